This is an optimization exercise on Yosys and OpenROAD, whose aim is small area, a short achievable clock period and few clock cycles, not a production implementation.
In this exercise RTL edits were held to simulation tests only and were not proved equivalent to the original.
Runs are listed by start time; runs that overlapped did not see each other's results, and the first one shown may already differ from the original design.
Some runs may be left out. An edit can pass the tests and still lose a function that they never use.

### flow/design.v
module obc_scr (
    input  wire       clk,
    input  wire       rst,
    input  wire       do_seed,    
    input  wire       do_step,    
    input  wire [7:0] imm,
    input  wire       gen,        
    output wire       bit_out
);
    reg  [6:0] lfsr;
    wire       fb = lfsr[6] ^ lfsr[3];
    assign bit_out = fb ^ (imm[0] & ~gen);
    always @(posedge clk) begin
        if (rst)
            lfsr <= 7'd0;
        else if (do_seed)
            lfsr <= imm[6:0];
        else if (do_step)
            lfsr <= {lfsr[5:0], fb};
    end
endmodule
module obc_enc (
    input  wire       clk,
    input  wire       rst,
    input  wire       do_clr,     
    input  wire       do_bit,     
    input  wire       b,
    output wire [1:0] code        
);
    reg [5:0] hist;               
    assign code[0] = b ^ hist[1] ^ hist[2] ^ hist[4] ^ hist[5];
    assign code[1] = b ^ hist[0] ^ hist[1] ^ hist[2] ^ hist[5];
    always @(posedge clk) begin
        if (rst || do_clr)
            hist <= 6'd0;
        else if (do_bit)
            hist <= {hist[4:0], b};
    end
endmodule
module obc_pun (
    input  wire       clk,
    input  wire       rst,
    input  wire       do_start,   
    input  wire       do_bit,     
    input  wire [1:0] rate_in,
    output reg        keep        
);
    reg [1:0] rate;
    reg [2:0] phase;
    reg [2:0] period;
    always @(*) begin
        case (rate)
            2'd1:    begin period = 3'd4; keep = (phase != 3'd3); end
            2'd2:    begin period = 3'd6; keep = (phase != 3'd3) && (phase != 3'd4); end
            default: begin period = 3'd1; keep = 1'b1; end
        endcase
    end
    always @(posedge clk) begin
        if (rst) begin
            rate  <= 2'd0;
            phase <= 3'd0;
        end else if (do_start) begin
            rate  <= rate_in;
            phase <= 3'd0;
        end else if (do_bit) begin
            if (phase + 3'd1 == period)
                phase <= 3'd0;
            else
                phase <= phase + 3'd1;
        end
    end
endmodule
module obc_ilv (
    input  wire         clk,
    input  wire         rst,
    input  wire         do_cfg,     
    input  wire         do_bit,     
    input  wire         do_end,     
    input  wire [1:0]   mod_in,
    input  wire         b,
    output wire [8:0]   fill_out,
    output wire         emit,       
    output wire [8:0]   ncbps_out,
    output reg  [287:0] sym         
);
    reg [1:0]   mod;
    reg [8:0]   fill;
    reg [287:0] buffer;
    reg [8:0]   ncbps;
    reg [8:0]   j;
    integer     n;
    assign fill_out  = fill;
    assign ncbps_out = ncbps;
    always @(*) begin
        case (mod)
            2'd0: ncbps = 9'd48;
            2'd1: ncbps = 9'd96;
            2'd2: ncbps = 9'd192;
            default: ncbps = 9'd288;
        endcase
    end
    assign emit = (fill + 9'd1 == ncbps);
    reg [8:0] i_bpsk, i_qpsk, i_16, i_64;
    reg [8:0] j_16, j_64;
    always @(*) begin
        i_bpsk = 9'd3  * fill[3:0] + fill[8:4];
        i_qpsk = 9'd6  * fill[3:0] + fill[8:4];
        i_16   = 9'd12 * fill[3:0] + fill[8:4];
        i_64   = 9'd18 * fill[3:0] + fill[8:4];
        j_16   = 9'd2 * (i_16 / 9'd2) + 9'(({1'b0, i_16} + 10'd192 - {1'b0, i_16 / 9'd12}) % 10'd2);
        j_64   = 9'd3 * (i_64 / 9'd3) + 9'(({1'b0, i_64} + 10'd288 - {1'b0, i_64 / 9'd18}) % 10'd3);
        case (mod)
            2'd0: j = i_bpsk;
            2'd1: j = i_qpsk;
            2'd2: j = j_16;
            default: j = j_64;
        endcase
    end
    always @(*) begin
        for (n = 0; n < 288; n = n + 1)
            sym[n] = (j == n) ? b : buffer[n];
    end
    always @(posedge clk) begin
        if (rst) begin
            mod    <= 2'd0;
            fill   <= 9'd0;
            buffer <= 288'd0;
        end else if (do_cfg) begin
            mod <= mod_in;
        end else if (do_end) begin
            fill <= 9'd0;
        end else if (do_bit) begin
            buffer <= sym;
            fill   <= emit ? 9'd0 : fill + 9'd1;
        end
    end
endmodule
module obc_map (
    input  wire       clk,
    input  wire       rst,
    input  wire       do_cfg,     
    input  wire       do_bit,     
    input  wire       do_end,     
    input  wire [1:0] mod_in,
    input  wire       b,
    output wire [2:0] fill_out,
    output wire       emit,       
    output reg  [3:0] lvl_i,      
    output reg  [3:0] lvl_q
);
    reg [1:0] mod;
    reg [2:0] fill;
    reg [5:0] acc;
    reg [2:0] nbpsc;
    reg [5:0] g;                  
    integer   n;
    assign fill_out = fill;
    always @(*) begin
        case (mod)
            2'd0: nbpsc = 3'd1;
            2'd1: nbpsc = 3'd2;
            2'd2: nbpsc = 3'd4;
            default: nbpsc = 3'd6;
        endcase
    end
    assign emit = (fill + 3'd1 == nbpsc);
    always @(*) begin
        for (n = 0; n < 6; n = n + 1)
            g[n] = (fill == n) ? b : acc[n];
    end
    function [3:0] l1(input x);
        l1 = x ? 4'sd1 : -4'sd1;
    endfunction
    function [3:0] l2(input x0, input x1);
        case ({x0, x1})
            2'b00: l2 = -4'sd3;
            2'b01: l2 = -4'sd1;
            2'b10: l2 = 4'sd3;
            default: l2 = 4'sd1;
        endcase
    endfunction
    function [3:0] l3(input x0, input x1, input x2);
        case ({x0, x1, x2})
            3'b000: l3 = -4'sd7;
            3'b001: l3 = -4'sd5;
            3'b010: l3 = -4'sd1;
            3'b011: l3 = -4'sd3;
            3'b100: l3 = 4'sd7;
            3'b101: l3 = 4'sd5;
            3'b110: l3 = 4'sd1;
            default: l3 = 4'sd3;
        endcase
    endfunction
    always @(*) begin
        case (mod)
            2'd0: begin lvl_i = l1(g[0]);             lvl_q = 4'd0; end
            2'd1: begin lvl_i = l1(g[0]);             lvl_q = l1(g[1]); end
            2'd2: begin lvl_i = l2(g[0], g[1]);       lvl_q = l2(g[2], g[3]); end
            default: begin lvl_i = l3(g[0], g[1], g[2]); lvl_q = l3(g[3], g[4], g[5]); end
        endcase
    end
    always @(posedge clk) begin
        if (rst) begin
            mod  <= 2'd0;
            fill <= 3'd0;
            acc  <= 6'd0;
        end else if (do_cfg) begin
            mod <= mod_in;
        end else if (do_end) begin
            fill <= 3'd0;
        end else if (do_bit) begin
            acc  <= g;
            fill <= emit ? 3'd0 : fill + 3'd1;
        end
    end
endmodule
module obc_crc (
    input  wire        clk,
    input  wire        rst,
    input  wire        do_init,    
    input  wire        do_byte,    
    input  wire [7:0]  data,
    output wire [31:0] crc_out     
);
    reg [31:0] crc;
    function [31:0] crc_table(input [7:0] idx);
        case (idx)
            8'h00: crc_table = 32'h00000000;
            8'h01: crc_table = 32'h77073096;
            8'h02: crc_table = 32'hEE0E612C;
            8'h03: crc_table = 32'h990951BA;
            8'h04: crc_table = 32'h076DC419;
            8'h05: crc_table = 32'h706AF48F;
            8'h06: crc_table = 32'hE963A535;
            8'h07: crc_table = 32'h9E6495A3;
            8'h08: crc_table = 32'h0EDB8832;
            8'h09: crc_table = 32'h79DCB8A4;
            8'h0A: crc_table = 32'hE0D5E91E;
            8'h0B: crc_table = 32'h97D2D988;
            8'h0C: crc_table = 32'h09B64C2B;
            8'h0D: crc_table = 32'h7EB17CBD;
            8'h0E: crc_table = 32'hE7B82D07;
            8'h0F: crc_table = 32'h90BF1D91;
            8'h10: crc_table = 32'h1DB71064;
            8'h11: crc_table = 32'h6AB020F2;
            8'h12: crc_table = 32'hF3B97148;
            8'h13: crc_table = 32'h84BE41DE;
            8'h14: crc_table = 32'h1ADAD47D;
            8'h15: crc_table = 32'h6DDDE4EB;
            8'h16: crc_table = 32'hF4D4B551;
            8'h17: crc_table = 32'h83D385C7;
            8'h18: crc_table = 32'h136C9856;
            8'h19: crc_table = 32'h646BA8C0;
            8'h1A: crc_table = 32'hFD62F97A;
            8'h1B: crc_table = 32'h8A65C9EC;
            8'h1C: crc_table = 32'h14015C4F;
            8'h1D: crc_table = 32'h63066CD9;
            8'h1E: crc_table = 32'hFA0F3D63;
            8'h1F: crc_table = 32'h8D080DF5;
            8'h20: crc_table = 32'h3B6E20C8;
            8'h21: crc_table = 32'h4C69105E;
            8'h22: crc_table = 32'hD56041E4;
            8'h23: crc_table = 32'hA2677172;
            8'h24: crc_table = 32'h3C03E4D1;
            8'h25: crc_table = 32'h4B04D447;
            8'h26: crc_table = 32'hD20D85FD;
            8'h27: crc_table = 32'hA50AB56B;
            8'h28: crc_table = 32'h35B5A8FA;
            8'h29: crc_table = 32'h42B2986C;
            8'h2A: crc_table = 32'hDBBBC9D6;
            8'h2B: crc_table = 32'hACBCF940;
            8'h2C: crc_table = 32'h32D86CE3;
            8'h2D: crc_table = 32'h45DF5C75;
            8'h2E: crc_table = 32'hDCD60DCF;
            8'h2F: crc_table = 32'hABD13D59;
            8'h30: crc_table = 32'h26D930AC;
            8'h31: crc_table = 32'h51DE003A;
            8'h32: crc_table = 32'hC8D75180;
            8'h33: crc_table = 32'hBFD06116;
            8'h34: crc_table = 32'h21B4F4B5;
            8'h35: crc_table = 32'h56B3C423;
            8'h36: crc_table = 32'hCFBA9599;
            8'h37: crc_table = 32'hB8BDA50F;
            8'h38: crc_table = 32'h2802B89E;
            8'h39: crc_table = 32'h5F058808;
            8'h3A: crc_table = 32'hC60CD9B2;
            8'h3B: crc_table = 32'hB10BE924;
            8'h3C: crc_table = 32'h2F6F7C87;
            8'h3D: crc_table = 32'h58684C11;
            8'h3E: crc_table = 32'hC1611DAB;
            8'h3F: crc_table = 32'hB6662D3D;
            8'h40: crc_table = 32'h76DC4190;
            8'h41: crc_table = 32'h01DB7106;
            8'h42: crc_table = 32'h98D220BC;
            8'h43: crc_table = 32'hEFD5102A;
            8'h44: crc_table = 32'h71B18589;
            8'h45: crc_table = 32'h06B6B51F;
            8'h46: crc_table = 32'h9FBFE4A5;
            8'h47: crc_table = 32'hE8B8D433;
            8'h48: crc_table = 32'h7807C9A2;
            8'h49: crc_table = 32'h0F00F934;
            8'h4A: crc_table = 32'h9609A88E;
            8'h4B: crc_table = 32'hE10E9818;
            8'h4C: crc_table = 32'h7F6A0DBB;
            8'h4D: crc_table = 32'h086D3D2D;
            8'h4E: crc_table = 32'h91646C97;
            8'h4F: crc_table = 32'hE6635C01;
            8'h50: crc_table = 32'h6B6B51F4;
            8'h51: crc_table = 32'h1C6C6162;
            8'h52: crc_table = 32'h856530D8;
            8'h53: crc_table = 32'hF262004E;
            8'h54: crc_table = 32'h6C0695ED;
            8'h55: crc_table = 32'h1B01A57B;
            8'h56: crc_table = 32'h8208F4C1;
            8'h57: crc_table = 32'hF50FC457;
            8'h58: crc_table = 32'h65B0D9C6;
            8'h59: crc_table = 32'h12B7E950;
            8'h5A: crc_table = 32'h8BBEB8EA;
            8'h5B: crc_table = 32'hFCB9887C;
            8'h5C: crc_table = 32'h62DD1DDF;
            8'h5D: crc_table = 32'h15DA2D49;
            8'h5E: crc_table = 32'h8CD37CF3;
            8'h5F: crc_table = 32'hFBD44C65;
            8'h60: crc_table = 32'h4DB26158;
            8'h61: crc_table = 32'h3AB551CE;
            8'h62: crc_table = 32'hA3BC0074;
            8'h63: crc_table = 32'hD4BB30E2;
            8'h64: crc_table = 32'h4ADFA541;
            8'h65: crc_table = 32'h3DD895D7;
            8'h66: crc_table = 32'hA4D1C46D;
            8'h67: crc_table = 32'hD3D6F4FB;
            8'h68: crc_table = 32'h4369E96A;
            8'h69: crc_table = 32'h346ED9FC;
            8'h6A: crc_table = 32'hAD678846;
            8'h6B: crc_table = 32'hDA60B8D0;
            8'h6C: crc_table = 32'h44042D73;
            8'h6D: crc_table = 32'h33031DE5;
            8'h6E: crc_table = 32'hAA0A4C5F;
            8'h6F: crc_table = 32'hDD0D7CC9;
            8'h70: crc_table = 32'h5005713C;
            8'h71: crc_table = 32'h270241AA;
            8'h72: crc_table = 32'hBE0B1010;
            8'h73: crc_table = 32'hC90C2086;
            8'h74: crc_table = 32'h5768B525;
            8'h75: crc_table = 32'h206F85B3;
            8'h76: crc_table = 32'hB966D409;
            8'h77: crc_table = 32'hCE61E49F;
            8'h78: crc_table = 32'h5EDEF90E;
            8'h79: crc_table = 32'h29D9C998;
            8'h7A: crc_table = 32'hB0D09822;
            8'h7B: crc_table = 32'hC7D7A8B4;
            8'h7C: crc_table = 32'h59B33D17;
            8'h7D: crc_table = 32'h2EB40D81;
            8'h7E: crc_table = 32'hB7BD5C3B;
            8'h7F: crc_table = 32'hC0BA6CAD;
            8'h80: crc_table = 32'hEDB88320;
            8'h81: crc_table = 32'h9ABFB3B6;
            8'h82: crc_table = 32'h03B6E20C;
            8'h83: crc_table = 32'h74B1D29A;
            8'h84: crc_table = 32'hEAD54739;
            8'h85: crc_table = 32'h9DD277AF;
            8'h86: crc_table = 32'h04DB2615;
            8'h87: crc_table = 32'h73DC1683;
            8'h88: crc_table = 32'hE3630B12;
            8'h89: crc_table = 32'h94643B84;
            8'h8A: crc_table = 32'h0D6D6A3E;
            8'h8B: crc_table = 32'h7A6A5AA8;
            8'h8C: crc_table = 32'hE40ECF0B;
            8'h8D: crc_table = 32'h9309FF9D;
            8'h8E: crc_table = 32'h0A00AE27;
            8'h8F: crc_table = 32'h7D079EB1;
            8'h90: crc_table = 32'hF00F9344;
            8'h91: crc_table = 32'h8708A3D2;
            8'h92: crc_table = 32'h1E01F268;
            8'h93: crc_table = 32'h6906C2FE;
            8'h94: crc_table = 32'hF762575D;
            8'h95: crc_table = 32'h806567CB;
            8'h96: crc_table = 32'h196C3671;
            8'h97: crc_table = 32'h6E6B06E7;
            8'h98: crc_table = 32'hFED41B76;
            8'h99: crc_table = 32'h89D32BE0;
            8'h9A: crc_table = 32'h10DA7A5A;
            8'h9B: crc_table = 32'h67DD4ACC;
            8'h9C: crc_table = 32'hF9B9DF6F;
            8'h9D: crc_table = 32'h8EBEEFF9;
            8'h9E: crc_table = 32'h17B7BE43;
            8'h9F: crc_table = 32'h60B08ED5;
            8'hA0: crc_table = 32'hD6D6A3E8;
            8'hA1: crc_table = 32'hA1D1937E;
            8'hA2: crc_table = 32'h38D8C2C4;
            8'hA3: crc_table = 32'h4FDFF252;
            8'hA4: crc_table = 32'hD1BB67F1;
            8'hA5: crc_table = 32'hA6BC5767;
            8'hA6: crc_table = 32'h3FB506DD;
            8'hA7: crc_table = 32'h48B2364B;
            8'hA8: crc_table = 32'hD80D2BDA;
            8'hA9: crc_table = 32'hAF0A1B4C;
            8'hAA: crc_table = 32'h36034AF6;
            8'hAB: crc_table = 32'h41047A60;
            8'hAC: crc_table = 32'hDF60EFC3;
            8'hAD: crc_table = 32'hA867DF55;
            8'hAE: crc_table = 32'h316E8EEF;
            8'hAF: crc_table = 32'h4669BE79;
            8'hB0: crc_table = 32'hCB61B38C;
            8'hB1: crc_table = 32'hBC66831A;
            8'hB2: crc_table = 32'h256FD2A0;
            8'hB3: crc_table = 32'h5268E236;
            8'hB4: crc_table = 32'hCC0C7795;
            8'hB5: crc_table = 32'hBB0B4703;
            8'hB6: crc_table = 32'h220216B9;
            8'hB7: crc_table = 32'h5505262F;
            8'hB8: crc_table = 32'hC5BA3BBE;
            8'hB9: crc_table = 32'hB2BD0B28;
            8'hBA: crc_table = 32'h2BB45A92;
            8'hBB: crc_table = 32'h5CB36A04;
            8'hBC: crc_table = 32'hC2D7FFA7;
            8'hBD: crc_table = 32'hB5D0CF31;
            8'hBE: crc_table = 32'h2CD99E8B;
            8'hBF: crc_table = 32'h5BDEAE1D;
            8'hC0: crc_table = 32'h9B64C2B0;
            8'hC1: crc_table = 32'hEC63F226;
            8'hC2: crc_table = 32'h756AA39C;
            8'hC3: crc_table = 32'h026D930A;
            8'hC4: crc_table = 32'h9C0906A9;
            8'hC5: crc_table = 32'hEB0E363F;
            8'hC6: crc_table = 32'h72076785;
            8'hC7: crc_table = 32'h05005713;
            8'hC8: crc_table = 32'h95BF4A82;
            8'hC9: crc_table = 32'hE2B87A14;
            8'hCA: crc_table = 32'h7BB12BAE;
            8'hCB: crc_table = 32'h0CB61B38;
            8'hCC: crc_table = 32'h92D28E9B;
            8'hCD: crc_table = 32'hE5D5BE0D;
            8'hCE: crc_table = 32'h7CDCEFB7;
            8'hCF: crc_table = 32'h0BDBDF21;
            8'hD0: crc_table = 32'h86D3D2D4;
            8'hD1: crc_table = 32'hF1D4E242;
            8'hD2: crc_table = 32'h68DDB3F8;
            8'hD3: crc_table = 32'h1FDA836E;
            8'hD4: crc_table = 32'h81BE16CD;
            8'hD5: crc_table = 32'hF6B9265B;
            8'hD6: crc_table = 32'h6FB077E1;
            8'hD7: crc_table = 32'h18B74777;
            8'hD8: crc_table = 32'h88085AE6;
            8'hD9: crc_table = 32'hFF0F6A70;
            8'hDA: crc_table = 32'h66063BCA;
            8'hDB: crc_table = 32'h11010B5C;
            8'hDC: crc_table = 32'h8F659EFF;
            8'hDD: crc_table = 32'hF862AE69;
            8'hDE: crc_table = 32'h616BFFD3;
            8'hDF: crc_table = 32'h166CCF45;
            8'hE0: crc_table = 32'hA00AE278;
            8'hE1: crc_table = 32'hD70DD2EE;
            8'hE2: crc_table = 32'h4E048354;
            8'hE3: crc_table = 32'h3903B3C2;
            8'hE4: crc_table = 32'hA7672661;
            8'hE5: crc_table = 32'hD06016F7;
            8'hE6: crc_table = 32'h4969474D;
            8'hE7: crc_table = 32'h3E6E77DB;
            8'hE8: crc_table = 32'hAED16A4A;
            8'hE9: crc_table = 32'hD9D65ADC;
            8'hEA: crc_table = 32'h40DF0B66;
            8'hEB: crc_table = 32'h37D83BF0;
            8'hEC: crc_table = 32'hA9BCAE53;
            8'hED: crc_table = 32'hDEBB9EC5;
            8'hEE: crc_table = 32'h47B2CF7F;
            8'hEF: crc_table = 32'h30B5FFE9;
            8'hF0: crc_table = 32'hBDBDF21C;
            8'hF1: crc_table = 32'hCABAC28A;
            8'hF2: crc_table = 32'h53B39330;
            8'hF3: crc_table = 32'h24B4A3A6;
            8'hF4: crc_table = 32'hBAD03605;
            8'hF5: crc_table = 32'hCDD70693;
            8'hF6: crc_table = 32'h54DE5729;
            8'hF7: crc_table = 32'h23D967BF;
            8'hF8: crc_table = 32'hB3667A2E;
            8'hF9: crc_table = 32'hC4614AB8;
            8'hFA: crc_table = 32'h5D681B02;
            8'hFB: crc_table = 32'h2A6F2B94;
            8'hFC: crc_table = 32'hB40BBE37;
            8'hFD: crc_table = 32'hC30C8EA1;
            8'hFE: crc_table = 32'h5A05DF1B;
            8'hFF: crc_table = 32'h2D02EF8D;
            default: crc_table = 32'h00000000;
        endcase
    endfunction
    assign crc_out = ~crc;
    always @(posedge clk) begin
        if (rst || do_init)
            crc <= 32'hFFFFFFFF;
        else if (do_byte)
            crc <= crc_table(crc[7:0] ^ data) ^ {8'h00, crc[31:8]};
    end
endmodule
module ofdm_bit_core (
    input  wire         clk,
    input  wire         rst,           
    input  wire         req_valid,
    output wire         req_ready,
    input  wire [15:0]  req_cmd,
    output reg          rsp_valid,
    output reg  [2:0]   rsp_status,
    output reg  [8:0]   rsp_len,       
    output reg  [287:0] rsp_dout
);
    localparam [2:0] ST_OK        = 3'd0;
    localparam [2:0] ST_BADRATE   = 3'd1;
    localparam [2:0] ST_MALFORMED = 3'd3;
    localparam [2:0] ST_ILLEGAL   = 3'd4;
    wire [3:0] unit = req_cmd[15:12];
    wire [3:0] op   = req_cmd[11:8];
    wire [7:0] imm  = req_cmd[7:0];
    assign req_ready = 1'b1;
    wire fire = req_valid & req_ready;
    wire scr_seed = (unit == 4'd1) && (op == 4'd0) && (imm[7] == 1'b0);
    wire scr_bit  = (unit == 4'd1) && (op == 4'd1) && (imm[7:1] == 7'd0);
    wire scr_gen  = (unit == 4'd1) && (op == 4'd2) && (imm == 8'd0);
    wire enc_clr  = (unit == 4'd2) && (op == 4'd0) && (imm == 8'd0);
    wire enc_bit  = (unit == 4'd2) && (op == 4'd1) && (imm[7:1] == 7'd0);
    wire pun_strt = (unit == 4'd3) && (op == 4'd0) && (imm[7:2] == 6'd0);
    wire pun_bit  = (unit == 4'd3) && (op == 4'd1) && (imm[7:1] == 7'd0);
    wire ilv_cfg  = (unit == 4'd4) && (op == 4'd0) && (imm[7:2] == 6'd0);
    wire ilv_bit  = (unit == 4'd4) && (op == 4'd1) && (imm[7:1] == 7'd0);
    wire ilv_end  = (unit == 4'd4) && (op == 4'd2) && (imm == 8'd0);
    wire map_cfg  = (unit == 4'd5) && (op == 4'd0) && (imm[7:2] == 6'd0);
    wire map_bit  = (unit == 4'd5) && (op == 4'd1) && (imm[7:1] == 7'd0);
    wire map_end  = (unit == 4'd5) && (op == 4'd2) && (imm == 8'd0);
    wire crc_init = (unit == 4'd9) && (op == 4'd0) && (imm == 8'd0);
    wire crc_byte = (unit == 4'd9) && (op == 4'd1);
    wire crc_fin  = (unit == 4'd9) && (op == 4'd2) && (imm == 8'd0);
    wire legal = scr_seed | scr_bit | scr_gen | enc_clr | enc_bit | pun_strt | pun_bit |
                 ilv_cfg | ilv_bit | ilv_end | map_cfg | map_bit | map_end |
                 crc_init | crc_byte | crc_fin;
    wire        pun_rate_ok = (imm[1:0] != 2'd3);
    wire [8:0]  ilv_fill;
    wire [2:0]  map_fill;
    wire        ilv_idle = (ilv_fill == 9'd0);
    wire        map_idle = (map_fill == 3'd0);
    wire        scr_out;
    wire [1:0]  enc_out;
    wire        pun_keep;
    wire        ilv_emit;
    wire [8:0]  ilv_n;
    wire [287:0] ilv_sym;
    wire        map_emit;
    wire [3:0]  map_i, map_q;
    wire [31:0] crc_val;
    obc_scr u_scr (
        .clk(clk), .rst(rst),
        .do_seed(fire & scr_seed), .do_step(fire & (scr_bit | scr_gen)),
        .imm(imm), .gen(scr_gen), .bit_out(scr_out)
    );
    obc_enc u_enc (
        .clk(clk), .rst(rst),
        .do_clr(fire & enc_clr), .do_bit(fire & enc_bit),
        .b(imm[0]), .code(enc_out)
    );
    obc_pun u_pun (
        .clk(clk), .rst(rst),
        .do_start(fire & pun_strt & pun_rate_ok), .do_bit(fire & pun_bit),
        .rate_in(imm[1:0]), .keep(pun_keep)
    );
    obc_ilv u_ilv (
        .clk(clk), .rst(rst),
        .do_cfg(fire & ilv_cfg & ilv_idle), .do_bit(fire & ilv_bit), .do_end(fire & ilv_end),
        .mod_in(imm[1:0]), .b(imm[0]),
        .fill_out(ilv_fill), .emit(ilv_emit), .ncbps_out(ilv_n), .sym(ilv_sym)
    );
    obc_map u_map (
        .clk(clk), .rst(rst),
        .do_cfg(fire & map_cfg & map_idle), .do_bit(fire & map_bit), .do_end(fire & map_end),
        .mod_in(imm[1:0]), .b(imm[0]),
        .fill_out(map_fill), .emit(map_emit), .lvl_i(map_i), .lvl_q(map_q)
    );
    obc_crc u_crc (
        .clk(clk), .rst(rst),
        .do_init(fire & crc_init), .do_byte(fire & crc_byte),
        .data(imm), .crc_out(crc_val)
    );
    reg [2:0]   nxt_status;
    reg [8:0]   nxt_len;
    reg [287:0] nxt_dout;
    always @(*) begin
        nxt_status = ST_OK;
        nxt_len    = 9'd0;
        nxt_dout   = 288'd0;
        if (!legal) begin
            nxt_status = ST_ILLEGAL;
        end else if (scr_bit || scr_gen) begin
            nxt_len      = 9'd1;
            nxt_dout[0]  = scr_out;
        end else if (enc_bit) begin
            nxt_len       = 9'd2;
            nxt_dout[1:0] = enc_out;
        end else if (pun_strt) begin
            if (!pun_rate_ok)
                nxt_status = ST_BADRATE;
        end else if (pun_bit) begin
            if (pun_keep) begin
                nxt_len     = 9'd1;
                nxt_dout[0] = imm[0];
            end
        end else if (ilv_cfg || ilv_end) begin
            if (!ilv_idle)
                nxt_status = ST_MALFORMED;
        end else if (ilv_bit) begin
            if (ilv_emit) begin
                nxt_len  = ilv_n;
                nxt_dout = ilv_sym;
            end
        end else if (map_cfg || map_end) begin
            if (!map_idle)
                nxt_status = ST_MALFORMED;
        end else if (map_bit) begin
            if (map_emit) begin
                nxt_len       = 9'd8;
                nxt_dout[7:0] = {map_q, map_i};
            end
        end else if (crc_fin) begin
            nxt_len        = 9'd32;
            nxt_dout[31:0] = crc_val;
        end
    end
    always @(posedge clk) begin
        if (rst) begin
            rsp_valid  <= 1'b0;
            rsp_status <= ST_OK;
            rsp_len    <= 9'd0;
            rsp_dout   <= 288'd0;
        end else begin
            rsp_valid <= fire;
            if (fire) begin
                rsp_status <= nxt_status;
                rsp_len    <= nxt_len;
                rsp_dout   <= nxt_dout;
            end
        end
    end
endmodule
### flow/config.mk
export PLATFORM = sky130hd
export DESIGN_NAME = ofdm_bit_core
export DESIGN_NICKNAME = ofdm_bit_core
export VERILOG_FILES = /design/flow/design.v
export SDC_FILE = /design/flow/constraint.sdc
export NUM_CORES = 4
export LEC_CHECK = 0
export CAP_MARGIN = 20
export CORE_MARGIN = 2
export CORE_UTILIZATION = 40
export PLACE_DENSITY = 0.6
export SLEW_MARGIN = 20
export SYNTH_MEMORY_MAX_BITS = 16384
### flow/run.sh
#!/bin/bash
# synth_recipe.tcl (not shown) runs the flow's synth.tcl, then flattens the netlist and writes it again
# the make line also repeats each setting of config.mk as NAME=value (left out here)
make -C /OpenROAD-flow-scripts/flow DESIGN_CONFIG=/design/flow/config.mk WORK_HOME=/design/flow/orfs CLKGATE_MAP_FILE= SYNTH_SCRIPT=/design/flow/synth_recipe.tcl finish
### flow/constraint.sdc
create_clock -name core_clock -period 16.0 [get_ports {clk}]
set_input_delay 3.2000 -clock core_clock [delete_from_list [all_inputs] [get_ports {clk}]]
set_output_delay 3.2000 -clock core_clock [all_outputs]
set_load 0.01 [all_outputs]
==> results of run 1 <==
## through the flow
stage	hold WS, ns	cell area [um^2]	utilization, %	cells	setup slack (ns)
6_report	0.4490	41580	48.60	5785	1.076
5_1_grt	0.4751	41580	48.60	5785	0.0005347
4_1_cts	0.4521	41570	48.59	5785	1.118
3_5_place_dp	0.4386	38990	45.57	5651	1.226
3_3_place_gp	0.4344	38990	45.57	5651	1.397
2_1_floorplan	0.4493	34660	-	4469	2.029
## cells in the mapped netlist, drive strengths merged (20+ instances only)
cell type | n | area (um^2)
a211oi | 38 | 290.3
a21oi | 346 | 1732
a31oi | 39 | 244.0
and2 | 20 | 127.6
buf | 63 | 326.6
clkbuf | 359 | 1348
dfxtp | 660 | 13210
ha | 78 | 975.9
inv | 79 | 296.5
mux2i | 94 | 953.4
nand2 | 469 | 1770
nand3 | 786 | 3934
nor2 | 224 | 840.8
nor3 | 85 | 505.5
nor4 | 22 | 158.9
o211ai | 273 | 2049
o21a | 24 | 180.2
o21ai | 353 | 1767
or3 | 22 | 137.6
xnor2 | 102 | 900.9
xor2 | 37 | 339.1
## worst paths after layout
kind                                                  from                        endpoint  slack, ns  cells past startpoint
worst max register to register  u_ilv.fill[0]$_SDFFE_PP0P_  u_ilv.buffer[123]$_SDFFE_PP0P_       1.08                     60
worst min register to register  rsp_dout[285]$_SDFFE_PP0P_      rsp_dout[285]$_SDFFE_PP0P_       0.45                      2
worst max-delay path            u_ilv.fill[0]$_SDFFE_PP0P_  u_ilv.buffer[123]$_SDFFE_PP0P_       1.08                     60
worst min-delay path            rsp_dout[285]$_SDFFE_PP0P_      rsp_dout[285]$_SDFFE_PP0P_       0.45                      2
## critical path, delay by kind of cell, from the launching register on
family	cells	cell delay (ns)
mux	1	0.30
xor+xnor	3	0.48
flops	1	0.53
buf+inv	7	1.17
compound gates	22	4.92
fa+ha+maj	13	4.04
simple gates	14	3.32
## cells by family (layout without fill, tap and decap cells)
group | count (synthesis) | count (layout) | synth area share [%]
AND/OR/NAND/NOR | 1716 | 1716 | 23.30
AO/OA/AOI/OAI | 1250 | 1250 | 22.65
buffers and inverters | 511 | 683 | 5.808
adder cells (fa/ha/maj) | 95 | 95 | 3.711
other | 2 | 2 | 0.02166
flip-flops | 660 | 660 | 38.12
multiplexers | 96 | 96 | 2.815
XOR/XNOR | 139 | 139 | 3.577
## metal layers
layer  vias to the layer above  wire length (um)  GRT usage, %
met5                         -                 0             0
li1                      16330                 -             -
met1                     16920             56560         38.83
met2                      1528             58710         43.80
met4                         0              5956         12.50
met3                       283             10960         5.162
## state kept, by name, summed over array words and instances (netlist names)
register,count
rsp_dout,288
rsp_len,8
rsp_status,3
rsp_valid,1
u_crc.crc,32
u_enc.hist,6
u_ilv.buffer,288
u_ilv.fill,9
u_ilv.mod,2
u_map.acc,6
u_map.fill,3
u_map.mod,2
u_pun.phase,3
u_pun.rate,2
u_scr.lfsr,7
## timing repair
item,in CTS,in global routing
setup buffers,0,0
endpoints found under the setup margin,0,63
hold buffers,0,0
gates resized for setup,0,3
## area by class of cell
cell class	instances	area share, %
Multi-Input combinational cell	3298	47.28
Sequential cell	660	31.78
Inverter	89	0.8155
Tap cell	1144	3.443
Clock buffer	108	5.414
Clock inverter	26	0.7884
Timing Repair Buffer	460	10.48
==> flow_summary.html, run 1 <==
<table>
<tr><th>Metric</th><th>Value</th></tr>
<tr><th colspan="2">Run status</th></tr>
<tr><td>Result of the run</td><td>finished clean</td></tr>
<tr><th colspan="2">Critical path</th></tr>
<tr><td>Sort of element at the end of the critical path</td><td>register</td></tr>
<tr><td>Most prevalent standard cell on the critical path</td><td>sky130_fd_sc_hd__ha_1</td></tr>
<tr><td>Maximum fanout count along the critical path</td><td>47</td></tr>
<tr><td>Arrival @ worst endpoint</td><td>15.46 ns</td></tr>
<tr><td>CP max-delay cell</td><td>sky130_fd_sc_hd__nand3_4</td></tr>
<tr><td>Highest cell delay on the worst timing path</td><td>0.58 ns</td></tr>
<tr><td>Setup Crit Path Kind</td><td>register to register</td></tr>
<tr><td>Crit start category</td><td>register</td></tr>
<tr><td>Data required time of the worst path</td><td>16.54 ns</td></tr>
<tr><th colspan="2">Die</th></tr>
<tr><td>IO Count</td><td>321</td></tr>
<tr><td>Die width</td><td>298.4 um</td></tr>
<tr><td>Initial Utilization</td><td>40.52%</td></tr>
<tr><td>Placement row count</td><td>107</td></tr>
<tr><td>Total die area</td><td>0.08903 mm^2</td></tr>
<tr><td>Height of the die</td><td>298.4 um</td></tr>
<tr><td>Area of the core region</td><td>0.08555 mm^2</td></tr>
<tr><th colspan="2">Placed design</th></tr>
<tr><td>DP HPWL</td><td>83170 um</td></tr>
<tr><td>Final RePlAce weighted congestion</td><td>0.8809</td></tr>
<tr><td>Number of buffers added on ports</td><td>318</td></tr>
<tr><th colspan="2">Yosys</th></tr>
<tr><td>Mapped Avg Cell Area</td><td>7.757 um^2</td></tr>
<tr><td>Number of enable flip-flop cells after synthesis</td><td>0</td></tr>
<tr><td>Summed instance area of the synthesized netlist</td><td>0.03466 mm^2</td></tr>
<tr><td>Flip-flop and latch count after synthesis</td><td>660</td></tr>
<tr><td>Register area share after synthesis</td><td>38.12%</td></tr>
<tr><td>Ys async rst share</td><td>0%</td></tr>
<tr><td>Synth Net Count</td><td>4580</td></tr>
<tr><td>Synthesized instance count</td><td>4469</td></tr>
<tr><td>Number of warning messages in the yosys log</td><td>7</td></tr>
<tr><td>Post-synth cell types</td><td>100</td></tr>
<tr><td>Most used flip-flop cell after synthesis</td><td>sky130_fd_sc_hd__dfxtp_1</td></tr>
<tr><th colspan="2">Timing</th></tr>
<tr><td>Setup clock skew after layout</td><td>0.02347 ns</td></tr>
<tr><td>Final worst-path cycle share</td><td>93.27%</td></tr>
<tr><td>Post-route setup TNS</td><td>0 ns</td></tr>
<tr><td>Worst max-slew margin expressed relative to the limit</td><td>18.89%</td></tr>
<tr><td>Worst Tran Pin Value</td><td>1.217 ns</td></tr>
<tr><td>Final Hold Vio Count</td><td>0</td></tr>
<tr><td>Timing-limited maximum frequency</td><td>0.06701 GHz</td></tr>
<tr><td>Setup repair after global routing missed its margin</td><td>no</td></tr>
<tr><td>Pins over their slew limit</td><td>0</td></tr>
<tr><td>Post-route minimum period</td><td>14.92 ns</td></tr>
<tr><td>Count of endpoints failing setup in the final report</td><td>0</td></tr>
<tr><th colspan="2">Finish</th></tr>
<tr><td>Layout area overhead</td><td>19.94%</td></tr>
<tr><td>Commonest non-fill, non-tap cells in the layout</td><td>sky130_fd_sc_hd__nand3_1, sky130_fd_sc_hd__dfxtp_1, sky130_fd_sc_hd__nand2_1</td></tr>
<tr><td>Ant diodes</td><td>0</td></tr>
<tr><td>Commonest non-fill, non-tap cell in the layout</td><td>sky130_fd_sc_hd__nand3_1</td></tr>
<tr><td>Proportion of layout cells with a drive suffix above 1</td><td>7.822%</td></tr>
<tr><td>Final nets</td><td>4695</td></tr>
<tr><td>Footprint of the multi-input gates</td><td>0.01966 mm^2</td></tr>
<tr><td>Filler Cell Count</td><td>8247</td></tr>
<tr><td>Sequential cell area</td><td>0.01321 mm^2</td></tr>
<tr><th colspan="2">Global routing</th></tr>
<tr><td>Pin count of the biggest net entering global routing</td><td>218</td></tr>
<tr><td>Global-route wire length before repair</td><td>200700 um</td></tr>
<tr><td>Congestion Overflow GR</td><td>0</td></tr>
<tr><td>Number of global-route vias before repair</td><td>32260</td></tr>
<tr><td>Number of antenna violations at the first check in global routing</td><td>1</td></tr>
<tr><td>Total global routing track utilization</td><td>28.43%</td></tr>
<tr><th colspan="2">Clocking</th></tr>
<tr><td>Clock tree from TritonCTS</td><td>built</td></tr>
<tr><td>Maximum number of buffers from clock root to sink</td><td>3</td></tr>
<tr><td>Clock input transition at the sequential cells of the worst setup and hold paths</td><td>0.06 ns</td></tr>
<tr><td>Root cell of the clock tree</td><td>sky130_fd_sc_hd__clkbuf_16</td></tr>
<tr><td>Inserted Clock Buffers</td><td>75</td></tr>
<tr><td>Later-pin clock latency in the skew report</td><td>0.64 ns</td></tr>
<tr><td>Num Clock Sinks</td><td>660</td></tr>
<tr><td>Number of H-tree branching levels</td><td>3</td></tr>
<tr><th colspan="2">Job</th></tr>
<tr><td>Max_cap viols</td><td>0</td></tr>
<tr><th colspan="2">Routing</th></tr>
<tr><td># DRC</td><td>0</td></tr>
<tr><td>Total routed wirelength</td><td>132200 um</td></tr>
<tr><td>Post-detailed-route via-to-cell ratio</td><td>6.061</td></tr>
<tr><td>Average detailed-routed wire length per instance</td><td>22.85 um</td></tr>
<tr><td>Via count of the routed design</td><td>35060</td></tr>
<tr><td>Number of detailed-routing iterations run before antenna repair</td><td>6</td></tr>
<tr><td>DRT antenna net count</td><td>0</td></tr>
<tr><td>Violation count after the first detailed-route iteration</td><td>3821</td></tr>
<tr><th colspan="2">Min path</th></tr>
<tr><td>Classification of the worst-slack hold path</td><td>register to register</td></tr>
</table>
Testbench counts, summed over its fixed seeds: cycles 35,827.
Power of run 1 is not shown: the default activity estimate is doubtful for this run.
==> run 2, diff against run 1 <==
==> flow/design.v (replaced) <==
module obc_scr (
    input  wire       clk,
    input  wire       rst,
    input  wire       do_seed,    
    input  wire       do_step,    
    input  wire [7:0] imm,
    input  wire       gen,        
    output wire       bit_out
);
    reg  [6:0] lfsr;
    wire       fb = lfsr[6] ^ lfsr[3];
    assign bit_out = fb ^ (imm[0] & ~gen);
    always @(posedge clk) begin
        if (rst)
            lfsr <= 7'd0;
        else if (do_seed)
            lfsr <= imm[6:0];
        else if (do_step)
            lfsr <= {lfsr[5:0], fb};
    end
endmodule
module obc_enc (
    input  wire       clk,
    input  wire       rst,
    input  wire       do_clr,     
    input  wire       do_bit,     
    input  wire       b,
    output wire [1:0] code        
);
    reg [5:0] hist;               
    assign code[0] = b ^ hist[1] ^ hist[2] ^ hist[4] ^ hist[5];
    assign code[1] = b ^ hist[0] ^ hist[1] ^ hist[2] ^ hist[5];
    always @(posedge clk) begin
        if (rst || do_clr)
            hist <= 6'd0;
        else if (do_bit)
            hist <= {hist[4:0], b};
    end
endmodule
module obc_pun (
    input  wire       clk,
    input  wire       rst,
    input  wire       do_start,   
    input  wire       do_bit,     
    input  wire [1:0] rate_in,
    output reg        keep        
);
    reg [1:0] rate;
    reg [2:0] phase;
    reg       wrap;
    always @(*) begin
        case (rate)
            2'd1:    begin wrap = (phase == 3'd3); keep = (phase != 3'd3); end
            2'd2:    begin wrap = (phase == 3'd5); keep = (phase != 3'd3) && (phase != 3'd4); end
            default: begin wrap = 1'b1;            keep = 1'b1; end
        endcase
    end
    always @(posedge clk) begin
        if (rst) begin
            rate  <= 2'd0;
            phase <= 3'd0;
        end else if (do_start) begin
            rate  <= rate_in;
            phase <= 3'd0;
        end else if (do_bit) begin
            phase <= wrap ? 3'd0 : phase + 3'd1;
        end
    end
endmodule
module obc_ilv (
    input  wire         clk,
    input  wire         rst,
    input  wire         do_cfg,     
    input  wire         do_bit,     
    input  wire         do_end,     
    input  wire [1:0]   mod_in,
    input  wire         b,
    output wire         idle,       
    output wire         emit,       
    output reg  [8:0]   ncbps_out,
    output wire [287:0] buf_out
);
    reg [1:0]   mod;
    reg [8:0]   fill;
    reg [287:0] buffer;
    reg [8:0]   j;
    integer     n;
    assign idle    = (fill == 9'd0);
    assign buf_out = buffer;
    always @(*) begin
        case (mod)
            2'd0: ncbps_out = 9'd48;
            2'd1: ncbps_out = 9'd96;
            2'd2: ncbps_out = 9'd192;
            default: ncbps_out = 9'd288;
        endcase
    end
    assign emit = (fill == ncbps_out - 9'd1);
    wire [3:0] fa = fill[3:0];
    wire [4:0] fb = fill[8:4];
    reg  [1:0] bm3, am3, rm3;
    always @(*) begin
        bm3 = 2'(fb % 5'd3);
        am3 = 2'(fa % 4'd3);
        rm3 = (bm3 >= am3) ? bm3 - am3 : bm3 + 2'd3 - am3;
        case (mod)
            2'd0: j = 9'd3 * fa + fb;
            2'd1: j = 9'd6 * fa + fb;
            2'd2: j = 9'd12 * fa + {fb[4:1], fb[0] ^ fa[0]};
            default: j = 9'd18 * fa + (fb - bm3) + rm3;
        endcase
    end
    reg [17:0] row;
    reg [15:0] col;
    always @(*) begin
        for (n = 0; n < 18; n = n + 1)
            row[n] = do_bit && (j[8:4] == n);
        for (n = 0; n < 16; n = n + 1)
            col[n] = (j[3:0] == n);
    end
    always @(posedge clk) begin
        for (n = 0; n < 288; n = n + 1)
            if (row[n / 16] & col[n % 16])
                buffer[n] <= b;
    end
    always @(posedge clk) begin
        if (rst) begin
            mod  <= 2'd0;
            fill <= 9'd0;
        end else if (do_cfg) begin
            if (idle)
                mod <= mod_in;
        end else if (do_end) begin
            fill <= 9'd0;
        end else if (do_bit) begin
            fill <= emit ? 9'd0 : fill + 9'd1;
        end
    end
endmodule
module obc_map (
    input  wire       clk,
    input  wire       rst,
    input  wire       do_cfg,     
    input  wire       do_bit,     
    input  wire       do_end,     
    input  wire [1:0] mod_in,
    input  wire       b,
    output wire       idle,       
    output wire       emit,       
    output reg  [7:0] lvl         
);
    reg [1:0] mod;
    reg [2:0] fill;
    reg [4:0] acc;
    reg [5:0] g;                  
    integer   n;
    assign idle = (fill == 3'd0);
    assign emit = (mod == 2'd0) ? 1'b1 :
                  (mod == 2'd1) ? (fill == 3'd1) :
                  (mod == 2'd2) ? (fill == 3'd3) : (fill == 3'd5);
    always @(*) begin
        for (n = 0; n < 5; n = n + 1)
            g[n] = (fill == n) ? b : acc[n];
        g[5] = b;
    end
    function [3:0] l1(input x);
        l1 = x ? 4'sd1 : -4'sd1;
    endfunction
    function [3:0] l2(input x0, input x1);
        case ({x0, x1})
            2'b00: l2 = -4'sd3;
            2'b01: l2 = -4'sd1;
            2'b10: l2 = 4'sd3;
            default: l2 = 4'sd1;
        endcase
    endfunction
    function [3:0] l3(input x0, input x1, input x2);
        case ({x0, x1, x2})
            3'b000: l3 = -4'sd7;
            3'b001: l3 = -4'sd5;
            3'b010: l3 = -4'sd1;
            3'b011: l3 = -4'sd3;
            3'b100: l3 = 4'sd7;
            3'b101: l3 = 4'sd5;
            3'b110: l3 = 4'sd1;
            default: l3 = 4'sd3;
        endcase
    endfunction
    always @(*) begin
        case (mod)
            2'd0: lvl = {4'd0, l1(g[0])};
            2'd1: lvl = {l1(g[1]), l1(g[0])};
            2'd2: lvl = {l2(g[2], g[3]), l2(g[0], g[1])};
            default: lvl = {l3(g[3], g[4], g[5]), l3(g[0], g[1], g[2])};
        endcase
    end
    always @(posedge clk) begin
        if (do_bit)
            for (n = 0; n < 5; n = n + 1)
                if (fill == n)
                    acc[n] <= b;
    end
    always @(posedge clk) begin
        if (rst) begin
            mod  <= 2'd0;
            fill <= 3'd0;
        end else if (do_cfg) begin
            if (idle)
                mod <= mod_in;
        end else if (do_end) begin
            fill <= 3'd0;
        end else if (do_bit) begin
            fill <= emit ? 3'd0 : fill + 3'd1;
        end
    end
endmodule
module obc_crc (
    input  wire        clk,
    input  wire        rst,
    input  wire        do_init,    
    input  wire        do_byte,    
    input  wire [7:0]  data,
    output wire [31:0] crc_out     
);
    reg [31:0] crcn;
    function [31:0] tab(input [7:0] idx);
        integer k;
        reg [31:0] t;
        begin
            t = 32'd0;
            if (idx[0]) t = t ^ 32'h77073096;
            if (idx[1]) t = t ^ 32'hEE0E612C;
            if (idx[2]) t = t ^ 32'h076DC419;
            if (idx[3]) t = t ^ 32'h0EDB8832;
            if (idx[4]) t = t ^ 32'h1DB71064;
            if (idx[5]) t = t ^ 32'h3B6E20C8;
            if (idx[6]) t = t ^ 32'h76DC4190;
            if (idx[7]) t = t ^ 32'hEDB88320;
            tab = t;
        end
    endfunction
    wire [31:0] crc = ~crcn;
    assign crc_out = crcn;
    always @(posedge clk) begin
        if (rst || do_init)
            crcn <= 32'd0;
        else if (do_byte)
            crcn <= ~(tab(crc[7:0] ^ data) ^ {8'h00, crc[31:8]});
    end
endmodule
module ofdm_bit_core (
    input  wire         clk,
    input  wire         rst,           
    input  wire         req_valid,
    output wire         req_ready,
    input  wire [15:0]  req_cmd,
    output reg          rsp_valid,
    output reg  [2:0]   rsp_status,
    output reg  [8:0]   rsp_len,       
    output wire [287:0] rsp_dout
);
    localparam [2:0] ST_OK        = 3'd0;
    localparam [2:0] ST_BADRATE   = 3'd1;
    localparam [2:0] ST_MALFORMED = 3'd3;
    localparam [2:0] ST_ILLEGAL   = 3'd4;
    assign req_ready = 1'b1;
    reg        cv;
    reg [15:0] cw;
    always @(posedge clk) begin
        cv <= req_valid & ~rst;
        cw <= req_cmd;
    end
    wire [3:0] unit = cw[15:12];
    wire [3:0] op   = cw[11:8];
    wire [7:0] imm  = cw[7:0];
    wire scr_seed = (unit == 4'd1) && (op == 4'd0) && (imm[7] == 1'b0);
    wire scr_bit  = (unit == 4'd1) && (op == 4'd1) && (imm[7:1] == 7'd0);
    wire scr_gen  = (unit == 4'd1) && (op == 4'd2) && (imm == 8'd0);
    wire enc_clr  = (unit == 4'd2) && (op == 4'd0) && (imm == 8'd0);
    wire enc_bit  = (unit == 4'd2) && (op == 4'd1) && (imm[7:1] == 7'd0);
    wire pun_strt = (unit == 4'd3) && (op == 4'd0) && (imm[7:2] == 6'd0);
    wire pun_bit  = (unit == 4'd3) && (op == 4'd1) && (imm[7:1] == 7'd0);
    wire ilv_cfg  = (unit == 4'd4) && (op == 4'd0) && (imm[7:2] == 6'd0);
    wire ilv_bit  = (unit == 4'd4) && (op == 4'd1) && (imm[7:1] == 7'd0);
    wire ilv_end  = (unit == 4'd4) && (op == 4'd2) && (imm == 8'd0);
    wire map_cfg  = (unit == 4'd5) && (op == 4'd0) && (imm[7:2] == 6'd0);
    wire map_bit  = (unit == 4'd5) && (op == 4'd1) && (imm[7:1] == 7'd0);
    wire map_end  = (unit == 4'd5) && (op == 4'd2) && (imm == 8'd0);
    wire crc_init = (unit == 4'd9) && (op == 4'd0) && (imm == 8'd0);
    wire crc_byte = (unit == 4'd9) && (op == 4'd1);
    wire crc_fin  = (unit == 4'd9) && (op == 4'd2) && (imm == 8'd0);
    wire legal = scr_seed | scr_bit | scr_gen | enc_clr | enc_bit | pun_strt | pun_bit |
                 ilv_cfg | ilv_bit | ilv_end | map_cfg | map_bit | map_end |
                 crc_init | crc_byte | crc_fin;
    wire        fire = cv;
    wire        pun_rate_ok = (imm[1:0] != 2'd3);
    wire        ilv_idle;
    wire        map_idle;
    wire        scr_out;
    wire [1:0]  enc_out;
    wire        pun_keep;
    wire        ilv_emit;
    wire [8:0]  ilv_n;
    wire [287:0] ilv_buf;
    wire        map_emit;
    wire [7:0]  map_lvl;
    wire [31:0] crc_val;
    obc_scr u_scr (
        .clk(clk), .rst(rst),
        .do_seed(fire & scr_seed), .do_step(fire & (scr_bit | scr_gen)),
        .imm(imm), .gen(scr_gen), .bit_out(scr_out)
    );
    obc_enc u_enc (
        .clk(clk), .rst(rst),
        .do_clr(fire & enc_clr), .do_bit(fire & enc_bit),
        .b(imm[0]), .code(enc_out)
    );
    obc_pun u_pun (
        .clk(clk), .rst(rst),
        .do_start(fire & pun_strt & pun_rate_ok), .do_bit(fire & pun_bit),
        .rate_in(imm[1:0]), .keep(pun_keep)
    );
    obc_ilv u_ilv (
        .clk(clk), .rst(rst),
        .do_cfg(fire & ilv_cfg), .do_bit(fire & ilv_bit), .do_end(fire & ilv_end),
        .mod_in(imm[1:0]), .b(imm[0]),
        .idle(ilv_idle), .emit(ilv_emit), .ncbps_out(ilv_n), .buf_out(ilv_buf)
    );
    obc_map u_map (
        .clk(clk), .rst(rst),
        .do_cfg(fire & map_cfg), .do_bit(fire & map_bit), .do_end(fire & map_end),
        .mod_in(imm[1:0]), .b(imm[0]),
        .idle(map_idle), .emit(map_emit), .lvl(map_lvl)
    );
    obc_crc u_crc (
        .clk(clk), .rst(rst),
        .do_init(fire & crc_init), .do_byte(fire & crc_byte),
        .data(imm), .crc_out(crc_val)
    );
    reg [2:0] nxt_status;
    reg [8:0] nxt_len;
    always @(*) begin
        nxt_status = ST_OK;
        nxt_len    = 9'd0;
        if (!legal)
            nxt_status = ST_ILLEGAL;
        else if (scr_bit || scr_gen)
            nxt_len = 9'd1;
        else if (enc_bit)
            nxt_len = 9'd2;
        else if (pun_strt) begin
            if (!pun_rate_ok)
                nxt_status = ST_BADRATE;
        end else if (pun_bit) begin
            if (pun_keep)
                nxt_len = 9'd1;
        end else if (ilv_cfg || ilv_end) begin
            if (!ilv_idle)
                nxt_status = ST_MALFORMED;
        end else if (ilv_bit) begin
            if (ilv_emit)
                nxt_len = ilv_n;
        end else if (map_cfg || map_end) begin
            if (!map_idle)
                nxt_status = ST_MALFORMED;
        end else if (map_bit) begin
            if (map_emit)
                nxt_len = 9'd8;
        end else if (crc_fin)
            nxt_len = 9'd32;
    end
    reg [31:0] nxt_lo;
    always @(*) begin
        if (cw[15])
            nxt_lo = crc_val;
        else if (!cw[12])
            nxt_lo = {ilv_buf[31:2], cw[13] ? enc_out : ilv_buf[1:0]};
        else if (cw[14])
            nxt_lo = {ilv_buf[31:8], map_lvl};
        else
            nxt_lo = {ilv_buf[31:1], cw[13] ? imm[0] : scr_out};
    end
    reg [31:0] lo;
    always @(posedge clk) begin
        if (rst)
            rsp_valid <= 1'b0;
        else
            rsp_valid <= fire;
        rsp_status <= nxt_status;
        rsp_len    <= nxt_len;
        lo         <= nxt_lo;
    end
    assign rsp_dout = {ilv_buf[287:32], lo};
endmodule
==> run 2 against run 1 <==
  * First-iteration DRC count down 69%
  * Via count down 58%
  * Maximum frequency up 76%
  * Highest routed layer unchanged
  * Critical path type unchanged
  * Largest cell class is now flip-flops and latches
==> flow_summary.html, run 2 <==
<table>
<tr><th>Metric</th><th>Value</th></tr>
<tr><th colspan="2">Routing</th></tr>
<tr><td>Number of detailed-routing iterations run before antenna repair</td><td>6</td></tr>
<tr><td># DRC</td><td>0</td></tr>
<tr><td>DRT antenna net count</td><td>0</td></tr>
<tr><td>Average detailed-routed wire length per instance</td><td>23.59 um</td></tr>
<tr><td>Via count of the routed design</td><td>14790</td></tr>
<tr><td>Total routed wirelength</td><td>63460 um</td></tr>
<tr><td>Post-detailed-route via-to-cell ratio</td><td>5.499</td></tr>
<tr><td>Violation count after the first detailed-route iteration</td><td>1188</td></tr>
<tr><th colspan="2">Global routing</th></tr>
<tr><td>Number of global-route vias before repair</td><td>14510</td></tr>
<tr><td>Layer with the highest usage after global routing</td><td>met2</td></tr>
<tr><td>Pin count of the biggest net entering global routing</td><td>123</td></tr>
<tr><td>Met2 capacity usage during global routing</td><td>34.01%</td></tr>
<tr><td>Met1 demand-to-capacity share in global routing</td><td>29.38%</td></tr>
<tr><td>Met3 track utilization from global routing</td><td>6.501%</td></tr>
<tr><td>Global-route wire length before repair</td><td>93870 um</td></tr>
<tr><td>Total global routing track utilization</td><td>21.82%</td></tr>
<tr><td>Congestion Overflow GR</td><td>0</td></tr>
<tr><td>Number of antenna violations at the first check in global routing</td><td>1</td></tr>
<tr><th colspan="2">Critical path</th></tr>
<tr><td>Data required time of the worst path</td><td>16.29 ns</td></tr>
<tr><td>CP Buf/Inv Count</td><td>4</td></tr>
<tr><td>Most prevalent standard cell on the critical path</td><td>sky130_fd_sc_hd__ha_1</td></tr>
<tr><td>Setup Crit Path Kind</td><td>register to register</td></tr>
<tr><td>Highest cell delay on the worst timing path</td><td>0.82 ns</td></tr>
<tr><td>Arrival @ worst endpoint</td><td>8.78 ns</td></tr>
<tr><td>Sort of element at the end of the critical path</td><td>register</td></tr>
<tr><td>Crit start category</td><td>register</td></tr>
<tr><td>Maximum fanout count along the critical path</td><td>64</td></tr>
<tr><td>CP max-delay cell</td><td>sky130_fd_sc_hd__o32a_2</td></tr>
<tr><td>Kind of cell with the highest combined delay on the critical path</td><td>compound AO/OA/AOI/OAI gates</td></tr>
<tr><th colspan="2">Placed design</th></tr>
<tr><td>Pre-CTS setup slack</td><td>7.554 ns</td></tr>
<tr><td>Final RePlAce weighted congestion</td><td>0.8934</td></tr>
<tr><td>DP HPWL</td><td>43590 um</td></tr>
<tr><td>Number of buffers added on ports</td><td>318</td></tr>
<tr><th colspan="2">Job</th></tr>
<tr><td>Max_cap viols</td><td>0</td></tr>
<tr><th colspan="2">Timing</th></tr>
<tr><td>Post-route setup TNS</td><td>0 ns</td></tr>
<tr><td>Setup repair after global routing missed its margin</td><td>no</td></tr>
<tr><td>Post-route minimum period</td><td>8.489 ns</td></tr>
<tr><td>Final worst-path cycle share</td><td>53.06%</td></tr>
<tr><td>Timing-limited maximum frequency</td><td>0.1178 GHz</td></tr>
<tr><td>Worst setup slack after layout</td><td>7.511 ns</td></tr>
<tr><td>Worst Tran Pin Value</td><td>1.127 ns</td></tr>
<tr><td>Pins over their slew limit</td><td>0</td></tr>
<tr><td>Worst max-slew margin expressed relative to the limit</td><td>24.89%</td></tr>
<tr><td>Setup clock skew after layout</td><td>0.02433 ns</td></tr>
<tr><td>Final Hold Vio Count</td><td>0</td></tr>
<tr><td>Count of endpoints failing setup in the final report</td><td>0</td></tr>
<tr><th colspan="2">Yosys</th></tr>
<tr><td>Commonest cells in the netlist</td><td>sky130_fd_sc_hd__edfxtp_1, sky130_fd_sc_hd__buf_4, sky130_fd_sc_hd__nor3_1, sky130_fd_sc_hd__dfxtp_1, sky130_fd_sc_hd__nor2_1</td></tr>
<tr><td>Summed instance area of the synthesized netlist</td><td>0.02203 mm^2</td></tr>
<tr><td>Synth area leaders</td><td>sky130_fd_sc_hd__edfxtp_1, sky130_fd_sc_hd__dfxtp_1, sky130_fd_sc_hd__buf_4</td></tr>
<tr><td>Ys async rst share</td><td>0%</td></tr>
<tr><td>Count leader, synth</td><td>sky130_fd_sc_hd__edfxtp_1</td></tr>
<tr><td>Most used flip-flop cell after synthesis</td><td>sky130_fd_sc_hd__edfxtp_1</td></tr>
<tr><td>Synth Net Count</td><td>2039</td></tr>
<tr><td>Flip-flop and latch count after synthesis</td><td>420</td></tr>
<tr><td>Proportion of netlist area held by the largest area contributor</td><td>39.94%</td></tr>
<tr><td>Number of enable flip-flop cells after synthesis</td><td>293</td></tr>
<tr><td>Register area share after synthesis</td><td>51.49%</td></tr>
<tr><td>Synthesized instance count</td><td>1944</td></tr>
<tr><td>Post-synth top area cell</td><td>sky130_fd_sc_hd__edfxtp_1</td></tr>
<tr><td>Mapped Avg Cell Area</td><td>11.33 um^2</td></tr>
<tr><td>Post-synth cell types</td><td>89</td></tr>
<tr><td>Number of warning messages in the yosys log</td><td>7</td></tr>
<tr><th colspan="2">Finish</th></tr>
<tr><td>Largest register FFs</td><td>288</td></tr>
<tr><td>Ant diodes</td><td>0</td></tr>
<tr><td>Largest registers</td><td>u_ilv.buffer (288), lo (32), u_crc.crcn (32)</td></tr>
<tr><td>Sequential cell area</td><td>0.01134 mm^2</td></tr>
<tr><td>Proportion of layout cells with a drive suffix above 1</td><td>12.54%</td></tr>
<tr><td>Filler Cell Count</td><td>4922</td></tr>
<tr><td>Layout area overhead</td><td>15.06%</td></tr>
<tr><td>Final nets</td><td>2044</td></tr>
<tr><td>Footprint of the multi-input gates</td><td>0.008026 mm^2</td></tr>
<tr><td>Commonest non-fill, non-tap cells in the layout</td><td>sky130_fd_sc_hd__clkdlybuf4s50_1, sky130_fd_sc_hd__edfxtp_1, sky130_fd_sc_hd__nor3_1</td></tr>
<tr><td>Commonest non-fill, non-tap cell in the layout</td><td>sky130_fd_sc_hd__clkdlybuf4s50_1</td></tr>
<tr><td>Register containing the most flip-flops in the final layout</td><td>u_ilv.buffer</td></tr>
<tr><th colspan="2">Die</th></tr>
<tr><td>Die width</td><td>238.7 um</td></tr>
<tr><td>Placement row count</td><td>86</td></tr>
<tr><td>Initial Utilization</td><td>40.22%</td></tr>
<tr><td>Total die area</td><td>0.05696 mm^2</td></tr>
<tr><td>Area of the core region</td><td>0.05477 mm^2</td></tr>
<tr><td>Height of the die</td><td>238.7 um</td></tr>
<tr><td>IO Count</td><td>321</td></tr>
<tr><th colspan="2">Clocking</th></tr>
<tr><td>Num Clock Sinks</td><td>420</td></tr>
<tr><td>Maximum number of buffers from clock root to sink</td><td>3</td></tr>
<tr><td>Later-pin clock latency in the skew report</td><td>0.59 ns</td></tr>
<tr><td>Number of buffers inserted by post-CTS setup repair</td><td>0</td></tr>
<tr><td>Clock input transition at the sequential cells of the worst setup and hold paths</td><td>0.06 ns</td></tr>
<tr><td>CTS resizes</td><td>0</td></tr>
<tr><td>Inserted Clock Buffers</td><td>48</td></tr>
<tr><td># hold bufs at CTS</td><td>0</td></tr>
<tr><td>Clock tree from TritonCTS</td><td>built</td></tr>
<tr><td>Number of H-tree branching levels</td><td>2</td></tr>
<tr><td>Root cell of the clock tree</td><td>sky130_fd_sc_hd__clkbuf_16</td></tr>
<tr><th colspan="2">Run status</th></tr>
<tr><td>Result of the run</td><td>finished clean</td></tr>
<tr><th colspan="2">Min path</th></tr>
<tr><td>Classification of the worst-slack hold path</td><td>register to register</td></tr>
</table>
==> run 2: stage by stage <==
stage / std cells / cell area [um^2] / hold slack, ns / util (%)
3_5_place_dp: 2603 / 23740 / 0.4671 / 43.34
5_1_grt: 2690 / 25350 / 0.4944 / 46.28
6_report: 2690 / 25350 / 0.4755 / 46.28
3_3_place_gp: 2603 / 23740 / 0.4609 / 43.34
4_1_cts: 2690 / 25340 / 0.4813 / 46.27
2_1_floorplan: 1944 / 22030 / 0.4494 / -
==> run 2: final cells by class <==
| type | instances | share of cell area (%) |
|---|---|---|
| Sequential cell | 420 | 44.76 |
| Multi-Input combinational cell | 1097 | 31.67 |
| Timing Repair Buffer | 335 | 13.06 |
| Clock buffer | 59 | 5.129 |
| Tap cell | 704 | 3.475 |
| Clock inverter | 28 | 1.209 |
| Inverter | 47 | 0.6961 |
==> run 2: worst register-to-register path, delay by kind of cell (launching register included) <==
kind	cells	cell delay [ns]
AOI/OAI and AO/OA	7	2.06
adders and majority gates	6	1.74
DFF	1	0.58
and+or+nand+nor	6	1.28
xor gates and xnor gates	4	0.69
buffers and inverters	4	1.81
==> run 2: cell families after synthesis <==
logic type | synth area share, %
AOI/OAI and AO/OA | 7.430
xor gates and xnor gates | 4.493
adders and majority gates | 4.521
buffers and inverters | 12.30
DFF | 51.49
muxes | 2.675
other | 0.03409
and+or+nand+nor | 17.06
==> run 2: final timing paths <==
kind	startpoint	end	slack [ns]	cells past startpoint
worst max-delay path	u_ilv.fill[1]$_SDFFE_PP0P_	u_ilv.buffer[62]$_DFFE_PP_	7.51	27
worst min-delay path	u_ilv.buffer[20]$_DFFE_PP_	lo[20]$_DFF_P_	0.48	1
worst max register to register	u_ilv.fill[1]$_SDFFE_PP0P_	u_ilv.buffer[62]$_DFFE_PP_	7.51	27
worst min register to register	u_ilv.buffer[20]$_DFFE_PP_	lo[20]$_DFF_P_	0.48	1
==> run 2: metal layers <==
layer  part of all wire (%)  wire length, um  vias up
met5                      0                0        -
li1                       -                -     6810
met4                    2.6             1637        0
met2                     45            28830      509
met3                    8.6             5472       93
met1                     43            27520     7379
Testbench counts for the RTL of run 2, summed over its fixed seeds: cycles 35,835.
Power of run 2 is not shown: the default activity estimate is doubtful for this run.
==> run 3, diff against run 2 <==
--- a/flow/design.v
+++ b/flow/design.v
@@ -81,35 +81,26 @@
     output wire [287:0] buf_out
 );
     reg [1:0]   mod;
-    reg [8:0]   fill;
-    reg [287:0] buffer;
+    reg [3:0]   fa;
+    reg [4:0]   fb;
     reg [8:0]   j;
+    reg [1:0]   r3;
+    reg [287:0] buffer;
+    reg [4:0]   last_b;
+    reg [4:0]   inc;
     integer     n;
-    assign idle    = (fill == 9'd0);
     assign buf_out = buffer;
+    assign idle    = (fa == 4'd0) && (fb == 5'd0);
     always @(*) begin
         case (mod)
-            2'd0: ncbps_out = 9'd48;
-            2'd1: ncbps_out = 9'd96;
-            2'd2: ncbps_out = 9'd192;
-            default: ncbps_out = 9'd288;
-        endcase
-    end
-    assign emit = (fill == ncbps_out - 9'd1);
-    wire [3:0] fa = fill[3:0];
-    wire [4:0] fb = fill[8:4];
-    reg  [1:0] bm3, am3, rm3;
-    always @(*) begin
-        bm3 = 2'(fb % 5'd3);
-        am3 = 2'(fa % 4'd3);
-        rm3 = (bm3 >= am3) ? bm3 - am3 : bm3 + 2'd3 - am3;
-        case (mod)
-            2'd0: j = 9'd3 * fa + fb;
-            2'd1: j = 9'd6 * fa + fb;
-            2'd2: j = 9'd12 * fa + {fb[4:1], fb[0] ^ fa[0]};
-            default: j = 9'd18 * fa + (fb - bm3) + rm3;
+            2'd0: begin ncbps_out = 9'd48;  last_b = 5'd2;  inc = 5'd3; end
+            2'd1: begin ncbps_out = 9'd96;  last_b = 5'd5;  inc = 5'd6; end
+            2'd2: begin ncbps_out = 9'd192; last_b = 5'd11; inc = (fa[0] ^ fb[0]) ? 5'd11 : 5'd13; end
+            default: begin ncbps_out = 9'd288; last_b = 5'd17; inc = (r3 != 2'd0) ? 5'd17 : 5'd20; end
         endcase
     end
+    wire wrap = (fa == 4'd15);
+    assign emit = wrap && (fb == last_b);
     reg [17:0] row;
     reg [15:0] col;
     always @(*) begin
@@ -125,15 +116,29 @@
     end
     always @(posedge clk) begin
         if (rst) begin
-            mod  <= 2'd0;
-            fill <= 9'd0;
+            mod <= 2'd0;
+            fa  <= 4'd0;
+            fb  <= 5'd0;
+            j   <= 9'd0;
+            r3  <= 2'd0;
         end else if (do_cfg) begin
             if (idle)
                 mod <= mod_in;
-        end else if (do_end) begin
-            fill <= 9'd0;
+        end else if (do_end || (do_bit && emit)) begin
+            fa <= 4'd0;
+            fb <= 5'd0;
+            j  <= 9'd0;
+            r3 <= 2'd0;
         end else if (do_bit) begin
-            fill <= emit ? 9'd0 : fill + 9'd1;
+            fa <= fa + 4'd1;
+            if (wrap) begin
+                fb <= fb + 5'd1;
+                j  <= {4'd0, fb + 5'd1};
+                r3 <= (r3 == 2'd2) ? 2'd0 : r3 + 2'd1;
+            end else begin
+                j  <= j + {4'd0, inc};
+                r3 <= (r3 == 2'd0) ? 2'd2 : r3 - 2'd1;
+            end
         end
     end
 endmodule
==> run 3 against run 2 <==
  * Highest routed layer is now met5
  * Largest cell class unchanged
  * Flip-flop and latch count grew 11
  * Via count shrank 14%
  * Still clean on timing, DRC and antenna
  * Sequential share of layout area grew 5.0 points
==> flow_summary.html, run 3 <==
<table>
<tr><th>Metric</th><th>Value</th></tr>
<tr><th colspan="2">Run status</th></tr>
<tr><td>Result of the run</td><td>finished clean</td></tr>
<tr><th colspan="2">Routing</th></tr>
<tr><td># DRC</td><td>0</td></tr>
<tr><td>Number of detailed-routing iterations run before antenna repair</td><td>7</td></tr>
<tr><td>Average detailed-routed wire length per instance</td><td>20.68 um</td></tr>
<tr><td>DRT antenna net count</td><td>0</td></tr>
<tr><td>Post-detailed-route via-to-cell ratio</td><td>4.996</td></tr>
<tr><td>Via count of the routed design</td><td>12680</td></tr>
<tr><td>Total routed wirelength</td><td>52480 um</td></tr>
<tr><td>Violation count after the first detailed-route iteration</td><td>854</td></tr>
<tr><th colspan="2">Die</th></tr>
<tr><td>Total die area</td><td>0.05108 mm^2</td></tr>
<tr><td>Area of the core region</td><td>0.04875 mm^2</td></tr>
<tr><td>Die width</td><td>226.0 um</td></tr>
<tr><td>Placement row count</td><td>81</td></tr>
<tr><td>Initial Utilization</td><td>40.44%</td></tr>
<tr><td>Height of the die</td><td>226.0 um</td></tr>
<tr><td>IO Count</td><td>321</td></tr>
<tr><th colspan="2">Timing</th></tr>
<tr><td>WHS</td><td>0.4547 ns</td></tr>
<tr><td>Setup repair after global routing missed its margin</td><td>no</td></tr>
<tr><td>Worst max-slew margin expressed relative to the limit</td><td>28.75%</td></tr>
<tr><td>Post-route setup TNS</td><td>0 ns</td></tr>
<tr><td>Setup clock skew after layout</td><td>0.02156 ns</td></tr>
<tr><td>Post-route minimum period</td><td>4.741 ns</td></tr>
<tr><td>Timing-limited maximum frequency</td><td>0.2109 GHz</td></tr>
<tr><td>Pins over their slew limit</td><td>0</td></tr>
<tr><td>Final Hold Vio Count</td><td>0</td></tr>
<tr><td>Worst Tran Pin Value</td><td>1.061 ns</td></tr>
<tr><td>Final worst-path cycle share</td><td>29.63%</td></tr>
<tr><td>Count of endpoints failing setup in the final report</td><td>0</td></tr>
<tr><td>Worst setup slack after layout</td><td>11.26 ns</td></tr>
<tr><th colspan="2">Critical path</th></tr>
<tr><td>Ordered cell list for the critical path</td><td>clkdlybuf4s50_1</td></tr>
<tr><td>Highest cell delay on the worst timing path</td><td>0.57 ns</td></tr>
<tr><td>Maximum fanout count along the critical path</td><td>1</td></tr>
<tr><td>Sort of element at the end of the critical path</td><td>output port</td></tr>
<tr><td>Setup Crit Path Kind</td><td>register to output port</td></tr>
<tr><td>Data required time of the worst path</td><td>12.80 ns</td></tr>
<tr><td>CP max-delay cell</td><td>sky130_fd_sc_hd__clkdlybuf4s50_1</td></tr>
<tr><td>Arrival @ worst endpoint</td><td>1.54 ns</td></tr>
<tr><td>Kind of cell with the highest combined delay on the critical path</td><td>buffers and inverters</td></tr>
<tr><td>CP Buf/Inv Count</td><td>1</td></tr>
<tr><td>Crit start category</td><td>register</td></tr>
<tr><th colspan="2">Global routing</th></tr>
<tr><td>Number of global-route vias before repair</td><td>12550</td></tr>
<tr><td>Pin count of the biggest net entering global routing</td><td>238</td></tr>
<tr><td>Global-route wire length before repair</td><td>76930 um</td></tr>
<tr><td>Number of antenna violations at the first check in global routing</td><td>1</td></tr>
<tr><td>Total global routing track utilization</td><td>20.09%</td></tr>
<tr><td>Congestion Overflow GR</td><td>0</td></tr>
<tr><th colspan="2">Yosys</th></tr>
<tr><td>Count leader, synth</td><td>sky130_fd_sc_hd__nor2_1</td></tr>
<tr><td>Number of enable flip-flop cells after synthesis</td><td>293</td></tr>
<tr><td>Number of warning messages in the yosys log</td><td>7</td></tr>
<tr><td>Mapped Avg Cell Area</td><td>11.04 um^2</td></tr>
<tr><td>Dominant combinational cell family by area after synthesis</td><td>simple AND/OR/NAND/NOR gates</td></tr>
<tr><td>Synth Net Count</td><td>1835</td></tr>
<tr><td>Parity-gate share of the synthesized area counting xor and xnor cells</td><td>4.830%</td></tr>
<tr><td>Flip-flop and latch count after synthesis</td><td>431</td></tr>
<tr><td>Proportion of netlist area held by the largest area contributor</td><td>44.63%</td></tr>
<tr><td>Synthesized instance count</td><td>1786</td></tr>
<tr><td>Multiplexer share of the synthesized area</td><td>2.450%</td></tr>
<tr><td>Most used flip-flop cell after synthesis</td><td>sky130_fd_sc_hd__edfxtp_1</td></tr>
<tr><td>Post-synth cell types</td><td>74</td></tr>
<tr><td>Summed instance area of the synthesized netlist</td><td>0.01972 mm^2</td></tr>
<tr><td>Compound-cell area share of the yosys netlist</td><td>5.667%</td></tr>
<tr><td>Adder-cell share of the synthesized area</td><td>1.942%</td></tr>
<tr><td>Post-synthesis simple-gate area fraction</td><td>14.48%</td></tr>
<tr><td>Ys async rst share</td><td>0%</td></tr>
<tr><td>Register area share after synthesis</td><td>58.64%</td></tr>
<tr><td>Synth area leaders</td><td>sky130_fd_sc_hd__edfxtp_1, sky130_fd_sc_hd__dfxtp_1, sky130_fd_sc_hd__buf_4</td></tr>
<tr><td>Commonest cells in the netlist</td><td>sky130_fd_sc_hd__nor2_1, sky130_fd_sc_hd__edfxtp_1, sky130_fd_sc_hd__buf_4, sky130_fd_sc_hd__nand2_1, sky130_fd_sc_hd__dfxtp_1</td></tr>
<tr><td>Post-synth top area cell</td><td>sky130_fd_sc_hd__edfxtp_1</td></tr>
<tr><th colspan="2">Clocking</th></tr>
<tr><td>Number of buffers inserted by post-CTS setup repair</td><td>0</td></tr>
<tr><td>Clock input transition at the sequential cells of the worst setup and hold paths</td><td>0.06 ns</td></tr>
<tr><td>Num Clock Sinks</td><td>431</td></tr>
<tr><td>Maximum number of buffers from clock root to sink</td><td>3</td></tr>
<tr><td>Root cell of the clock tree</td><td>sky130_fd_sc_hd__clkbuf_16</td></tr>
<tr><td>Inserted Clock Buffers</td><td>47</td></tr>
<tr><td>Clock tree from TritonCTS</td><td>built</td></tr>
<tr><td># hold bufs at CTS</td><td>0</td></tr>
<tr><td>Number of H-tree branching levels</td><td>2</td></tr>
<tr><td>Later-pin clock latency in the skew report</td><td>0.60 ns</td></tr>
<tr><td>CTS resizes</td><td>0</td></tr>
<tr><th colspan="2">Finish</th></tr>
<tr><td>Layout area overhead</td><td>17.79%</td></tr>
<tr><td>Largest register FFs</td><td>288</td></tr>
<tr><td>Final standard cell count with taps included and fillers excluded</td><td>2537</td></tr>
<tr><td>Proportion of layout cells with a drive suffix above 1</td><td>7.368%</td></tr>
<tr><td>Ant diodes</td><td>0</td></tr>
<tr><td>Final nets</td><td>1884</td></tr>
<tr><td>Register containing the most flip-flops in the final layout</td><td>u_ilv.buffer</td></tr>
<tr><td>Commonest non-fill, non-tap cells in the layout</td><td>sky130_fd_sc_hd__nor2_1, sky130_fd_sc_hd__clkdlybuf4s50_1, sky130_fd_sc_hd__edfxtp_1</td></tr>
<tr><td>Largest registers</td><td>u_ilv.buffer (288), lo (32), u_crc.crcn (32)</td></tr>
<tr><td>Filler Cell Count</td><td>4440</td></tr>
<tr><td>Commonest non-fill, non-tap cell in the layout</td><td>sky130_fd_sc_hd__nor2_1</td></tr>
<tr><th colspan="2">Placed design</th></tr>
<tr><td>Final RePlAce weighted congestion</td><td>0.8431</td></tr>
<tr><td>Instance count after placement with tap cells included</td><td>2450</td></tr>
<tr><td>Number of buffers added on ports</td><td>318</td></tr>
<tr><td>DP HPWL</td><td>35580 um</td></tr>
<tr><td>Pre-CTS setup slack</td><td>10.97 ns</td></tr>
<tr><th colspan="2">Min path</th></tr>
<tr><td>Classification of the worst-slack hold path</td><td>register to register</td></tr>
<tr><th colspan="2">Job</th></tr>
<tr><td>Max_cap viols</td><td>0</td></tr>
</table>
run 3: cell families after synthesis:
group / count (synthesis)
buffers and inverters: 365
flip-flops: 431
adder cells (fa/ha/maj): 30
multiplexers: 45
other: 2
XOR/XNOR: 92
AO/OA/AOI/OAI: 168
AND/OR/NAND/NOR: 653
run 3: tightest hold or removal path, stage by stage, from the launching register on:
cell and delay [ns]:
sky130_fd_sc_hd__dfxtp_1 0.31, sky130_fd_sc_hd__nand2_1 0.05, sky130_fd_sc_hd__a21oi_1 0.05
run 3: per-stage QoR:
step	cell area, um^2	util, %
global route	23220	47.64
global placement	21650	44.42
detailed placement	21650	44.42
CTS	23220	47.64
floorplan	19720	-
finish	23220	47.64
run 3: area by class of cell:
cell class	instances	area (um^2)	area share, %
inverters	32	120.1	0.5172
multi-input cells	990	5827	25.09
well taps	664	830.8	3.578
repair buffers	333	3308	14.25
clock inverters	32	322.8	1.390
flip-flops and latches	431	11570	49.81
clock buffers	55	1247	5.372
run 3: worst paths after layout:
check,start,to,slack [ns],cells after the start
max,lo[21]$_DFF_P_,rsp_dout[21],11.26,1
min,u_enc.hist[3]$_SDFFE_PP0P_,u_enc.hist[4]$_SDFFE_PP0P_,0.45,2
max reg2reg,cw[1]$_DFF_P_,u_ilv.buffer[6]$_DFFE_PP_,12.48,6
min reg2reg,u_enc.hist[3]$_SDFFE_PP0P_,u_enc.hist[4]$_SDFFE_PP0P_,0.45,2
run 3: layer usage:
layer	track usage, %	up-vias	wire [um]
met5	0	-	11
met4	6.452	2	1497
met3	5.868	77	3873
met2	33.49	377	25330
met1	25.08	6269	21760
li1	-	5950	-
Testbench counts for the RTL of run 3, summed over its fixed seeds: cycles 35,835.
Power of run 3 is not shown: the default activity estimate is doubtful for this run.
==> run 4, diff against run 3 <==
--- a/flow/config.mk
+++ b/flow/config.mk
@@ -8,6 +8,7 @@
 export CAP_MARGIN = 20
 export CORE_MARGIN = 2
 export CORE_UTILIZATION = 40
+export CTS_BUF_LIST = sky130_fd_sc_hd__clkbuf_4 sky130_fd_sc_hd__clkbuf_8
 export PLACE_DENSITY = 0.6
 export SLEW_MARGIN = 20
 export SYNTH_MEMORY_MAX_BITS = 16384
==> run 4 against run 3 <==
  * Still clean on timing, DRC and antenna
  * First-iteration DRC count is 5.4% higher
  * Via count increased by 1.5%
  * Utilization is 0.12 points lower
  * Area after synthesis unchanged
  * Register-to-register slack hardly changed
  * Routed wire length up 0.88%
  * Cell count up 2.0%
  * Die area unchanged
  * Sequential share of layout area increased by 0.12 points
  * Critical endpoint is now rsp_dout[36]
  * Highest routed layer unchanged
==> flow_summary.html, run 4 <==
<table>
<tr><th>Metric</th><th>Value</th></tr>
<tr><th colspan="2">Run status</th></tr>
<tr><td>Result of the run</td><td>finished clean</td></tr>
<tr><th colspan="2">Placed design</th></tr>
<tr><td>Number of buffers added on ports</td><td>318</td></tr>
<tr><td>Final RePlAce weighted congestion</td><td>0.8431</td></tr>
<tr><td>DP HPWL</td><td>35580 um</td></tr>
<tr><th colspan="2">Global routing</th></tr>
<tr><td>Met1 demand-to-capacity share in global routing</td><td>24.84%</td></tr>
<tr><td>Met2 capacity usage during global routing</td><td>33.79%</td></tr>
<tr><td>Number of global-route vias before repair</td><td>12850</td></tr>
<tr><td>Number of antenna violations at the first check in global routing</td><td>2</td></tr>
<tr><td>Pin count of the biggest net entering global routing</td><td>238</td></tr>
<tr><td>Met3 track utilization from global routing</td><td>6.492%</td></tr>
<tr><td>Total global routing track utilization</td><td>20.41%</td></tr>
<tr><td>Layer with the highest usage after global routing</td><td>met2</td></tr>
<tr><td>Global-route wire length before repair</td><td>77700 um</td></tr>
<tr><td>Congestion Overflow GR</td><td>0</td></tr>
<tr><th colspan="2">Yosys</th></tr>
<tr><td>Number of enable flip-flop cells after synthesis</td><td>293</td></tr>
<tr><td>Post-synth cell types</td><td>74</td></tr>
<tr><td>Synthesized instance count</td><td>1786</td></tr>
<tr><td>Synth Net Count</td><td>1835</td></tr>
<tr><td>Synth area leaders</td><td>sky130_fd_sc_hd__edfxtp_1, sky130_fd_sc_hd__dfxtp_1, sky130_fd_sc_hd__buf_4</td></tr>
<tr><td>Commonest cells in the netlist</td><td>sky130_fd_sc_hd__nor2_1, sky130_fd_sc_hd__edfxtp_1, sky130_fd_sc_hd__buf_4, sky130_fd_sc_hd__nand2_1, sky130_fd_sc_hd__dfxtp_1</td></tr>
<tr><td>Mapped Avg Cell Area</td><td>11.04 um^2</td></tr>
<tr><td>Number of warning messages in the yosys log</td><td>7</td></tr>
<tr><td>Summed instance area of the synthesized netlist</td><td>0.01972 mm^2</td></tr>
<tr><td>Proportion of netlist area held by the largest area contributor</td><td>44.63%</td></tr>
<tr><td>Count leader, synth</td><td>sky130_fd_sc_hd__nor2_1</td></tr>
<tr><td>Flip-flop and latch count after synthesis</td><td>431</td></tr>
<tr><td>Post-synth top area cell</td><td>sky130_fd_sc_hd__edfxtp_1</td></tr>
<tr><td>Ys async rst share</td><td>0%</td></tr>
<tr><td>Register area share after synthesis</td><td>58.64%</td></tr>
<tr><td>Most used flip-flop cell after synthesis</td><td>sky130_fd_sc_hd__edfxtp_1</td></tr>
<tr><th colspan="2">Critical path</th></tr>
<tr><td>Highest cell delay on the worst timing path</td><td>0.62 ns</td></tr>
<tr><td>Crit Reg-Reg Startpoint</td><td>cw[1]$_DFF_P_</td></tr>
<tr><td>Crit start category</td><td>register</td></tr>
<tr><td>Arrival @ worst endpoint</td><td>1.62 ns</td></tr>
<tr><td>Sort of element at the end of the critical path</td><td>output port</td></tr>
<tr><td>Ordered cell list for the critical path</td><td>clkdlybuf4s50_1</td></tr>
<tr><td>Maximum fanout count along the critical path</td><td>1</td></tr>
<tr><td>CP Buf/Inv Count</td><td>1</td></tr>
<tr><td>R2r endpoint</td><td>u_ilv.buffer[3]$_DFFE_PP_</td></tr>
<tr><td>CP max-delay cell</td><td>sky130_fd_sc_hd__clkdlybuf4s50_1</td></tr>
<tr><td>Flop-to-flop setup slack</td><td>12.49 ns</td></tr>
<tr><td>Number of cells on the worst reg-to-reg path</td><td>6</td></tr>
<tr><td>Kind of cell with the highest combined delay on the critical path</td><td>buffers and inverters</td></tr>
<tr><td>Setup Crit Path Kind</td><td>register to output port</td></tr>
<tr><td>Data required time of the worst path</td><td>12.80 ns</td></tr>
<tr><th colspan="2">Timing</th></tr>
<tr><td>Count of endpoints failing setup in the final report</td><td>0</td></tr>
<tr><td>Worst max-slew margin expressed relative to the limit</td><td>28.11%</td></tr>
<tr><td>Timing-limited maximum frequency</td><td>0.2074 GHz</td></tr>
<tr><td>Post-route setup TNS</td><td>0 ns</td></tr>
<tr><td>Setup clock skew after layout</td><td>0.04035 ns</td></tr>
<tr><td>Final Hold Vio Count</td><td>0</td></tr>
<tr><td>Setup repair after global routing missed its margin</td><td>no</td></tr>
<tr><td>Final worst-path cycle share</td><td>30.14%</td></tr>
<tr><td>Worst Tran Pin Value</td><td>1.070 ns</td></tr>
<tr><td>Pins over their slew limit</td><td>0</td></tr>
<tr><td>Post-route minimum period</td><td>4.822 ns</td></tr>
<tr><th colspan="2">Finish</th></tr>
<tr><td>Commonest non-fill, non-tap cell in the layout</td><td>sky130_fd_sc_hd__nor2_1</td></tr>
<tr><td>Commonest non-fill, non-tap cells in the layout</td><td>sky130_fd_sc_hd__nor2_1, sky130_fd_sc_hd__clkdlybuf4s50_1, sky130_fd_sc_hd__edfxtp_1</td></tr>
<tr><td>Register containing the most flip-flops in the final layout</td><td>u_ilv.buffer</td></tr>
<tr><td>Filler Cell Count</td><td>4481</td></tr>
<tr><td>Final nets</td><td>1912</td></tr>
<tr><td>Layout area overhead</td><td>17.50%</td></tr>
<tr><td>Largest register FFs</td><td>288</td></tr>
<tr><td>Proportion of layout cells with a drive suffix above 1</td><td>9.979%</td></tr>
<tr><td>Largest registers</td><td>u_ilv.buffer (288), lo (32), u_crc.crcn (32)</td></tr>
<tr><th colspan="2">Clocking</th></tr>
<tr><td># hold bufs at CTS</td><td>0</td></tr>
<tr><td>Clock input transition at the sequential cells of the worst setup and hold paths</td><td>0.07 ns</td></tr>
<tr><td>Later-pin clock latency in the skew report</td><td>0.66 ns</td></tr>
<tr><td>CTS resizes</td><td>0</td></tr>
<tr><td>Root cell of the clock tree</td><td>sky130_fd_sc_hd__clkbuf_8</td></tr>
<tr><td>Number of H-tree branching levels</td><td>3</td></tr>
<tr><td>Inserted Clock Buffers</td><td>75</td></tr>
<tr><td>Clock tree from TritonCTS</td><td>built</td></tr>
<tr><td>Number of buffers inserted by post-CTS setup repair</td><td>0</td></tr>
<tr><td>Maximum number of buffers from clock root to sink</td><td>3</td></tr>
<tr><td>Num Clock Sinks</td><td>431</td></tr>
<tr><th colspan="2">Routing</th></tr>
<tr><td>DRT antenna net count</td><td>0</td></tr>
<tr><td>Number of detailed-routing iterations run before antenna repair</td><td>5</td></tr>
<tr><td>Total routed wirelength</td><td>52940 um</td></tr>
<tr><td>Average detailed-routed wire length per instance</td><td>20.45 um</td></tr>
<tr><td># DRC</td><td>0</td></tr>
<tr><td>Post-detailed-route via-to-cell ratio</td><td>4.968</td></tr>
<tr><td>Via count of the routed design</td><td>12860</td></tr>
<tr><td>Violation count after the first detailed-route iteration</td><td>900</td></tr>
<tr><th colspan="2">Min path</th></tr>
<tr><td>Destination of the worst hold path</td><td>u_enc.hist[4]$_SDFFE_PP0P_</td></tr>
<tr><td>Classification of the worst-slack hold path</td><td>register to register</td></tr>
<tr><td>Worst Hold Path Cells</td><td>2</td></tr>
<tr><td>Critical hold path startpoint</td><td>u_enc.hist[3]$_SDFFE_PP0P_</td></tr>
<tr><th colspan="2">Die</th></tr>
<tr><td>Total die area</td><td>0.05108 mm^2</td></tr>
<tr><td>Area of the core region</td><td>0.04875 mm^2</td></tr>
<tr><td>Die width</td><td>226.0 um</td></tr>
<tr><td>Placement row count</td><td>81</td></tr>
<tr><td>Initial Utilization</td><td>40.44%</td></tr>
<tr><td>IO Count</td><td>321</td></tr>
<tr><td>Height of the die</td><td>226.0 um</td></tr>
<tr><th colspan="2">Job</th></tr>
<tr><td>Max_cap viols</td><td>0</td></tr>
</table>
==> run 4: kinds of logic (layout without fill, tap and decap cells) <==
group / count (synthesis) / in the layout / share of synthesized area [%]
xor gates and xnor gates: 92 / 92 / 4.830
adders and majority gates: 30 / 30 / 1.942
AOI/OAI and AO/OA: 168 / 168 / 5.667
muxes: 45 / 45 / 2.450
buffers and inverters: 365 / 503 / 11.95
other: 2 / 3 / 0.03809
DFF: 431 / 431 / 58.64
and+or+nand+nor: 653 / 653 / 14.48
==> run 4: worst max-delay path by stage <==
stage	from	end	cells after the start
global route	u_ilv.buffer[38]$_DFFE_PP_	rsp_dout[38]	1
global placement	rst	u_crc.crcn[20]$_SDFFE_PP0P_	6
detailed placement	rst	u_crc.crcn[5]$_SDFFE_PP0P_	6
floorplan	cw[0]$_DFF_P_	u_crc.crcn[4]$_SDFFE_PP0P_	5
CTS	lo[21]$_DFF_P_	rsp_dout[21]	1
finish	u_ilv.buffer[36]$_DFFE_PP_	rsp_dout[36]	1
==> run 4: tightest hold or removal path, stage by stage, from the launching register on <==
cell and delay, ns:
sky130_fd_sc_hd__dfxtp_1 0.31, sky130_fd_sc_hd__nand2_1 0.05, sky130_fd_sc_hd__a21oi_1 0.05
==> run 4: final cells by class <==
type	count	area, um^2	share of cell area [%]
sequential	431	11570	49.93
multi-input combinational	990	5827	25.15
inverter	32	120.1	0.5185
antenna	1	2.502	0.01080
timing repair buffer	333	3308	14.28
clock inverter	28	141.4	0.6103
clock buffer	110	1370	5.914
tap	664	830.8	3.586
==> run 4: per-layer routing <==
layer	up-vias	share of wire (%)	routed length [um]
met4	2	2.9	1538
met3	99	8.2	4353
met5	-	0.021	11
met1	6292	41	21470
li1	6010	-	-
met2	458	48	25570
==> run 4: through the flow <==
| step | hold WS (ns) | cells | cell area [um^2] | worst slack (ns) | utilization, % |
|---|---|---|---|---|---|
| finish | 0.4608 | 2589 | 23170 | 11.18 | 47.52 |
| global route | 0.4952 | 2589 | 23170 | 11.11 | 47.52 |
| CTS | 0.4603 | 2588 | 23160 | 11.13 | 47.52 |
| detailed placement | 0.4465 | 2450 | 21650 | 10.97 | 44.42 |
| global placement | 0.4429 | 2450 | 21650 | 11.01 | 44.42 |
| floorplan | 0.4313 | 1786 | 19720 | 10.31 | - |
Power of run 4 is not shown: the default activity estimate is doubtful for this run.
==> run 5, diff against run 4 <==
==> flow/flow/run.sh (new file) <==
#!/bin/bash
# The standard layout, with the port buffers made from the smallest buffer
# cell instead of the flow's default choice; repair may still upsize them.
set -euo pipefail
export BUFFER_PORTS_ARGS="-buffer_cell sky130_fd_sc_hd__buf_1"
bash standard.sh > standard_flow.log 2>&1
==> flow/standard.sh (new file) <==
#!/bin/bash
# synth_recipe.tcl (not shown) runs the flow's synth.tcl, then flattens the netlist and writes it again
# the make line also repeats each setting of config.mk as NAME=value (left out here)
make -C /OpenROAD-flow-scripts/flow DESIGN_CONFIG=/design/flow/config.mk WORK_HOME=/design/flow/orfs CLKGATE_MAP_FILE= SYNTH_SCRIPT=/design/flow/synth_recipe.tcl "${@:-finish}"
--- a/flow/config.mk
+++ b/flow/config.mk
@@ -8,7 +8,6 @@
 export CAP_MARGIN = 20
 export CORE_MARGIN = 2
 export CORE_UTILIZATION = 40
-export CTS_BUF_LIST = sky130_fd_sc_hd__clkbuf_4 sky130_fd_sc_hd__clkbuf_8
 export PLACE_DENSITY = 0.6
 export SLEW_MARGIN = 20
 export SYNTH_MEMORY_MAX_BITS = 16384
removed: flow/run.sh
==> run 5 against run 4 <==
  * Highest routed layer is now met4
  * First-iteration DRC count shrank 5.8%
  * Register-to-register slack improved by 0.02 ns
  * Utilization decreased by 3.9 points
  * Largest cell class unchanged
  * Flip-flop and latch count unchanged
  * Routed wire length decreased by 4.6%
  * Die area unchanged
  * Non-clock buffer count grew 1
  * Cell count fell by 2.0%
  * Maximum frequency is 10% higher
==> flow_summary.html, run 5 <==
<table>
<tr><th>Metric</th><th>Value</th></tr>
<tr><th colspan="2">Timing</th></tr>
<tr><td>Setup clock skew after layout</td><td>0.01885 ns</td></tr>
<tr><td>WHS</td><td>0.4619 ns</td></tr>
<tr><td>Post-route minimum period</td><td>4.366 ns</td></tr>
<tr><td>Worst max-slew margin expressed relative to the limit</td><td>23.79%</td></tr>
<tr><td>Setup repair after global routing missed its margin</td><td>no</td></tr>
<tr><td>Post-route setup TNS</td><td>0 ns</td></tr>
<tr><td>Pins over their slew limit</td><td>0</td></tr>
<tr><td>Timing-limited maximum frequency</td><td>0.2290 GHz</td></tr>
<tr><td>Worst Tran Pin Value</td><td>1.143 ns</td></tr>
<tr><td>Final worst-path cycle share</td><td>27.29%</td></tr>
<tr><td>Count of endpoints failing setup in the final report</td><td>0</td></tr>
<tr><td>Final Hold Vio Count</td><td>0</td></tr>
<tr><th colspan="2">Global routing</th></tr>
<tr><td>Total global routing track utilization</td><td>19.36%</td></tr>
<tr><td>Number of global-route vias before repair</td><td>12200</td></tr>
<tr><td>Congestion Overflow GR</td><td>0</td></tr>
<tr><td>Global-route wire length before repair</td><td>74530 um</td></tr>
<tr><td>Pin count of the biggest net entering global routing</td><td>238</td></tr>
<tr><td>Number of antenna violations at the first check in global routing</td><td>0</td></tr>
<tr><th colspan="2">Critical path</th></tr>
<tr><td>Number of logic stages on the critical path including buffering</td><td>1</td></tr>
<tr><td>Setup Crit Path Kind</td><td>register to output port</td></tr>
<tr><td>Number of cells on the worst reg-to-reg path</td><td>6</td></tr>
<tr><td>Kind of cell with the highest combined delay on the critical path</td><td>flip-flops</td></tr>
<tr><td>Arrival @ worst endpoint</td><td>1.17 ns</td></tr>
<tr><td>Crit start category</td><td>register</td></tr>
<tr><td>Flop-to-flop setup slack</td><td>12.51 ns</td></tr>
<tr><td>Setup crit end</td><td>rsp_dout[232]</td></tr>
<tr><td>Source of the critical timing path</td><td>u_ilv.buffer[232]$_DFFE_PP_</td></tr>
<tr><td>Ordered cell list for the critical path</td><td>buf_1</td></tr>
<tr><td>CP Buf/Inv Count</td><td>1</td></tr>
<tr><td>R2r endpoint</td><td>u_ilv.buffer[128]$_DFFE_PP_</td></tr>
<tr><td>Data required time of the worst path</td><td>12.80 ns</td></tr>
<tr><td>Maximum fanout count along the critical path</td><td>1</td></tr>
<tr><td>Highest cell delay on the worst timing path</td><td>0.34 ns</td></tr>
<tr><td>CP max-delay cell</td><td>sky130_fd_sc_hd__edfxtp_1</td></tr>
<tr><td>Crit Reg-Reg Startpoint</td><td>cw[1]$_DFF_P_</td></tr>
<tr><td>Sort of element at the end of the critical path</td><td>output port</td></tr>
<tr><th colspan="2">Finish</th></tr>
<tr><td>Proportion of layout cells with a drive suffix above 1</td><td>7.635%</td></tr>
<tr><td>Largest register FFs</td><td>288</td></tr>
<tr><td>Sequential cell area</td><td>0.01157 mm^2</td></tr>
<tr><td>Register containing the most flip-flops in the final layout</td><td>u_ilv.buffer</td></tr>
<tr><td>Ant diodes</td><td>0</td></tr>
<tr><td>Final nets</td><td>1884</td></tr>
<tr><td>Filler Cell Count</td><td>4597</td></tr>
<tr><td>Largest registers</td><td>u_ilv.buffer (288), lo (32), u_crc.crcn (32)</td></tr>
<tr><td>Footprint of the multi-input gates</td><td>0.005832 mm^2</td></tr>
<tr><td>Final standard cell count with taps included and fillers excluded</td><td>2537</td></tr>
<tr><td>Commonest non-fill, non-tap cell in the layout</td><td>sky130_fd_sc_hd__nor2_1</td></tr>
<tr><td>Commonest non-fill, non-tap cells in the layout</td><td>sky130_fd_sc_hd__nor2_1, sky130_fd_sc_hd__buf_1, sky130_fd_sc_hd__edfxtp_1</td></tr>
<tr><td>Layout area overhead</td><td>7.939%</td></tr>
<tr><th colspan="2">Yosys</th></tr>
<tr><td>Register area share after synthesis</td><td>58.64%</td></tr>
<tr><td>Synthesized instance count</td><td>1786</td></tr>
<tr><td>Synth area leaders</td><td>sky130_fd_sc_hd__edfxtp_1, sky130_fd_sc_hd__dfxtp_1, sky130_fd_sc_hd__buf_4</td></tr>
<tr><td>Flip-flop and latch count after synthesis</td><td>431</td></tr>
<tr><td>Commonest cells in the netlist</td><td>sky130_fd_sc_hd__nor2_1, sky130_fd_sc_hd__edfxtp_1, sky130_fd_sc_hd__buf_4, sky130_fd_sc_hd__nand2_1, sky130_fd_sc_hd__dfxtp_1</td></tr>
<tr><td>Number of warning messages in the yosys log</td><td>7</td></tr>
<tr><td>Post-synth cell types</td><td>74</td></tr>
<tr><td>Post-synth top area cell</td><td>sky130_fd_sc_hd__edfxtp_1</td></tr>
<tr><td>Most used flip-flop cell after synthesis</td><td>sky130_fd_sc_hd__edfxtp_1</td></tr>
<tr><td>Synth Net Count</td><td>1835</td></tr>
<tr><td>Ys async rst share</td><td>0%</td></tr>
<tr><td>Summed instance area of the synthesized netlist</td><td>0.01972 mm^2</td></tr>
<tr><td>Count leader, synth</td><td>sky130_fd_sc_hd__nor2_1</td></tr>
<tr><td>Number of enable flip-flop cells after synthesis</td><td>293</td></tr>
<tr><td>Mapped Avg Cell Area</td><td>11.04 um^2</td></tr>
<tr><td>Proportion of netlist area held by the largest area contributor</td><td>44.63%</td></tr>
<tr><th colspan="2">Die</th></tr>
<tr><td>Height of the die</td><td>226.0 um</td></tr>
<tr><td>IO Count</td><td>321</td></tr>
<tr><td>Total die area</td><td>0.05108 mm^2</td></tr>
<tr><td>Area of the core region</td><td>0.04875 mm^2</td></tr>
<tr><td>Die width</td><td>226.0 um</td></tr>
<tr><td>Initial Utilization</td><td>40.44%</td></tr>
<tr><td>Placement row count</td><td>81</td></tr>
<tr><th colspan="2">Placed design</th></tr>
<tr><td>Instance count after placement with tap cells included</td><td>2451</td></tr>
<tr><td>Final RePlAce weighted congestion</td><td>0.8397</td></tr>
<tr><td>DP HPWL</td><td>33900 um</td></tr>
<tr><td>Number of buffers added on ports</td><td>318</td></tr>
<tr><th colspan="2">Job</th></tr>
<tr><td>Max_cap viols</td><td>0</td></tr>
<tr><th colspan="2">Clocking</th></tr>
<tr><td>Number of buffers inserted by post-CTS setup repair</td><td>0</td></tr>
<tr><td># hold bufs at CTS</td><td>0</td></tr>
<tr><td>Number of H-tree branching levels</td><td>2</td></tr>
<tr><td>Inserted Clock Buffers</td><td>46</td></tr>
<tr><td>Clock input transition at the sequential cells of the worst setup and hold paths</td><td>0.07 ns</td></tr>
<tr><td>Later-pin clock latency in the skew report</td><td>0.58 ns</td></tr>
<tr><td>Num Clock Sinks</td><td>431</td></tr>
<tr><td>Maximum number of buffers from clock root to sink</td><td>3</td></tr>
<tr><td>Clock tree from TritonCTS</td><td>built</td></tr>
<tr><td>CTS resizes</td><td>0</td></tr>
<tr><td>Root cell of the clock tree</td><td>sky130_fd_sc_hd__clkbuf_16</td></tr>
<tr><th colspan="2">Min path</th></tr>
<tr><td>Classification of the worst-slack hold path</td><td>register to register</td></tr>
<tr><td>Worst Hold Path Cells</td><td>2</td></tr>
<tr><th colspan="2">Routing</th></tr>
<tr><td># DRC</td><td>0</td></tr>
<tr><td>DRT antenna net count</td><td>0</td></tr>
<tr><td>Via count of the routed design</td><td>12570</td></tr>
<tr><td>Post-detailed-route via-to-cell ratio</td><td>4.953</td></tr>
<tr><td>Violation count after the first detailed-route iteration</td><td>848</td></tr>
<tr><td>Total routed wirelength</td><td>50510 um</td></tr>
<tr><td>Number of detailed-routing iterations run before antenna repair</td><td>5</td></tr>
<tr><td>Average detailed-routed wire length per instance</td><td>19.91 um</td></tr>
<tr><th colspan="2">Run status</th></tr>
<tr><td>Result of the run</td><td>finished clean</td></tr>
</table>
-- run 5: cell counts after synthesis --
Identical to the previous run, type by type.
-- run 5: final cells by class --
type / count / share of cell area, %
Timing Repair Buffer: 334 / 6.232
Inverter: 32 / 0.5644
Clock buffer: 58 / 5.927
Clock inverter: 28 / 1.617
Sequential cell: 431 / 54.35
Multi-Input combinational cell: 990 / 27.40
Tap cell: 664 / 3.904
-- run 5: layer usage --
layer | up-vias | part of all wire [%] | track usage [%]
met5 | - | 0 | 0
met4 | 0 | 2.9 | 6.515
met3 | 85 | 7.0 | 4.736
met2 | 430 | 48 | 31.32
met1 | 6103 | 42 | 25.44
li1 | 5948 | - | -
-- run 5: cell families (layout without fill, tap and decap cells) --
group / after synthesis / count (layout) / share of synthesized area, %
AOI/OAI and AO/OA: 168 / 168 / 5.667
xor gates and xnor gates: 92 / 92 / 4.830
adders and majority gates: 30 / 30 / 1.942
buffers and inverters: 365 / 452 / 11.95
DFF: 431 / 431 / 58.64
muxes: 45 / 45 / 2.450
other: 2 / 2 / 0.03809
and+or+nand+nor: 653 / 653 / 14.48
-- run 5: worst reg2reg max path, stage by stage (launching register included) --
cell and delay (ns):
sky130_fd_sc_hd__dfxtp_1 0.49, sky130_fd_sc_hd__nor3_1 0.44, sky130_fd_sc_hd__nand4_1 0.47, sky130_fd_sc_hd__nor3_2 0.50, sky130_fd_sc_hd__nand2_2 0.57, sky130_fd_sc_hd__buf_4 0.52
sky130_fd_sc_hd__nor2_1 0.21
-- run 5: worst min path at each step --
stage	slack, ns	start	endpoint
global placement	0.44	u_enc.hist[3]$_SDFFE_PP0P_	u_enc.hist[4]$_SDFFE_PP0P_
detailed placement	0.46	u_enc.hist[3]$_SDFFE_PP0P_	u_enc.hist[4]$_SDFFE_PP0P_
CTS	0.46	u_enc.hist[3]$_SDFFE_PP0P_	u_enc.hist[4]$_SDFFE_PP0P_
floorplan	0.43	u_enc.hist[3]$_SDFFE_PP0P_	u_enc.hist[4]$_SDFFE_PP0P_
global route	0.48	u_enc.hist[3]$_SDFFE_PP0P_	u_enc.hist[4]$_SDFFE_PP0P_
finish	0.46	u_enc.hist[3]$_SDFFE_PP0P_	u_enc.hist[4]$_SDFFE_PP0P_
-- run 5: stage by stage --
step / setup WS, ns / util, % / instance area (um^2)
after floorplan: 10.31 / - / 19720
final: 11.63 / 43.65 / 21280
after global placement: 11.39 / 40.35 / 19670
after CTS: 11.62 / 43.64 / 21280
after global routing: 11.60 / 43.65 / 21280
after detailed placement: 11.36 / 40.35 / 19670
Power of run 5 is not shown: the default activity estimate is doubtful for this run.
==> run 6, diff against run 5 <==
--- a/flow/config.mk
+++ b/flow/config.mk
@@ -8,6 +8,8 @@
 export CAP_MARGIN = 20
 export CORE_MARGIN = 2
 export CORE_UTILIZATION = 40
+export CTS_CLUSTER_DIAMETER = 100
+export CTS_CLUSTER_SIZE = 25
 export PLACE_DENSITY = 0.6
 export SLEW_MARGIN = 20
 export SYNTH_MEMORY_MAX_BITS = 16384
==> run 6 against run 5 <==
  * Worst setup slack got worse by 0.0020 ns
  * Routed wire length decreased by 1.6%
  * Die area unchanged
  * Clock skew increased by 0.020 ns
  * Area after synthesis unchanged
  * Sequential share of layout area increased by 2.5 points
  * First-iteration DRC count increased by 7.1%
  * Critical path depth unchanged
  * Clock-buffer cell count decreased by 23
  * Synthesized cell count unchanged
  * Register-to-register slack about the same
  * Design area decreased by 4.4%
  * Largest cell class unchanged
==> flow_summary.html, run 6 <==
<table>
<tr><th>Metric</th><th>Value</th></tr>
<tr><th colspan="2">Yosys</th></tr>
<tr><td>Synthesized instance count</td><td>1786</td></tr>
<tr><td>Register area share after synthesis</td><td>58.64%</td></tr>
<tr><td>Commonest cells in the netlist</td><td>sky130_fd_sc_hd__nor2_1, sky130_fd_sc_hd__edfxtp_1, sky130_fd_sc_hd__buf_4, sky130_fd_sc_hd__nand2_1, sky130_fd_sc_hd__dfxtp_1</td></tr>
<tr><td>Ys async rst share</td><td>0%</td></tr>
<tr><td>Number of enable flip-flop cells after synthesis</td><td>293</td></tr>
<tr><td>Number of warning messages in the yosys log</td><td>7</td></tr>
<tr><td>Synth area leaders</td><td>sky130_fd_sc_hd__edfxtp_1, sky130_fd_sc_hd__dfxtp_1, sky130_fd_sc_hd__buf_4</td></tr>
<tr><td>Post-synth cell types</td><td>74</td></tr>
<tr><td>Most used flip-flop cell after synthesis</td><td>sky130_fd_sc_hd__edfxtp_1</td></tr>
<tr><td>Synth Net Count</td><td>1835</td></tr>
<tr><td>Flip-flop and latch count after synthesis</td><td>431</td></tr>
<tr><td>Mapped Avg Cell Area</td><td>11.04 um^2</td></tr>
<tr><td>Post-synth top area cell</td><td>sky130_fd_sc_hd__edfxtp_1</td></tr>
<tr><td>Summed instance area of the synthesized netlist</td><td>0.01972 mm^2</td></tr>
<tr><td>Count leader, synth</td><td>sky130_fd_sc_hd__nor2_1</td></tr>
<tr><td>Proportion of netlist area held by the largest area contributor</td><td>44.63%</td></tr>
<tr><th colspan="2">Routing</th></tr>
<tr><td>DRT antenna net count</td><td>0</td></tr>
<tr><td>Average detailed-routed wire length per instance</td><td>19.96 um</td></tr>
<tr><td>Total routed wirelength</td><td>49720 um</td></tr>
<tr><td># DRC</td><td>0</td></tr>
<tr><td>Number of detailed-routing iterations run before antenna repair</td><td>5</td></tr>
<tr><td>Via count of the routed design</td><td>12420</td></tr>
<tr><td>Violation count after the first detailed-route iteration</td><td>908</td></tr>
<tr><td>Post-detailed-route via-to-cell ratio</td><td>4.984</td></tr>
<tr><th colspan="2">Clocking</th></tr>
<tr><td>Maximum number of buffers from clock root to sink</td><td>3</td></tr>
<tr><td>Root cell of the clock tree</td><td>sky130_fd_sc_hd__clkbuf_16</td></tr>
<tr><td>Num Clock Sinks</td><td>431</td></tr>
<tr><td>Later-pin clock latency in the skew report</td><td>0.57 ns</td></tr>
<tr><td>Clock tree from TritonCTS</td><td>built</td></tr>
<tr><td>CTS resizes</td><td>0</td></tr>
<tr><td>Number of H-tree branching levels</td><td>1</td></tr>
<tr><td>Inserted Clock Buffers</td><td>22</td></tr>
<tr><td>Number of buffers inserted by post-CTS setup repair</td><td>0</td></tr>
<tr><td># hold bufs at CTS</td><td>0</td></tr>
<tr><td>Clock input transition at the sequential cells of the worst setup and hold paths</td><td>0.10 ns</td></tr>
<tr><th colspan="2">Finish</th></tr>
<tr><td>Ant diodes</td><td>0</td></tr>
<tr><td>Proportion of layout cells with a drive suffix above 1</td><td>5.255%</td></tr>
<tr><td>Sequential cell area</td><td>0.01157 mm^2</td></tr>
<tr><td>Filler Cell Count</td><td>4686</td></tr>
<tr><td>Layout area overhead</td><td>3.167%</td></tr>
<tr><td>Footprint of the multi-input gates</td><td>0.005832 mm^2</td></tr>
<tr><td>Commonest non-fill, non-tap cells in the layout</td><td>sky130_fd_sc_hd__nor2_1, sky130_fd_sc_hd__buf_1, sky130_fd_sc_hd__edfxtp_1</td></tr>
<tr><td>Largest registers</td><td>u_ilv.buffer (288), lo (32), u_crc.crcn (32)</td></tr>
<tr><td>Commonest non-fill, non-tap cell in the layout</td><td>sky130_fd_sc_hd__nor2_1</td></tr>
<tr><td>Final nets</td><td>1860</td></tr>
<tr><td>Register containing the most flip-flops in the final layout</td><td>u_ilv.buffer</td></tr>
<tr><td>Largest register FFs</td><td>288</td></tr>
<tr><th colspan="2">Critical path</th></tr>
<tr><td>Data required time of the worst path</td><td>12.80 ns</td></tr>
<tr><td>Arrival @ worst endpoint</td><td>1.17 ns</td></tr>
<tr><td>Crit start category</td><td>register</td></tr>
<tr><td>Sort of element at the end of the critical path</td><td>output port</td></tr>
<tr><td>Flop-to-flop setup slack</td><td>12.52 ns</td></tr>
<tr><td>Ordered cell list for the critical path</td><td>buf_1</td></tr>
<tr><td>R2r endpoint</td><td>u_ilv.buffer[128]$_DFFE_PP_</td></tr>
<tr><td>Number of cells on the worst reg-to-reg path</td><td>6</td></tr>
<tr><td>CP max-delay cell</td><td>sky130_fd_sc_hd__edfxtp_1</td></tr>
<tr><td>Kind of cell with the highest combined delay on the critical path</td><td>flip-flops</td></tr>
<tr><td>Crit Reg-Reg Startpoint</td><td>cw[1]$_DFF_P_</td></tr>
<tr><td>Highest cell delay on the worst timing path</td><td>0.35 ns</td></tr>
<tr><td>Maximum fanout count along the critical path</td><td>1</td></tr>
<tr><td>CP Buf/Inv Count</td><td>1</td></tr>
<tr><td>Setup Crit Path Kind</td><td>register to output port</td></tr>
<tr><th colspan="2">Timing</th></tr>
<tr><td>Final Hold Vio Count</td><td>0</td></tr>
<tr><td>Worst Tran Pin Value</td><td>1.175 ns</td></tr>
<tr><td>Final worst-path cycle share</td><td>27.30%</td></tr>
<tr><td>Worst max-slew margin expressed relative to the limit</td><td>21.64%</td></tr>
<tr><td>Timing-limited maximum frequency</td><td>0.2289 GHz</td></tr>
<tr><td>Setup clock skew after layout</td><td>0.03883 ns</td></tr>
<tr><td>Setup repair after global routing missed its margin</td><td>no</td></tr>
<tr><td>Count of endpoints failing setup in the final report</td><td>0</td></tr>
<tr><td>Post-route setup TNS</td><td>0 ns</td></tr>
<tr><td>Post-route minimum period</td><td>4.368 ns</td></tr>
<tr><td>Pins over their slew limit</td><td>0</td></tr>
<tr><th colspan="2">Placed design</th></tr>
<tr><td>DP HPWL</td><td>33900 um</td></tr>
<tr><td>Number of buffers added on ports</td><td>318</td></tr>
<tr><td>Final RePlAce weighted congestion</td><td>0.8397</td></tr>
<tr><th colspan="2">Global routing</th></tr>
<tr><td>Number of global-route vias before repair</td><td>11930</td></tr>
<tr><td>Total global routing track utilization</td><td>18.78%</td></tr>
<tr><td>Number of antenna violations at the first check in global routing</td><td>0</td></tr>
<tr><td>Pin count of the biggest net entering global routing</td><td>238</td></tr>
<tr><td>Congestion Overflow GR</td><td>0</td></tr>
<tr><td>Global-route wire length before repair</td><td>73170 um</td></tr>
<tr><th colspan="2">Min path</th></tr>
<tr><td>Destination of the worst hold path</td><td>u_enc.hist[4]$_SDFFE_PP0P_</td></tr>
<tr><td>Critical hold path startpoint</td><td>u_enc.hist[3]$_SDFFE_PP0P_</td></tr>
<tr><td>Classification of the worst-slack hold path</td><td>register to register</td></tr>
<tr><td>Worst Hold Path Cells</td><td>2</td></tr>
<tr><th colspan="2">Die</th></tr>
<tr><td>Die width</td><td>226.0 um</td></tr>
<tr><td>Area of the core region</td><td>0.04875 mm^2</td></tr>
<tr><td>Height of the die</td><td>226.0 um</td></tr>
<tr><td>IO Count</td><td>321</td></tr>
<tr><td>Initial Utilization</td><td>40.44%</td></tr>
<tr><td>Placement row count</td><td>81</td></tr>
<tr><td>Total die area</td><td>0.05108 mm^2</td></tr>
<tr><th colspan="2">Job</th></tr>
<tr><td>Max_cap viols</td><td>0</td></tr>
<tr><th colspan="2">Run status</th></tr>
<tr><td>Result of the run</td><td>finished clean</td></tr>
</table>
==> run 6: kinds of logic (layout without fill, tap and decap cells) <==
family	Yosys count	in the layout	synth area share, %
and+or+nand+nor	653	653	14.48
DFF	431	431	58.64
buffers and inverters	365	406	11.95
AOI/OAI and AO/OA	168	168	5.667
xor gates and xnor gates	92	92	4.830
muxes	45	45	2.450
adders and majority gates	30	30	1.942
other	2	2	0.03809
==> run 6: cell type report <==
cell class	instances	share of cell area, %
Clock buffer	35	2.947
Tap cell	664	4.085
Clock inverter	5	0.3199
Sequential cell	431	56.87
Timing Repair Buffer	334	6.521
Inverter	32	0.5906
Multi-Input combinational cell	990	28.67
==> run 6: metal layers <==
metal	vias up	wire (um)	GRT usage [%]
li1	5862	-	-
met1	6137	21410	25.37
met2	356	24080	31.16
met3	60	3031	3.240
met4	0	1200	5.051
met5	-	0	0
==> run 6: through the flow <==
stage / hold slack [ns] / cell area [um^2] / util, % / setup WS [ns] / cells
floorplan: 0.4313 / 19720 / - / 10.31 / 1786
global placement: 0.4415 / 19670 / 40.35 / 11.39 / 2451
detailed placement: 0.4563 / 19670 / 40.35 / 11.36 / 2451
CTS: 0.4685 / 20330 / 41.71 / 11.60 / 2491
global route: 0.4893 / 20340 / 41.72 / 11.59 / 2491
finish: 0.4698 / 20340 / 41.72 / 11.63 / 2491
==> run 6: worst max path at each step <==
| stage | from | cells past startpoint | slack, ns | to |
|---|---|---|---|---|
| finish | u_ilv.buffer[232]$_DFFE_PP_ | 1 | 11.63 | rsp_dout[232] |
| global route | u_ilv.buffer[232]$_DFFE_PP_ | 1 | 11.59 | rsp_dout[232] |
| CTS | u_ilv.buffer[57]$_DFFE_PP_ | 1 | 11.60 | rsp_dout[57] |
| detailed placement | rst | 6 | 11.36 | u_crc.crcn[19]$_SDFFE_PP0P_ |
| global placement | rst | 6 | 11.39 | u_crc.crcn[20]$_SDFFE_PP0P_ |
| floorplan | cw[0]$_DFF_P_ | 5 | 10.31 | u_crc.crcn[4]$_SDFFE_PP0P_ |
Power of run 6 is not shown: the default activity estimate is doubtful for this run.
==> run 7, diff against run 6 <==
--- a/flow/config.mk
+++ b/flow/config.mk
@@ -8,8 +8,8 @@
 export CAP_MARGIN = 20
 export CORE_MARGIN = 2
 export CORE_UTILIZATION = 40
-export CTS_CLUSTER_DIAMETER = 100
-export CTS_CLUSTER_SIZE = 25
+export CTS_CLUSTER_DIAMETER = 60
+export CTS_CLUSTER_SIZE = 30
 export PLACE_DENSITY = 0.6
 export SLEW_MARGIN = 20
 export SYNTH_MEMORY_MAX_BITS = 16384
==> run 7 against run 6 <==
  * Area after synthesis is the same
  * Utilization grew 1.4 points
  * Global-route usage increased by 0.40 points
  * Synthesized cell count unchanged
  * Register-to-register slack lost 0.02 ns
  * Critical path depth is the same
==> flow_summary.html, run 7 <==
<table>
<tr><th>Metric</th><th>Value</th></tr>
<tr><th colspan="2">Timing</th></tr>
<tr><td>Worst setup slack after layout</td><td>11.64 ns</td></tr>
<tr><td>Final Hold Vio Count</td><td>0</td></tr>
<tr><td>Pins over their slew limit</td><td>0</td></tr>
<tr><td>Count of endpoints failing setup in the final report</td><td>0</td></tr>
<tr><td>Post-route minimum period</td><td>4.359 ns</td></tr>
<tr><td>Timing-limited maximum frequency</td><td>0.2294 GHz</td></tr>
<tr><td>Worst Tran Pin Value</td><td>1.097 ns</td></tr>
<tr><td>Setup repair after global routing missed its margin</td><td>no</td></tr>
<tr><td>Post-route setup TNS</td><td>0 ns</td></tr>
<tr><td>Final worst-path cycle share</td><td>27.24%</td></tr>
<tr><td>WHS</td><td>0.4481 ns</td></tr>
<tr><td>Worst max-slew margin expressed relative to the limit</td><td>26.88%</td></tr>
<tr><td>Setup clock skew after layout</td><td>0.04426 ns</td></tr>
<tr><th colspan="2">Clocking</th></tr>
<tr><td>Number of buffers inserted by post-CTS setup repair</td><td>0</td></tr>
<tr><td>Number of H-tree branching levels</td><td>2</td></tr>
<tr><td>Later-pin clock latency in the skew report</td><td>0.60 ns</td></tr>
<tr><td>Clock input transition at the sequential cells of the worst setup and hold paths</td><td>0.08 ns</td></tr>
<tr><td>Inserted Clock Buffers</td><td>36</td></tr>
<tr><td>Root cell of the clock tree</td><td>sky130_fd_sc_hd__clkbuf_16</td></tr>
<tr><td>Maximum number of buffers from clock root to sink</td><td>3</td></tr>
<tr><td># hold bufs at CTS</td><td>0</td></tr>
<tr><td>Clock tree from TritonCTS</td><td>built</td></tr>
<tr><td>CTS resizes</td><td>0</td></tr>
<tr><td>Num Clock Sinks</td><td>431</td></tr>
<tr><th colspan="2">Critical path</th></tr>
<tr><td>Maximum fanout count along the critical path</td><td>1</td></tr>
<tr><td>Kind of cell with the highest combined delay on the critical path</td><td>flip-flops</td></tr>
<tr><td>CP Buf/Inv Count</td><td>1</td></tr>
<tr><td>Number of cells on the worst reg-to-reg path</td><td>6</td></tr>
<tr><td>Data required time of the worst path</td><td>12.80 ns</td></tr>
<tr><td>Setup Crit Path Kind</td><td>register to output port</td></tr>
<tr><td>Ordered cell list for the critical path</td><td>buf_1</td></tr>
<tr><td>Sort of element at the end of the critical path</td><td>output port</td></tr>
<tr><td>CP max-delay cell</td><td>sky130_fd_sc_hd__edfxtp_1</td></tr>
<tr><td>Arrival @ worst endpoint</td><td>1.16 ns</td></tr>
<tr><td>Highest cell delay on the worst timing path</td><td>0.35 ns</td></tr>
<tr><td>Crit start category</td><td>register</td></tr>
<tr><td>Number of logic stages on the critical path including buffering</td><td>1</td></tr>
<tr><th colspan="2">Yosys</th></tr>
<tr><td>Most used flip-flop cell after synthesis</td><td>sky130_fd_sc_hd__edfxtp_1</td></tr>
<tr><td>Number of warning messages in the yosys log</td><td>7</td></tr>
<tr><td>Summed instance area of the synthesized netlist</td><td>0.01972 mm^2</td></tr>
<tr><td>Flip-flop and latch count after synthesis</td><td>431</td></tr>
<tr><td>Number of enable flip-flop cells after synthesis</td><td>293</td></tr>
<tr><td>Ys async rst share</td><td>0%</td></tr>
<tr><td>Mapped Avg Cell Area</td><td>11.04 um^2</td></tr>
<tr><td>Post-synth top area cell</td><td>sky130_fd_sc_hd__edfxtp_1</td></tr>
<tr><td>Synth area leaders</td><td>sky130_fd_sc_hd__edfxtp_1, sky130_fd_sc_hd__dfxtp_1, sky130_fd_sc_hd__buf_4</td></tr>
<tr><td>Count leader, synth</td><td>sky130_fd_sc_hd__nor2_1</td></tr>
<tr><td>Synthesized instance count</td><td>1786</td></tr>
<tr><td>Register area share after synthesis</td><td>58.64%</td></tr>
<tr><td>Proportion of netlist area held by the largest area contributor</td><td>44.63%</td></tr>
<tr><td>Post-synth cell types</td><td>74</td></tr>
<tr><td>Synth Net Count</td><td>1835</td></tr>
<tr><td>Commonest cells in the netlist</td><td>sky130_fd_sc_hd__nor2_1, sky130_fd_sc_hd__edfxtp_1, sky130_fd_sc_hd__buf_4, sky130_fd_sc_hd__nand2_1, sky130_fd_sc_hd__dfxtp_1</td></tr>
<tr><th colspan="2">Finish</th></tr>
<tr><td>Ant diodes</td><td>0</td></tr>
<tr><td>Sequential cell area</td><td>0.01157 mm^2</td></tr>
<tr><td>Register containing the most flip-flops in the final layout</td><td>u_ilv.buffer</td></tr>
<tr><td>Filler Cell Count</td><td>4619</td></tr>
<tr><td>Final nets</td><td>1874</td></tr>
<tr><td>Commonest non-fill, non-tap cells in the layout</td><td>sky130_fd_sc_hd__nor2_1, sky130_fd_sc_hd__buf_1, sky130_fd_sc_hd__edfxtp_1</td></tr>
<tr><td>Proportion of layout cells with a drive suffix above 1</td><td>7.232%</td></tr>
<tr><td>Final standard cell count with taps included and fillers excluded</td><td>2517</td></tr>
<tr><td>Largest registers</td><td>u_ilv.buffer (288), lo (32), u_crc.crcn (32)</td></tr>
<tr><td>Footprint of the multi-input gates</td><td>0.005832 mm^2</td></tr>
<tr><td>Layout area overhead</td><td>6.664%</td></tr>
<tr><td>Largest register FFs</td><td>288</td></tr>
<tr><td>Commonest non-fill, non-tap cell in the layout</td><td>sky130_fd_sc_hd__nor2_1</td></tr>
<tr><th colspan="2">Die</th></tr>
<tr><td>Placement row count</td><td>81</td></tr>
<tr><td>Initial Utilization</td><td>40.44%</td></tr>
<tr><td>Height of the die</td><td>226.0 um</td></tr>
<tr><td>Die width</td><td>226.0 um</td></tr>
<tr><td>IO Count</td><td>321</td></tr>
<tr><td>Area of the core region</td><td>0.04875 mm^2</td></tr>
<tr><td>Total die area</td><td>0.05108 mm^2</td></tr>
<tr><th colspan="2">Routing</th></tr>
<tr><td>Total routed wirelength</td><td>50100 um</td></tr>
<tr><td>Via count of the routed design</td><td>12570</td></tr>
<tr><td>Post-detailed-route via-to-cell ratio</td><td>4.992</td></tr>
<tr><td># DRC</td><td>0</td></tr>
<tr><td>Average detailed-routed wire length per instance</td><td>19.90 um</td></tr>
<tr><td>Violation count after the first detailed-route iteration</td><td>892</td></tr>
<tr><td>Number of detailed-routing iterations run before antenna repair</td><td>5</td></tr>
<tr><td>DRT antenna net count</td><td>0</td></tr>
<tr><th colspan="2">Placed design</th></tr>
<tr><td>Instance count after placement with tap cells included</td><td>2451</td></tr>
<tr><td>Number of buffers added on ports</td><td>318</td></tr>
<tr><td>DP HPWL</td><td>33900 um</td></tr>
<tr><td>Final RePlAce weighted congestion</td><td>0.8397</td></tr>
<tr><td>Pre-CTS setup slack</td><td>11.36 ns</td></tr>
<tr><th colspan="2">Global routing</th></tr>
<tr><td>Number of global-route vias before repair</td><td>12090</td></tr>
<tr><td>Global-route wire length before repair</td><td>73860 um</td></tr>
<tr><td>Total global routing track utilization</td><td>19.17%</td></tr>
<tr><td>Number of antenna violations at the first check in global routing</td><td>0</td></tr>
<tr><td>Congestion Overflow GR</td><td>0</td></tr>
<tr><td>Pin count of the biggest net entering global routing</td><td>238</td></tr>
<tr><th colspan="2">Run status</th></tr>
<tr><td>Result of the run</td><td>finished clean</td></tr>
<tr><th colspan="2">Min path</th></tr>
<tr><td>Classification of the worst-slack hold path</td><td>register to register</td></tr>
<tr><td>Worst Hold Path Cells</td><td>2</td></tr>
<tr><th colspan="2">Job</th></tr>
<tr><td>Max_cap viols</td><td>0</td></tr>
</table>
==> run 7: cell counts after synthesis <==
No cell type changed its count.
==> run 7: final cells by class <==
type,instances,share of cell area (%)
Tap cell,664,3.951
Inverter,32,0.5712
Clock buffer,37,4.302
Clock inverter,29,2.136
Timing Repair Buffer,334,6.307
Sequential cell,431,55.00
Multi-Input combinational cell,990,27.73
==> run 7: cells by family after synthesis <==
kind of cell             share of synthesized area (%)
multiplexers                                     2.450
AO/OA/AOI/OAI                                    5.667
XOR/XNOR                                         4.830
AND/OR/NAND/NOR                                  14.48
other                                          0.03809
adder cells (fa/ha/maj)                          1.942
buffers and inverters                            11.95
flip-flops                                       58.64
==> run 7: final timing paths <==
| path | to | from | slack (ns) |
|---|---|---|---|
| setup / recovery | rsp_dout[99] | u_ilv.buffer[99]$_DFFE_PP_ | 11.64 |
| hold / removal | u_enc.hist[4]$_SDFFE_PP0P_ | u_enc.hist[3]$_SDFFE_PP0P_ | 0.45 |
| setup reg to reg | u_ilv.buffer[128]$_DFFE_PP_ | cw[1]$_DFF_P_ | 12.50 |
| hold reg to reg | u_enc.hist[4]$_SDFFE_PP0P_ | u_enc.hist[3]$_SDFFE_PP0P_ | 0.45 |
==> run 7: metrics by stage <==
step	cell area, um^2	util (%)
2_1_floorplan	19720	-
3_3_place_gp	19670	40.35
3_5_place_dp	19670	40.35
4_1_cts	21020	43.13
5_1_grt	21030	43.14
6_report	21030	43.14
==> run 7: routing by layer <==
layer / global-route usage [%] / vias to the layer above / wire length (um) / part of all wire (%)
met2: 31.53 / 395 / 24280 / 48
met3: 4.346 / 66 / 3221 / 6.4
met1: 25.33 / 6183 / 21370 / 43
li1: - / 5922 / - / -
met5: 0 / - / 0 / 0
met4: 5.560 / 0 / 1229 / 2.5
Power of run 7 is not shown: the default activity estimate is doubtful for this run.
==> run 8, diff against run 7 <==
--- a/flow/design.v
+++ b/flow/design.v
@@ -81,26 +81,41 @@
     output wire [287:0] buf_out
 );
     reg [1:0]   mod;
-    reg [3:0]   fa;
-    reg [4:0]   fb;
     reg [8:0]   j;
     reg [1:0]   r3;
     reg [287:0] buffer;
-    reg [4:0]   last_b;
-    reg [4:0]   inc;
+    reg [8:0]   step;
+    reg         wrap;
     integer     n;
     assign buf_out = buffer;
-    assign idle    = (fa == 4'd0) && (fb == 5'd0);
+    assign idle    = (j == 9'd0);
     always @(*) begin
         case (mod)
-            2'd0: begin ncbps_out = 9'd48;  last_b = 5'd2;  inc = 5'd3; end
-            2'd1: begin ncbps_out = 9'd96;  last_b = 5'd5;  inc = 5'd6; end
-            2'd2: begin ncbps_out = 9'd192; last_b = 5'd11; inc = (fa[0] ^ fb[0]) ? 5'd11 : 5'd13; end
-            default: begin ncbps_out = 9'd288; last_b = 5'd17; inc = (r3 != 2'd0) ? 5'd17 : 5'd20; end
+            2'd0: begin
+                ncbps_out = 9'd48;
+                wrap = (j >= 9'd45);
+                step = wrap ? 9'd1 - 9'd45 : 9'd3;
+            end
+            2'd1: begin
+                ncbps_out = 9'd96;
+                wrap = (j >= 9'd90);
+                step = wrap ? 9'd1 - 9'd90 : 9'd6;
+            end
+            2'd2: begin
+                ncbps_out = 9'd192;
+                wrap = (j >= 9'd180);
+                step = wrap ? (j[0] ? 9'd0 - 9'd180 : 9'd2 - 9'd180) : (j[0] ? 9'd11 : 9'd13);
+            end
+            default: begin
+                ncbps_out = 9'd288;
+                wrap = (j >= 9'd270);
+                step = wrap ? 9'd1 - 9'd270 : ((r3 != 2'd0) ? 9'd17 : 9'd20);
+            end
         endcase
     end
-    wire wrap = (fa == 4'd15);
-    assign emit = wrap && (fb == last_b);
+    assign emit = (mod == 2'd0) ? (j == 9'd47) :
+                  (mod == 2'd1) ? (j == 9'd95) :
+                  (mod == 2'd2) ? (j == 9'd190) : (j == 9'd287);
     reg [17:0] row;
     reg [15:0] col;
     always @(*) begin
@@ -117,28 +132,20 @@
     always @(posedge clk) begin
         if (rst) begin
             mod <= 2'd0;
-            fa  <= 4'd0;
-            fb  <= 5'd0;
             j   <= 9'd0;
             r3  <= 2'd0;
         end else if (do_cfg) begin
             if (idle)
                 mod <= mod_in;
         end else if (do_end || (do_bit && emit)) begin
-            fa <= 4'd0;
-            fb <= 5'd0;
             j  <= 9'd0;
             r3 <= 2'd0;
         end else if (do_bit) begin
-            fa <= fa + 4'd1;
-            if (wrap) begin
-                fb <= fb + 5'd1;
-                j  <= {4'd0, fb + 5'd1};
+            j <= j + step;
+            if (wrap)
                 r3 <= (r3 == 2'd2) ? 2'd0 : r3 + 2'd1;
-            end else begin
-                j  <= j + {4'd0, inc};
+            else
                 r3 <= (r3 == 2'd0) ? 2'd2 : r3 - 2'd1;
-            end
         end
     end
 endmodule
--- a/flow/config.mk
+++ b/flow/config.mk
@@ -6,10 +6,10 @@
 export NUM_CORES = 4
 export LEC_CHECK = 0
 export CAP_MARGIN = 20
-export CORE_MARGIN = 2
-export CORE_UTILIZATION = 40
-export CTS_CLUSTER_DIAMETER = 60
-export CTS_CLUSTER_SIZE = 30
+export CORE_AREA = 2.3 2.72 223.56 223.04
+export CTS_CLUSTER_DIAMETER = 100
+export CTS_CLUSTER_SIZE = 25
+export DIE_AREA = 0 0 226.01 226.01
 export PLACE_DENSITY = 0.6
 export SLEW_MARGIN = 20
 export SYNTH_MEMORY_MAX_BITS = 16384
==> run 8 against run 7 <==
  * Utilization decreased by 3.1 points
  * Critical path depth did not move
  * Routed wire length down 6.0%
  * Non-clock buffer count decreased by 1
  * Flip-flop and latch count decreased by 9
  * Area after synthesis is 3.8% lower
  * Critical path type unchanged
  * Largest cell class unchanged
==> flow_summary.html, run 8 <==
<table>
<tr><th>Metric</th><th>Value</th></tr>
<tr><th colspan="2">Timing</th></tr>
<tr><td>Count of endpoints failing setup in the final report</td><td>0</td></tr>
<tr><td>Worst max-slew margin expressed relative to the limit</td><td>26.07%</td></tr>
<tr><td>Post-route minimum period</td><td>4.342 ns</td></tr>
<tr><td>Setup clock skew after layout</td><td>0.02574 ns</td></tr>
<tr><td>Worst setup slack after layout</td><td>11.66 ns</td></tr>
<tr><td>Pins over their slew limit</td><td>0</td></tr>
<tr><td>Post-route setup TNS</td><td>0 ns</td></tr>
<tr><td>Worst Tran Pin Value</td><td>1.106 ns</td></tr>
<tr><td>Final worst-path cycle share</td><td>27.14%</td></tr>
<tr><td>Setup repair after global routing missed its margin</td><td>no</td></tr>
<tr><td>Final Hold Vio Count</td><td>0</td></tr>
<tr><td>Timing-limited maximum frequency</td><td>0.2303 GHz</td></tr>
<tr><th colspan="2">Yosys</th></tr>
<tr><td>Synth Net Count</td><td>1752</td></tr>
<tr><td>Number of warning messages in the yosys log</td><td>7</td></tr>
<tr><td>Flip-flop and latch count after synthesis</td><td>422</td></tr>
<tr><td>Summed instance area of the synthesized netlist</td><td>0.01898 mm^2</td></tr>
<tr><td>Most used flip-flop cell after synthesis</td><td>sky130_fd_sc_hd__edfxtp_1</td></tr>
<tr><td>Number of enable flip-flop cells after synthesis</td><td>293</td></tr>
<tr><td>Synth area leaders</td><td>sky130_fd_sc_hd__edfxtp_1, sky130_fd_sc_hd__dfxtp_1, sky130_fd_sc_hd__buf_4</td></tr>
<tr><td>Mapped Avg Cell Area</td><td>11.16 um^2</td></tr>
<tr><td>Proportion of netlist area held by the largest area contributor</td><td>46.37%</td></tr>
<tr><td>Register area share after synthesis</td><td>59.98%</td></tr>
<tr><td>Synthesized instance count</td><td>1701</td></tr>
<tr><td>Count leader, synth</td><td>sky130_fd_sc_hd__nor2_1</td></tr>
<tr><td>Ys async rst share</td><td>0%</td></tr>
<tr><td>Commonest cells in the netlist</td><td>sky130_fd_sc_hd__nor2_1, sky130_fd_sc_hd__edfxtp_1, sky130_fd_sc_hd__buf_4, sky130_fd_sc_hd__dfxtp_1, sky130_fd_sc_hd__nand2_1</td></tr>
<tr><td>Post-synth cell types</td><td>69</td></tr>
<tr><td>Post-synth top area cell</td><td>sky130_fd_sc_hd__edfxtp_1</td></tr>
<tr><th colspan="2">Clocking</th></tr>
<tr><td>Clock tree from TritonCTS</td><td>built</td></tr>
<tr><td>Later-pin clock latency in the skew report</td><td>0.58 ns</td></tr>
<tr><td>Clock input transition at the sequential cells of the worst setup and hold paths</td><td>0.10 ns</td></tr>
<tr><td># hold bufs at CTS</td><td>0</td></tr>
<tr><td>Number of H-tree branching levels</td><td>1</td></tr>
<tr><td>Number of buffers inserted by post-CTS setup repair</td><td>0</td></tr>
<tr><td>CTS resizes</td><td>0</td></tr>
<tr><td>Maximum number of buffers from clock root to sink</td><td>3</td></tr>
<tr><td>Num Clock Sinks</td><td>422</td></tr>
<tr><td>Root cell of the clock tree</td><td>sky130_fd_sc_hd__clkbuf_16</td></tr>
<tr><td>Inserted Clock Buffers</td><td>21</td></tr>
<tr><th colspan="2">Critical path</th></tr>
<tr><td>CP max-delay cell</td><td>sky130_fd_sc_hd__edfxtp_1</td></tr>
<tr><td>Sort of element at the end of the critical path</td><td>output port</td></tr>
<tr><td>Data required time of the worst path</td><td>12.80 ns</td></tr>
<tr><td>Maximum fanout count along the critical path</td><td>1</td></tr>
<tr><td>Crit start category</td><td>register</td></tr>
<tr><td>Highest cell delay on the worst timing path</td><td>0.41 ns</td></tr>
<tr><td>Flop-to-flop setup slack</td><td>12.29 ns</td></tr>
<tr><td>Setup Crit Path Kind</td><td>register to output port</td></tr>
<tr><td>Ordered cell list for the critical path</td><td>buf_1</td></tr>
<tr><td>CP Buf/Inv Count</td><td>1</td></tr>
<tr><td>Arrival @ worst endpoint</td><td>1.14 ns</td></tr>
<tr><td>Kind of cell with the highest combined delay on the critical path</td><td>flip-flops</td></tr>
<tr><th colspan="2">Routing</th></tr>
<tr><td>Via count of the routed design</td><td>11790</td></tr>
<tr><td>Top routing layer in use</td><td>met4</td></tr>
<tr><td>Violation count after the first detailed-route iteration</td><td>817</td></tr>
<tr><td># DRC</td><td>0</td></tr>
<tr><td>Average detailed-routed wire length per instance</td><td>19.67 um</td></tr>
<tr><td>Post-detailed-route via-to-cell ratio</td><td>4.927</td></tr>
<tr><td>Sum of met3 wire segment lengths after detailed routing</td><td>2916 um</td></tr>
<tr><td>Number of detailed-routing iterations run before antenna repair</td><td>7</td></tr>
<tr><td>M1 wire length</td><td>21160 um</td></tr>
<tr><td>Total routed wirelength</td><td>47070 um</td></tr>
<tr><td>Total met2 wirelength after detailed routing</td><td>21590 um</td></tr>
<tr><td>DRT antenna net count</td><td>0</td></tr>
<tr><th colspan="2">Finish</th></tr>
<tr><td>Commonest non-fill, non-tap cell in the layout</td><td>sky130_fd_sc_hd__nor2_1</td></tr>
<tr><td>Largest register FFs</td><td>288</td></tr>
<tr><td>Commonest non-fill, non-tap cells in the layout</td><td>sky130_fd_sc_hd__nor2_1, sky130_fd_sc_hd__buf_1, sky130_fd_sc_hd__edfxtp_1</td></tr>
<tr><td>Register containing the most flip-flops in the final layout</td><td>u_ilv.buffer</td></tr>
<tr><td>Ant diodes</td><td>0</td></tr>
<tr><td>Final nets</td><td>1765</td></tr>
<tr><td>Largest registers</td><td>u_ilv.buffer (288), lo (32), u_crc.crcn (32)</td></tr>
<tr><td>Proportion of layout cells with a drive suffix above 1</td><td>5.147%</td></tr>
<tr><td>Layout area overhead</td><td>2.848%</td></tr>
<tr><th colspan="2">Die</th></tr>
<tr><td>Height of the die</td><td>226.0 um</td></tr>
<tr><td>Total die area</td><td>0.05108 mm^2</td></tr>
<tr><td>Area of the core region</td><td>0.04875 mm^2</td></tr>
<tr><td>Placement row count</td><td>81</td></tr>
<tr><td>IO Count</td><td>321</td></tr>
<tr><td>Initial Utilization</td><td>38.93%</td></tr>
<tr><td>Die width</td><td>226.0 um</td></tr>
<tr><th colspan="2">Global routing</th></tr>
<tr><td>Congestion Overflow GR</td><td>0</td></tr>
<tr><td>Total global routing track utilization</td><td>17.76%</td></tr>
<tr><td>Number of antenna violations at the first check in global routing</td><td>0</td></tr>
<tr><td>Pin count of the biggest net entering global routing</td><td>109</td></tr>
<tr><td>Global-route wire length before repair</td><td>68800 um</td></tr>
<tr><td>Number of global-route vias before repair</td><td>11280</td></tr>
<tr><th colspan="2">Placed design</th></tr>
<tr><td>Final RePlAce weighted congestion</td><td>0.8487</td></tr>
<tr><td>Number of buffers added on ports</td><td>318</td></tr>
<tr><td>Pre-CTS setup slack</td><td>11.35 ns</td></tr>
<tr><td>DP HPWL</td><td>31850 um</td></tr>
<tr><th colspan="2">Run status</th></tr>
<tr><td>Result of the run</td><td>finished clean</td></tr>
<tr><th colspan="2">Min path</th></tr>
<tr><td>Classification of the worst-slack hold path</td><td>register to register</td></tr>
<tr><th colspan="2">Job</th></tr>
<tr><td>Max_cap viols</td><td>0</td></tr>
</table>
-- run 8: kinds of logic (layout without fill, tap and decap cells) --
group	after synthesis	after routing	synth area share, %
other cells	2	2	0.03958
compound gates	147	147	5.229
mux	51	51	2.862
xor+xnor	88	88	4.134
flops	422	422	59.98
buf+inv	382	410	12.67
simple gates	577	577	12.94
fa+ha+maj	32	32	2.150
-- run 8: worst paths after layout --
check | cells past startpoint | end | startpoint
min reg2reg | 1 | lo[29]$_DFF_P_ | u_ilv.buffer[29]$_DFFE_PP_
min | 1 | lo[29]$_DFF_P_ | u_ilv.buffer[29]$_DFFE_PP_
max | 1 | rsp_dout[287] | u_ilv.buffer[287]$_DFFE_PP_
max reg2reg | 12 | u_ilv.j[8]$_SDFFE_PP0P_ | u_ilv.j[7]$_SDFFE_PP0P_
-- run 8: routing by layer --
layer / vias to the layer above / track usage, %
met5: - / 0
met4: 0 / 6.048
met3: 70 / 3.435
met2: 398 / 27.95
met1: 5801 / 24.54
li1: 5521 / -
-- run 8: worst reg2reg max path, stage by stage (launching register included) --
cell                       delay, ns
sky130_fd_sc_hd__dfxtp_1        0.54
sky130_fd_sc_hd__or4_1          0.57
sky130_fd_sc_hd__o21ai_0        0.23
sky130_fd_sc_hd__a21oi_1        0.14
sky130_fd_sc_hd__or2_2          0.32
sky130_fd_sc_hd__ha_1           0.21
sky130_fd_sc_hd__fa_1           0.41
sky130_fd_sc_hd__a21oi_1        0.21
sky130_fd_sc_hd__o211ai_1       0.16
sky130_fd_sc_hd__or4_1          0.47
sky130_fd_sc_hd__a21oi_1        0.16
sky130_fd_sc_hd__nand3_1        0.08
sky130_fd_sc_hd__o311ai_0       0.11
-- run 8: per-stage QoR --
| step | instance area (um^2) | hold slack [ns] | util [%] | std cells |
|---|---|---|---|---|
| floorplan | 18980 | 0.4494 | - | 1701 |
| global placement | 18830 | 0.4605 | 38.64 | 2351 |
| detailed placement | 18860 | 0.4575 | 38.70 | 2353 |
| CTS | 19480 | 0.4837 | 39.96 | 2391 |
| global route | 19520 | 0.4976 | 40.03 | 2393 |
| finish | 19520 | 0.4827 | 40.03 | 2393 |
-- run 8: layout make-up --
| cell class | count | area (um^2) |
|---|---|---|
| sequential | 422 | 11380 |
| timing repair buffer | 333 | 1329 |
| multi-input combinational | 897 | 5209 |
| fill | 4722 | 29230 |
| inverter | 39 | 146.4 |
| clock inverter | 4 | 42.54 |
| tap | 664 | 830.8 |
| clock buffer | 34 | 574.3 |
Testbench counts for the RTL of run 8, summed over its fixed seeds: cycles 35,835.
Power of run 8 is not shown: the default activity estimate is doubtful for this run.
==> run 9, diff against run 8 <==
--- a/flow/config.mk
+++ b/flow/config.mk
@@ -6,10 +6,10 @@
 export NUM_CORES = 4
 export LEC_CHECK = 0
 export CAP_MARGIN = 20
-export CORE_AREA = 2.3 2.72 223.56 223.04
+export CORE_AREA = 2.3 2.72 187.68 187.68
 export CTS_CLUSTER_DIAMETER = 100
 export CTS_CLUSTER_SIZE = 25
-export DIE_AREA = 0 0 226.01 226.01
-export PLACE_DENSITY = 0.6
+export DIE_AREA = 0 0 190.0 190.0
+export PLACE_DENSITY = 0.7
 export SLEW_MARGIN = 20
 export SYNTH_MEMORY_MAX_BITS = 16384
==> run 9 against run 8 <==
  * Flip-flop and latch count stayed put
  * Maximum frequency is 0.86% higher
  * Routed wire length is 7.7% lower
  * Die area is 29% lower
  * Cell count is 9.0% lower
  * Hold slack better by 0.00059 ns
  * Critical path depth stayed put
  * Largest cell class unchanged
  * Clock skew is 0.0054 ns lower
  * Non-clock buffer count is 5 lower
  * Critical path type unchanged
==> flow_summary.html, run 9 <==
<table>
<tr><th>Metric</th><th>Value</th></tr>
<tr><th colspan="2">Run status</th></tr>
<tr><td>Result of the run</td><td>finished clean</td></tr>
<tr><th colspan="2">Critical path</th></tr>
<tr><td>Flop-to-flop setup slack</td><td>12.33 ns</td></tr>
<tr><td>CP max-delay cell</td><td>sky130_fd_sc_hd__edfxtp_1</td></tr>
<tr><td>Maximum fanout count along the critical path</td><td>1</td></tr>
<tr><td>Ordered cell list for the critical path</td><td>buf_1</td></tr>
<tr><td>Crit start category</td><td>register</td></tr>
<tr><td>Number of cells on the worst reg-to-reg path</td><td>14</td></tr>
<tr><td>Data required time of the worst path</td><td>12.80 ns</td></tr>
<tr><td>Kind of cell with the highest combined delay on the critical path</td><td>flip-flops</td></tr>
<tr><td>R2r endpoint</td><td>u_ilv.j[8]$_SDFFE_PP0P_</td></tr>
<tr><td>Arrival @ worst endpoint</td><td>1.11 ns</td></tr>
<tr><td>CP Buf/Inv Count</td><td>1</td></tr>
<tr><td>Sort of element at the end of the critical path</td><td>output port</td></tr>
<tr><td>Setup Crit Path Kind</td><td>register to output port</td></tr>
<tr><td>Highest cell delay on the worst timing path</td><td>0.40 ns</td></tr>
<tr><td>Crit Reg-Reg Startpoint</td><td>u_ilv.j[4]$_SDFFE_PP0P_</td></tr>
<tr><th colspan="2">Min path</th></tr>
<tr><td>Critical hold path startpoint</td><td>u_ilv.buffer[11]$_DFFE_PP_</td></tr>
<tr><td>Classification of the worst-slack hold path</td><td>register to register</td></tr>
<tr><td>Worst Hold Path Cells</td><td>1</td></tr>
<tr><td>Destination of the worst hold path</td><td>lo[11]$_DFF_P_</td></tr>
<tr><th colspan="2">Die</th></tr>
<tr><td>Initial Utilization</td><td>55.34%</td></tr>
<tr><td>Height of the die</td><td>190 um</td></tr>
<tr><td>IO Count</td><td>321</td></tr>
<tr><td>Placement row count</td><td>68</td></tr>
<tr><td>Die width</td><td>190 um</td></tr>
<tr><td>Area of the core region</td><td>0.03429 mm^2</td></tr>
<tr><td>Total die area</td><td>0.03610 mm^2</td></tr>
<tr><th colspan="2">Timing</th></tr>
<tr><td>Setup clock skew after layout</td><td>0.02033 ns</td></tr>
<tr><td>Post-route minimum period</td><td>4.305 ns</td></tr>
<tr><td>Worst max-slew margin expressed relative to the limit</td><td>25.28%</td></tr>
<tr><td>Final worst-path cycle share</td><td>26.91%</td></tr>
<tr><td>Count of endpoints failing setup in the final report</td><td>0</td></tr>
<tr><td>Pins over their slew limit</td><td>0</td></tr>
<tr><td>Setup repair after global routing missed its margin</td><td>no</td></tr>
<tr><td>Post-route setup TNS</td><td>0 ns</td></tr>
<tr><td>Timing-limited maximum frequency</td><td>0.2323 GHz</td></tr>
<tr><td>Final Hold Vio Count</td><td>0</td></tr>
<tr><td>Worst Tran Pin Value</td><td>1.118 ns</td></tr>
<tr><th colspan="2">Placed design</th></tr>
<tr><td>DP HPWL</td><td>29190 um</td></tr>
<tr><td>Final RePlAce weighted congestion</td><td>0.9421</td></tr>
<tr><td>Number of buffers added on ports</td><td>318</td></tr>
<tr><th colspan="2">Job</th></tr>
<tr><td>Max_cap viols</td><td>0</td></tr>
<tr><th colspan="2">Yosys</th></tr>
<tr><td>Mapped Avg Cell Area</td><td>11.16 um^2</td></tr>
<tr><td>Post-synth cell types</td><td>69</td></tr>
<tr><td>Summed instance area of the synthesized netlist</td><td>0.01898 mm^2</td></tr>
<tr><td>Flip-flop and latch count after synthesis</td><td>422</td></tr>
<tr><td>Number of warning messages in the yosys log</td><td>7</td></tr>
<tr><td>Ys async rst share</td><td>0%</td></tr>
<tr><td>Post-synth top area cell</td><td>sky130_fd_sc_hd__edfxtp_1</td></tr>
<tr><td>Most used flip-flop cell after synthesis</td><td>sky130_fd_sc_hd__edfxtp_1</td></tr>
<tr><td>Register area share after synthesis</td><td>59.98%</td></tr>
<tr><td>Proportion of netlist area held by the largest area contributor</td><td>46.37%</td></tr>
<tr><td>Commonest cells in the netlist</td><td>sky130_fd_sc_hd__nor2_1, sky130_fd_sc_hd__edfxtp_1, sky130_fd_sc_hd__buf_4, sky130_fd_sc_hd__dfxtp_1, sky130_fd_sc_hd__nand2_1</td></tr>
<tr><td>Count leader, synth</td><td>sky130_fd_sc_hd__nor2_1</td></tr>
<tr><td>Number of enable flip-flop cells after synthesis</td><td>293</td></tr>
<tr><td>Synthesized instance count</td><td>1701</td></tr>
<tr><td>Synth area leaders</td><td>sky130_fd_sc_hd__edfxtp_1, sky130_fd_sc_hd__dfxtp_1, sky130_fd_sc_hd__buf_4</td></tr>
<tr><td>Synth Net Count</td><td>1752</td></tr>
<tr><th colspan="2">Finish</th></tr>
<tr><td>Proportion of layout cells with a drive suffix above 1</td><td>4.530%</td></tr>
<tr><td>Register containing the most flip-flops in the final layout</td><td>u_ilv.buffer</td></tr>
<tr><td>Final nets</td><td>1759</td></tr>
<tr><td>Largest register FFs</td><td>288</td></tr>
<tr><td>Commonest non-fill, non-tap cell in the layout</td><td>sky130_fd_sc_hd__nor2_1</td></tr>
<tr><td>Largest registers</td><td>u_ilv.buffer (288), lo (32), u_crc.crcn (32)</td></tr>
<tr><td>Commonest non-fill, non-tap cells in the layout</td><td>sky130_fd_sc_hd__nor2_1, sky130_fd_sc_hd__buf_1, sky130_fd_sc_hd__edfxtp_1</td></tr>
<tr><td>Ant diodes</td><td>0</td></tr>
<tr><td>Layout area overhead</td><td>0.9691%</td></tr>
<tr><th colspan="2">Clocking</th></tr>
<tr><td>Clock input transition at the sequential cells of the worst setup and hold paths</td><td>0.11 ns</td></tr>
<tr><td>CTS resizes</td><td>0</td></tr>
<tr><td>Number of H-tree branching levels</td><td>1</td></tr>
<tr><td>Maximum number of buffers from clock root to sink</td><td>3</td></tr>
<tr><td>Number of buffers inserted by post-CTS setup repair</td><td>0</td></tr>
<tr><td>Later-pin clock latency in the skew report</td><td>0.54 ns</td></tr>
<tr><td># hold bufs at CTS</td><td>0</td></tr>
<tr><td>Clock tree from TritonCTS</td><td>built</td></tr>
<tr><td>Root cell of the clock tree</td><td>sky130_fd_sc_hd__clkbuf_16</td></tr>
<tr><td>Num Clock Sinks</td><td>422</td></tr>
<tr><td>Inserted Clock Buffers</td><td>20</td></tr>
<tr><th colspan="2">Routing</th></tr>
<tr><td>Average detailed-routed wire length per instance</td><td>19.96 um</td></tr>
<tr><td>DRT antenna net count</td><td>0</td></tr>
<tr><td>Via count of the routed design</td><td>11810</td></tr>
<tr><td># DRC</td><td>0</td></tr>
<tr><td>Total routed wirelength</td><td>43450 um</td></tr>
<tr><td>Post-detailed-route via-to-cell ratio</td><td>5.423</td></tr>
<tr><td>Number of detailed-routing iterations run before antenna repair</td><td>5</td></tr>
<tr><td>Violation count after the first detailed-route iteration</td><td>923</td></tr>
<tr><th colspan="2">Global routing</th></tr>
<tr><td>Number of global-route vias before repair</td><td>11460</td></tr>
<tr><td>Global-route wire length before repair</td><td>66000 um</td></tr>
<tr><td>Congestion Overflow GR</td><td>0</td></tr>
<tr><td>Total global routing track utilization</td><td>23.68%</td></tr>
<tr><td>Pin count of the biggest net entering global routing</td><td>138</td></tr>
<tr><td>Number of antenna violations at the first check in global routing</td><td>0</td></tr>
</table>
run 9: cell types whose count changed in the layout (fill, tap and decap cells not counted), moves of 2 or more:
| cell | previous run | this run |
|---|---|---|
| sky130_fd_sc_hd__buf_4 | 11 | 8 |
| sky130_fd_sc_hd__inv_6 | 3 | 0 |
| sky130_fd_sc_hd__nand3_1 | 28 | 30 |
| sky130_fd_sc_hd__nand3_2 | 2 | 0 |
run 9: logic make-up (layout without fill, tap and decap cells):
kind of cell | Yosys count | in the layout | share of synthesized area, %
other cells | 2 | 2 | 0.03958
xor+xnor | 88 | 88 | 4.134
compound gates | 147 | 147 | 5.229
mux | 51 | 51 | 2.862
simple gates | 577 | 577 | 12.94
fa+ha+maj | 32 | 32 | 2.150
buf+inv | 382 | 403 | 12.67
flops | 422 | 422 | 59.98
run 9: layout make-up:
cell class / count / area [um^2]
fill: 2951 / 15130
sequential: 422 / 11380
multi-input combinational: 897 / 5196
timing repair buffer: 328 / 1280
clock buffer: 35 / 578.1
tap: 455 / 569.3
inverter: 39 / 146.4
clock inverter: 1 / 5.005
run 9: per-layer routing:
layer,global-route usage (%),vias up,share of wire [%]
met5,0,-,0
met4,6.768,0,2.6
met3,4.409,73,7.5
met2,39.47,472,47
met1,31.78,5763,43
li1,-,5498,-
run 9: worst max path at each step:
stage / startpoint / end / cells past startpoint
CTS: u_ilv.buffer[95]$_DFFE_PP_ / rsp_dout[95] / 1
finish: u_ilv.buffer[104]$_DFFE_PP_ / rsp_dout[104] / 1
detailed placement: rst / u_scr.lfsr[4]$_SDFFE_PP0P_ / 5
global placement: rst / u_scr.lfsr[2]$_SDFFE_PP0P_ / 5
global route: u_ilv.buffer[95]$_DFFE_PP_ / rsp_dout[95] / 1
floorplan: cw[0]$_DFF_P_ / u_crc.crcn[17]$_SDFFE_PP0P_ / 5
run 9: metrics by stage:
stage          worst slack (ns)  hold WS (ns)  instance area (um^2)  cells  utilization (%)
5_1_grt                   11.64        0.5040                 19160   2177            55.88
6_report                  11.69        0.4833                 19160   2177            55.88
2_1_floorplan             9.680        0.4494                 18980   1701                -
4_1_cts                   11.67        0.4874                 19160   2177            55.87
3_5_place_dp              11.35        0.4647                 18570   2141            54.17
3_3_place_gp              11.42        0.4581                 18560   2140            54.12
Power of run 9 is not shown: the default activity estimate is doubtful for this run.
==> run 10, diff against run 9 <==
--- a/flow/config.mk
+++ b/flow/config.mk
@@ -6,10 +6,10 @@
 export NUM_CORES = 4
 export LEC_CHECK = 0
 export CAP_MARGIN = 20
-export CORE_AREA = 2.3 2.72 187.68 187.68
+export CORE_AREA = 2.3 2.72 167.68 167.68
 export CTS_CLUSTER_DIAMETER = 100
 export CTS_CLUSTER_SIZE = 25
-export DIE_AREA = 0 0 190.0 190.0
-export PLACE_DENSITY = 0.7
+export DIE_AREA = 0 0 170.0 170.0
+export PLACE_DENSITY = 0.8
 export SLEW_MARGIN = 20
 export SYNTH_MEMORY_MAX_BITS = 16384
==> run 10 against run 9 <==
  * Sequential share of layout area rose by 0.45 points
  * Hold slack about the same
  * Non-clock buffer count fell by 1
  * Design area down 0.75%
  * Critical path type unchanged
  * Largest cell class unchanged
==> flow_summary.html, run 10 <==
<table>
<tr><th>Metric</th><th>Value</th></tr>
<tr><th colspan="2">Global routing</th></tr>
<tr><td>Global-route wire length before repair</td><td>62160 um</td></tr>
<tr><td>Pin count of the biggest net entering global routing</td><td>131</td></tr>
<tr><td>Total global routing track utilization</td><td>28.17%</td></tr>
<tr><td>Number of global-route vias before repair</td><td>11170</td></tr>
<tr><td>Congestion Overflow GR</td><td>0</td></tr>
<tr><td>Number of antenna violations at the first check in global routing</td><td>0</td></tr>
<tr><th colspan="2">Job</th></tr>
<tr><td>Max_cap viols</td><td>0</td></tr>
<tr><th colspan="2">Timing</th></tr>
<tr><td>Setup clock skew after layout</td><td>0.01568 ns</td></tr>
<tr><td>Worst max-slew margin expressed relative to the limit</td><td>22.55%</td></tr>
<tr><td>Post-route setup TNS</td><td>0 ns</td></tr>
<tr><td>Count of endpoints failing setup in the final report</td><td>0</td></tr>
<tr><td>Setup repair after global routing missed its margin</td><td>no</td></tr>
<tr><td>Pins over their slew limit</td><td>0</td></tr>
<tr><td>Post-route minimum period</td><td>4.302 ns</td></tr>
<tr><td>Timing-limited maximum frequency</td><td>0.2324 GHz</td></tr>
<tr><td>Final Hold Vio Count</td><td>0</td></tr>
<tr><td>Worst Tran Pin Value</td><td>1.158 ns</td></tr>
<tr><td>Final worst-path cycle share</td><td>26.89%</td></tr>
<tr><th colspan="2">Die</th></tr>
<tr><td>Area of the core region</td><td>0.02695 mm^2</td></tr>
<tr><td>Total die area</td><td>0.02890 mm^2</td></tr>
<tr><td>Initial Utilization</td><td>70.41%</td></tr>
<tr><td>Placement row count</td><td>60</td></tr>
<tr><td>Die width</td><td>170 um</td></tr>
<tr><td>IO Count</td><td>321</td></tr>
<tr><td>Height of the die</td><td>170 um</td></tr>
<tr><th colspan="2">Clocking</th></tr>
<tr><td>CTS resizes</td><td>0</td></tr>
<tr><td>Clock input transition at the sequential cells of the worst setup and hold paths</td><td>0.11 ns</td></tr>
<tr><td>Maximum number of buffers from clock root to sink</td><td>3</td></tr>
<tr><td># hold bufs at CTS</td><td>0</td></tr>
<tr><td>Inserted Clock Buffers</td><td>20</td></tr>
<tr><td>Later-pin clock latency in the skew report</td><td>0.54 ns</td></tr>
<tr><td>Number of buffers inserted by post-CTS setup repair</td><td>0</td></tr>
<tr><td>Root cell of the clock tree</td><td>sky130_fd_sc_hd__clkbuf_16</td></tr>
<tr><td>Num Clock Sinks</td><td>422</td></tr>
<tr><td>Number of H-tree branching levels</td><td>1</td></tr>
<tr><td>Clock tree from TritonCTS</td><td>built</td></tr>
<tr><th colspan="2">Yosys</th></tr>
<tr><td>Summed instance area of the synthesized netlist</td><td>0.01898 mm^2</td></tr>
<tr><td>Proportion of netlist area held by the largest area contributor</td><td>46.37%</td></tr>
<tr><td>Synthesized instance count</td><td>1701</td></tr>
<tr><td>Ys async rst share</td><td>0%</td></tr>
<tr><td>Mapped Avg Cell Area</td><td>11.16 um^2</td></tr>
<tr><td>Register area share after synthesis</td><td>59.98%</td></tr>
<tr><td>Number of enable flip-flop cells after synthesis</td><td>293</td></tr>
<tr><td>Flip-flop and latch count after synthesis</td><td>422</td></tr>
<tr><td>Number of warning messages in the yosys log</td><td>7</td></tr>
<tr><td>Synth area leaders</td><td>sky130_fd_sc_hd__edfxtp_1, sky130_fd_sc_hd__dfxtp_1, sky130_fd_sc_hd__buf_4</td></tr>
<tr><td>Synth Net Count</td><td>1752</td></tr>
<tr><td>Most used flip-flop cell after synthesis</td><td>sky130_fd_sc_hd__edfxtp_1</td></tr>
<tr><td>Post-synth top area cell</td><td>sky130_fd_sc_hd__edfxtp_1</td></tr>
<tr><td>Commonest cells in the netlist</td><td>sky130_fd_sc_hd__nor2_1, sky130_fd_sc_hd__edfxtp_1, sky130_fd_sc_hd__buf_4, sky130_fd_sc_hd__dfxtp_1, sky130_fd_sc_hd__nand2_1</td></tr>
<tr><td>Post-synth cell types</td><td>69</td></tr>
<tr><td>Count leader, synth</td><td>sky130_fd_sc_hd__nor2_1</td></tr>
<tr><th colspan="2">Critical path</th></tr>
<tr><td>Arrival @ worst endpoint</td><td>1.10 ns</td></tr>
<tr><td>Maximum fanout count along the critical path</td><td>1</td></tr>
<tr><td>Setup Crit Path Kind</td><td>register to output port</td></tr>
<tr><td>Sort of element at the end of the critical path</td><td>output port</td></tr>
<tr><td>Crit start category</td><td>register</td></tr>
<tr><td>Ordered cell list for the critical path</td><td>buf_1</td></tr>
<tr><td>Data required time of the worst path</td><td>12.80 ns</td></tr>
<tr><td>CP max-delay cell</td><td>sky130_fd_sc_hd__edfxtp_1</td></tr>
<tr><td>CP Buf/Inv Count</td><td>1</td></tr>
<tr><td>Kind of cell with the highest combined delay on the critical path</td><td>flip-flops</td></tr>
<tr><td>Highest cell delay on the worst timing path</td><td>0.40 ns</td></tr>
<tr><th colspan="2">Routing</th></tr>
<tr><td>Total routed wirelength</td><td>41800 um</td></tr>
<tr><td># DRC</td><td>0</td></tr>
<tr><td>DRT antenna net count</td><td>0</td></tr>
<tr><td>Number of detailed-routing iterations run before antenna repair</td><td>6</td></tr>
<tr><td>Violation count after the first detailed-route iteration</td><td>1276</td></tr>
<tr><td>Via count of the routed design</td><td>11950</td></tr>
<tr><td>Post-detailed-route via-to-cell ratio</td><td>5.796</td></tr>
<tr><td>Average detailed-routed wire length per instance</td><td>20.27 um</td></tr>
<tr><th colspan="2">Finish</th></tr>
<tr><td>Commonest non-fill, non-tap cell in the layout</td><td>sky130_fd_sc_hd__nor2_1</td></tr>
<tr><td>Ant diodes</td><td>0</td></tr>
<tr><td>Commonest non-fill, non-tap cells in the layout</td><td>sky130_fd_sc_hd__nor2_1, sky130_fd_sc_hd__buf_1, sky130_fd_sc_hd__edfxtp_1</td></tr>
<tr><td>Largest register FFs</td><td>288</td></tr>
<tr><td>Largest registers</td><td>u_ilv.buffer (288), lo (32), u_crc.crcn (32)</td></tr>
<tr><td>Final standard cell count with taps included and fillers excluded</td><td>2062</td></tr>
<tr><td>Proportion of layout cells with a drive suffix above 1</td><td>4.590%</td></tr>
<tr><td>Final nets</td><td>1758</td></tr>
<tr><td>Filler Cell Count</td><td>1947</td></tr>
<tr><td>Register containing the most flip-flops in the final layout</td><td>u_ilv.buffer</td></tr>
<tr><td>Layout area overhead</td><td>0.2108%</td></tr>
<tr><th colspan="2">Placed design</th></tr>
<tr><td>Final RePlAce weighted congestion</td><td>0.9318</td></tr>
<tr><td>Instance count after placement with tap cells included</td><td>2025</td></tr>
<tr><td>DP HPWL</td><td>27870 um</td></tr>
<tr><td>Number of buffers added on ports</td><td>318</td></tr>
<tr><th colspan="2">Min path</th></tr>
<tr><td>Classification of the worst-slack hold path</td><td>register to register</td></tr>
<tr><th colspan="2">Run status</th></tr>
<tr><td>Result of the run</td><td>finished clean</td></tr>
</table>
## run 10: metal layers
layer	wire, um	vias to the layer above	GRT usage, %	part of all wire (%)
met3	3991	71	5.674	9.5
met2	19860	608	47.49	48
met1	16790	5769	37.31	40
li1	-	5503	-	-
met4	1164	0	8.361	2.8
met5	0	-	0	0
## run 10: per-stage QoR
step / util, % / instance area [um^2] / setup slack (ns) / hold WS, ns
floorplan: - / 18980 / 9.680 / 0.4494
global placement: 68.27 / 18400 / 11.38 / 0.4538
detailed placement: 68.31 / 18410 / 11.28 / 0.4623
CTS: 70.48 / 18990 / 11.69 / 0.4824
global route: 70.56 / 19020 / 11.65 / 0.5037
finish: 70.56 / 19020 / 11.70 / 0.4836
## run 10: worst register-to-register path: cells and delay by family, from the launching register on
| kind | cells | cell delay, ns |
|---|---|---|
| DFF | 1 | 0.35 |
| and+or+nand+nor | 6 | 3.13 |
## run 10: cell families (layout without fill, tap and decap cells)
| logic type | count (synthesis) | count (layout) | synth area share (%) |
|---|---|---|---|
| other | 2 | 2 | 0.03958 |
| AOI/OAI and AO/OA | 147 | 147 | 5.229 |
| muxes | 51 | 51 | 2.862 |
| adders and majority gates | 32 | 32 | 2.150 |
| and+or+nand+nor | 577 | 577 | 12.94 |
| buffers and inverters | 382 | 402 | 12.67 |
| DFF | 422 | 422 | 59.98 |
| xor gates and xnor gates | 88 | 88 | 4.134 |
## run 10: worst paths after layout
| path | slack (ns) | endpoint | cells after the start | startpoint |
|---|---|---|---|---|
| max | 11.70 | rsp_dout[243] | 1 | u_ilv.buffer[243]$_DFFE_PP_ |
| min | 0.48 | lo[15]$_DFF_P_ | 1 | u_ilv.buffer[15]$_DFFE_PP_ |
| max reg2reg | 12.22 | u_ilv.buffer[154]$_DFFE_PP_ | 6 | cw[2]$_DFF_P_ |
| min reg2reg | 0.48 | lo[15]$_DFF_P_ | 1 | u_ilv.buffer[15]$_DFFE_PP_ |
## run 10: final cells by class
class	count	area, um^2	area share, %
clock buffers	35	578.1	3.040
clock inverters	1	5.005	0.02632
inverters	39	146.4	0.7698
multi-input cells	897	5206	27.38
flip-flops and latches	422	11380	59.87
well taps	341	426.7	2.244
repair buffers	327	1269	6.672
Power of run 10 is not shown: the default activity estimate is doubtful for this run.
==> run 11, diff against run 10 <==
--- a/flow/design.v
+++ b/flow/design.v
@@ -125,9 +125,117 @@
             col[n] = (j[3:0] == n);
     end
     always @(posedge clk) begin
-        for (n = 0; n < 288; n = n + 1)
+        for (n = 0; n < 192; n = n + 1)
             if (row[n / 16] & col[n % 16])
                 buffer[n] <= b;
+            if (row[12]) begin
+                buffer[199] <= buffer[200];
+                buffer[200] <= buffer[198];
+                buffer[198] <= buffer[202];
+                buffer[202] <= buffer[203];
+                buffer[203] <= buffer[201];
+                buffer[201] <= buffer[205];
+                buffer[205] <= buffer[206];
+                buffer[206] <= buffer[204];
+                buffer[204] <= buffer[207];
+                buffer[207] <= buffer[194];
+                buffer[194] <= buffer[192];
+                buffer[192] <= buffer[193];
+                buffer[193] <= buffer[197];
+                buffer[197] <= buffer[195];
+                buffer[195] <= buffer[196];
+                buffer[196] <= b;
+            end
+            if (row[13]) begin
+                buffer[216] <= buffer[217];
+                buffer[217] <= buffer[218];
+                buffer[218] <= buffer[219];
+                buffer[219] <= buffer[220];
+                buffer[220] <= buffer[221];
+                buffer[221] <= buffer[222];
+                buffer[222] <= buffer[223];
+                buffer[223] <= buffer[208];
+                buffer[208] <= buffer[209];
+                buffer[209] <= buffer[211];
+                buffer[211] <= buffer[212];
+                buffer[212] <= buffer[210];
+                buffer[210] <= buffer[214];
+                buffer[214] <= buffer[215];
+                buffer[215] <= buffer[213];
+                buffer[213] <= b;
+            end
+            if (row[14]) begin
+                buffer[236] <= buffer[234];
+                buffer[234] <= buffer[235];
+                buffer[235] <= buffer[239];
+                buffer[239] <= buffer[237];
+                buffer[237] <= buffer[238];
+                buffer[238] <= buffer[224];
+                buffer[224] <= buffer[225];
+                buffer[225] <= buffer[226];
+                buffer[226] <= buffer[227];
+                buffer[227] <= buffer[228];
+                buffer[228] <= buffer[229];
+                buffer[229] <= buffer[230];
+                buffer[230] <= buffer[231];
+                buffer[231] <= buffer[232];
+                buffer[232] <= buffer[233];
+                buffer[233] <= b;
+            end
+            if (row[15]) begin
+                buffer[253] <= buffer[254];
+                buffer[254] <= buffer[252];
+                buffer[252] <= buffer[255];
+                buffer[255] <= buffer[242];
+                buffer[242] <= buffer[240];
+                buffer[240] <= buffer[241];
+                buffer[241] <= buffer[245];
+                buffer[245] <= buffer[243];
+                buffer[243] <= buffer[244];
+                buffer[244] <= buffer[248];
+                buffer[248] <= buffer[246];
+                buffer[246] <= buffer[247];
+                buffer[247] <= buffer[251];
+                buffer[251] <= buffer[249];
+                buffer[249] <= buffer[250];
+                buffer[250] <= b;
+            end
+            if (row[16]) begin
+                buffer[270] <= buffer[271];
+                buffer[271] <= buffer[256];
+                buffer[256] <= buffer[257];
+                buffer[257] <= buffer[259];
+                buffer[259] <= buffer[260];
+                buffer[260] <= buffer[258];
+                buffer[258] <= buffer[262];
+                buffer[262] <= buffer[263];
+                buffer[263] <= buffer[261];
+                buffer[261] <= buffer[265];
+                buffer[265] <= buffer[266];
+                buffer[266] <= buffer[264];
+                buffer[264] <= buffer[268];
+                buffer[268] <= buffer[269];
+                buffer[269] <= buffer[267];
+                buffer[267] <= b;
+            end
+            if (row[17]) begin
+                buffer[272] <= buffer[273];
+                buffer[273] <= buffer[274];
+                buffer[274] <= buffer[275];
+                buffer[275] <= buffer[276];
+                buffer[276] <= buffer[277];
+                buffer[277] <= buffer[278];
+                buffer[278] <= buffer[279];
+                buffer[279] <= buffer[280];
+                buffer[280] <= buffer[281];
+                buffer[281] <= buffer[282];
+                buffer[282] <= buffer[283];
+                buffer[283] <= buffer[284];
+                buffer[284] <= buffer[285];
+                buffer[285] <= buffer[286];
+                buffer[286] <= buffer[287];
+                buffer[287] <= b;
+            end
     end
     always @(posedge clk) begin
         if (rst) begin
==> run 11 against run 10 <==
  * Non-clock buffer count shrank 4
  * Hold slack lost 0.034 ns
  * Critical endpoint is now rsp_dout[8]
  * Via count shrank 6.9%
  * Routed wire length shrank 8.3%
  * Largest cell class unchanged
  * Highest routed layer unchanged
  * Die area unchanged
  * Area after synthesis fell by 1.1%
  * Critical path depth did not move
  * Still clean on timing, DRC and antenna
  * Clock skew is 0.0087 ns higher
  * Cell count is 4.8% lower
==> flow_summary.html, run 11 <==
<table>
<tr><th>Metric</th><th>Value</th></tr>
<tr><th colspan="2">Yosys</th></tr>
<tr><td>Mapped Avg Cell Area</td><td>11.76 um^2</td></tr>
<tr><td>Ys async rst share</td><td>0%</td></tr>
<tr><td>Flip-flop and latch count after synthesis</td><td>422</td></tr>
<tr><td>Commonest cells in the netlist</td><td>sky130_fd_sc_hd__edfxtp_1, sky130_fd_sc_hd__nor2_1, sky130_fd_sc_hd__buf_4, sky130_fd_sc_hd__dfxtp_1, sky130_fd_sc_hd__nand2_1</td></tr>
<tr><td>Number of warning messages in the yosys log</td><td>7</td></tr>
<tr><td>Synthesized instance count</td><td>1596</td></tr>
<tr><td>Post-synth cell types</td><td>65</td></tr>
<tr><td>Proportion of netlist area held by the largest area contributor</td><td>46.90%</td></tr>
<tr><td>Synth Net Count</td><td>1647</td></tr>
<tr><td>Summed instance area of the synthesized netlist</td><td>0.01876 mm^2</td></tr>
<tr><td>Register area share after synthesis</td><td>60.66%</td></tr>
<tr><td>Post-synth top area cell</td><td>sky130_fd_sc_hd__edfxtp_1</td></tr>
<tr><td>Synth area leaders</td><td>sky130_fd_sc_hd__edfxtp_1, sky130_fd_sc_hd__dfxtp_1, sky130_fd_sc_hd__buf_4</td></tr>
<tr><td>Most used flip-flop cell after synthesis</td><td>sky130_fd_sc_hd__edfxtp_1</td></tr>
<tr><td>Number of enable flip-flop cells after synthesis</td><td>293</td></tr>
<tr><td>Count leader, synth</td><td>sky130_fd_sc_hd__edfxtp_1</td></tr>
<tr><th colspan="2">Finish</th></tr>
<tr><td>Filler Cell Count</td><td>1956</td></tr>
<tr><td>Proportion of layout cells with a drive suffix above 1</td><td>5.302%</td></tr>
<tr><td>Footprint of the multi-input gates</td><td>0.005021 mm^2</td></tr>
<tr><td>Final standard cell count with taps included and fillers excluded</td><td>1963</td></tr>
<tr><td>Commonest non-fill, non-tap cells in the layout</td><td>sky130_fd_sc_hd__buf_1, sky130_fd_sc_hd__edfxtp_1, sky130_fd_sc_hd__nor2_1</td></tr>
<tr><td>Sequential cell area</td><td>0.01139 mm^2</td></tr>
<tr><td>Commonest non-fill, non-tap cell in the layout</td><td>sky130_fd_sc_hd__buf_1</td></tr>
<tr><td>Ant diodes</td><td>0</td></tr>
<tr><td>Register containing the most flip-flops in the final layout</td><td>u_ilv.buffer</td></tr>
<tr><td>Final nets</td><td>1659</td></tr>
<tr><td>Largest registers</td><td>u_ilv.buffer (288), lo (32), u_crc.crcn (32)</td></tr>
<tr><td>Largest register FFs</td><td>288</td></tr>
<tr><td>Layout area overhead</td><td>-0.04661%</td></tr>
<tr><th colspan="2">Placed design</th></tr>
<tr><td>Instance count after placement with tap cells included</td><td>1927</td></tr>
<tr><td>Final RePlAce weighted congestion</td><td>0.9510</td></tr>
<tr><td>DP HPWL</td><td>25900 um</td></tr>
<tr><td>Number of buffers added on ports</td><td>318</td></tr>
<tr><th colspan="2">Critical path</th></tr>
<tr><td>Ordered cell list for the critical path</td><td>buf_1</td></tr>
<tr><td>CP Buf/Inv Count</td><td>1</td></tr>
<tr><td>Data required time of the worst path</td><td>12.80 ns</td></tr>
<tr><td>Crit start category</td><td>register</td></tr>
<tr><td>Maximum fanout count along the critical path</td><td>1</td></tr>
<tr><td>Kind of cell with the highest combined delay on the critical path</td><td>flip-flops</td></tr>
<tr><td>Highest cell delay on the worst timing path</td><td>0.41 ns</td></tr>
<tr><td>CP max-delay cell</td><td>sky130_fd_sc_hd__dfxtp_1</td></tr>
<tr><td>Setup Crit Path Kind</td><td>register to output port</td></tr>
<tr><td>Sort of element at the end of the critical path</td><td>output port</td></tr>
<tr><td>Arrival @ worst endpoint</td><td>1.13 ns</td></tr>
<tr><th colspan="2">Clocking</th></tr>
<tr><td>Num Clock Sinks</td><td>422</td></tr>
<tr><td># hold bufs at CTS</td><td>0</td></tr>
<tr><td>Maximum number of buffers from clock root to sink</td><td>3</td></tr>
<tr><td>Root cell of the clock tree</td><td>sky130_fd_sc_hd__clkbuf_16</td></tr>
<tr><td>Clock input transition at the sequential cells of the worst setup and hold paths</td><td>0.11 ns</td></tr>
<tr><td>Number of H-tree branching levels</td><td>1</td></tr>
<tr><td>Clock tree from TritonCTS</td><td>built</td></tr>
<tr><td>CTS resizes</td><td>0</td></tr>
<tr><td>Number of buffers inserted by post-CTS setup repair</td><td>0</td></tr>
<tr><td>Inserted Clock Buffers</td><td>20</td></tr>
<tr><td>Later-pin clock latency in the skew report</td><td>0.54 ns</td></tr>
<tr><th colspan="2">Routing</th></tr>
<tr><td>Average detailed-routed wire length per instance</td><td>19.53 um</td></tr>
<tr><td>Total routed wirelength</td><td>38330 um</td></tr>
<tr><td>DRT antenna net count</td><td>0</td></tr>
<tr><td>Post-detailed-route via-to-cell ratio</td><td>5.666</td></tr>
<tr><td>Number of detailed-routing iterations run before antenna repair</td><td>5</td></tr>
<tr><td>Via count of the routed design</td><td>11120</td></tr>
<tr><td># DRC</td><td>0</td></tr>
<tr><td>Violation count after the first detailed-route iteration</td><td>936</td></tr>
<tr><th colspan="2">Global routing</th></tr>
<tr><td>Total global routing track utilization</td><td>25.81%</td></tr>
<tr><td>Pin count of the biggest net entering global routing</td><td>118</td></tr>
<tr><td>Congestion Overflow GR</td><td>0</td></tr>
<tr><td>Number of antenna violations at the first check in global routing</td><td>0</td></tr>
<tr><td>Number of global-route vias before repair</td><td>10550</td></tr>
<tr><td>Global-route wire length before repair</td><td>57470 um</td></tr>
<tr><th colspan="2">Timing</th></tr>
<tr><td>Setup repair after global routing missed its margin</td><td>no</td></tr>
<tr><td>Worst Tran Pin Value</td><td>1.065 ns</td></tr>
<tr><td>Worst max-slew margin expressed relative to the limit</td><td>28.99%</td></tr>
<tr><td>Final worst-path cycle share</td><td>27.09%</td></tr>
<tr><td>Timing-limited maximum frequency</td><td>0.2307 GHz</td></tr>
<tr><td>Final Hold Vio Count</td><td>0</td></tr>
<tr><td>WHS</td><td>0.4497 ns</td></tr>
<tr><td>Setup clock skew after layout</td><td>0.02434 ns</td></tr>
<tr><td>Post-route setup TNS</td><td>0 ns</td></tr>
<tr><td>Count of endpoints failing setup in the final report</td><td>0</td></tr>
<tr><td>Post-route minimum period</td><td>4.334 ns</td></tr>
<tr><td>Pins over their slew limit</td><td>0</td></tr>
<tr><th colspan="2">Die</th></tr>
<tr><td>Initial Utilization</td><td>69.61%</td></tr>
<tr><td>Total die area</td><td>0.02890 mm^2</td></tr>
<tr><td>Height of the die</td><td>170 um</td></tr>
<tr><td>Die width</td><td>170 um</td></tr>
<tr><td>Placement row count</td><td>60</td></tr>
<tr><td>Area of the core region</td><td>0.02695 mm^2</td></tr>
<tr><td>IO Count</td><td>321</td></tr>
<tr><th colspan="2">Min path</th></tr>
<tr><td>Classification of the worst-slack hold path</td><td>register to register</td></tr>
<tr><th colspan="2">Run status</th></tr>
<tr><td>Result of the run</td><td>finished clean</td></tr>
<tr><th colspan="2">Job</th></tr>
<tr><td>Max_cap viols</td><td>0</td></tr>
</table>
[run 11: cell types whose count changed in the layout (fill, tap and decap cells not counted), sizes merged, moves of 6 or more]
cell	delta
nand3	-8
nand2	+6
xor2	-7
a211oi	+6
xnor2	+7
nor2	-101
nor2b	+9
inv	-11
a21oi	+8
[run 11: path summary, 6_finish.rpt]
path / from / end / slack (ns) / cells past startpoint
worst max-delay path: lo[8]$_DFF_P_ / rsp_dout[8] / 11.67 / 1
worst min-delay path: u_ilv.buffer[192]$_DFFE_PP_ / u_ilv.buffer[194]$_DFFE_PP_ / 0.45 / 0
worst max register to register: u_ilv.j[4]$_SDFFE_PP0P_ / u_ilv.j[8]$_SDFFE_PP0P_ / 12.26 / 12
worst min register to register: u_ilv.buffer[192]$_DFFE_PP_ / u_ilv.buffer[194]$_DFFE_PP_ / 0.45 / 0
[run 11: kinds of logic (layout without fill, tap and decap cells)]
family                   Yosys count  count (layout)  synth area share (%)
AND/OR/NAND/NOR                  490             490                 12.02
flip-flops                       422             422                 60.66
buffers and inverters            361             387                 12.64
AO/OA/AOI/OAI                    149             149                 5.082
XOR/XNOR                          88              88                 4.428
multiplexers                      52              52                 2.954
adder cells (fa/ha/maj)           32              32                 2.174
other                              2               2               0.04003
[run 11: routing by layer]
layer / track usage, % / up-vias / share of wire (%)
li1: - / 5212 / -
met1: 33.48 / 5365 / 41
met2: 42.63 / 455 / 47
met3: 5.767 / 90 / 8.3
met4: 10.26 / 0 / 4.0
met5: 0 / - / 0
[run 11: final cells by class]
| class | instances | share of cell area [%] |
|---|---|---|
| Timing Repair Buffer | 323 | 6.565 |
| Sequential cell | 422 | 60.72 |
| Clock buffer | 35 | 3.082 |
| Inverter | 28 | 0.5604 |
| Multi-Input combinational cell | 813 | 26.77 |
| Tap cell | 341 | 2.275 |
| Clock inverter | 1 | 0.02669 |
[run 11: per-stage QoR]
| stage | area (um^2) | util, % | worst slack [ns] |
|---|---|---|---|
| CTS | 18750 | 69.56 | 11.67 |
| floorplan | 18760 | - | 11.27 |
| finish | 18750 | 69.58 | 11.67 |
| global placement | 18160 | 67.40 | 11.19 |
| detailed placement | 18160 | 67.40 | 11.14 |
| global route | 18750 | 69.58 | 11.65 |
Testbench counts for the RTL of run 11, summed over its fixed seeds: cycles 35,835.
Power of run 11 is not shown: the default activity estimate is doubtful for this run.
==> run 12, diff against run 11 <==
--- a/flow/config.mk
+++ b/flow/config.mk
@@ -7,8 +7,8 @@
 export LEC_CHECK = 0
 export CAP_MARGIN = 20
 export CORE_AREA = 2.3 2.72 167.68 167.68
-export CTS_CLUSTER_DIAMETER = 100
-export CTS_CLUSTER_SIZE = 25
+export CTS_CLUSTER_DIAMETER = 80
+export CTS_CLUSTER_SIZE = 30
 export DIE_AREA = 0 0 170.0 170.0
 export PLACE_DENSITY = 0.8
 export SLEW_MARGIN = 20
==> run 12 against run 11 <==
  * Global-route usage is essentially flat
  * Critical endpoint is now rsp_dout[152]
  * Maximum frequency grew 0.10%
  * Highest routed layer unchanged
  * Routed wire length shrank 0.40%
  * Clock skew grew 0.0065 ns
  * Design area is essentially flat
  * Hold slack gained 0.0027 ns
  * Via count shrank 0.39%
  * Critical path depth is the same
  * Die area is the same
  * Synthesized cell count is the same
  * Register-to-register slack gained 0.03 ns
  * Non-clock buffer count is the same
==> flow_summary.html, run 12 <==
<table>
<tr><th>Metric</th><th>Value</th></tr>
<tr><th colspan="2">Timing</th></tr>
<tr><td>Post-route setup TNS</td><td>0 ns</td></tr>
<tr><td>Count of endpoints failing setup in the final report</td><td>0</td></tr>
<tr><td>Timing-limited maximum frequency</td><td>0.2310 GHz</td></tr>
<tr><td>Final worst-path cycle share</td><td>27.06%</td></tr>
<tr><td>Post-route minimum period</td><td>4.329 ns</td></tr>
<tr><td>Worst Tran Pin Value</td><td>1.064 ns</td></tr>
<tr><td>Final Hold Vio Count</td><td>0</td></tr>
<tr><td>Worst max-slew margin expressed relative to the limit</td><td>29.05%</td></tr>
<tr><td>Setup repair after global routing missed its margin</td><td>no</td></tr>
<tr><td>Setup clock skew after layout</td><td>0.03088 ns</td></tr>
<tr><td>Worst setup slack after layout</td><td>11.67 ns</td></tr>
<tr><td>Pins over their slew limit</td><td>0</td></tr>
<tr><th colspan="2">Routing</th></tr>
<tr><td>Violation count after the first detailed-route iteration</td><td>965</td></tr>
<tr><td>DRT antenna net count</td><td>0</td></tr>
<tr><td>Average detailed-routed wire length per instance</td><td>19.49 um</td></tr>
<tr><td># DRC</td><td>0</td></tr>
<tr><td>Number of detailed-routing iterations run before antenna repair</td><td>5</td></tr>
<tr><td>Total routed wirelength</td><td>38170 um</td></tr>
<tr><td>Via count of the routed design</td><td>11080</td></tr>
<tr><td>Post-detailed-route via-to-cell ratio</td><td>5.655</td></tr>
<tr><th colspan="2">Clocking</th></tr>
<tr><td>Clock input transition at the sequential cells of the worst setup and hold paths</td><td>0.12 ns</td></tr>
<tr><td>Maximum number of buffers from clock root to sink</td><td>3</td></tr>
<tr><td>Number of buffers inserted by post-CTS setup repair</td><td>0</td></tr>
<tr><td>Later-pin clock latency in the skew report</td><td>0.55 ns</td></tr>
<tr><td># hold bufs at CTS</td><td>0</td></tr>
<tr><td>Clock tree from TritonCTS</td><td>built</td></tr>
<tr><td>Inserted Clock Buffers</td><td>18</td></tr>
<tr><td>Number of H-tree branching levels</td><td>1</td></tr>
<tr><td>Root cell of the clock tree</td><td>sky130_fd_sc_hd__clkbuf_16</td></tr>
<tr><td>CTS resizes</td><td>0</td></tr>
<tr><td>Num Clock Sinks</td><td>422</td></tr>
<tr><th colspan="2">Finish</th></tr>
<tr><td>Register containing the most flip-flops in the final layout</td><td>u_ilv.buffer</td></tr>
<tr><td>Proportion of layout cells with a drive suffix above 1</td><td>5.377%</td></tr>
<tr><td>Ant diodes</td><td>0</td></tr>
<tr><td>Commonest non-fill, non-tap cell in the layout</td><td>sky130_fd_sc_hd__buf_1</td></tr>
<tr><td>Commonest non-fill, non-tap cells in the layout</td><td>sky130_fd_sc_hd__buf_1, sky130_fd_sc_hd__edfxtp_1, sky130_fd_sc_hd__nor2_1</td></tr>
<tr><td>Largest register FFs</td><td>288</td></tr>
<tr><td>Layout area overhead</td><td>-0.1202%</td></tr>
<tr><td>Final nets</td><td>1657</td></tr>
<tr><td>Largest registers</td><td>u_ilv.buffer (288), lo (32), u_crc.crcn (32)</td></tr>
<tr><th colspan="2">Placed design</th></tr>
<tr><td>Final RePlAce weighted congestion</td><td>0.9510</td></tr>
<tr><td>Number of buffers added on ports</td><td>318</td></tr>
<tr><td>DP HPWL</td><td>25900 um</td></tr>
<tr><td>Pre-CTS setup slack</td><td>11.14 ns</td></tr>
<tr><th colspan="2">Global routing</th></tr>
<tr><td>Number of global-route vias before repair</td><td>10510</td></tr>
<tr><td>Global-route wire length before repair</td><td>57320 um</td></tr>
<tr><td>Pin count of the biggest net entering global routing</td><td>118</td></tr>
<tr><td>Total global routing track utilization</td><td>25.78%</td></tr>
<tr><td>Congestion Overflow GR</td><td>0</td></tr>
<tr><td>Number of antenna violations at the first check in global routing</td><td>0</td></tr>
<tr><th colspan="2">Yosys</th></tr>
<tr><td>Commonest cells in the netlist</td><td>sky130_fd_sc_hd__edfxtp_1, sky130_fd_sc_hd__nor2_1, sky130_fd_sc_hd__buf_4, sky130_fd_sc_hd__dfxtp_1, sky130_fd_sc_hd__nand2_1</td></tr>
<tr><td>Ys async rst share</td><td>0%</td></tr>
<tr><td>Register area share after synthesis</td><td>60.66%</td></tr>
<tr><td>Parity-gate share of the synthesized area counting xor and xnor cells</td><td>4.428%</td></tr>
<tr><td>Adder-cell share of the synthesized area</td><td>2.174%</td></tr>
<tr><td>Proportion of netlist area held by the largest area contributor</td><td>46.90%</td></tr>
<tr><td>Dominant combinational cell family by area after synthesis</td><td>buffers and inverters</td></tr>
<tr><td>Post-synth top area cell</td><td>sky130_fd_sc_hd__edfxtp_1</td></tr>
<tr><td>Summed instance area of the synthesized netlist</td><td>0.01876 mm^2</td></tr>
<tr><td>Post-synthesis simple-gate area fraction</td><td>12.02%</td></tr>
<tr><td>Most used flip-flop cell after synthesis</td><td>sky130_fd_sc_hd__edfxtp_1</td></tr>
<tr><td>Synth Net Count</td><td>1647</td></tr>
<tr><td>Number of enable flip-flop cells after synthesis</td><td>293</td></tr>
<tr><td>Flip-flop and latch count after synthesis</td><td>422</td></tr>
<tr><td>Count leader, synth</td><td>sky130_fd_sc_hd__edfxtp_1</td></tr>
<tr><td>Synthesized instance count</td><td>1596</td></tr>
<tr><td>Mapped Avg Cell Area</td><td>11.76 um^2</td></tr>
<tr><td>Synth area leaders</td><td>sky130_fd_sc_hd__edfxtp_1, sky130_fd_sc_hd__dfxtp_1, sky130_fd_sc_hd__buf_4</td></tr>
<tr><td>Compound-cell area share of the yosys netlist</td><td>5.082%</td></tr>
<tr><td>Post-synth cell types</td><td>65</td></tr>
<tr><td>Number of warning messages in the yosys log</td><td>7</td></tr>
<tr><td>Multiplexer share of the synthesized area</td><td>2.954%</td></tr>
<tr><th colspan="2">Min path</th></tr>
<tr><td>Destination of the worst hold path</td><td>u_ilv.buffer[230]$_DFFE_PP_</td></tr>
<tr><td>Critical hold path startpoint</td><td>u_ilv.buffer[231]$_DFFE_PP_</td></tr>
<tr><td>Classification of the worst-slack hold path</td><td>register to register</td></tr>
<tr><td>Worst Hold Path Cells</td><td>0</td></tr>
<tr><th colspan="2">Critical path</th></tr>
<tr><td>Flop-to-flop setup slack</td><td>12.29 ns</td></tr>
<tr><td>Crit Reg-Reg Startpoint</td><td>u_ilv.j[4]$_SDFFE_PP0P_</td></tr>
<tr><td>Highest cell delay on the worst timing path</td><td>0.42 ns</td></tr>
<tr><td>CP Buf/Inv Count</td><td>1</td></tr>
<tr><td>Arrival @ worst endpoint</td><td>1.13 ns</td></tr>
<tr><td>Number of cells on the worst reg-to-reg path</td><td>12</td></tr>
<tr><td>Setup Crit Path Kind</td><td>register to output port</td></tr>
<tr><td>Crit start category</td><td>register</td></tr>
<tr><td>Data required time of the worst path</td><td>12.80 ns</td></tr>
<tr><td>Kind of cell with the highest combined delay on the critical path</td><td>flip-flops</td></tr>
<tr><td>Ordered cell list for the critical path</td><td>buf_1</td></tr>
<tr><td>Maximum fanout count along the critical path</td><td>1</td></tr>
<tr><td>R2r endpoint</td><td>u_ilv.j[8]$_SDFFE_PP0P_</td></tr>
<tr><td>CP max-delay cell</td><td>sky130_fd_sc_hd__edfxtp_1</td></tr>
<tr><td>Sort of element at the end of the critical path</td><td>output port</td></tr>
<tr><th colspan="2">Die</th></tr>
<tr><td>IO Count</td><td>321</td></tr>
<tr><td>Height of the die</td><td>170 um</td></tr>
<tr><td>Area of the core region</td><td>0.02695 mm^2</td></tr>
<tr><td>Total die area</td><td>0.02890 mm^2</td></tr>
<tr><td>Initial Utilization</td><td>69.61%</td></tr>
<tr><td>Die width</td><td>170 um</td></tr>
<tr><td>Placement row count</td><td>60</td></tr>
<tr><th colspan="2">Job</th></tr>
<tr><td>Max_cap viols</td><td>0</td></tr>
<tr><th colspan="2">Run status</th></tr>
<tr><td>Result of the run</td><td>finished clean</td></tr>
</table>
==> run 12: cell counts after synthesis <==
Identical to the previous run, type by type.
==> run 12: area by class of cell <==
class / instances / area [um^2]
tap: 341 / 426.7
fill: 1962 / 8212
clock inverter: 4 / 60.06
timing repair buffer: 323 / 1231
sequential: 422 / 11390
inverter: 28 / 105.1
multi-input combinational: 813 / 5021
clock buffer: 28 / 509.2
==> run 12: through the flow <==
stage          cell area (um^2)  util (%)  instances  hold WS, ns
6_report                  18740     69.53       1959       0.4523
5_1_grt                   18740     69.53       1959       0.4713
4_1_cts                   18730     69.51       1959       0.4605
3_5_place_dp              18160     67.40       1927       0.4303
3_3_place_gp              18160     67.40       1927       0.4266
2_1_floorplan             18760         -       1596       0.4277
==> run 12: worst max-delay path by stage <==
stage                                startpoint                          end  cells after the start
floorplan                         cw[0]$_DFF_P_                lo[1]$_DFF_P_                      5
global placement                            rst  u_crc.crcn[31]$_SDFFE_PP0P_                      4
detailed placement                          rst   u_crc.crcn[7]$_SDFFE_PP0P_                      4
CTS                               lo[9]$_DFF_P_                  rsp_dout[9]                      1
global route        u_ilv.buffer[225]$_DFFE_PP_                rsp_dout[225]                      1
finish              u_ilv.buffer[152]$_DFFE_PP_                rsp_dout[152]                      1
==> run 12: routing by layer <==
| layer | routed length [um] | up-vias | GRT usage, % |
|---|---|---|---|
| met1 | 15260 | 5315 | 33.09 |
| met4 | 1634 | 0 | 10.78 |
| met2 | 17980 | 461 | 42.45 |
| met3 | 3297 | 98 | 6.140 |
| li1 | - | 5205 | - |
| met5 | 0 | - | 0 |
==> run 12: kinds of logic (layout without fill, tap and decap cells) <==
| family | after synthesis | after routing |
|---|---|---|
| AOI/OAI and AO/OA | 149 | 149 |
| xor gates and xnor gates | 88 | 88 |
| adders and majority gates | 32 | 32 |
| buffers and inverters | 361 | 383 |
| DFF | 422 | 422 |
| muxes | 52 | 52 |
| other | 2 | 2 |
| and+or+nand+nor | 490 | 490 |
Power of run 12 is not shown: the default activity estimate is doubtful for this run.
==> run 13, diff against run 12 <==
==> flow/flow/run.sh (replaced) <==
#!/bin/bash
# The standard layout, with the port buffers made from the smallest buffer
# cell instead of the flow's default choice (repair may still upsize them),
# and the clock tree allowed to use clkbuf_8 as well as clkbuf_16.
set -euo pipefail
export BUFFER_PORTS_ARGS="-buffer_cell sky130_fd_sc_hd__buf_1"
export CTS_ARGS="-sink_clustering_enable -repair_clock_nets -sink_clustering_size 25 -sink_clustering_max_diameter 100 -buf_list {sky130_fd_sc_hd__clkbuf_8 sky130_fd_sc_hd__clkbuf_16}"
bash standard.sh > standard_flow.log 2>&1
--- a/flow/config.mk
+++ b/flow/config.mk
@@ -7,8 +7,8 @@
 export LEC_CHECK = 0
 export CAP_MARGIN = 20
 export CORE_AREA = 2.3 2.72 167.68 167.68
-export CTS_CLUSTER_DIAMETER = 80
-export CTS_CLUSTER_SIZE = 30
+export CTS_CLUSTER_DIAMETER = 100
+export CTS_CLUSTER_SIZE = 25
 export DIE_AREA = 0 0 170.0 170.0
 export PLACE_DENSITY = 0.8
 export SLEW_MARGIN = 20
==> run 13 against run 12 <==
  * Area after synthesis is the same
  * Synthesized cell count did not move
  * Clock skew decreased by 0.0098 ns
  * Still clean
==> flow_summary.html, run 13 <==
<table>
<tr><th>Metric</th><th>Value</th></tr>
<tr><th colspan="2">Die</th></tr>
<tr><td>Height of the die</td><td>170 um</td></tr>
<tr><td>Initial Utilization</td><td>69.61%</td></tr>
<tr><td>Placement row count</td><td>60</td></tr>
<tr><td>Area of the core region</td><td>0.02695 mm^2</td></tr>
<tr><td>IO Count</td><td>321</td></tr>
<tr><td>Total die area</td><td>0.02890 mm^2</td></tr>
<tr><td>Die width</td><td>170 um</td></tr>
<tr><th colspan="2">Critical path</th></tr>
<tr><td>Highest cell delay on the worst timing path</td><td>0.41 ns</td></tr>
<tr><td>Kind of cell with the highest combined delay on the critical path</td><td>flip-flops</td></tr>
<tr><td>Setup Crit Path Kind</td><td>register to output port</td></tr>
<tr><td>Flop-to-flop setup slack</td><td>12.30 ns</td></tr>
<tr><td>CP max-delay cell</td><td>sky130_fd_sc_hd__dfxtp_1</td></tr>
<tr><td>Arrival @ worst endpoint</td><td>1.13 ns</td></tr>
<tr><td>Ordered cell list for the critical path</td><td>buf_1</td></tr>
<tr><td>Sort of element at the end of the critical path</td><td>output port</td></tr>
<tr><td>Data required time of the worst path</td><td>12.80 ns</td></tr>
<tr><td>CP Buf/Inv Count</td><td>1</td></tr>
<tr><td>Maximum fanout count along the critical path</td><td>1</td></tr>
<tr><td>Crit start category</td><td>register</td></tr>
<tr><th colspan="2">Finish</th></tr>
<tr><td>Largest registers</td><td>u_ilv.buffer (288), lo (32), u_crc.crcn (32)</td></tr>
<tr><td>Final design instance area without fill</td><td>0.01875 mm^2</td></tr>
<tr><td>Largest register FFs</td><td>288</td></tr>
<tr><td>Final nets</td><td>1659</td></tr>
<tr><td>Proportion of layout cells with a drive suffix above 1</td><td>5.302%</td></tr>
<tr><td>Commonest non-fill, non-tap cell in the layout</td><td>sky130_fd_sc_hd__buf_1</td></tr>
<tr><td>Register containing the most flip-flops in the final layout</td><td>u_ilv.buffer</td></tr>
<tr><td>Filler Cell Count</td><td>1956</td></tr>
<tr><td>Layout area overhead</td><td>-0.04661%</td></tr>
<tr><td>Ant diodes</td><td>0</td></tr>
<tr><td>Commonest non-fill, non-tap cells in the layout</td><td>sky130_fd_sc_hd__buf_1, sky130_fd_sc_hd__edfxtp_1, sky130_fd_sc_hd__nor2_1</td></tr>
<tr><th colspan="2">Timing</th></tr>
<tr><td>Final worst-path cycle share</td><td>27.06%</td></tr>
<tr><td>Worst setup slack after layout</td><td>11.67 ns</td></tr>
<tr><td>Setup repair after global routing missed its margin</td><td>no</td></tr>
<tr><td>Setup clock skew after layout</td><td>0.02104 ns</td></tr>
<tr><td>Worst Tran Pin Value</td><td>1.052 ns</td></tr>
<tr><td>Pins over their slew limit</td><td>0</td></tr>
<tr><td>Worst max-slew margin expressed relative to the limit</td><td>29.89%</td></tr>
<tr><td>Timing-limited maximum frequency</td><td>0.2310 GHz</td></tr>
<tr><td>Count of endpoints failing setup in the final report</td><td>0</td></tr>
<tr><td>Post-route minimum period</td><td>4.329 ns</td></tr>
<tr><td>Final Hold Vio Count</td><td>0</td></tr>
<tr><td>Post-route setup TNS</td><td>0 ns</td></tr>
<tr><th colspan="2">Routing</th></tr>
<tr><td>Number of detailed-routing iterations run before antenna repair</td><td>7</td></tr>
<tr><td>Via count of the routed design</td><td>11090</td></tr>
<tr><td>Total routed wirelength</td><td>38210 um</td></tr>
<tr><td>Average detailed-routed wire length per instance</td><td>19.47 um</td></tr>
<tr><td>Post-detailed-route via-to-cell ratio</td><td>5.651</td></tr>
<tr><td>DRT antenna net count</td><td>0</td></tr>
<tr><td>Violation count after the first detailed-route iteration</td><td>956</td></tr>
<tr><td># DRC</td><td>0</td></tr>
<tr><th colspan="2">Clocking</th></tr>
<tr><td>Maximum number of buffers from clock root to sink</td><td>3</td></tr>
<tr><td>CTS resizes</td><td>0</td></tr>
<tr><td>Root cell of the clock tree</td><td>sky130_fd_sc_hd__clkbuf_16</td></tr>
<tr><td>Later-pin clock latency in the skew report</td><td>0.54 ns</td></tr>
<tr><td>Number of buffers inserted by post-CTS setup repair</td><td>0</td></tr>
<tr><td>Num Clock Sinks</td><td>422</td></tr>
<tr><td>Number of H-tree branching levels</td><td>1</td></tr>
<tr><td>Clock input transition at the sequential cells of the worst setup and hold paths</td><td>0.11 ns</td></tr>
<tr><td># hold bufs at CTS</td><td>0</td></tr>
<tr><td>Inserted Clock Buffers</td><td>20</td></tr>
<tr><td>Clock tree from TritonCTS</td><td>built</td></tr>
<tr><th colspan="2">Yosys</th></tr>
<tr><td>Mapped Avg Cell Area</td><td>11.76 um^2</td></tr>
<tr><td>Ys async rst share</td><td>0%</td></tr>
<tr><td>Post-synth top area cell</td><td>sky130_fd_sc_hd__edfxtp_1</td></tr>
<tr><td>Proportion of netlist area held by the largest area contributor</td><td>46.90%</td></tr>
<tr><td>Number of enable flip-flop cells after synthesis</td><td>293</td></tr>
<tr><td>Commonest cells in the netlist</td><td>sky130_fd_sc_hd__edfxtp_1, sky130_fd_sc_hd__nor2_1, sky130_fd_sc_hd__buf_4, sky130_fd_sc_hd__dfxtp_1, sky130_fd_sc_hd__nand2_1</td></tr>
<tr><td>Synth area leaders</td><td>sky130_fd_sc_hd__edfxtp_1, sky130_fd_sc_hd__dfxtp_1, sky130_fd_sc_hd__buf_4</td></tr>
<tr><td>Count leader, synth</td><td>sky130_fd_sc_hd__edfxtp_1</td></tr>
<tr><td>Flip-flop and latch count after synthesis</td><td>422</td></tr>
<tr><td>Summed instance area of the synthesized netlist</td><td>0.01876 mm^2</td></tr>
<tr><td>Most used flip-flop cell after synthesis</td><td>sky130_fd_sc_hd__edfxtp_1</td></tr>
<tr><td>Number of warning messages in the yosys log</td><td>7</td></tr>
<tr><td>Synth Net Count</td><td>1647</td></tr>
<tr><td>Post-synth cell types</td><td>65</td></tr>
<tr><td>Synthesized instance count</td><td>1596</td></tr>
<tr><td>Register area share after synthesis</td><td>60.66%</td></tr>
<tr><th colspan="2">Run status</th></tr>
<tr><td>Result of the run</td><td>finished clean</td></tr>
<tr><th colspan="2">Global routing</th></tr>
<tr><td>Pin count of the biggest net entering global routing</td><td>118</td></tr>
<tr><td>Congestion Overflow GR</td><td>0</td></tr>
<tr><td>Number of antenna violations at the first check in global routing</td><td>0</td></tr>
<tr><td>Number of global-route vias before repair</td><td>10560</td></tr>
<tr><td>Total global routing track utilization</td><td>25.81%</td></tr>
<tr><td>Global-route wire length before repair</td><td>57480 um</td></tr>
<tr><th colspan="2">Min path</th></tr>
<tr><td>Classification of the worst-slack hold path</td><td>register to register</td></tr>
<tr><th colspan="2">Placed design</th></tr>
<tr><td>Area after detailed placement</td><td>0.01816 mm^2</td></tr>
<tr><td>Pre-CTS setup slack</td><td>11.14 ns</td></tr>
<tr><td>Final RePlAce weighted congestion</td><td>0.9510</td></tr>
<tr><td>DP HPWL</td><td>25900 um</td></tr>
<tr><td>Number of buffers added on ports</td><td>318</td></tr>
<tr><th colspan="2">Job</th></tr>
<tr><td>Max_cap viols</td><td>0</td></tr>
</table>
run 13: logic make-up (layout without fill, tap and decap cells):
logic type	after synthesis	after routing	synth area share [%]
mux	52	52	2.954
other cells	2	2	0.04003
simple gates	490	490	12.02
fa+ha+maj	32	32	2.174
xor+xnor	88	88	4.428
compound gates	149	149	5.082
flops	422	422	60.66
buf+inv	361	387	12.64
run 13: routing by layer:
metal,GRT usage (%),vias up,routed length [um]
met5,0,-,0
met4,10.33,0,1566
met1,33.32,5297,15360
met2,42.64,492,17900
li1,-,5213,-
met3,5.930,91,3378
run 13: metrics by stage:
step	instances	hold slack, ns	utilization (%)
finish	1963	0.4490	69.58
global route	1963	0.4693	69.58
detailed placement	1927	0.4303	67.40
floorplan	1596	0.4277	-
CTS	1963	0.4479	69.56
global placement	1927	0.4266	67.40
run 13: cell type report:
type	instances	area [um^2]	area share, %
clock buffers	21	525.5	2.802
clock inverters	15	57.56	0.3069
inverters	28	105.1	0.5604
multi-input cells	813	5021	26.77
flip-flops and latches	422	11390	60.72
well taps	341	426.7	2.275
repair buffers	323	1231	6.565
run 13: path summary, 6_finish.rpt:
check                                endpoint                        start  cells past startpoint
setup / recovery                  rsp_dout[8]                lo[8]$_DFF_P_                      1
hold / removal    u_ilv.buffer[194]$_DFFE_PP_  u_ilv.buffer[192]$_DFFE_PP_                      0
setup reg to reg      u_ilv.j[8]$_SDFFE_PP0P_      u_ilv.j[4]$_SDFFE_PP0P_                     12
hold reg to reg   u_ilv.buffer[194]$_DFFE_PP_  u_ilv.buffer[192]$_DFFE_PP_                      0
Power of run 13 is not shown: the default activity estimate is doubtful for this run.
==> run 14, diff against run 13 <==
--- a/flow/design.v
+++ b/flow/design.v
@@ -11,12 +11,8 @@
     wire       fb = lfsr[6] ^ lfsr[3];
     assign bit_out = fb ^ (imm[0] & ~gen);
     always @(posedge clk) begin
-        if (rst)
-            lfsr <= 7'd0;
-        else if (do_seed)
-            lfsr <= imm[6:0];
-        else if (do_step)
-            lfsr <= {lfsr[5:0], fb};
+        if (rst | do_seed | do_step)
+            lfsr <= (do_seed ? imm[6:0] : {lfsr[5:0], fb}) & {7{~rst}};
     end
 endmodule
 module obc_enc (
@@ -320,18 +316,12 @@
                 if (fill == n)
                     acc[n] <= b;
     end
+    wire clr = rst | do_end | (do_bit & emit);
     always @(posedge clk) begin
-        if (rst) begin
-            mod  <= 2'd0;
-            fill <= 3'd0;
-        end else if (do_cfg) begin
-            if (idle)
-                mod <= mod_in;
-        end else if (do_end) begin
-            fill <= 3'd0;
-        end else if (do_bit) begin
-            fill <= emit ? 3'd0 : fill + 3'd1;
-        end
+        if (rst | (do_cfg & idle))
+            mod <= mod_in & {2{~rst}};
+        if (clr | do_bit)
+            fill <= (fill + 3'd1) & {3{~clr}};
     end
 endmodule
 module obc_crc (
@@ -361,11 +351,10 @@
     endfunction
     wire [31:0] crc = ~crcn;
     assign crc_out = crcn;
+    wire clr = rst | do_init;
     always @(posedge clk) begin
-        if (rst || do_init)
-            crcn <= 32'd0;
-        else if (do_byte)
-            crcn <= ~(tab(crc[7:0] ^ data) ^ {8'h00, crc[31:8]});
+        if (clr | do_byte)
+            crcn <= ~(tab(crc[7:0] ^ data) ^ {8'h00, crc[31:8]}) & {32{~clr}};
     end
 endmodule
 module ofdm_bit_core (
==> flow/flow/run.sh (replaced) <==
#!/bin/bash
# The standard layout, with the port buffers made from the smallest buffer
# cell instead of the flow's default choice; repair may still upsize them.
set -euo pipefail
export BUFFER_PORTS_ARGS="-buffer_cell sky130_fd_sc_hd__buf_1"
bash standard.sh > standard_flow.log 2>&1
==> run 14 against run 13 <==
  * Still clean
  * Synthesized cell count fell by 6.9%
  * Flip-flop and latch count did not move
  * Routed wire length rose by 2.1%
  * Global-route usage rose by 0.63 points
  * Area after synthesis fell by 1.3%
  * Critical endpoint is now rsp_dout[97]
  * Largest cell class unchanged
==> flow_summary.html, run 14 <==
<table>
<tr><th>Metric</th><th>Value</th></tr>
<tr><th colspan="2">Run status</th></tr>
<tr><td>Result of the run</td><td>finished clean</td></tr>
<tr><th colspan="2">Job</th></tr>
<tr><td>Max_cap viols</td><td>0</td></tr>
<tr><th colspan="2">Finish</th></tr>
<tr><td>Commonest non-fill, non-tap cell in the layout</td><td>sky130_fd_sc_hd__edfxtp_1</td></tr>
<tr><td>Ant diodes</td><td>0</td></tr>
<tr><td>Footprint of the multi-input gates</td><td>0.004385 mm^2</td></tr>
<tr><td>Sequential cell area</td><td>0.01183 mm^2</td></tr>
<tr><td>Layout area overhead</td><td>0.5068%</td></tr>
<tr><td>Filler Cell Count</td><td>1880</td></tr>
<tr><td>Largest registers</td><td>u_ilv.buffer (288), lo (32), u_crc.crcn (32)</td></tr>
<tr><td>Register containing the most flip-flops in the final layout</td><td>u_ilv.buffer</td></tr>
<tr><td>Commonest non-fill, non-tap cells in the layout</td><td>sky130_fd_sc_hd__edfxtp_1, sky130_fd_sc_hd__buf_1, sky130_fd_sc_hd__nor2_1</td></tr>
<tr><td>Final nets</td><td>1567</td></tr>
<tr><td>Largest register FFs</td><td>288</td></tr>
<tr><td>Proportion of layout cells with a drive suffix above 1</td><td>5.679%</td></tr>
<tr><th colspan="2">Die</th></tr>
<tr><td>Area of the core region</td><td>0.02695 mm^2</td></tr>
<tr><td>IO Count</td><td>321</td></tr>
<tr><td>Initial Utilization</td><td>68.71%</td></tr>
<tr><td>Die width</td><td>170 um</td></tr>
<tr><td>Placement row count</td><td>60</td></tr>
<tr><td>Total die area</td><td>0.02890 mm^2</td></tr>
<tr><td>Height of the die</td><td>170 um</td></tr>
<tr><th colspan="2">Timing</th></tr>
<tr><td>Worst max-slew margin expressed relative to the limit</td><td>30.53%</td></tr>
<tr><td>Count of endpoints failing setup in the final report</td><td>0</td></tr>
<tr><td>Post-route minimum period</td><td>4.353 ns</td></tr>
<tr><td>Pins over their slew limit</td><td>0</td></tr>
<tr><td>WHS</td><td>0.4514 ns</td></tr>
<tr><td>Final worst-path cycle share</td><td>27.20%</td></tr>
<tr><td>Setup repair after global routing missed its margin</td><td>no</td></tr>
<tr><td>Setup clock skew after layout</td><td>0.02017 ns</td></tr>
<tr><td>Timing-limited maximum frequency</td><td>0.2297 GHz</td></tr>
<tr><td>Post-route setup TNS</td><td>0 ns</td></tr>
<tr><td>Worst Tran Pin Value</td><td>1.042 ns</td></tr>
<tr><td>Final Hold Vio Count</td><td>0</td></tr>
<tr><th colspan="2">Critical path</th></tr>
<tr><td>R2r endpoint</td><td>u_ilv.j[8]$_SDFFE_PP0P_</td></tr>
<tr><td>CP Buf/Inv Count</td><td>1</td></tr>
<tr><td>Arrival @ worst endpoint</td><td>1.15 ns</td></tr>
<tr><td>Kind of cell with the highest combined delay on the critical path</td><td>flip-flops</td></tr>
<tr><td>Flop-to-flop setup slack</td><td>11.92 ns</td></tr>
<tr><td>Crit Reg-Reg Startpoint</td><td>u_ilv.j[8]$_SDFFE_PP0P_</td></tr>
<tr><td>Source of the critical timing path</td><td>u_ilv.buffer[97]$_DFFE_PP_</td></tr>
<tr><td>Sort of element at the end of the critical path</td><td>output port</td></tr>
<tr><td>Number of cells on the worst reg-to-reg path</td><td>14</td></tr>
<tr><td>Crit start category</td><td>register</td></tr>
<tr><td>Number of logic stages on the critical path including buffering</td><td>1</td></tr>
<tr><td>Highest cell delay on the worst timing path</td><td>0.45 ns</td></tr>
<tr><td>Setup Crit Path Kind</td><td>register to output port</td></tr>
<tr><td>Setup crit end</td><td>rsp_dout[97]</td></tr>
<tr><td>CP max-delay cell</td><td>sky130_fd_sc_hd__edfxtp_1</td></tr>
<tr><td>Data required time of the worst path</td><td>12.80 ns</td></tr>
<tr><td>Maximum fanout count along the critical path</td><td>1</td></tr>
<tr><td>Ordered cell list for the critical path</td><td>buf_1</td></tr>
<tr><th colspan="2">Routing</th></tr>
<tr><td>Post-detailed-route via-to-cell ratio</td><td>5.658</td></tr>
<tr><td># DRC</td><td>0</td></tr>
<tr><td>DRT antenna net count</td><td>0</td></tr>
<tr><td>Number of detailed-routing iterations run before antenna repair</td><td>5</td></tr>
<tr><td>Average detailed-routed wire length per instance</td><td>20.82 um</td></tr>
<tr><td>Via count of the routed design</td><td>10600</td></tr>
<tr><td>Violation count after the first detailed-route iteration</td><td>869</td></tr>
<tr><td>Total routed wirelength</td><td>39000 um</td></tr>
<tr><th colspan="2">Yosys</th></tr>
<tr><td>Flip-flop and latch count after synthesis</td><td>422</td></tr>
<tr><td>Synthesized instance count</td><td>1486</td></tr>
<tr><td>Most used flip-flop cell after synthesis</td><td>sky130_fd_sc_hd__edfxtp_1</td></tr>
<tr><td>Count leader, synth</td><td>sky130_fd_sc_hd__edfxtp_1</td></tr>
<tr><td>Synth Net Count</td><td>1535</td></tr>
<tr><td>Commonest cells in the netlist</td><td>sky130_fd_sc_hd__edfxtp_1, sky130_fd_sc_hd__nor2_1, sky130_fd_sc_hd__buf_4, sky130_fd_sc_hd__dfxtp_1, sky130_fd_sc_hd__xnor2_1</td></tr>
<tr><td>Mapped Avg Cell Area</td><td>12.46 um^2</td></tr>
<tr><td>Register area share after synthesis</td><td>63.84%</td></tr>
<tr><td>Proportion of netlist area held by the largest area contributor</td><td>54.65%</td></tr>
<tr><td>Ys async rst share</td><td>0%</td></tr>
<tr><td>Post-synth top area cell</td><td>sky130_fd_sc_hd__edfxtp_1</td></tr>
<tr><td>Number of enable flip-flop cells after synthesis</td><td>337</td></tr>
<tr><td>Post-synth cell types</td><td>68</td></tr>
<tr><td>Summed instance area of the synthesized netlist</td><td>0.01852 mm^2</td></tr>
<tr><td>Number of warning messages in the yosys log</td><td>7</td></tr>
<tr><td>Synth area leaders</td><td>sky130_fd_sc_hd__edfxtp_1, sky130_fd_sc_hd__buf_4, sky130_fd_sc_hd__dfxtp_1</td></tr>
<tr><th colspan="2">Clocking</th></tr>
<tr><td>Number of buffers inserted by post-CTS setup repair</td><td>0</td></tr>
<tr><td># hold bufs at CTS</td><td>0</td></tr>
<tr><td>Number of H-tree branching levels</td><td>1</td></tr>
<tr><td>Inserted Clock Buffers</td><td>20</td></tr>
<tr><td>Clock input transition at the sequential cells of the worst setup and hold paths</td><td>0.11 ns</td></tr>
<tr><td>Later-pin clock latency in the skew report</td><td>0.54 ns</td></tr>
<tr><td>Maximum number of buffers from clock root to sink</td><td>3</td></tr>
<tr><td>CTS resizes</td><td>0</td></tr>
<tr><td>Num Clock Sinks</td><td>422</td></tr>
<tr><td>Root cell of the clock tree</td><td>sky130_fd_sc_hd__clkbuf_16</td></tr>
<tr><td>Clock tree from TritonCTS</td><td>built</td></tr>
<tr><th colspan="2">Global routing</th></tr>
<tr><td>Met2 capacity usage during global routing</td><td>44.60%</td></tr>
<tr><td>Layer with the highest usage after global routing</td><td>met2</td></tr>
<tr><td>Congestion Overflow GR</td><td>0</td></tr>
<tr><td>Pin count of the biggest net entering global routing</td><td>123</td></tr>
<tr><td>Number of global-route vias before repair</td><td>10410</td></tr>
<tr><td>Total global routing track utilization</td><td>26.43%</td></tr>
<tr><td>Met1 demand-to-capacity share in global routing</td><td>33.61%</td></tr>
<tr><td>Met3 track utilization from global routing</td><td>6.186%</td></tr>
<tr><td>Global-route wire length before repair</td><td>58310 um</td></tr>
<tr><td>Number of antenna violations at the first check in global routing</td><td>0</td></tr>
<tr><th colspan="2">Placed design</th></tr>
<tr><td>DP HPWL</td><td>26610 um</td></tr>
<tr><td>Number of buffers added on ports</td><td>318</td></tr>
<tr><td>Final RePlAce weighted congestion</td><td>0.9120</td></tr>
<tr><th colspan="2">Min path</th></tr>
<tr><td>Worst Hold Path Cells</td><td>0</td></tr>
<tr><td>Classification of the worst-slack hold path</td><td>register to register</td></tr>
</table>
## run 14: changes by cell type after synthesis, moves of 6 or more
cell,previous run,this run
sky130_fd_sc_hd__a211oi_1,28,5
sky130_fd_sc_hd__a21oi_1,48,23
sky130_fd_sc_hd__and3_1,8,2
sky130_fd_sc_hd__buf_2,8,20
sky130_fd_sc_hd__clkbuf_1,59,30
sky130_fd_sc_hd__dfxtp_1,129,85
sky130_fd_sc_hd__edfxtp_1,293,337
sky130_fd_sc_hd__nand2_1,78,55
sky130_fd_sc_hd__nand2b_1,14,6
sky130_fd_sc_hd__nand3_1,21,15
sky130_fd_sc_hd__nor2_1,277,293
sky130_fd_sc_hd__nor2b_1,19,12
sky130_fd_sc_hd__xor2_1,9,20
## run 14: cell type report
type | instances | share of cell area, %
flip-flops and latches | 422 | 63.54
inverters | 31 | 0.6252
multi-input cells | 714 | 23.56
repair buffers | 329 | 6.897
well taps | 341 | 2.292
clock buffers | 34 | 2.971
clock inverters | 2 | 0.1143
## run 14: worst min path at each step
stage / start / endpoint
global placement: u_ilv.buffer[200]$_DFFE_PP_ / u_ilv.buffer[199]$_DFFE_PP_
global route: u_ilv.buffer[269]$_DFFE_PP_ / u_ilv.buffer[268]$_DFFE_PP_
CTS: u_ilv.buffer[198]$_DFFE_PP_ / u_ilv.buffer[200]$_DFFE_PP_
detailed placement: u_ilv.buffer[222]$_DFFE_PP_ / u_ilv.buffer[221]$_DFFE_PP_
floorplan: u_ilv.buffer[193]$_DFFE_PP_ / u_ilv.buffer[192]$_DFFE_PP_
finish: u_ilv.buffer[198]$_DFFE_PP_ / u_ilv.buffer[200]$_DFFE_PP_
## run 14: per-stage QoR
stage	setup slack [ns]	std cells	utilization, %	instance area [um^2]
2_1_floorplan	11.16	1486	-	18520
3_3_place_gp	11.18	1836	66.87	18020
3_5_place_dp	11.15	1836	66.87	18020
4_1_cts	11.65	1872	69.00	18600
5_1_grt	11.58	1873	69.06	18610
6_report	11.65	1873	69.06	18610
## run 14: cell families (layout without fill, tap and decap cells)
logic type | Yosys count | count (layout) | synth area share (%)
AOI/OAI and AO/OA | 96 | 96 | 3.378
xor gates and xnor gates | 93 | 93 | 4.561
adders and majority gates | 30 | 30 | 2.068
buffers and inverters | 350 | 396 | 12.64
DFF | 422 | 422 | 63.84
muxes | 53 | 53 | 3.054
other | 2 | 2 | 0.04056
and+or+nand+nor | 440 | 440 | 10.42
## run 14: routing by layer
layer  wire length, um  share of wire [%]  vias up
met2             18900                 48      524
met3              3616                9.3      102
met5                 0                  0        -
li1                  -                  -     4841
met1             14970                 38     5131
met4              1515                3.9        0
Testbench counts for the RTL of run 14, summed over its fixed seeds: cycles 35,835.
Power of run 14 is not shown: the default activity estimate is doubtful for this run.
==> run 15, diff against run 14 <==
--- a/flow/design.v
+++ b/flow/design.v
@@ -11,8 +11,12 @@
     wire       fb = lfsr[6] ^ lfsr[3];
     assign bit_out = fb ^ (imm[0] & ~gen);
     always @(posedge clk) begin
-        if (rst | do_seed | do_step)
-            lfsr <= (do_seed ? imm[6:0] : {lfsr[5:0], fb}) & {7{~rst}};
+        if (rst)
+            lfsr <= 7'd0;
+        else if (do_seed)
+            lfsr <= imm[6:0];
+        else if (do_step)
+            lfsr <= {lfsr[5:0], fb};
     end
 endmodule
 module obc_enc (
@@ -316,12 +320,18 @@
                 if (fill == n)
                     acc[n] <= b;
     end
-    wire clr = rst | do_end | (do_bit & emit);
     always @(posedge clk) begin
-        if (rst | (do_cfg & idle))
-            mod <= mod_in & {2{~rst}};
-        if (clr | do_bit)
-            fill <= (fill + 3'd1) & {3{~clr}};
+        if (rst) begin
+            mod  <= 2'd0;
+            fill <= 3'd0;
+        end else if (do_cfg) begin
+            if (idle)
+                mod <= mod_in;
+        end else if (do_end) begin
+            fill <= 3'd0;
+        end else if (do_bit) begin
+            fill <= emit ? 3'd0 : fill + 3'd1;
+        end
     end
 endmodule
 module obc_crc (
@@ -351,10 +361,11 @@
     endfunction
     wire [31:0] crc = ~crcn;
     assign crc_out = crcn;
-    wire clr = rst | do_init;
     always @(posedge clk) begin
-        if (clr | do_byte)
-            crcn <= ~(tab(crc[7:0] ^ data) ^ {8'h00, crc[31:8]}) & {32{~clr}};
+        if (rst || do_init)
+            crcn <= 32'd0;
+        else if (do_byte)
+            crcn <= ~(tab(crc[7:0] ^ data) ^ {8'h00, crc[31:8]});
     end
 endmodule
 module ofdm_bit_core (
--- a/flow/config.mk
+++ b/flow/config.mk
@@ -7,8 +7,8 @@
 export LEC_CHECK = 0
 export CAP_MARGIN = 20
 export CORE_AREA = 2.3 2.72 167.68 167.68
-export CTS_CLUSTER_DIAMETER = 100
-export CTS_CLUSTER_SIZE = 25
+export CTS_CLUSTER_DIAMETER = 50
+export CTS_CLUSTER_SIZE = 45
 export DIE_AREA = 0 0 170.0 170.0
 export PLACE_DENSITY = 0.8
 export SLEW_MARGIN = 20
==> run 15 against run 14 <==
  * Utilization is 2.9 points higher
  * Clock skew decreased by 0.0017 ns
  * Sequential share of layout area is 4.9 points lower
  * First-iteration DRC count is 8.9% higher
  * Via count is 6.7% higher
  * Area after synthesis is 1.3% higher
  * Design area is 4.3% higher
  * Register-to-register slack better by 0.37 ns
  * Cell count up 6.6%
  * Clock-buffer cell count grew 13
  * Hold slack worse by 0.0055 ns
  * Highest routed layer unchanged
==> flow_summary.html, run 15 <==
<table>
<tr><th>Metric</th><th>Value</th></tr>
<tr><th colspan="2">Placed design</th></tr>
<tr><td>DP HPWL</td><td>25900 um</td></tr>
<tr><td>Pre-CTS setup slack</td><td>11.14 ns</td></tr>
<tr><td>Final RePlAce weighted congestion</td><td>0.9510</td></tr>
<tr><td>Number of buffers added on ports</td><td>318</td></tr>
<tr><td>Instance count after placement with tap cells included</td><td>1927</td></tr>
<tr><th colspan="2">Clocking</th></tr>
<tr><td>CTS resizes</td><td>0</td></tr>
<tr><td>Clock input transition at the sequential cells of the worst setup and hold paths</td><td>0.08 ns</td></tr>
<tr><td>Number of buffers inserted by post-CTS setup repair</td><td>0</td></tr>
<tr><td># hold bufs at CTS</td><td>0</td></tr>
<tr><td>Num Clock Sinks</td><td>422</td></tr>
<tr><td>Number of H-tree branching levels</td><td>2</td></tr>
<tr><td>Maximum number of buffers from clock root to sink</td><td>3</td></tr>
<tr><td>Clock tree from TritonCTS</td><td>built</td></tr>
<tr><td>Root cell of the clock tree</td><td>sky130_fd_sc_hd__clkbuf_16</td></tr>
<tr><td>Inserted Clock Buffers</td><td>37</td></tr>
<tr><td>Later-pin clock latency in the skew report</td><td>0.53 ns</td></tr>
<tr><th colspan="2">Finish</th></tr>
<tr><td>Largest registers</td><td>u_ilv.buffer (288), lo (32), u_crc.crcn (32)</td></tr>
<tr><td>Register containing the most flip-flops in the final layout</td><td>u_ilv.buffer</td></tr>
<tr><td>Final nets</td><td>1676</td></tr>
<tr><td>Sequential cell area</td><td>0.01139 mm^2</td></tr>
<tr><td>Filler Cell Count</td><td>1837</td></tr>
<tr><td>Proportion of layout cells with a drive suffix above 1</td><td>7.618%</td></tr>
<tr><td>Commonest non-fill, non-tap cell in the layout</td><td>sky130_fd_sc_hd__buf_1</td></tr>
<tr><td>Commonest non-fill, non-tap cells in the layout</td><td>sky130_fd_sc_hd__buf_1, sky130_fd_sc_hd__edfxtp_1, sky130_fd_sc_hd__nor2_1</td></tr>
<tr><td>Final standard cell count with taps included and fillers excluded</td><td>1996</td></tr>
<tr><td>Largest register FFs</td><td>288</td></tr>
<tr><td>Layout area overhead</td><td>3.434%</td></tr>
<tr><td>Footprint of the multi-input gates</td><td>0.005021 mm^2</td></tr>
<tr><th colspan="2">Critical path</th></tr>
<tr><td>Ordered cell list for the critical path</td><td>buf_1</td></tr>
<tr><td>CP Buf/Inv Count</td><td>1</td></tr>
<tr><td>Highest cell delay on the worst timing path</td><td>0.41 ns</td></tr>
<tr><td>Arrival @ worst endpoint</td><td>1.11 ns</td></tr>
<tr><td>Maximum fanout count along the critical path</td><td>2</td></tr>
<tr><td>Crit start category</td><td>register</td></tr>
<tr><td>Data required time of the worst path</td><td>12.80 ns</td></tr>
<tr><td>Sort of element at the end of the critical path</td><td>output port</td></tr>
<tr><td>Kind of cell with the highest combined delay on the critical path</td><td>flip-flops</td></tr>
<tr><td>CP max-delay cell</td><td>sky130_fd_sc_hd__edfxtp_1</td></tr>
<tr><td>Setup Crit Path Kind</td><td>register to output port</td></tr>
<tr><th colspan="2">Yosys</th></tr>
<tr><td>Mapped Avg Cell Area</td><td>11.76 um^2</td></tr>
<tr><td>Register area share after synthesis</td><td>60.66%</td></tr>
<tr><td>Synth area leaders</td><td>sky130_fd_sc_hd__edfxtp_1, sky130_fd_sc_hd__dfxtp_1, sky130_fd_sc_hd__buf_4</td></tr>
<tr><td>Count leader, synth</td><td>sky130_fd_sc_hd__edfxtp_1</td></tr>
<tr><td>Number of enable flip-flop cells after synthesis</td><td>293</td></tr>
<tr><td>Proportion of netlist area held by the largest area contributor</td><td>46.90%</td></tr>
<tr><td>Post-synth cell types</td><td>65</td></tr>
<tr><td>Summed instance area of the synthesized netlist</td><td>0.01876 mm^2</td></tr>
<tr><td>Commonest cells in the netlist</td><td>sky130_fd_sc_hd__edfxtp_1, sky130_fd_sc_hd__nor2_1, sky130_fd_sc_hd__buf_4, sky130_fd_sc_hd__dfxtp_1, sky130_fd_sc_hd__nand2_1</td></tr>
<tr><td>Number of warning messages in the yosys log</td><td>7</td></tr>
<tr><td>Most used flip-flop cell after synthesis</td><td>sky130_fd_sc_hd__edfxtp_1</td></tr>
<tr><td>Synthesized instance count</td><td>1596</td></tr>
<tr><td>Flip-flop and latch count after synthesis</td><td>422</td></tr>
<tr><td>Ys async rst share</td><td>0%</td></tr>
<tr><td>Post-synth top area cell</td><td>sky130_fd_sc_hd__edfxtp_1</td></tr>
<tr><td>Synth Net Count</td><td>1647</td></tr>
<tr><th colspan="2">Global routing</th></tr>
<tr><td>Number of antenna violations at the first check in global routing</td><td>0</td></tr>
<tr><td>Total global routing track utilization</td><td>26.60%</td></tr>
<tr><td>Global-route wire length before repair</td><td>58830 um</td></tr>
<tr><td>Number of global-route vias before repair</td><td>10860</td></tr>
<tr><td>Pin count of the biggest net entering global routing</td><td>118</td></tr>
<tr><td>Congestion Overflow GR</td><td>0</td></tr>
<tr><th colspan="2">Timing</th></tr>
<tr><td>Final worst-path cycle share</td><td>26.94%</td></tr>
<tr><td>Worst max-slew margin expressed relative to the limit</td><td>29.27%</td></tr>
<tr><td>Timing-limited maximum frequency</td><td>0.2320 GHz</td></tr>
<tr><td>Count of endpoints failing setup in the final report</td><td>0</td></tr>
<tr><td>Setup repair after global routing missed its margin</td><td>no</td></tr>
<tr><td>Worst setup slack after layout</td><td>11.69 ns</td></tr>
<tr><td>Post-route setup TNS</td><td>0 ns</td></tr>
<tr><td>Worst Tran Pin Value</td><td>1.061 ns</td></tr>
<tr><td>Pins over their slew limit</td><td>0</td></tr>
<tr><td>Final Hold Vio Count</td><td>0</td></tr>
<tr><td>Setup clock skew after layout</td><td>0.01848 ns</td></tr>
<tr><td>Post-route minimum period</td><td>4.310 ns</td></tr>
<tr><th colspan="2">Routing</th></tr>
<tr><td>Total routed wirelength</td><td>39260 um</td></tr>
<tr><td>Post-detailed-route via-to-cell ratio</td><td>5.668</td></tr>
<tr><td># DRC</td><td>0</td></tr>
<tr><td>Violation count after the first detailed-route iteration</td><td>946</td></tr>
<tr><td>Number of detailed-routing iterations run before antenna repair</td><td>5</td></tr>
<tr><td>DRT antenna net count</td><td>0</td></tr>
<tr><td>Via count of the routed design</td><td>11310</td></tr>
<tr><td>Average detailed-routed wire length per instance</td><td>19.67 um</td></tr>
<tr><th colspan="2">Die</th></tr>
<tr><td>Placement row count</td><td>60</td></tr>
<tr><td>Die width</td><td>170 um</td></tr>
<tr><td>Total die area</td><td>0.02890 mm^2</td></tr>
<tr><td>Height of the die</td><td>170 um</td></tr>
<tr><td>Initial Utilization</td><td>69.61%</td></tr>
<tr><td>IO Count</td><td>321</td></tr>
<tr><td>Area of the core region</td><td>0.02695 mm^2</td></tr>
<tr><th colspan="2">Min path</th></tr>
<tr><td>Classification of the worst-slack hold path</td><td>register to register</td></tr>
<tr><th colspan="2">Run status</th></tr>
<tr><td>Result of the run</td><td>finished clean</td></tr>
<tr><th colspan="2">Job</th></tr>
<tr><td>Max_cap viols</td><td>0</td></tr>
</table>
[run 15: changes by cell type after synthesis, sizes merged, moves of 16 or more]
cell and change:
nor2 -16, a211oi +23, clkbuf +29, a21oi +24, edfxtp -44, nand2 +24, dfxtp +44
[run 15: per-stage QoR]
| stage | util (%) | instance area [um^2] | hold WS (ns) |
|---|---|---|---|
| 2_1_floorplan | - | 18760 | 0.4277 |
| 3_3_place_gp | 67.40 | 18160 | 0.4266 |
| 3_5_place_dp | 67.40 | 18160 | 0.4303 |
| 4_1_cts | 71.98 | 19400 | 0.4451 |
| 5_1_grt | 72.00 | 19400 | 0.4598 |
| 6_report | 72.01 | 19410 | 0.4460 |
[run 15: final timing paths]
kind	slack, ns	end	cells after the start	start
min reg2reg	0.45	u_ilv.buffer[265]$_DFFE_PP_	0	u_ilv.buffer[266]$_DFFE_PP_
max	11.69	rsp_dout[212]	1	u_ilv.buffer[212]$_DFFE_PP_
max reg2reg	12.29	u_ilv.j[8]$_SDFFE_PP0P_	12	u_ilv.j[4]$_SDFFE_PP0P_
min	0.45	u_ilv.buffer[265]$_DFFE_PP_	0	u_ilv.buffer[266]$_DFFE_PP_
[run 15: cell families after synthesis]
| logic type | count (synthesis) | share of synthesized area, % |
|---|---|---|
| muxes | 52 | 2.954 |
| DFF | 422 | 60.66 |
| AOI/OAI and AO/OA | 149 | 5.082 |
| adders and majority gates | 32 | 2.174 |
| and+or+nand+nor | 490 | 12.02 |
| other | 2 | 0.04003 |
| xor gates and xnor gates | 88 | 4.428 |
| buffers and inverters | 361 | 12.64 |
[run 15: routing by layer]
| metal | share of wire [%] | vias up | wire length (um) | GRT usage [%] |
|---|---|---|---|---|
| met4 | 4.8 | 0 | 1889 | 12.93 |
| met5 | 0 | - | 0 | 0 |
| met3 | 9.1 | 117 | 3568 | 6.767 |
| met2 | 47 | 536 | 18320 | 42.84 |
| met1 | 39 | 5376 | 15490 | 33.91 |
| li1 | - | 5284 | - | - |
[run 15: cell type report]
class                      instances  share of cell area, %
inverter                          28                 0.5416
multi-input combinational        813                  25.87
clock inverter                    21                 0.9542
antenna                            1                0.01289
clock buffer                      47                  5.403
tap                              341                  2.199
sequential                       422                  58.67
timing repair buffer             323                  6.344
Testbench counts for the RTL of run 15, summed over its fixed seeds: cycles 35,835.
Power of run 15 is not shown: the default activity estimate is doubtful for this run.
==> run 16, diff against run 15 <==
--- a/flow/design.v
+++ b/flow/design.v
@@ -11,12 +11,8 @@
     wire       fb = lfsr[6] ^ lfsr[3];
     assign bit_out = fb ^ (imm[0] & ~gen);
     always @(posedge clk) begin
-        if (rst)
-            lfsr <= 7'd0;
-        else if (do_seed)
-            lfsr <= imm[6:0];
-        else if (do_step)
-            lfsr <= {lfsr[5:0], fb};
+        if (rst | do_seed | do_step)
+            lfsr <= (do_seed ? imm[6:0] : {lfsr[5:0], fb}) & {7{~rst}};
     end
 endmodule
 module obc_enc (
@@ -320,18 +316,12 @@
                 if (fill == n)
                     acc[n] <= b;
     end
+    wire clr = rst | do_end | (do_bit & emit);
     always @(posedge clk) begin
-        if (rst) begin
-            mod  <= 2'd0;
-            fill <= 3'd0;
-        end else if (do_cfg) begin
-            if (idle)
-                mod <= mod_in;
-        end else if (do_end) begin
-            fill <= 3'd0;
-        end else if (do_bit) begin
-            fill <= emit ? 3'd0 : fill + 3'd1;
-        end
+        if (rst | (do_cfg & idle))
+            mod <= mod_in & {2{~rst}};
+        if (clr | do_bit)
+            fill <= (fill + 3'd1) & {3{~clr}};
     end
 endmodule
 module obc_crc (
@@ -361,11 +351,10 @@
     endfunction
     wire [31:0] crc = ~crcn;
     assign crc_out = crcn;
+    wire clr = rst | do_init;
     always @(posedge clk) begin
-        if (rst || do_init)
-            crcn <= 32'd0;
-        else if (do_byte)
-            crcn <= ~(tab(crc[7:0] ^ data) ^ {8'h00, crc[31:8]});
+        if (clr | do_byte)
+            crcn <= ~(tab(crc[7:0] ^ data) ^ {8'h00, crc[31:8]}) & {32{~clr}};
     end
 endmodule
 module ofdm_bit_core (
==> flow/flow/run.sh (replaced) <==
#!/bin/bash
set -euo pipefail
export BUFFER_PORTS_ARGS="-buffer_cell sky130_fd_sc_hd__buf_1"
export CTS_ARGS="-sink_clustering_enable -repair_clock_nets -sink_clustering_size 25 -sink_clustering_max_diameter 100 -sink_clustering_levels 1"
bash standard.sh > standard_flow.log 2>&1
--- a/flow/config.mk
+++ b/flow/config.mk
@@ -7,8 +7,8 @@
 export LEC_CHECK = 0
 export CAP_MARGIN = 20
 export CORE_AREA = 2.3 2.72 167.68 167.68
-export CTS_CLUSTER_DIAMETER = 50
-export CTS_CLUSTER_SIZE = 45
+export CTS_CLUSTER_DIAMETER = 100
+export CTS_CLUSTER_SIZE = 25
 export DIE_AREA = 0 0 170.0 170.0
 export PLACE_DENSITY = 0.8
 export SLEW_MARGIN = 20
==> run 16 against run 15 <==
  * Highest routed layer unchanged
  * Cell count decreased by 6.2%
  * Worst setup slack got worse by 0.042 ns
  * Still clean on timing, DRC and antenna
  * Clock-buffer cell count decreased by 13
  * Clock skew increased by 0.0017 ns
  * Flip-flop and latch count unchanged
  * Global-route usage decreased by 0.17 points
  * Die area unchanged
  * Hold slack improved by 0.0055 ns
  * Register-to-register slack got worse by 0.37 ns
  * Via count decreased by 6.3%
  * Critical path type unchanged
==> flow_summary.html, run 16 <==
<table>
<tr><th>Metric</th><th>Value</th></tr>
<tr><th colspan="2">Clocking</th></tr>
<tr><td>Clock input transition at the sequential cells of the worst setup and hold paths</td><td>0.11 ns</td></tr>
<tr><td>Num Clock Sinks</td><td>422</td></tr>
<tr><td>Maximum number of buffers from clock root to sink</td><td>3</td></tr>
<tr><td># hold bufs at CTS</td><td>0</td></tr>
<tr><td>Root cell of the clock tree</td><td>sky130_fd_sc_hd__clkbuf_16</td></tr>
<tr><td>Clock tree from TritonCTS</td><td>built</td></tr>
<tr><td>Number of H-tree branching levels</td><td>1</td></tr>
<tr><td>Later-pin clock latency in the skew report</td><td>0.54 ns</td></tr>
<tr><td>CTS resizes</td><td>0</td></tr>
<tr><td>Inserted Clock Buffers</td><td>20</td></tr>
<tr><td>Number of buffers inserted by post-CTS setup repair</td><td>0</td></tr>
<tr><th colspan="2">Yosys</th></tr>
<tr><td>Post-synth top area cell</td><td>sky130_fd_sc_hd__edfxtp_1</td></tr>
<tr><td>Register area share after synthesis</td><td>63.84%</td></tr>
<tr><td>Synth Net Count</td><td>1535</td></tr>
<tr><td>Ys async rst share</td><td>0%</td></tr>
<tr><td>Flip-flop and latch count after synthesis</td><td>422</td></tr>
<tr><td>Synth area leaders</td><td>sky130_fd_sc_hd__edfxtp_1, sky130_fd_sc_hd__buf_4, sky130_fd_sc_hd__dfxtp_1</td></tr>
<tr><td>Synthesized instance count</td><td>1486</td></tr>
<tr><td>Number of enable flip-flop cells after synthesis</td><td>337</td></tr>
<tr><td>Most used flip-flop cell after synthesis</td><td>sky130_fd_sc_hd__edfxtp_1</td></tr>
<tr><td>Mapped Avg Cell Area</td><td>12.46 um^2</td></tr>
<tr><td>Proportion of netlist area held by the largest area contributor</td><td>54.65%</td></tr>
<tr><td>Number of warning messages in the yosys log</td><td>7</td></tr>
<tr><td>Commonest cells in the netlist</td><td>sky130_fd_sc_hd__edfxtp_1, sky130_fd_sc_hd__nor2_1, sky130_fd_sc_hd__buf_4, sky130_fd_sc_hd__dfxtp_1, sky130_fd_sc_hd__xnor2_1</td></tr>
<tr><td>Count leader, synth</td><td>sky130_fd_sc_hd__edfxtp_1</td></tr>
<tr><td>Summed instance area of the synthesized netlist</td><td>0.01852 mm^2</td></tr>
<tr><td>Post-synth cell types</td><td>68</td></tr>
<tr><th colspan="2">Placed design</th></tr>
<tr><td>Final RePlAce weighted congestion</td><td>0.9120</td></tr>
<tr><td>DP HPWL</td><td>26610 um</td></tr>
<tr><td>Number of buffers added on ports</td><td>318</td></tr>
<tr><th colspan="2">Timing</th></tr>
<tr><td>Worst Tran Pin Value</td><td>1.042 ns</td></tr>
<tr><td>Post-route setup TNS</td><td>0 ns</td></tr>
<tr><td>Timing-limited maximum frequency</td><td>0.2297 GHz</td></tr>
<tr><td>Pins over their slew limit</td><td>0</td></tr>
<tr><td>Final Hold Vio Count</td><td>0</td></tr>
<tr><td>Count of endpoints failing setup in the final report</td><td>0</td></tr>
<tr><td>Worst max-slew margin expressed relative to the limit</td><td>30.53%</td></tr>
<tr><td>Setup repair after global routing missed its margin</td><td>no</td></tr>
<tr><td>Post-route minimum period</td><td>4.353 ns</td></tr>
<tr><td>Setup clock skew after layout</td><td>0.02017 ns</td></tr>
<tr><td>Final worst-path cycle share</td><td>27.20%</td></tr>
<tr><th colspan="2">Min path</th></tr>
<tr><td>Classification of the worst-slack hold path</td><td>register to register</td></tr>
<tr><th colspan="2">Critical path</th></tr>
<tr><td>Number of logic stages on the critical path including buffering</td><td>1</td></tr>
<tr><td>Flop-to-flop setup slack</td><td>11.92 ns</td></tr>
<tr><td>Crit start category</td><td>register</td></tr>
<tr><td>Ordered cell list for the critical path</td><td>buf_1</td></tr>
<tr><td>Crit Reg-Reg Startpoint</td><td>u_ilv.j[8]$_SDFFE_PP0P_</td></tr>
<tr><td>CP max-delay cell</td><td>sky130_fd_sc_hd__edfxtp_1</td></tr>
<tr><td>Arrival @ worst endpoint</td><td>1.15 ns</td></tr>
<tr><td>Maximum fanout count along the critical path</td><td>1</td></tr>
<tr><td>CP Buf/Inv Count</td><td>1</td></tr>
<tr><td>R2r endpoint</td><td>u_ilv.j[8]$_SDFFE_PP0P_</td></tr>
<tr><td>Source of the critical timing path</td><td>u_ilv.buffer[97]$_DFFE_PP_</td></tr>
<tr><td>Kind of cell with the highest combined delay on the critical path</td><td>flip-flops</td></tr>
<tr><td>Setup Crit Path Kind</td><td>register to output port</td></tr>
<tr><td>Sort of element at the end of the critical path</td><td>output port</td></tr>
<tr><td>Highest cell delay on the worst timing path</td><td>0.45 ns</td></tr>
<tr><td>Number of cells on the worst reg-to-reg path</td><td>14</td></tr>
<tr><td>Setup crit end</td><td>rsp_dout[97]</td></tr>
<tr><td>Data required time of the worst path</td><td>12.80 ns</td></tr>
<tr><th colspan="2">Finish</th></tr>
<tr><td>Ant diodes</td><td>0</td></tr>
<tr><td>Register containing the most flip-flops in the final layout</td><td>u_ilv.buffer</td></tr>
<tr><td>Proportion of layout cells with a drive suffix above 1</td><td>5.679%</td></tr>
<tr><td>Largest registers</td><td>u_ilv.buffer (288), lo (32), u_crc.crcn (32)</td></tr>
<tr><td>Commonest non-fill, non-tap cells in the layout</td><td>sky130_fd_sc_hd__edfxtp_1, sky130_fd_sc_hd__buf_1, sky130_fd_sc_hd__nor2_1</td></tr>
<tr><td>Commonest non-fill, non-tap cell in the layout</td><td>sky130_fd_sc_hd__edfxtp_1</td></tr>
<tr><td>Layout area overhead</td><td>0.5068%</td></tr>
<tr><td>Sequential cell area</td><td>0.01183 mm^2</td></tr>
<tr><td>Largest register FFs</td><td>288</td></tr>
<tr><td>Footprint of the multi-input gates</td><td>0.004385 mm^2</td></tr>
<tr><td>Filler Cell Count</td><td>1880</td></tr>
<tr><td>Final nets</td><td>1567</td></tr>
<tr><th colspan="2">Routing</th></tr>
<tr><td>Average detailed-routed wire length per instance</td><td>20.82 um</td></tr>
<tr><td>Via count of the routed design</td><td>10600</td></tr>
<tr><td>Total routed wirelength</td><td>39000 um</td></tr>
<tr><td>DRT antenna net count</td><td>0</td></tr>
<tr><td># DRC</td><td>0</td></tr>
<tr><td>Violation count after the first detailed-route iteration</td><td>869</td></tr>
<tr><td>Post-detailed-route via-to-cell ratio</td><td>5.658</td></tr>
<tr><td>Number of detailed-routing iterations run before antenna repair</td><td>5</td></tr>
<tr><th colspan="2">Die</th></tr>
<tr><td>IO Count</td><td>321</td></tr>
<tr><td>Height of the die</td><td>170 um</td></tr>
<tr><td>Initial Utilization</td><td>68.71%</td></tr>
<tr><td>Die width</td><td>170 um</td></tr>
<tr><td>Total die area</td><td>0.02890 mm^2</td></tr>
<tr><td>Area of the core region</td><td>0.02695 mm^2</td></tr>
<tr><td>Placement row count</td><td>60</td></tr>
<tr><th colspan="2">Job</th></tr>
<tr><td>Max_cap viols</td><td>0</td></tr>
<tr><th colspan="2">Global routing</th></tr>
<tr><td>Total global routing track utilization</td><td>26.43%</td></tr>
<tr><td>Number of antenna violations at the first check in global routing</td><td>0</td></tr>
<tr><td>Number of global-route vias before repair</td><td>10410</td></tr>
<tr><td>Pin count of the biggest net entering global routing</td><td>123</td></tr>
<tr><td>Global-route wire length before repair</td><td>58310 um</td></tr>
<tr><td>Congestion Overflow GR</td><td>0</td></tr>
<tr><th colspan="2">Run status</th></tr>
<tr><td>Result of the run</td><td>finished clean</td></tr>
</table>
run 16: worst min path at each step:
stage / startpoint / endpoint / cells past startpoint
2_1_floorplan: u_ilv.buffer[193]$_DFFE_PP_ / u_ilv.buffer[192]$_DFFE_PP_ / 0
3_3_place_gp: u_ilv.buffer[200]$_DFFE_PP_ / u_ilv.buffer[199]$_DFFE_PP_ / 0
3_5_place_dp: u_ilv.buffer[222]$_DFFE_PP_ / u_ilv.buffer[221]$_DFFE_PP_ / 0
4_1_cts: u_ilv.buffer[198]$_DFFE_PP_ / u_ilv.buffer[200]$_DFFE_PP_ / 0
5_1_grt: u_ilv.buffer[269]$_DFFE_PP_ / u_ilv.buffer[268]$_DFFE_PP_ / 0
6_report: u_ilv.buffer[198]$_DFFE_PP_ / u_ilv.buffer[200]$_DFFE_PP_ / 0
run 16: final cells by class:
type / count / area share, %
Sequential cell: 422 / 63.54
Multi-Input combinational cell: 714 / 23.56
Timing Repair Buffer: 329 / 6.897
Clock buffer: 34 / 2.971
Tap cell: 341 / 2.292
Inverter: 31 / 0.6252
Clock inverter: 2 / 0.1143
run 16: layer usage:
| metal | wire length, um | vias to the layer above | part of all wire, % | GRT usage [%] |
|---|---|---|---|---|
| li1 | - | 4841 | - | - |
| met1 | 14970 | 5131 | 38 | 33.61 |
| met2 | 18900 | 524 | 48 | 44.60 |
| met3 | 3616 | 102 | 9.3 | 6.186 |
| met4 | 1515 | 0 | 3.9 | 9.810 |
| met5 | 0 | - | 0 | 0 |
run 16: metrics by stage:
stage	std cells	area (um^2)	utilization [%]	setup WS [ns]	hold slack, ns
4_1_cts	1872	18600	69.00	11.65	0.4524
5_1_grt	1873	18610	69.06	11.58	0.4632
3_3_place_gp	1836	18020	66.87	11.18	0.4255
2_1_floorplan	1486	18520	-	11.16	0.4277
6_report	1873	18610	69.06	11.65	0.4514
3_5_place_dp	1836	18020	66.87	11.15	0.4294
run 16: cells by family (layout without fill, tap and decap cells):
kind of cell,after synthesis,in the layout,synth area share [%]
fa+ha+maj,30,30,2.068
other cells,2,2,0.04056
compound gates,96,96,3.378
flops,422,422,63.84
mux,53,53,3.054
simple gates,440,440,10.42
buf+inv,350,396,12.64
xor+xnor,93,93,4.561
Testbench counts for the RTL of run 16, summed over its fixed seeds: cycles 35,835.
Power of run 16 is not shown: the default activity estimate is doubtful for this run.
==> run 17, diff against run 16 <==
==> flow/flow/run.sh (replaced) <==
#!/bin/bash
set -euo pipefail
export BUFFER_PORTS_ARGS="-buffer_cell sky130_fd_sc_hd__buf_1"
export CTS_ARGS="-sink_clustering_enable -repair_clock_nets -sink_clustering_size 25 -sink_clustering_max_diameter 100 -balance_levels"
bash standard.sh > standard_flow.log 2>&1
==> run 17 against run 16 <==
  * Clock-buffer cell count stayed put
  * Flip-flop and latch count did not move
  * Global-route usage unchanged
  * Register-to-register slack about the same
  * Routed wire length stayed put
  * Critical endpoint unchanged
==> flow_summary.html, run 17 <==
<table>
<tr><th>Metric</th><th>Value</th></tr>
<tr><th colspan="2">Clocking</th></tr>
<tr><td>Clock tree from TritonCTS</td><td>built</td></tr>
<tr><td>Clock input transition at the sequential cells of the worst setup and hold paths</td><td>0.11 ns</td></tr>
<tr><td>Maximum number of buffers from clock root to sink</td><td>3</td></tr>
<tr><td>Num Clock Sinks</td><td>422</td></tr>
<tr><td># hold bufs at CTS</td><td>0</td></tr>
<tr><td>CTS resizes</td><td>0</td></tr>
<tr><td>Number of buffers inserted by post-CTS setup repair</td><td>0</td></tr>
<tr><td>Later-pin clock latency in the skew report</td><td>0.54 ns</td></tr>
<tr><td>Number of H-tree branching levels</td><td>1</td></tr>
<tr><td>Root cell of the clock tree</td><td>sky130_fd_sc_hd__clkbuf_16</td></tr>
<tr><td>Inserted Clock Buffers</td><td>20</td></tr>
<tr><th colspan="2">Finish</th></tr>
<tr><td>Register containing the most flip-flops in the final layout</td><td>u_ilv.buffer</td></tr>
<tr><td>Commonest non-fill, non-tap cells in the layout</td><td>sky130_fd_sc_hd__edfxtp_1, sky130_fd_sc_hd__buf_1, sky130_fd_sc_hd__nor2_1</td></tr>
<tr><td>Sequential cell area</td><td>0.01183 mm^2</td></tr>
<tr><td>Footprint of the multi-input gates</td><td>0.004385 mm^2</td></tr>
<tr><td>Proportion of layout cells with a drive suffix above 1</td><td>5.679%</td></tr>
<tr><td>Ant diodes</td><td>0</td></tr>
<tr><td>Layout area overhead</td><td>0.5068%</td></tr>
<tr><td>Final design instance area without fill</td><td>0.01861 mm^2</td></tr>
<tr><td>Largest register FFs</td><td>288</td></tr>
<tr><td>Final nets</td><td>1567</td></tr>
<tr><td>Largest registers</td><td>u_ilv.buffer (288), lo (32), u_crc.crcn (32)</td></tr>
<tr><td>Filler Cell Count</td><td>1880</td></tr>
<tr><td>Commonest non-fill, non-tap cell in the layout</td><td>sky130_fd_sc_hd__edfxtp_1</td></tr>
<tr><th colspan="2">Timing</th></tr>
<tr><td>Final Hold Vio Count</td><td>0</td></tr>
<tr><td>Post-route setup TNS</td><td>0 ns</td></tr>
<tr><td>Setup repair after global routing missed its margin</td><td>no</td></tr>
<tr><td>Setup clock skew after layout</td><td>0.02017 ns</td></tr>
<tr><td>Pins over their slew limit</td><td>0</td></tr>
<tr><td>Worst max-slew margin expressed relative to the limit</td><td>30.53%</td></tr>
<tr><td>Post-route minimum period</td><td>4.353 ns</td></tr>
<tr><td>Timing-limited maximum frequency</td><td>0.2297 GHz</td></tr>
<tr><td>Count of endpoints failing setup in the final report</td><td>0</td></tr>
<tr><td>Final worst-path cycle share</td><td>27.20%</td></tr>
<tr><td>Worst Tran Pin Value</td><td>1.042 ns</td></tr>
<tr><th colspan="2">Critical path</th></tr>
<tr><td>Data required time of the worst path</td><td>12.80 ns</td></tr>
<tr><td>Crit start category</td><td>register</td></tr>
<tr><td>Sort of element at the end of the critical path</td><td>output port</td></tr>
<tr><td>CP max-delay cell</td><td>sky130_fd_sc_hd__edfxtp_1</td></tr>
<tr><td>Setup Crit Path Kind</td><td>register to output port</td></tr>
<tr><td>Kind of cell with the highest combined delay on the critical path</td><td>flip-flops</td></tr>
<tr><td>CP Buf/Inv Count</td><td>1</td></tr>
<tr><td>Maximum fanout count along the critical path</td><td>1</td></tr>
<tr><td>Highest cell delay on the worst timing path</td><td>0.45 ns</td></tr>
<tr><td>Number of logic stages on the critical path including buffering</td><td>1</td></tr>
<tr><td>Arrival @ worst endpoint</td><td>1.15 ns</td></tr>
<tr><td>Number of cells on the worst reg-to-reg path</td><td>14</td></tr>
<tr><td>Ordered cell list for the critical path</td><td>buf_1</td></tr>
<tr><th colspan="2">Yosys</th></tr>
<tr><td>Mapped Avg Cell Area</td><td>12.46 um^2</td></tr>
<tr><td>Summed instance area of the synthesized netlist</td><td>0.01852 mm^2</td></tr>
<tr><td>Proportion of netlist area held by the largest area contributor</td><td>54.65%</td></tr>
<tr><td>Number of warning messages in the yosys log</td><td>7</td></tr>
<tr><td>Most used flip-flop cell after synthesis</td><td>sky130_fd_sc_hd__edfxtp_1</td></tr>
<tr><td>Post-synth top area cell</td><td>sky130_fd_sc_hd__edfxtp_1</td></tr>
<tr><td>Number of enable flip-flop cells after synthesis</td><td>337</td></tr>
<tr><td>Post-synth cell types</td><td>68</td></tr>
<tr><td>Flip-flop and latch count after synthesis</td><td>422</td></tr>
<tr><td>Synth Net Count</td><td>1535</td></tr>
<tr><td>Ys async rst share</td><td>0%</td></tr>
<tr><td>Register area share after synthesis</td><td>63.84%</td></tr>
<tr><td>Synthesized instance count</td><td>1486</td></tr>
<tr><td>Commonest cells in the netlist</td><td>sky130_fd_sc_hd__edfxtp_1, sky130_fd_sc_hd__nor2_1, sky130_fd_sc_hd__buf_4, sky130_fd_sc_hd__dfxtp_1, sky130_fd_sc_hd__xnor2_1</td></tr>
<tr><td>Count leader, synth</td><td>sky130_fd_sc_hd__edfxtp_1</td></tr>
<tr><td>Synth area leaders</td><td>sky130_fd_sc_hd__edfxtp_1, sky130_fd_sc_hd__buf_4, sky130_fd_sc_hd__dfxtp_1</td></tr>
<tr><th colspan="2">Die</th></tr>
<tr><td>IO Count</td><td>321</td></tr>
<tr><td>Total die area</td><td>0.02890 mm^2</td></tr>
<tr><td>Die width</td><td>170 um</td></tr>
<tr><td>Placement row count</td><td>60</td></tr>
<tr><td>Initial Utilization</td><td>68.71%</td></tr>
<tr><td>Area of the core region</td><td>0.02695 mm^2</td></tr>
<tr><td>Height of the die</td><td>170 um</td></tr>
<tr><th colspan="2">Global routing</th></tr>
<tr><td>Pin count of the biggest net entering global routing</td><td>123</td></tr>
<tr><td>Congestion Overflow GR</td><td>0</td></tr>
<tr><td>Global-route wire length before repair</td><td>58310 um</td></tr>
<tr><td>Number of global-route vias before repair</td><td>10410</td></tr>
<tr><td>Number of antenna violations at the first check in global routing</td><td>0</td></tr>
<tr><td>Total global routing track utilization</td><td>26.43%</td></tr>
<tr><th colspan="2">Routing</th></tr>
<tr><td>Number of detailed-routing iterations run before antenna repair</td><td>5</td></tr>
<tr><td># DRC</td><td>0</td></tr>
<tr><td>Post-detailed-route via-to-cell ratio</td><td>5.658</td></tr>
<tr><td>Violation count after the first detailed-route iteration</td><td>869</td></tr>
<tr><td>Average detailed-routed wire length per instance</td><td>20.82 um</td></tr>
<tr><td>Via count of the routed design</td><td>10600</td></tr>
<tr><td>DRT antenna net count</td><td>0</td></tr>
<tr><td>Total routed wirelength</td><td>39000 um</td></tr>
<tr><th colspan="2">Run status</th></tr>
<tr><td>Result of the run</td><td>finished clean</td></tr>
<tr><th colspan="2">Job</th></tr>
<tr><td>Max_cap viols</td><td>0</td></tr>
<tr><th colspan="2">Min path</th></tr>
<tr><td>Worst Hold Path Cells</td><td>0</td></tr>
<tr><td>Classification of the worst-slack hold path</td><td>register to register</td></tr>
<tr><th colspan="2">Placed design</th></tr>
<tr><td>Number of buffers added on ports</td><td>318</td></tr>
<tr><td>DP HPWL</td><td>26610 um</td></tr>
<tr><td>Final RePlAce weighted congestion</td><td>0.9120</td></tr>
<tr><td>Area after detailed placement</td><td>0.01802 mm^2</td></tr>
</table>
## run 17: path summary, 6_finish.rpt
| check | start | endpoint | slack [ns] |
|---|---|---|---|
| worst max register to register | u_ilv.j[8]$_SDFFE_PP0P_ | u_ilv.j[8]$_SDFFE_PP0P_ | 11.92 |
| worst max-delay path | u_ilv.buffer[97]$_DFFE_PP_ | rsp_dout[97] | 11.65 |
| worst min register to register | u_ilv.buffer[198]$_DFFE_PP_ | u_ilv.buffer[200]$_DFFE_PP_ | 0.45 |
| worst min-delay path | u_ilv.buffer[198]$_DFFE_PP_ | u_ilv.buffer[200]$_DFFE_PP_ | 0.45 |
## run 17: layer usage
layer / routed length (um) / GRT usage, % / up-vias
li1: - / - / 4841
met1: 14970 / 33.61 / 5131
met2: 18900 / 44.60 / 524
met3: 3616 / 6.186 / 102
met4: 1515 / 9.810 / 0
met5: 0 / 0 / -
## run 17: cell type report
| class | instances | area share, % |
|---|---|---|
| multi-input cells | 714 | 23.56 |
| clock buffers | 34 | 2.971 |
| repair buffers | 329 | 6.897 |
| inverters | 31 | 0.6252 |
| clock inverters | 2 | 0.1143 |
| well taps | 341 | 2.292 |
| flip-flops and latches | 422 | 63.54 |
## run 17: stage by stage
step / util [%] / instances / worst slack, ns / hold slack (ns)
floorplan: - / 1486 / 11.16 / 0.4277
global placement: 66.87 / 1836 / 11.18 / 0.4255
detailed placement: 66.87 / 1836 / 11.15 / 0.4294
CTS: 69.00 / 1872 / 11.65 / 0.4524
global route: 69.06 / 1873 / 11.58 / 0.4632
finish: 69.06 / 1873 / 11.65 / 0.4514
## run 17: cells by family after synthesis
family                     after synthesis  share of synthesized area [%]
xor gates and xnor gates                93                          4.561
muxes                                   53                          3.054
other                                    2                        0.04056
adders and majority gates               30                          2.068
buffers and inverters                  350                          12.64
AOI/OAI and AO/OA                       96                          3.378
and+or+nand+nor                        440                          10.42
DFF                                    422                          63.84
Power of run 17 is not shown: the default activity estimate is doubtful for this run.
==> run 18, diff against run 17 <==
==> flow/flow/run.sh (replaced) <==
#!/bin/bash
# The standard layout, with the port buffers made from the smallest buffer
# cell instead of the flow's default choice; repair may still upsize them.
set -euo pipefail
export BUFFER_PORTS_ARGS="-buffer_cell sky130_fd_sc_hd__buf_1"
bash standard.sh > standard_flow.log 2>&1
--- a/flow/config.mk
+++ b/flow/config.mk
@@ -8,7 +8,7 @@
 export CAP_MARGIN = 20
 export CORE_AREA = 2.3 2.72 167.68 167.68
 export CTS_CLUSTER_DIAMETER = 100
-export CTS_CLUSTER_SIZE = 25
+export CTS_CLUSTER_SIZE = 28
 export DIE_AREA = 0 0 170.0 170.0
 export PLACE_DENSITY = 0.8
 export SLEW_MARGIN = 20
==> run 18 against run 17 <==
  * Sequential share of layout area rose by 0.060 points
  * Routed wire length fell by 0.24%
  * Design area barely moved
  * Clock-buffer cell count fell by 3
  * Critical path type unchanged
  * Cell count fell by 0.11%
  * Non-clock buffer count did not move
  * Highest routed layer unchanged
==> flow_summary.html, run 18 <==
<table>
<tr><th>Metric</th><th>Value</th></tr>
<tr><th colspan="2">Timing</th></tr>
<tr><td>Final worst-path cycle share</td><td>27.14%</td></tr>
<tr><td>Timing-limited maximum frequency</td><td>0.2303 GHz</td></tr>
<tr><td>Setup repair after global routing missed its margin</td><td>no</td></tr>
<tr><td>Worst Tran Pin Value</td><td>1.040 ns</td></tr>
<tr><td>Worst max-slew margin expressed relative to the limit</td><td>30.67%</td></tr>
<tr><td>Post-route minimum period</td><td>4.342 ns</td></tr>
<tr><td>Count of endpoints failing setup in the final report</td><td>0</td></tr>
<tr><td>Setup clock skew after layout</td><td>0.03493 ns</td></tr>
<tr><td>Post-route setup TNS</td><td>0 ns</td></tr>
<tr><td>Pins over their slew limit</td><td>0</td></tr>
<tr><td>Final Hold Vio Count</td><td>0</td></tr>
<tr><th colspan="2">Routing</th></tr>
<tr><td>Number of detailed-routing iterations run before antenna repair</td><td>5</td></tr>
<tr><td>M1 wire length</td><td>14780 um</td></tr>
<tr><td>Sum of met3 wire segment lengths after detailed routing</td><td>3783 um</td></tr>
<tr><td>Via count of the routed design</td><td>10600</td></tr>
<tr><td>Top routing layer in use</td><td>met4</td></tr>
<tr><td># DRC</td><td>0</td></tr>
<tr><td>Total routed wirelength</td><td>38910 um</td></tr>
<tr><td>Total met2 wirelength after detailed routing</td><td>18840 um</td></tr>
<tr><td>Average detailed-routed wire length per instance</td><td>20.80 um</td></tr>
<tr><td>Violation count after the first detailed-route iteration</td><td>861</td></tr>
<tr><td>DRT antenna net count</td><td>0</td></tr>
<tr><td>Post-detailed-route via-to-cell ratio</td><td>5.666</td></tr>
<tr><th colspan="2">Global routing</th></tr>
<tr><td>Pin count of the biggest net entering global routing</td><td>123</td></tr>
<tr><td>Total global routing track utilization</td><td>26.28%</td></tr>
<tr><td>Number of global-route vias before repair</td><td>10400</td></tr>
<tr><td>Global-route wire length before repair</td><td>57880 um</td></tr>
<tr><td>Congestion Overflow GR</td><td>0</td></tr>
<tr><td>Number of antenna violations at the first check in global routing</td><td>1</td></tr>
<tr><th colspan="2">Finish</th></tr>
<tr><td>Proportion of layout cells with a drive suffix above 1</td><td>5.559%</td></tr>
<tr><td>Commonest non-fill, non-tap cells in the layout</td><td>sky130_fd_sc_hd__edfxtp_1, sky130_fd_sc_hd__buf_1, sky130_fd_sc_hd__nor2_1</td></tr>
<tr><td>Largest registers</td><td>u_ilv.buffer (288), lo (32), u_crc.crcn (32)</td></tr>
<tr><td>Layout area overhead</td><td>0.4123%</td></tr>
<tr><td>Commonest non-fill, non-tap cell in the layout</td><td>sky130_fd_sc_hd__edfxtp_1</td></tr>
<tr><td>Filler Cell Count</td><td>1879</td></tr>
<tr><td>Register containing the most flip-flops in the final layout</td><td>u_ilv.buffer</td></tr>
<tr><td>Final nets</td><td>1566</td></tr>
<tr><td>Largest register FFs</td><td>288</td></tr>
<tr><td>Final standard cell count with taps included and fillers excluded</td><td>1871</td></tr>
<tr><td>Post-route core utilization</td><td>68.99%</td></tr>
<tr><th colspan="2">Yosys</th></tr>
<tr><td>Summed instance area of the synthesized netlist</td><td>0.01852 mm^2</td></tr>
<tr><td>Post-synth cell types</td><td>68</td></tr>
<tr><td>Commonest cells in the netlist</td><td>sky130_fd_sc_hd__edfxtp_1, sky130_fd_sc_hd__nor2_1, sky130_fd_sc_hd__buf_4, sky130_fd_sc_hd__dfxtp_1, sky130_fd_sc_hd__xnor2_1</td></tr>
<tr><td>Number of warning messages in the yosys log</td><td>7</td></tr>
<tr><td>Proportion of netlist area held by the largest area contributor</td><td>54.65%</td></tr>
<tr><td>Synth Net Count</td><td>1535</td></tr>
<tr><td>Most used flip-flop cell after synthesis</td><td>sky130_fd_sc_hd__edfxtp_1</td></tr>
<tr><td>Number of enable flip-flop cells after synthesis</td><td>337</td></tr>
<tr><td>Flip-flop and latch count after synthesis</td><td>422</td></tr>
<tr><td>Post-synth top area cell</td><td>sky130_fd_sc_hd__edfxtp_1</td></tr>
<tr><td>Synthesized instance count</td><td>1486</td></tr>
<tr><td>Ys async rst share</td><td>0%</td></tr>
<tr><td>Register area share after synthesis</td><td>63.84%</td></tr>
<tr><td>Synth area leaders</td><td>sky130_fd_sc_hd__edfxtp_1, sky130_fd_sc_hd__buf_4, sky130_fd_sc_hd__dfxtp_1</td></tr>
<tr><td>Mapped Avg Cell Area</td><td>12.46 um^2</td></tr>
<tr><td>Count leader, synth</td><td>sky130_fd_sc_hd__edfxtp_1</td></tr>
<tr><th colspan="2">Placed design</th></tr>
<tr><td>Instance count after placement with tap cells included</td><td>1836</td></tr>
<tr><td>Number of buffers added on ports</td><td>318</td></tr>
<tr><td>Final RePlAce weighted congestion</td><td>0.9120</td></tr>
<tr><td>DP HPWL</td><td>26610 um</td></tr>
<tr><th colspan="2">Critical path</th></tr>
<tr><td>Sort of element at the end of the critical path</td><td>output port</td></tr>
<tr><td>Ordered cell list for the critical path</td><td>buf_1</td></tr>
<tr><td>Number of cells on the worst reg-to-reg path</td><td>14</td></tr>
<tr><td>Data required time of the worst path</td><td>12.80 ns</td></tr>
<tr><td>Maximum fanout count along the critical path</td><td>1</td></tr>
<tr><td>Kind of cell with the highest combined delay on the critical path</td><td>flip-flops</td></tr>
<tr><td>Flop-to-flop setup slack</td><td>11.92 ns</td></tr>
<tr><td>Crit start category</td><td>register</td></tr>
<tr><td>CP Buf/Inv Count</td><td>1</td></tr>
<tr><td>CP max-delay cell</td><td>sky130_fd_sc_hd__edfxtp_1</td></tr>
<tr><td>Arrival @ worst endpoint</td><td>1.14 ns</td></tr>
<tr><td>Highest cell delay on the worst timing path</td><td>0.45 ns</td></tr>
<tr><td>Setup Crit Path Kind</td><td>register to output port</td></tr>
<tr><td>R2r endpoint</td><td>u_ilv.j[8]$_SDFFE_PP0P_</td></tr>
<tr><td>Crit Reg-Reg Startpoint</td><td>u_ilv.j[8]$_SDFFE_PP0P_</td></tr>
<tr><th colspan="2">Die</th></tr>
<tr><td>Area of the core region</td><td>0.02695 mm^2</td></tr>
<tr><td>Die width</td><td>170 um</td></tr>
<tr><td>IO Count</td><td>321</td></tr>
<tr><td>Height of the die</td><td>170 um</td></tr>
<tr><td>Total die area</td><td>0.02890 mm^2</td></tr>
<tr><td>Placement row count</td><td>60</td></tr>
<tr><td>Initial Utilization</td><td>68.71%</td></tr>
<tr><th colspan="2">Run status</th></tr>
<tr><td>Result of the run</td><td>finished clean</td></tr>
<tr><th colspan="2">Clocking</th></tr>
<tr><td>Num Clock Sinks</td><td>422</td></tr>
<tr><td>Number of buffers inserted by post-CTS setup repair</td><td>0</td></tr>
<tr><td>Inserted Clock Buffers</td><td>19</td></tr>
<tr><td>Clock input transition at the sequential cells of the worst setup and hold paths</td><td>0.11 ns</td></tr>
<tr><td># hold bufs at CTS</td><td>0</td></tr>
<tr><td>Maximum number of buffers from clock root to sink</td><td>3</td></tr>
<tr><td>CTS resizes</td><td>0</td></tr>
<tr><td>Later-pin clock latency in the skew report</td><td>0.54 ns</td></tr>
<tr><td>Clock tree from TritonCTS</td><td>built</td></tr>
<tr><td>Root cell of the clock tree</td><td>sky130_fd_sc_hd__clkbuf_16</td></tr>
<tr><td>Number of H-tree branching levels</td><td>1</td></tr>
<tr><th colspan="2">Min path</th></tr>
<tr><td>Classification of the worst-slack hold path</td><td>register to register</td></tr>
<tr><td>Critical hold path startpoint</td><td>u_ilv.buffer[198]$_DFFE_PP_</td></tr>
<tr><td>Destination of the worst hold path</td><td>u_ilv.buffer[200]$_DFFE_PP_</td></tr>
<tr><td>Worst Hold Path Cells</td><td>0</td></tr>
<tr><th colspan="2">Job</th></tr>
<tr><td>Max_cap viols</td><td>0</td></tr>
</table>
-- run 18: worst max path at each step --
stage                                           from                        to  cells past startpoint
after floorplan                                  rst   u_crc.crcn[0]$_DFFE_PP_                      3
after global placement                           rst  u_crc.crcn[17]$_DFFE_PP_                      5
after detailed placement                         rst  u_crc.crcn[17]$_DFFE_PP_                      5
after CTS                 u_ilv.buffer[97]$_DFFE_PP_              rsp_dout[97]                      1
after global routing                             rst  u_crc.crcn[17]$_DFFE_PP_                      5
final                     u_ilv.buffer[97]$_DFFE_PP_              rsp_dout[97]                      1
-- run 18: final cells by class --
type	instances	area, um^2	share of cell area (%)
Multi-Input combinational cell	714	4385	23.59
Sequential cell	422	11830	63.60
Antenna cell	1	2.502	0.01346
Timing Repair Buffer	329	1284	6.904
Clock inverter	2	33.78	0.1817
Inverter	31	116.4	0.6258
Tap cell	341	426.7	2.295
Clock buffer	31	520.5	2.799
-- run 18: logic make-up (layout without fill, tap and decap cells) --
group,Yosys count,in the layout,synth area share (%)
and+or+nand+nor,440,440,10.42
buffers and inverters,350,393,12.64
DFF,422,422,63.84
adders and majority gates,30,30,2.068
xor gates and xnor gates,93,93,4.561
muxes,53,53,3.054
AOI/OAI and AO/OA,96,96,3.378
other,2,3,0.04056
-- run 18: stage by stage --
| stage | area, um^2 | worst slack, ns | hold slack, ns |
|---|---|---|---|
| 6_report | 18590 | 11.66 | 0.4538 |
| 5_1_grt | 18590 | 11.58 | 0.4640 |
| 4_1_cts | 18580 | 11.65 | 0.4547 |
| 3_5_place_dp | 18020 | 11.15 | 0.4294 |
| 3_3_place_gp | 18020 | 11.18 | 0.4255 |
| 2_1_floorplan | 18520 | 11.16 | 0.4277 |
-- run 18: layer usage --
metal | up-vias | GRT usage [%]
met2 | 538 | 44.13
met1 | 5128 | 33.09
met4 | 0 | 10.74
li1 | 4840 | -
met5 | - | 0
met3 | 95 | 6.279
Power of run 18 is not shown: the default activity estimate is doubtful for this run.
==> run 19, diff against run 18 <==
--- a/flow/config.mk
+++ b/flow/config.mk
@@ -8,8 +8,8 @@
 export CAP_MARGIN = 20
 export CORE_AREA = 2.3 2.72 167.68 167.68
 export CTS_CLUSTER_DIAMETER = 100
-export CTS_CLUSTER_SIZE = 28
+export CTS_CLUSTER_SIZE = 25
 export DIE_AREA = 0 0 170.0 170.0
-export PLACE_DENSITY = 0.8
+export PLACE_DENSITY = 0.5
 export SLEW_MARGIN = 20
 export SYNTH_MEMORY_MAX_BITS = 16384
==> run 19 against run 18 <==
  * Worst setup slack improved by 0.029 ns
  * Area after synthesis stayed put
  * Design area grew 0.21%
  * Non-clock buffer count rose by 2
  * First-iteration DRC count increased by 1.5%
  * Critical endpoint is now u_crc.crcn[1]$_DFFE_PP_
  * Largest cell class unchanged
==> flow_summary.html, run 19 <==
<table>
<tr><th>Metric</th><th>Value</th></tr>
<tr><th colspan="2">Run status</th></tr>
<tr><td>Result of the run</td><td>finished clean</td></tr>
<tr><th colspan="2">Critical path</th></tr>
<tr><td>R2r endpoint</td><td>u_ilv.j[8]$_SDFFE_PP0P_</td></tr>
<tr><td>Highest cell delay on the worst timing path</td><td>0.39 ns</td></tr>
<tr><td>Setup Crit Path Kind</td><td>input port to register</td></tr>
<tr><td>Arrival @ worst endpoint</td><td>4.50 ns</td></tr>
<tr><td>Data required time of the worst path</td><td>16.19 ns</td></tr>
<tr><td>Number of cells on the worst reg-to-reg path</td><td>14</td></tr>
<tr><td>Crit start category</td><td>input port</td></tr>
<tr><td>Most prevalent standard cell on the critical path</td><td>sky130_fd_sc_hd__buf_4</td></tr>
<tr><td>CP max-delay cell</td><td>sky130_fd_sc_hd__buf_4</td></tr>
<tr><td>Sort of element at the end of the critical path</td><td>register</td></tr>
<tr><td>Kind of cell with the highest combined delay on the critical path</td><td>buffers and inverters</td></tr>
<tr><td>Maximum fanout count along the critical path</td><td>32</td></tr>
<tr><td>Ordered cell list for the critical path</td><td>buf_1, buf_4, clkinv_1, nand2_1, buf_4</td></tr>
<tr><td>Crit Reg-Reg Startpoint</td><td>u_ilv.j[8]$_SDFFE_PP0P_</td></tr>
<tr><td>Flop-to-flop setup slack</td><td>11.98 ns</td></tr>
<tr><td>CP Buf/Inv Count</td><td>4</td></tr>
<tr><th colspan="2">Timing</th></tr>
<tr><td>Pins over their slew limit</td><td>0</td></tr>
<tr><td>Timing-limited maximum frequency</td><td>0.2319 GHz</td></tr>
<tr><td>Worst Tran Pin Value</td><td>1.046 ns</td></tr>
<tr><td>Worst setup slack after layout</td><td>11.69 ns</td></tr>
<tr><td>Setup clock skew after layout</td><td>0.02036 ns</td></tr>
<tr><td>Post-route setup TNS</td><td>0 ns</td></tr>
<tr><td>Final worst-path cycle share</td><td>26.96%</td></tr>
<tr><td>Worst max-slew margin expressed relative to the limit</td><td>30.24%</td></tr>
<tr><td>Setup repair after global routing missed its margin</td><td>no</td></tr>
<tr><td>Final Hold Vio Count</td><td>0</td></tr>
<tr><td>Count of endpoints failing setup in the final report</td><td>0</td></tr>
<tr><td>Post-route minimum period</td><td>4.313 ns</td></tr>
<tr><th colspan="2">Yosys</th></tr>
<tr><td>Synth area leaders</td><td>sky130_fd_sc_hd__edfxtp_1, sky130_fd_sc_hd__buf_4, sky130_fd_sc_hd__dfxtp_1</td></tr>
<tr><td>Most used flip-flop cell after synthesis</td><td>sky130_fd_sc_hd__edfxtp_1</td></tr>
<tr><td>Summed instance area of the synthesized netlist</td><td>0.01852 mm^2</td></tr>
<tr><td>Proportion of netlist area held by the largest area contributor</td><td>54.65%</td></tr>
<tr><td>Synth Net Count</td><td>1535</td></tr>
<tr><td>Register area share after synthesis</td><td>63.84%</td></tr>
<tr><td>Ys async rst share</td><td>0%</td></tr>
<tr><td>Count leader, synth</td><td>sky130_fd_sc_hd__edfxtp_1</td></tr>
<tr><td>Mapped Avg Cell Area</td><td>12.46 um^2</td></tr>
<tr><td>Synthesized instance count</td><td>1486</td></tr>
<tr><td>Commonest cells in the netlist</td><td>sky130_fd_sc_hd__edfxtp_1, sky130_fd_sc_hd__nor2_1, sky130_fd_sc_hd__buf_4, sky130_fd_sc_hd__dfxtp_1, sky130_fd_sc_hd__xnor2_1</td></tr>
<tr><td>Post-synth cell types</td><td>68</td></tr>
<tr><td>Flip-flop and latch count after synthesis</td><td>422</td></tr>
<tr><td>Post-synth top area cell</td><td>sky130_fd_sc_hd__edfxtp_1</td></tr>
<tr><td>Number of enable flip-flop cells after synthesis</td><td>337</td></tr>
<tr><td>Number of warning messages in the yosys log</td><td>7</td></tr>
<tr><th colspan="2">Clocking</th></tr>
<tr><td>CTS resizes</td><td>0</td></tr>
<tr><td>Later-pin clock latency in the skew report</td><td>0.54 ns</td></tr>
<tr><td>Number of buffers inserted by post-CTS setup repair</td><td>0</td></tr>
<tr><td>Inserted Clock Buffers</td><td>20</td></tr>
<tr><td>Clock input transition at the sequential cells of the worst setup and hold paths</td><td>0.09 ns</td></tr>
<tr><td>Num Clock Sinks</td><td>422</td></tr>
<tr><td>Clock tree from TritonCTS</td><td>built</td></tr>
<tr><td># hold bufs at CTS</td><td>0</td></tr>
<tr><td>Maximum number of buffers from clock root to sink</td><td>3</td></tr>
<tr><td>Number of H-tree branching levels</td><td>1</td></tr>
<tr><td>Root cell of the clock tree</td><td>sky130_fd_sc_hd__clkbuf_16</td></tr>
<tr><th colspan="2">Min path</th></tr>
<tr><td>Critical hold path startpoint</td><td>u_ilv.buffer[257]$_DFFE_PP_</td></tr>
<tr><td>Classification of the worst-slack hold path</td><td>register to register</td></tr>
<tr><td>Destination of the worst hold path</td><td>u_ilv.buffer[256]$_DFFE_PP_</td></tr>
<tr><td>Worst Hold Path Cells</td><td>0</td></tr>
<tr><th colspan="2">Global routing</th></tr>
<tr><td>Number of global-route vias before repair</td><td>9948</td></tr>
<tr><td>Pin count of the biggest net entering global routing</td><td>72</td></tr>
<tr><td>Congestion Overflow GR</td><td>0</td></tr>
<tr><td>Number of antenna violations at the first check in global routing</td><td>0</td></tr>
<tr><td>Global-route wire length before repair</td><td>57170 um</td></tr>
<tr><td>Total global routing track utilization</td><td>26.23%</td></tr>
<tr><th colspan="2">Die</th></tr>
<tr><td>Placement row count</td><td>60</td></tr>
<tr><td>Initial Utilization</td><td>68.71%</td></tr>
<tr><td>Total die area</td><td>0.02890 mm^2</td></tr>
<tr><td>Height of the die</td><td>170 um</td></tr>
<tr><td>Die width</td><td>170 um</td></tr>
<tr><td>IO Count</td><td>321</td></tr>
<tr><td>Area of the core region</td><td>0.02695 mm^2</td></tr>
<tr><th colspan="2">Routing</th></tr>
<tr><td>Post-detailed-route via-to-cell ratio</td><td>5.550</td></tr>
<tr><td>DRT antenna net count</td><td>0</td></tr>
<tr><td>M1 wire length</td><td>15880 um</td></tr>
<tr><td>Violation count after the first detailed-route iteration</td><td>874</td></tr>
<tr><td>Average detailed-routed wire length per instance</td><td>20.44 um</td></tr>
<tr><td>Total met2 wirelength after detailed routing</td><td>18150 um</td></tr>
<tr><td>Sum of met3 wire segment lengths after detailed routing</td><td>3363 um</td></tr>
<tr><td>Via count of the routed design</td><td>10410</td></tr>
<tr><td>Top routing layer in use</td><td>met4</td></tr>
<tr><td>Number of detailed-routing iterations run before antenna repair</td><td>5</td></tr>
<tr><td>Total routed wirelength</td><td>38320 um</td></tr>
<tr><td># DRC</td><td>0</td></tr>
<tr><th colspan="2">Finish</th></tr>
<tr><td>Register containing the most flip-flops in the final layout</td><td>u_ilv.buffer</td></tr>
<tr><td>Commonest non-fill, non-tap cells in the layout</td><td>sky130_fd_sc_hd__edfxtp_1, sky130_fd_sc_hd__buf_1, sky130_fd_sc_hd__nor2_1</td></tr>
<tr><td>Final nets</td><td>1569</td></tr>
<tr><td>Proportion of layout cells with a drive suffix above 1</td><td>5.867%</td></tr>
<tr><td>Largest register FFs</td><td>288</td></tr>
<tr><td>Final design instance area without fill</td><td>0.01863 mm^2</td></tr>
<tr><td>Commonest non-fill, non-tap cell in the layout</td><td>sky130_fd_sc_hd__edfxtp_1</td></tr>
<tr><td>Ant diodes</td><td>0</td></tr>
<tr><td>Largest registers</td><td>u_ilv.buffer (288), lo (32), u_crc.crcn (32)</td></tr>
<tr><td>Layout area overhead</td><td>0.6218%</td></tr>
<tr><th colspan="2">Placed design</th></tr>
<tr><td>Area after detailed placement</td><td>0.01804 mm^2</td></tr>
<tr><td>Number of buffers added on ports</td><td>318</td></tr>
<tr><td>Pre-CTS setup slack</td><td>11.14 ns</td></tr>
<tr><td>Final RePlAce weighted congestion</td><td>0.8922</td></tr>
<tr><td>DP HPWL</td><td>26420 um</td></tr>
<tr><th colspan="2">Job</th></tr>
<tr><td>Max_cap viols</td><td>0</td></tr>
</table>
-- run 19: cell count changes in the layout (fill, tap and decap cells not counted), sizes merged --
cell / change
clkbuf: +4
buf: +2
clkinv: -1
diode: -1
-- run 19: layout make-up --
cell class,count,area [um^2]
flip-flops and latches,422,11830
fillers,2039,8318
multi-input cells,714,4385
repair buffers,331,1295
clock buffers,35,578.1
well taps,341,426.7
inverters,31,116.4
clock inverters,1,5.005
-- run 19: logic make-up (layout without fill, tap and decap cells) --
logic type	count (synthesis)	in the layout	synth area share, %
simple gates	440	440	10.42
flops	422	422	63.84
buf+inv	350	398	12.64
compound gates	96	96	3.378
xor+xnor	93	93	4.561
mux	53	53	3.054
fa+ha+maj	30	30	2.068
other cells	2	2	0.04056
-- run 19: worst max path at each step --
stage	cells after the start	from	slack [ns]	end
2_1_floorplan	3	rst	11.16	u_crc.crcn[0]$_DFFE_PP_
3_3_place_gp	5	rst	11.21	u_crc.crcn[13]$_DFFE_PP_
3_5_place_dp	5	rst	11.14	u_crc.crcn[17]$_DFFE_PP_
4_1_cts	1	u_ilv.buffer[108]$_DFFE_PP_	11.68	rsp_dout[108]
5_1_grt	5	rst	11.58	u_crc.crcn[1]$_DFFE_PP_
6_report	5	rst	11.69	u_crc.crcn[1]$_DFFE_PP_
-- run 19: metal layers --
| layer | track usage (%) | vias to the layer above |
|---|---|---|
| met5 | 0 | - |
| met1 | 36.21 | 5079 |
| met3 | 6.395 | 55 |
| met2 | 42.61 | 428 |
| li1 | - | 4844 |
| met4 | 6.206 | 0 |
-- run 19: per-stage QoR --
step	utilization, %	hold WS, ns	cells
floorplan	-	0.4277	1486
global placement	66.93	0.4264	1838
detailed placement	66.93	0.4301	1838
CTS	69.09	0.4539	1874
global route	69.14	0.4632	1875
finish	69.14	0.4508	1875
Power of run 19 is not shown: the default activity estimate is doubtful for this run.
==> run 20, diff against run 19 <==
--- a/flow/config.mk
+++ b/flow/config.mk
@@ -10,6 +10,6 @@
 export CTS_CLUSTER_DIAMETER = 100
 export CTS_CLUSTER_SIZE = 25
 export DIE_AREA = 0 0 170.0 170.0
-export PLACE_DENSITY = 0.5
+export PLACE_DENSITY = 0.95
 export SLEW_MARGIN = 20
 export SYNTH_MEMORY_MAX_BITS = 16384
==> run 20 against run 19 <==
  * Worst setup slack worse by 0.015 ns
  * Maximum frequency decreased by 0.34%
  * Critical path type unchanged
  * Highest routed layer unchanged
  * Register-to-register slack improved by 0.04 ns
  * Critical path depth is the same
  * Cell count fell by 0.21%
  * Flip-flop and latch count did not move
  * Via count is 3.7% higher
  * Non-clock buffer count fell by 3
==> flow_summary.html, run 20 <==
<table>
<tr><th>Metric</th><th>Value</th></tr>
<tr><th colspan="2">Routing</th></tr>
<tr><td># DRC</td><td>0</td></tr>
<tr><td>Top routing layer in use</td><td>met4</td></tr>
<tr><td>Violation count after the first detailed-route iteration</td><td>1020</td></tr>
<tr><td>DRT antenna net count</td><td>0</td></tr>
<tr><td>Sum of met3 wire segment lengths after detailed routing</td><td>3503 um</td></tr>
<tr><td>Post-detailed-route via-to-cell ratio</td><td>5.769</td></tr>
<tr><td>Total routed wirelength</td><td>39290 um</td></tr>
<tr><td>Number of detailed-routing iterations run before antenna repair</td><td>5</td></tr>
<tr><td>Total met2 wirelength after detailed routing</td><td>19480 um</td></tr>
<tr><td>Via count of the routed design</td><td>10790</td></tr>
<tr><td>Average detailed-routed wire length per instance</td><td>21.00 um</td></tr>
<tr><td>M1 wire length</td><td>14800 um</td></tr>
<tr><th colspan="2">Yosys</th></tr>
<tr><td>Number of warning messages in the yosys log</td><td>7</td></tr>
<tr><td>Flip-flop and latch count after synthesis</td><td>422</td></tr>
<tr><td>Parity-gate share of the synthesized area counting xor and xnor cells</td><td>4.561%</td></tr>
<tr><td>Post-synthesis simple-gate area fraction</td><td>10.42%</td></tr>
<tr><td>Most used flip-flop cell after synthesis</td><td>sky130_fd_sc_hd__edfxtp_1</td></tr>
<tr><td>Ys async rst share</td><td>0%</td></tr>
<tr><td>Post-synth top area cell</td><td>sky130_fd_sc_hd__edfxtp_1</td></tr>
<tr><td>Adder-cell share of the synthesized area</td><td>2.068%</td></tr>
<tr><td>Commonest cells in the netlist</td><td>sky130_fd_sc_hd__edfxtp_1, sky130_fd_sc_hd__nor2_1, sky130_fd_sc_hd__buf_4, sky130_fd_sc_hd__dfxtp_1, sky130_fd_sc_hd__xnor2_1</td></tr>
<tr><td>Proportion of netlist area held by the largest area contributor</td><td>54.65%</td></tr>
<tr><td>Multiplexer share of the synthesized area</td><td>3.054%</td></tr>
<tr><td>Mapped Avg Cell Area</td><td>12.46 um^2</td></tr>
<tr><td>Dominant combinational cell family by area after synthesis</td><td>buffers and inverters</td></tr>
<tr><td>Register area share after synthesis</td><td>63.84%</td></tr>
<tr><td>Post-synth cell types</td><td>68</td></tr>
<tr><td>Synthesized instance count</td><td>1486</td></tr>
<tr><td>Count leader, synth</td><td>sky130_fd_sc_hd__edfxtp_1</td></tr>
<tr><td>Compound-cell area share of the yosys netlist</td><td>3.378%</td></tr>
<tr><td>Number of enable flip-flop cells after synthesis</td><td>337</td></tr>
<tr><td>Synth Net Count</td><td>1535</td></tr>
<tr><td>Summed instance area of the synthesized netlist</td><td>0.01852 mm^2</td></tr>
<tr><td>Synth area leaders</td><td>sky130_fd_sc_hd__edfxtp_1, sky130_fd_sc_hd__buf_4, sky130_fd_sc_hd__dfxtp_1</td></tr>
<tr><th colspan="2">Timing</th></tr>
<tr><td>Setup repair after global routing missed its margin</td><td>no</td></tr>
<tr><td>Count of endpoints failing setup in the final report</td><td>0</td></tr>
<tr><td>Final worst-path cycle share</td><td>27.05%</td></tr>
<tr><td>Setup clock skew after layout</td><td>0.01872 ns</td></tr>
<tr><td>Worst max-slew margin expressed relative to the limit</td><td>30.02%</td></tr>
<tr><td>Timing-limited maximum frequency</td><td>0.2311 GHz</td></tr>
<tr><td>Final Hold Vio Count</td><td>0</td></tr>
<tr><td>Worst setup slack after layout</td><td>11.67 ns</td></tr>
<tr><td>Pins over their slew limit</td><td>0</td></tr>
<tr><td>Post-route minimum period</td><td>4.328 ns</td></tr>
<tr><td>Worst Tran Pin Value</td><td>1.047 ns</td></tr>
<tr><td>Post-route setup TNS</td><td>0 ns</td></tr>
<tr><th colspan="2">Finish</th></tr>
<tr><td>Proportion of layout cells with a drive suffix above 1</td><td>5.621%</td></tr>
<tr><td>Largest registers</td><td>u_ilv.buffer (288), lo (32), u_crc.crcn (32)</td></tr>
<tr><td>Layout area overhead</td><td>0.5273%</td></tr>
<tr><td>Final nets</td><td>1566</td></tr>
<tr><td>Ant diodes</td><td>0</td></tr>
<tr><td>Filler Cell Count</td><td>1783</td></tr>
<tr><td>Register containing the most flip-flops in the final layout</td><td>u_ilv.buffer</td></tr>
<tr><td>Commonest non-fill, non-tap cells in the layout</td><td>sky130_fd_sc_hd__edfxtp_1, sky130_fd_sc_hd__buf_1, sky130_fd_sc_hd__nor2_1</td></tr>
<tr><td>Commonest non-fill, non-tap cell in the layout</td><td>sky130_fd_sc_hd__edfxtp_1</td></tr>
<tr><td>Largest register FFs</td><td>288</td></tr>
<tr><th colspan="2">Critical path</th></tr>
<tr><td>Sort of element at the end of the critical path</td><td>register</td></tr>
<tr><td>Crit start category</td><td>input port</td></tr>
<tr><td>Setup Crit Path Kind</td><td>input port to register</td></tr>
<tr><td>Data required time of the worst path</td><td>16.20 ns</td></tr>
<tr><td>Maximum fanout count along the critical path</td><td>32</td></tr>
<tr><td>Arrival @ worst endpoint</td><td>4.52 ns</td></tr>
<tr><th colspan="2">Die</th></tr>
<tr><td>Area of the core region</td><td>0.02695 mm^2</td></tr>
<tr><td>Initial Utilization</td><td>68.71%</td></tr>
<tr><td>Total die area</td><td>0.02890 mm^2</td></tr>
<tr><td>Height of the die</td><td>170 um</td></tr>
<tr><td>IO Count</td><td>321</td></tr>
<tr><td>Placement row count</td><td>60</td></tr>
<tr><td>Die width</td><td>170 um</td></tr>
<tr><th colspan="2">Placed design</th></tr>
<tr><td>Number of buffers added on ports</td><td>318</td></tr>
<tr><td>Final RePlAce weighted congestion</td><td>0.9353</td></tr>
<tr><td>DP HPWL</td><td>26500 um</td></tr>
<tr><td>Pre-CTS setup slack</td><td>11.16 ns</td></tr>
<tr><th colspan="2">Run status</th></tr>
<tr><td>Result of the run</td><td>finished clean</td></tr>
<tr><th colspan="2">Clocking</th></tr>
<tr><td>Num Clock Sinks</td><td>422</td></tr>
<tr><td>Later-pin clock latency in the skew report</td><td>0.54 ns</td></tr>
<tr><td>Clock tree from TritonCTS</td><td>built</td></tr>
<tr><td># hold bufs at CTS</td><td>0</td></tr>
<tr><td>Maximum number of buffers from clock root to sink</td><td>3</td></tr>
<tr><td>Clock input transition at the sequential cells of the worst setup and hold paths</td><td>0.09 ns</td></tr>
<tr><td>Number of H-tree branching levels</td><td>1</td></tr>
<tr><td>Inserted Clock Buffers</td><td>20</td></tr>
<tr><td>Root cell of the clock tree</td><td>sky130_fd_sc_hd__clkbuf_16</td></tr>
<tr><td>Number of buffers inserted by post-CTS setup repair</td><td>0</td></tr>
<tr><td>CTS resizes</td><td>0</td></tr>
<tr><th colspan="2">Global routing</th></tr>
<tr><td>Congestion Overflow GR</td><td>0</td></tr>
<tr><td>Global-route wire length before repair</td><td>58640 um</td></tr>
<tr><td>Total global routing track utilization</td><td>26.64%</td></tr>
<tr><td>Number of global-route vias before repair</td><td>10540</td></tr>
<tr><td>Number of antenna violations at the first check in global routing</td><td>0</td></tr>
<tr><td>Pin count of the biggest net entering global routing</td><td>109</td></tr>
<tr><th colspan="2">Job</th></tr>
<tr><td>Max_cap viols</td><td>0</td></tr>
<tr><th colspan="2">Min path</th></tr>
<tr><td>Classification of the worst-slack hold path</td><td>register to register</td></tr>
</table>
-- run 20: area by class of cell --
class	instances	area (um^2)	area share (%)
Clock buffer	34	574.3	3.085
Clock inverter	1	5.005	0.02689
Inverter	31	116.4	0.6251
Multi-Input combinational cell	714	4392	23.59
Sequential cell	422	11830	63.52
Tap cell	341	426.7	2.292
Timing Repair Buffer	328	1276	6.856
-- run 20: logic make-up after synthesis --
kind of cell,after synthesis
other,2
XOR/XNOR,93
flip-flops,422
adder cells (fa/ha/maj),30
AND/OR/NAND/NOR,440
buffers and inverters,350
multiplexers,53
AO/OA/AOI/OAI,96
-- run 20: worst max-delay path, cell delays in order --
cell	delay, ns
sky130_fd_sc_hd__buf_1	0.07
sky130_fd_sc_hd__buf_4	0.31
sky130_fd_sc_hd__clkinv_1	0.38
sky130_fd_sc_hd__nand2_1	0.14
sky130_fd_sc_hd__buf_4	0.39
-- run 20: per-stage QoR --
stage	area (um^2)	util, %	instances	hold WS [ns]
floorplan	18520	-	1486	0.4277
global placement	18010	66.84	1835	0.4290
detailed placement	18010	66.84	1835	0.4301
CTS	18590	68.99	1870	0.4535
global route	18620	69.07	1871	0.4565
finish	18620	69.07	1871	0.4525
-- run 20: worst paths after layout --
| path | start | to | slack (ns) | cells past startpoint |
|---|---|---|---|---|
| worst max-delay path | rst | u_crc.crcn[31]$_DFFE_PP_ | 11.67 | 5 |
| worst min register to register | u_ilv.buffer[243]$_DFFE_PP_ | u_ilv.buffer[245]$_DFFE_PP_ | 0.45 | 0 |
| worst max register to register | u_ilv.j[8]$_SDFFE_PP0P_ | u_ilv.j[8]$_SDFFE_PP0P_ | 12.02 | 14 |
| worst min-delay path | u_ilv.buffer[243]$_DFFE_PP_ | u_ilv.buffer[245]$_DFFE_PP_ | 0.45 | 0 |
-- run 20: layer usage --
metal  vias up  global-route usage (%)
met1      5285                   34.45
met2       577                   45.20
met5         -                       0
met4         0                   9.810
li1       4827                       -
met3       105                   5.163
Power of run 20 is not shown: the default activity estimate is doubtful for this run.

port drivers added, routing unchanged:
In the flow no input, the clock included, has a driving cell. The finished layouts below were timed again as built, in two steps.
Step 1: set_driving_cell puts a clkbuf_16 on clk and a buf_2 on each other input, an assumption about the parent block.
Step 2 moves the port delays by t, midway between the first and last clock arrival at a register: inputs arrive t later, outputs are due t later. That takes back most of the time a late clock gives input paths.
Three values: ideal ports, drivers, drivers and shift; two values: the first two.
run | shift t [ns] | setup slack, ns | worst setup path after step 2
run 1 | 0.696 | 1.076 / 1.076 / 1.076 | register to register
run 2 | 0.635 | 7.511 / 7.511 / 7.511 | register to register
run 3 | 0.640 | 11.259 / 11.204 / 10.927 | input to register
run 4 | 0.694 | 11.178 / 11.128 / 10.922 | input to register
run 5 | 0.627 | 11.634 / 11.582 / 11.329 | input to register
run 6 | 0.603 | 11.632 / 11.581 / 11.353 | input to register
run 7 | 0.629 | 11.641 / 11.586 / 11.315 | input to register
run 8 | 0.617 | 11.658 / 11.605 / 11.282 | input to register
run 9 | 0.587 | 11.695 / 11.640 / 11.335 | input to register
run 10 | 0.580 | 11.698 / 11.648 / 11.213 | input to register
run 11 | 0.581 | 11.666 / 11.616 / 11.513 | input to register
run 12 | 0.585 | 11.671 / 11.620 / 11.529 | input to register
run 13 | 0.580 | 11.671 / 11.621 / 11.510 | input to register
run 14 | 0.585 | 11.647 / 11.597 / 11.129 | input to register
run 15 | 0.575 | 11.689 / 11.638 / 11.505 | input to register
run 16 | 0.585 | 11.647 / 11.597 / 11.129 | input to register
run 17 | 0.585 | 11.647 / 11.597 / 11.129 | input to register
run 18 | 0.578 | 11.658 / 11.606 / 11.126 | input to register
run 19 | 0.577 | 11.687 / 11.651 / 11.139 | input to register
run 20 | 0.583 | 11.672 / 11.628 / 11.112 | input to register
After both steps setup and hold are still met in every run listed. For run 20, which loses most, drivers alone change the setup slack by -0.044 ns; drivers and shift together by -0.560 ns.
